From an optimization exercise on the open Yosys and OpenROAD flow, aimed at small area, a short achievable clock period and few clock cycles per item; shortcuts taken in it are not production practice.
At most, simulation tests tie the RTL to the original design; equivalence was not proved.
Runs are listed by start time; runs that overlapped did not see each other's results, and the first one shown may already differ from the original design.
The series may have gaps, and a smaller design here may also do less where the tests do not look.
No functional check of the RTL was part of runs 7, 8 and 10.
Power and IR drop assume default switching activity.

<file path="config.mk">
export PLATFORM = sky130hd
export DESIGN_NAME = takum_unit
export DESIGN_NICKNAME = takum_unit
export VERILOG_FILES = /design/flow/design.v
export SDC_FILE = /design/flow/constraint.sdc
export NUM_CORES = 4
export LEC_CHECK = 0
export CAP_MARGIN = 20
export CORE_MARGIN = 2
export CORE_UTILIZATION = 40
export SLEW_MARGIN = 20
</file>
<file path="constraint.sdc">
create_clock -name core_clock -period 90.0 [get_ports {clk}]
set_input_delay 18.0000 -clock core_clock [delete_from_list [all_inputs] [get_ports {clk}]]
set_output_delay 18.0000 -clock core_clock [all_outputs]
set_load 0.01 [all_outputs]
</file>
<file path="design.v">
module takum_to_l (
    input  wire [15:0]        w,
    output wire               sign,
    output wire signed [20:0] l       
);
    wire [15:0] mag = w[15] ? (16'd0 - w) : w;
    wire        d   = mag[14];
    wire [2:0]  rr  = mag[13:11];
    wire [2:0]  r   = d ? rr : (3'd7 - rr);
    wire [10:0] low = mag[10:0];              
    reg signed [9:0] bias;
    always @(*) begin
        if (d) bias = (10'sd1 <<< rr) - 10'sd1;
        else   bias = 10'sd1 - (10'sd1 <<< (4'd8 - {1'b0, rr}));
    end
    wire [17:0] frac_part = {7'd0, low} << r;
    assign l    = ($signed({{11{bias[9]}}, bias}) <<< 11) + $signed({3'd0, frac_part});
    assign sign = w[15];
endmodule
module takum_from_l (
    input  wire               sign,
    input  wire signed [55:0] x,
    input  wire               sticky,
    output wire [15:0]        w
);
    localparam signed [55:0] XMIN = -56'sd255 * 56'sd4096;    
    localparam signed [55:0] XMAX = 56'sd4079 * 56'sd256;     
    reg signed [21:0] xc;
    reg               st;
    always @(*) begin
        if (x <= XMIN) begin
            xc = XMIN[21:0];
            st = 1'b0;
        end else if (x >= XMAX) begin
            xc = XMAX[21:0];
            st = 1'b0;
        end else begin
            xc = x[21:0];
            st = sticky;
        end
    end
    wire signed [9:0] c = xc[21:12];
    wire [11:0]       f = xc[11:0];
    wire [9:0] cpos = c[9] ? (10'd0 - c) : (c + 10'd1);
    reg  [2:0] lg;
    always @(*) begin
        casez (cpos[7:0])
            8'b1???????: lg = 3'd7;
            8'b01??????: lg = 3'd6;
            8'b001?????: lg = 3'd5;
            8'b0001????: lg = 3'd4;
            8'b00001???: lg = 3'd3;
            8'b000001??: lg = 3'd2;
            8'b0000001?: lg = 3'd1;
            default:     lg = 3'd0;
        endcase
    end
    wire       d  = ~c[9];
    wire [2:0] rr = d ? lg : (3'd7 - lg);
    wire [2:0] r  = lg;                        
    reg signed [9:0] bias;
    always @(*) begin
        if (d) bias = (10'sd1 <<< rr) - 10'sd1;
        else   bias = 10'sd1 - (10'sd1 <<< (4'd8 - {1'b0, rr}));
    end
    wire [9:0] cc  = c - bias;                 
    wire [6:0] cf  = cc[6:0];
    wire [18:0] cat      = {cf, f};
    wire [18:0] kept     = cat >> ({1'b0, r} + 4'd1);
    wire        rbit     = f[r];
    wire [11:0] lowmask  = (12'd1 << r) - 12'd1;
    wire        stk      = |(f & lowmask) | st;
    wire        rnd_up   = rbit & (stk | kept[0]);
    wire [15:0] body     = ({12'd0, d, rr} << 11) + {5'd0, kept[10:0]} + {15'd0, rnd_up};
    wire [15:0] body_s = (body > 16'h7FFF) ? 16'h7FFF : body;
    assign w = sign ? (16'd0 - body_s) : body_s;
endmodule
module takum_unit (
    input  wire        clk,
    input  wire        rst,
    input  wire        req_valid,
    output wire        req_ready,
    input  wire [3:0]  op,
    input  wire [15:0] a,
    input  wire [15:0] b,
    input  wire [31:0] k,
    input  wire        f_s,
    input  wire        f_d,
    input  wire [2:0]  f_r,
    input  wire [6:0]  f_c,
    input  wire [10:0] f_m,
    input  wire        l_sign,
    input  wire [20:0] l_in,
    output reg         resp_valid,
    output reg  [15:0] y,
    output reg  [1:0]  cls,
    output reg         g_s,
    output reg         g_d,
    output reg  [2:0]  g_r,
    output reg  [2:0]  g_rv,
    output reg  [5:0]  g_p,
    output reg  [6:0]  g_c,
    output reg  [10:0] g_m,
    output reg         l_sign_out,
    output reg  [20:0] l_out
);
    localparam [3:0] OP_FDEC  = 4'b0000;
    localparam [3:0] OP_FENC  = 4'b0001;
    localparam [3:0] OP_TOL   = 4'b0010;
    localparam [3:0] OP_FROML = 4'b0011;
    localparam [3:0] OP_MUL   = 4'b1000;
    localparam [3:0] OP_DIV   = 4'b1001;
    localparam [3:0] OP_INV   = 4'b1010;
    localparam [3:0] OP_IPOW  = 4'b1011;
    localparam [3:0] OP_SQRT  = 4'b1100;
    localparam [3:0] OP_ROOT  = 4'b1101;
    localparam [15:0] ZERO = 16'h0000;
    localparam [15:0] NAR  = 16'h8000;
    localparam [15:0] ONE  = 16'h4000;
    assign req_ready = 1'b1;
    reg        q_valid;
    reg [3:0]  q_op;
    reg [15:0] q_a, q_b;
    reg [31:0] q_k;
    reg        q_fs, q_fd;
    reg [2:0]  q_fr;
    reg [6:0]  q_fc;
    reg [10:0] q_fm;
    reg        q_lsign;
    reg [20:0] q_lin;
    always @(posedge clk) begin
        if (rst) begin
            q_valid <= 1'b0;
        end else begin
            q_valid <= req_valid;
        end
        if (req_valid) begin
            q_op    <= op;
            q_a     <= a;
            q_b     <= b;
            q_k     <= k;
            q_fs    <= f_s;
            q_fd    <= f_d;
            q_fr    <= f_r;
            q_fc    <= f_c;
            q_fm    <= f_m;
            q_lsign <= l_sign;
            q_lin   <= l_in;
        end
    end
    wire a_zero = (q_a == ZERO);
    wire a_nar  = (q_a == NAR);
    wire b_zero = (q_b == ZERO);
    wire b_nar  = (q_b == NAR);
    wire a_neg  = q_a[15] & ~a_nar;
    wire signed [31:0] ks = q_k;
    wire k_zero = (q_k == 32'd0);
    wire k_pos  = ~q_k[31] & ~k_zero;
    wire [2:0]  dec_r   = q_a[14] ? q_a[13:11] : (3'd7 - q_a[13:11]);
    wire [3:0]  dec_p   = 4'd11 - {1'b0, dec_r};
    wire [10:0] dec_c   = q_a[10:0] >> dec_p;
    wire [10:0] dec_m   = q_a[10:0] & ((11'd1 << dec_p) - 11'd1);
    wire [2:0]  enc_r   = q_fd ? q_fr : (3'd7 - q_fr);
    wire [3:0]  enc_p   = 4'd11 - {1'b0, enc_r};
    wire [6:0]  enc_c   = q_fc & ((7'd1 << enc_r) - 7'd1);
    wire [10:0] enc_m   = q_fm & ((11'd1 << enc_p) - 11'd1);
    wire [15:0] enc_w   = {q_fs, q_fd, q_fr, ({4'd0, enc_c} << enc_p) | enc_m};
    wire               sa, sb;
    wire signed [20:0] la, lb;
    takum_to_l u_tol_a (.w(q_a), .sign(sa), .l(la));
    takum_to_l u_tol_b (.w(q_b), .sign(sb), .l(lb));
    wire signed [21:0] l_sum  = la + lb;
    wire signed [21:0] l_diff = la - lb;
    wire signed [52:0] l_prod = la * ks;
    wire [20:0] la_abs  = la[20] ? (21'd0 - la) : la;
    wire [21:0] num     = {la_abs, 1'b0};
    wire [31:0] quo     = {10'd0, num} / q_k;
    wire [31:0] rem     = {10'd0, num} % q_k;
    wire        div_stk = (rem != 32'd0);
    wire signed [55:0] root_x = la[20] ? -($signed({24'd0, quo}) + $signed({55'd0, div_stk}))
                                        : $signed({24'd0, quo});
    reg               fl_sign;
    reg signed [55:0] fl_x;
    reg               fl_sticky;
    always @(*) begin
        fl_sign   = 1'b0;
        fl_x      = 56'sd0;
        fl_sticky = 1'b0;
        case (q_op)
            OP_FROML: begin
                fl_sign = q_lsign;
                fl_x    = $signed(q_lin) <<< 1;
            end
            OP_MUL: begin
                fl_sign = sa ^ sb;
                fl_x    = l_sum <<< 1;
            end
            OP_DIV: begin
                fl_sign = sa ^ sb;
                fl_x    = l_diff <<< 1;
            end
            OP_INV: begin
                fl_sign = sa;
                fl_x    = -(la <<< 1);
            end
            OP_IPOW: begin
                fl_sign = sa & q_k[0];
                fl_x    = l_prod <<< 1;
            end
            OP_SQRT: begin
                fl_sign = 1'b0;
                fl_x    = la;                   
            end
            OP_ROOT: begin
                fl_sign   = sa;
                fl_x      = root_x;
                fl_sticky = div_stk;
            end
            default: ;
        endcase
    end
    wire [15:0] fl_w;
    takum_from_l u_froml (.sign(fl_sign), .x(fl_x), .sticky(fl_sticky), .w(fl_w));
    reg [15:0] res_y;
    always @(*) begin
        case (q_op)
            OP_FENC:  res_y = enc_w;
            OP_FROML: res_y = fl_w;
            OP_MUL:   res_y = (a_nar | b_nar) ? NAR : (a_zero | b_zero) ? ZERO : fl_w;
            OP_DIV:   res_y = (a_nar | b_nar | b_zero) ? NAR : a_zero ? ZERO : fl_w;
            OP_INV:   res_y = (a_nar | a_zero) ? NAR : fl_w;
            OP_IPOW:  res_y = a_nar ? NAR : a_zero ? (k_pos ? ZERO : NAR) : k_zero ? ONE : fl_w;
            OP_SQRT:  res_y = (a_nar | a_neg) ? NAR : a_zero ? ZERO : fl_w;
            OP_ROOT:  res_y = (a_nar | ~k_pos) ? NAR : a_zero ? ZERO : (a_neg & ~q_k[0]) ? NAR : fl_w;
            default:  res_y = ZERO;
        endcase
    end
    wire [1:0] a_cls = a_nar ? 2'd2 : a_zero ? 2'd1 : 2'd0;
    always @(posedge clk) begin
        if (rst) begin
            resp_valid <= 1'b0;
        end else begin
            resp_valid <= q_valid;
        end
        y          <= res_y;
        cls        <= a_cls;
        g_s        <= q_a[15];
        g_d        <= q_a[14];
        g_r        <= q_a[13:11];
        g_rv       <= dec_r;
        g_p        <= {2'd0, dec_p};
        g_c        <= dec_c[6:0];
        g_m        <= dec_m;
        l_sign_out <= sa;
        l_out      <= la;
    end
endmodule
</file>
<file path="run.sh">
#!/bin/bash
# synth_recipe.tcl (not shown) runs the flow's synth.tcl, then flattens the netlist and writes it again
# the make line also repeats each setting of config.mk as NAME=value (left out here)
make -C /OpenROAD-flow-scripts/flow DESIGN_CONFIG=/design/flow/config.mk WORK_HOME=/design/flow/orfs CLKGATE_MAP_FILE= SYNTH_SCRIPT=/design/flow/synth_recipe.tcl finish
</file>
==> impl_metrics.ini, run 1 <==
[run_status]
run_status = no timing/DRC/antenna violations

[final_layout]
commonest_non_fill_non_tap_cell_in_the_layout = sky130_fd_sc_hd__nand2_1
top_library_cells_by_usage_in_the_layout_fill_and_taps_aside = 1254 x sky130_fd_sc_hd__nand2_1, 921 x sky130_fd_sc_hd__inv_1, 799 x sky130_fd_sc_hd__nor2_1
sequential_cell_area_sq_mm = 0.00479
final_nets = 11400
multi_input_area_sq_mm = 0.0628
fin_util_pct = 44.6
finish.instance_area_sq_mm = 0.0797
area_growth_syn_to_layout_pct = 10.4
fillCellCount = 18300
share_of_cells_above_drive_strength_1_pct = 7.68

[clocking]
tritoncts.num_buffers = 17
cts_root_cell = sky130_fd_sc_hd__clkbuf_16
max-clock-path-buffers = 2
cts.reportedPaths.clkPinSlew_ns = 0.09
clock_sinks = 183
postCtsHoldBufs = 0
ctsHtreeMaxLevel = 4
cts_tree = built
insertion_delay_ns = 0.57

[routing]
vias = 74800
via_per_inst = 6.16
drtAntennaViolNets = 0
drt_pass1_iterations = 7
drt-total-wl_mm = 332
wl_per_cell_um = 27.4
drcViolationCount = 0
first_iter_violations = 7567

[setup_path]
worstPathMaxFanout = 27
timing.critical_path.from_type = register
critPathSlowestCell = sky130_fd_sc_hd__o31ai_1
crit_required_ns = 90.39
crit_type = register to register
setup.reg_to_reg.worst_slack_ns = 4.81
timing.critical_path.slowest_cell_delay_ns = 1.00
critical_path.most_common_cell = sky130_fd_sc_hd__ha_1
critPathArrivalTime_ns = 85.58
critPathCaptureType = register

[sta]
period_minus_slack_ns = 85.19
maxSlewViolCount = 0
setup_total_negative_slack_ns = 0
max_freq_ghz = 0.0117
setup-violations-final = 0
timing.final.hold_violations = 0
clock-skew-final_ns = 0.0379
tightest_slew_ns = 1.20
period_share_pct = 94.7
worst_slew_margin_pct = 18.9

[grt]
grt_usage_pct = 35.3
grt_max_degree = 63
grt_antenna_before_repair = 10
first_global_vias = 73000
grt_first_pass_wirelength_mm = 489
overflow = 0

[yosys]
synth-main-ff-cell = sky130_fd_sc_hd__edfxtp_1
average_size_of_a_mapped_cell_sq_um = 7.53
synth-warning-count = 3
syn_inst = 9592
synth.lib_cells_used.distinct = 122
ys_async_sr_fraction_pct = 0
synth_enable_flop_cells = 113
post_synth_instance_area_sq_mm = 0.0722
fraction_of_the_yosys_area_taken_by_sequential_cells_pct = 6.64
ys_ff_latch = 183

[floorplanning]
chipHeight_um = 429
coreArea_sq_mm = 0.179
placementRows = 155
die-area_sq_mm = 0.184
die-width_um = 429
floorplan.initialDensity_pct = 40.4
num_io_pins = 190

[placed_design]
portBuffers = 186
place_congestion = 1.03
hpwlAfterDp_mm = 268
area_of_placed_instances_sq_mm = 0.0783

[job]
max_cap_violations = 0

[min_path]
hold_class = register to register
==> area by class of cell <==
cell class	count	share of cell area, %
repair buffers	576	6.11
flip-flops and latches	183	6.02
clock inverters	15	0.236
multi-input cells	8046	78.9
inverters	953	4.51
diodes	6	0.0188
clock buffers	17	0.534
repair inverters	2	0.0126
well taps	2355	3.70
==> state kept, by name, indices dropped and copies added (netlist names), 2 cells and up <==
register,flops
g_c,7
g_rv,2
y,16
q_a,16
q_fm,11
q_op,4
g_m,11
l_out,21
q_fr,3
g_p,4
cls,2
q_k,32
q_b,16
q_fc,7
q_lin,21
g_r,3
==> synth_stat cells, types with 99 or more instances <==
cell type | number | area (sq um)
sky130_fd_sc_hd__and2_1 | 191 | 1190
sky130_fd_sc_hd__xnor2_1 | 320 | 2800
sky130_fd_sc_hd__edfxtp_1 | 113 | 3390
sky130_fd_sc_hd__ha_1 | 784 | 9810
sky130_fd_sc_hd__a211oi_1 | 99 | 743
sky130_fd_sc_hd__o21ai_0 | 443 | 2220
sky130_fd_sc_hd__or3_1 | 103 | 644
sky130_fd_sc_hd__xor2_1 | 210 | 1840
sky130_fd_sc_hd__a21oi_1 | 635 | 3180
sky130_fd_sc_hd__a31oi_1 | 133 | 832
sky130_fd_sc_hd__nand2_1 | 1255 | 4710
sky130_fd_sc_hd__fa_1 | 674 | 13500
sky130_fd_sc_hd__inv_1 | 941 | 3530
sky130_fd_sc_hd__nor2_1 | 809 | 3040
sky130_fd_sc_hd__nand3_1 | 205 | 1030
sky130_fd_sc_hd__nor3_1 | 250 | 1250
sky130_fd_sc_hd__o21a_1 | 194 | 1460
sky130_fd_sc_hd__clkbuf_1 | 324 | 1220
sky130_fd_sc_hd__a21o_1 | 216 | 1620
==> per-layer routing <==
metal | vias to the layer above | global-route usage, % | wire length [um] | share of wire, %
li1 | 33900 | - | - | -
met1 | 36700 | 49.5 | 146000 | 44
met2 | 3599 | 53.6 | 142000 | 43
met3 | 579 | 5.61 | 28400 | 8.6
met4 | 10 | 14.5 | 16100 | 4.8
met5 | - | 0 | 68 | 0.020
==> repair_timing <==
action,in CTS,in global routing
hold endpoints to repair,0,0
resized for setup,7,132
setup buffers,2,31
endpoints found under the setup margin,16,16
pin swaps,0,12
gates cloned,0,2
==> path summary, 6_finish.rpt <==
check | start | end | cells after the start
setup / recovery | q_k[13]$_DFFE_PP_ | y[14]$_SDFF_PN0_ | 384
setup reg to reg | q_k[13]$_DFFE_PP_ | y[14]$_SDFF_PN0_ | 384
hold reg to reg | q_a[13]$_DFFE_PP_ | g_r[2]$_DFF_P_ | 0
hold / removal | q_a[13]$_DFFE_PP_ | g_r[2]$_DFF_P_ | 0
==> critical path, delay by kind of cell (launching register included) <==
family / cells / cell delay (ns)
AOI/OAI and AO/OA: 171 / 38.89
and+or+nand+nor: 117 / 22.56
adders and majority gates: 37 / 11.27
buffers and inverters: 50 / 9.68
xor gates and xnor gates: 6 / 1.29
muxes: 3 / 0.72
DFF: 1 / 0.36
==> stage by stage <==
step	hold WS, ns	std cells	setup WS [ns]
CTS	0.447	12100	0.0518
global route	0.460	12100	-0.111
global placement	0.421	12100	-0.0729
detailed placement	0.428	12100	-0.437
finish	0.446	12200	4.81
floorplan	0.343	9603	3.87
==> cells by family (layout without fill, tap and decap cells) <==
group	after synthesis	after routing	synth area share, %
and+or+nand+nor	3389	3389	22.0
AOI/OAI and AO/OA	2514	2514	23.2
adders and majority gates	1459	1459	32.3
buffers and inverters	1374	1563	7.33
xor gates and xnor gates	534	534	6.52
DFF	183	183	6.64
muxes	137	137	2.07
other	2	19	0.0104
Testbench counts, summed over its fixed seeds: cycles 24,016, items 24,000.
Power of run 1 is left out: the tool's default activity adds up to more than one toggle a clock period on the data nets, which glitch-free logic cannot reach.
==> inputs of run 2 (changes only) <==
==> design.v (replaced) <==
module takum_unit (
    input  wire        clk,
    input  wire        rst,
    input  wire        req_valid,
    output wire        req_ready,
    input  wire [3:0]  op,
    input  wire [15:0] a,
    input  wire [15:0] b,
    input  wire [31:0] k,
    input  wire        f_s,
    input  wire        f_d,
    input  wire [2:0]  f_r,
    input  wire [6:0]  f_c,
    input  wire [10:0] f_m,
    input  wire        l_sign,
    input  wire [20:0] l_in,
    output reg         resp_valid,
    output wire [15:0] y,
    output wire [1:0]  cls,
    output wire        g_s,
    output wire        g_d,
    output wire [2:0]  g_r,
    output wire [2:0]  g_rv,
    output wire [5:0]  g_p,
    output wire [6:0]  g_c,
    output wire [10:0] g_m,
    output wire        l_sign_out,
    output wire [20:0] l_out
);
    localparam [19:0] CUT = 20'b0001_0001_0000_0100_0000;
    localparam [3:0] OP_FDEC  = 4'b0000;
    localparam [3:0] OP_FENC  = 4'b0001;
    localparam [3:0] OP_TOL   = 4'b0010;
    localparam [3:0] OP_FROML = 4'b0011;
    localparam [3:0] OP_MUL   = 4'b1000;
    localparam [3:0] OP_DIV   = 4'b1001;
    localparam [3:0] OP_INV   = 4'b1010;
    localparam [3:0] OP_IPOW  = 4'b1011;
    localparam [3:0] OP_SQRT  = 4'b1100;
    localparam [3:0] OP_ROOT  = 4'b1101;
    localparam [1:0] K_ARITH = 2'd0;
    localparam [1:0] K_FENC  = 2'd1;
    localparam [1:0] K_FDEC  = 2'd2;
    localparam [1:0] K_TOL   = 2'd3;
    localparam [1:0] SP_NONE = 2'd0;
    localparam [1:0] SP_NAR  = 2'd1;
    localparam [1:0] SP_ZERO = 2'd2;
    localparam [1:0] SP_ONE  = 2'd3;
    assign req_ready = 1'b1;
    reg        v0;
    reg [3:0]  op0;
    reg [15:0] a0, b0;
    reg [31:0] k0;
    reg        fs0, fd0;
    reg [2:0]  fr0;
    reg [6:0]  fc0;
    reg [10:0] fm0;
    reg        ls0;
    reg [20:0] lin0;
    always @(posedge clk) begin
        v0   <= ~rst & req_valid;
        op0  <= op;
        a0   <= a;
        b0   <= b;
        k0   <= k;
        fs0  <= f_s;
        fd0  <= f_d;
        fr0  <= f_r;
        fc0  <= f_c;
        fm0  <= f_m;
        ls0  <= l_sign;
        lin0 <= l_in;
    end
    function [19:0] lmag_of;
        input [15:0] w;
        reg   [15:0] nw;
        reg   [14:0] body;
        reg   [19:0] sh;
        begin
            nw      = 16'd0 - w;
            body    = w[14] ? w[14:0] : nw[14:0];
            sh      = {8'd1, body[10:0]} << body[13:11];
            lmag_of = sh - 20'd2048;
        end
    endfunction
    wire [19:0] am = lmag_of(a0);           
    wire [19:0] bm = lmag_of(b0);
    wire        an = a0[15] ~^ a0[14];      
    wire        bn = b0[15] ~^ b0[14];
    wire [19:0] la = an ? (20'd0 - am) : am;    
    wire [19:0] lb = bn ? (20'd0 - bm) : bm;
    wire a_zero = (a0 == 16'h0000);
    wire a_nar  = (a0 == 16'h8000);
    wire b_zero = (b0 == 16'h0000);
    wire b_nar  = (b0 == 16'h8000);
    wire a_neg  = a0[15] & ~a_nar;
    wire sa     = a0[15];
    wire sb     = b0[15];
    wire k_zero = (k0 == 32'd0);
    wire k_pos  = ~k0[31] & ~k_zero;
    wire [20:0] smd  = {la[19], la} + (op0[0] ? -{lb[19], lb} : {lb[19], lb});
    wire        smn  = smd[20];
    wire [20:0] smm  = smn ? (21'd0 - smd) : smd;           
    wire [20:0] lim  = lin0[20] ? (21'd0 - lin0) : lin0;   
    wire [31:0] kab  = k0[31] ? (32'd0 - k0) : k0;
    wire        kbig = |kab[31:20];
    wire [19:0] ksat = kbig ? 20'hFFFFF : kab[19:0];
    reg         povf;
    integer     i;
    always @(*) begin
        povf = 1'b0;
        for (i = 0; i < 20; i = i + 1)
            povf = povf | (ksat[i] & (|(am >> (19 - i))));
    end
    wire [19:0] kdiv = (|k0[31:20]) ? 20'hFFFFF : k0[19:0];
    wire [2:0]  enc_r = fd0 ? fr0 : (3'd7 - fr0);
    wire [3:0]  enc_p = 4'd11 - {1'b0, enc_r};
    wire [6:0]  enc_c = fc0 & ((7'd1 << enc_r) - 7'd1);
    wire [10:0] enc_m = fm0 & ((11'd1 << enc_p) - 11'd1);
    wire [15:0] enc_w = {fs0, fd0, fr0, ({4'd0, enc_c} << enc_p) | enc_m};
    function [19:0] sat20;
        input [21:0] m;
        begin
            sat20 = (|m[21:20]) ? 20'hFFFFF : m[19:0];
        end
    endfunction
    reg  [19:0] p_sr, p_y;
    reg         p_mul;       
    reg  [1:0]  p_kind;
    reg  [1:0]  p_sp;        
    reg         p_s, p_n, p_ovf;
    wire [1:0]  a_cls = a_nar ? 2'd2 : a_zero ? 2'd1 : 2'd0;
    always @(*) begin
        p_sr   = 20'd0;
        p_y    = 20'd1;
        p_mul  = 1'b0;
        p_kind = K_ARITH;
        p_sp   = SP_NONE;
        p_s    = 1'b0;
        p_n    = 1'b0;
        p_ovf  = 1'b0;
        case (op0)
            OP_FDEC: begin
                p_kind = K_FDEC;
                p_sr   = {4'd0, a0};
                p_sp   = a_cls;
            end
            OP_FENC: begin
                p_kind = K_FENC;
                p_sr   = {4'd0, enc_w};
            end
            OP_TOL: begin
                p_kind = K_TOL;
                p_sr   = la;
                p_sp   = a_cls;
                p_s    = sa;
            end
            OP_FROML: begin
                p_sr   = sat20({lim, 1'b0});
                p_s    = ls0;
                p_n    = lin0[20];
            end
            OP_MUL, OP_DIV: begin
                p_sr   = sat20({smm, 1'b0});
                p_s    = sa ^ sb;
                p_n    = smn;
                p_sp   = (a_nar | b_nar | (op0[0] & b_zero)) ? SP_NAR :
                         (a_zero | (~op0[0] & b_zero))       ? SP_ZERO : SP_NONE;
            end
            OP_INV: begin
                p_sr   = sat20({1'b0, am, 1'b0});
                p_s    = sa;
                p_n    = ~an;
                p_sp   = (a_nar | a_zero) ? SP_NAR : SP_NONE;
            end
            OP_IPOW: begin
                p_mul  = 1'b1;
                p_sr   = ksat;
                p_y    = am;
                p_s    = sa & k0[0];
                p_n    = an ^ k0[31];
                p_ovf  = (kbig | povf) & (am != 20'd0);
                p_sp   = a_nar ? SP_NAR : a_zero ? (k_pos ? SP_ZERO : SP_NAR) :
                         k_zero ? SP_ONE : SP_NONE;
            end
            OP_SQRT: begin
                p_sr   = am;
                p_n    = an;
                p_sp   = (a_nar | a_neg) ? SP_NAR : a_zero ? SP_ZERO : SP_NONE;
            end
            OP_ROOT: begin
                p_sr   = {am[18:0], 1'b0};
                p_y    = kdiv;
                p_s    = sa;
                p_n    = an;
                p_sp   = (a_nar | ~k_pos) ? SP_NAR : a_zero ? SP_ZERO :
                         (a_neg & ~k0[0]) ? SP_NAR : SP_NONE;
            end
            default: begin
                p_sp   = SP_ZERO;
            end
        endcase
    end
    wire [19:0] acc_w [0:20];
    wire [19:0] sr_w  [0:20];
    wire [19:0] y_w   [0:20];
    wire [8:0]  ctl_w [0:20];    
    assign acc_w[0] = 20'd0;
    assign sr_w[0]  = p_sr;
    assign y_w[0]   = p_y;
    assign ctl_w[0] = {v0, p_mul, p_s, p_n, p_ovf, p_kind, p_sp};
    genvar t;
    generate
        for (t = 0; t < 20; t = t + 1) begin : row
            wire [19:0] yy, sr, accin;
            wire [8:0]  ctl;
            if (CUT[t]) begin : cut
                reg [19:0] acc_r, sr_r, y_r;
                reg [8:0]  ctl_r;
                always @(posedge clk) begin
                    acc_r <= acc_w[t];
                    sr_r  <= sr_w[t];
                    y_r   <= y_w[t];
                    ctl_r <= {~rst & ctl_w[t][8], ctl_w[t][7:0]};
                end
                assign accin = acc_r;
                assign sr    = sr_r;
                assign yy    = y_r;
                assign ctl   = ctl_r;
            end else begin : nocut
                assign accin = acc_w[t];
                assign sr    = sr_w[t];
                assign yy    = y_w[t];
                assign ctl   = ctl_w[t];
            end
            wire        mulm = ctl[7];
            wire [t:0]  x;
            if (t == 0) begin : x0
                assign x = mulm ? 1'b0 : sr[19];
            end else begin : xn
                assign x = {accin[t-1:0], mulm ? 1'b0 : sr[19]};
            end
            wire [t:0]  op2  = mulm ? (sr[19] ? yy[t:0] : {(t+1){1'b0}}) : ~yy[t:0];
            wire [t+1:0] sum = {1'b0, x} + {1'b0, op2} + {{(t+1){1'b0}}, ~mulm};
            wire        zhi;
            if (t == 19) begin : zt
                assign zhi = 1'b1;
            end else begin : zn
                assign zhi = ~|yy[19:t+1];
            end
            wire        q    = sum[t+1] & zhi;
            wire [t:0]  nacc = (~mulm & ~q) ? x : sum[t:0];
            if (t == 19) begin : an19
                assign acc_w[t+1] = nacc;
            end else begin : ann
                assign acc_w[t+1] = {{(19-t){1'b0}}, nacc};
            end
            assign sr_w[t+1]  = {sr[18:0], ~mulm & q};
            assign y_w[t+1]   = yy;
            assign ctl_w[t+1] = ctl;
        end
    endgenerate
    wire [19:0] acc_f = acc_w[20];
    wire [19:0] sr_f  = sr_w[20];
    wire [8:0]  ctl_f = ctl_w[20];
    wire        vf    = ctl_f[8];
    wire        mulf  = ctl_f[7];
    wire        sf    = ctl_f[6];
    wire        nf    = ctl_f[5];
    wire        ovff  = ctl_f[4];
    wire [1:0]  kindf = ctl_f[3:2];
    wire [1:0]  spf   = ctl_f[1:0];
    wire [20:0] mag  = mulf ? {acc_f, 1'b0} : {1'b0, sr_f};    
    wire        stin = ~mulf & (|acc_f);
    wire [8:0]  uhi  = {1'b0, mag[19:12]} + 9'd1;              
    wire        sat  = ovff | mag[20] | uhi[8];
    reg  [2:0]  rg;
    always @(*) begin
        casez (uhi[7:0])
            8'b1???????: rg = 3'd7;
            8'b01??????: rg = 3'd6;
            8'b001?????: rg = 3'd5;
            8'b0001????: rg = 3'd4;
            8'b00001???: rg = 3'd3;
            8'b000001??: rg = 3'd2;
            8'b0000001?: rg = 3'd1;
            default:     rg = 3'd0;
        endcase
    end
    wire [19:0] u     = {uhi[7:0], mag[11:0]};
    wire [19:0] ush   = u >> rg;
    wire [10:0] mant  = ush[11:1];
    wire        rbit  = ush[0];
    wire [7:0]  lmask = (8'd1 << rg) - 8'd1;
    wire        stk   = (|(u[7:0] & lmask)) | stin;
    wire        rup   = rbit & (stk | mant[0]);
    wire [15:0] e     = sat ? 16'h8000 : ({2'b01, rg, mant} + {15'd0, rup});
    wire [15:0] vv    = nf ? (e ^ 16'h8000) : (e[15] ? 16'h7FFF : e);
    wire [15:0] w     = (sf ^ nf) ? (16'd0 - vv) : vv;
    wire [15:0] yar   = (spf == SP_NAR)  ? 16'h8000 :
                        (spf == SP_ZERO) ? 16'h0000 :
                        (spf == SP_ONE)  ? 16'h4000 : w;
    wire [15:0] fa    = sr_f[15:0];
    wire [2:0]  dr    = fa[14] ? fa[13:11] : ~fa[13:11];
    wire [3:0]  dp    = 4'd11 - {1'b0, dr};
    wire [10:0] dc    = fa[10:0] >> dp;
    wire [10:0] dm    = fa[10:0] & ((11'd1 << dp) - 11'd1);
    reg [28:0] o;
    reg [1:0]  oc;
    reg [28:0] on;
    always @(*) begin
        case (kindf)
            K_ARITH: on = {13'd0, yar};
            K_FENC:  on = {13'd0, fa};
            K_FDEC:  on = {~dr[2], ~dr[1:0], fa[13:11], fa[14], fa[15], dr, dc[6:0], dm};
            default: on = {7'd0, sf, sr_f[19], sr_f};
        endcase
    end
    always @(posedge clk) begin
        resp_valid <= ~rst & vf;
        o  <= on;
        oc <= spf;
    end
    assign y          = o[15:0];
    assign g_m        = o[10:0];
    assign g_c        = o[17:11];
    assign g_rv       = o[20:18];
    assign g_s        = o[21];
    assign g_d        = o[22];
    assign g_r        = o[25:23];
    assign g_p        = {2'b00, o[28], o[20], o[27:26]};
    assign l_out      = o[20:0];
    assign l_sign_out = o[21];
    assign cls        = oc;
endmodule
==> run 2 against run 1 <==
Against the previous run: fmax grew to 4.4 times the previous value; first-iteration DRC count decreased by 62%; final cell count shrank 54%; synthesized area down 53%; global-route usage decreased by 10 points; wire length decreased by 66%; flip-flop and latch count is 144 higher; critical path depth fell by 383; register-to-register slack better by 66 ns; non-clock buffer count shrank 342; synthesized cell count fell by 54%; critical path type is now register to output port.
==> impl_metrics.ini, run 2 <==
[run_status]
run_status = no timing/DRC/antenna violations

[job]
max_cap_violations = 0

[yosys]
synth_enable_flop_cells = 0
post_synth_instance_area_sq_mm = 0.0337
synth.cells.most_frequent = 397 x sky130_fd_sc_hd__nor2_1, 381 x sky130_fd_sc_hd__nand2_1, 329 x sky130_fd_sc_hd__a21oi_1
synth.top_cells.by_area = sky130_fd_sc_hd__dfxtp_1 19%, sky130_fd_sc_hd__ha_1 8.4%, sky130_fd_sc_hd__a21o_1 5.5%
average_size_of_a_mapped_cell_sq_um = 7.60
synth_top_area_share_pct = 19.4
synthDominantAreaCellType = sky130_fd_sc_hd__dfxtp_1
synth_simple_gate_area_share_pct = 22.1
synth-warning-count = 1
area_fraction_in_compound_gates_after_synthesis_pct = 29.2
post_synth_fa_ha_maj_area_fraction_pct = 10.8
muxShareOfSynthArea_pct = 4.46
ys_ff_latch = 327
yosysMostFrequentCell = sky130_fd_sc_hd__nor2_1
synthXorXnorAreaFrac_pct = 8.16
fraction_of_the_yosys_area_taken_by_sequential_cells_pct = 19.4
synth-main-ff-cell = sky130_fd_sc_hd__dfxtp_1
synth_comb_area_leader = compound AO/OA/AOI/OAI gates
syn_inst = 4430
ys_async_sr_fraction_pct = 0
synth.lib_cells_used.distinct = 134

[setup_path]
crit_buf_inv = 1
critPathArrivalTime_ns = 1.51
crit_chain = clkdlybuf4s50_1
critPathCaptureType = output port
timing.rr.start = row[16].cut.ctl_r[7]$_DFF_P_
crit_required_ns = 72.00
timing.critical_path.from_type = register
crit_type = register to output port
cp_top_family = buffers and inverters
timing.rr.end = o[13]$_DFF_P_
setup.reg_to_reg.worst_slack_ns = 71.23
worstPathMaxFanout = 3
rr_worst_depth = 62
timing.critical_path.slowest_cell_delay_ns = 0.55
critPathSlowestCell = sky130_fd_sc_hd__clkdlybuf4s50_1

[final_layout]
fin_util_pct = 44.8
commonest_non_fill_non_tap_cell_in_the_layout = sky130_fd_sc_hd__nor2_1
area_growth_syn_to_layout_pct = 11.1
final_nets = 4825
share_of_cells_above_drive_strength_1_pct = 6.86
finish.instance_area_sq_mm = 0.0374
top_library_cells_by_usage_in_the_layout_fill_and_taps_aside = 397 x sky130_fd_sc_hd__nor2_1, 381 x sky130_fd_sc_hd__nand2_1, 328 x sky130_fd_sc_hd__a21oi_1

[floorplanning]
chipHeight_um = 294
die-area_sq_mm = 0.0866
coreArea_sq_mm = 0.0836
floorplan.initialDensity_pct = 40.3
die-width_um = 294
placementRows = 106
num_io_pins = 190

[clocking]
max-clock-path-buffers = 3
insertion_delay_ns = 0.60
cts_tree = built
tritoncts.num_buffers = 39
ctsResizeCount = 0
cts_post_setup_buffers_inserted = 0
postCtsHoldBufs = 0
ctsHtreeMaxLevel = 2
cts_root_cell = sky130_fd_sc_hd__clkbuf_16
cts.reportedPaths.clkPinSlew_ns = 0.06
clock_sinks = 327

[routing]
drt-total-wl_mm = 113
vias = 32900
drtAntennaViolNets = 0
wl_per_cell_um = 20.3
first_iter_violations = 2876
drcViolationCount = 0
via_per_inst = 5.93
drt_pass1_iterations = 6

[grt]
grt_antenna_before_repair = 5
overflow = 0
grt_first_pass_wirelength_mm = 175
first_global_vias = 30700
grt_max_degree = 58
grt_usage_pct = 25.3

[sta]
max_freq_ghz = 0.0513
rsz0062_at_grt = no
clock-skew-final_ns = 0.0322
setup_total_negative_slack_ns = 0
setup-violations-final = 0
period_minus_slack_ns = 19.51
tightest_slew_ns = 1.12
maxSlewViolCount = 0
fin_ws_ns = 70.49
timing.final.hold_violations = 0
worst_slew_margin_pct = 24.0
period_share_pct = 21.7

[min_path]
hold_crit_endpoint = row[16].cut.ctl_r[0]$_DFF_P_
hold_depth = 0
hold_class = register to register
worst_hold_startpoint = row[12].cut.ctl_r[0]$_DFF_P_

[placed_design]
place_congestion = 0.984
place_ws_ns = 71.10
area_of_placed_instances_sq_mm = 0.0360
portBuffers = 186
hpwlAfterDp_mm = 88.5
## run 2: cell types whose count changed in the layout (fill, tap and decap cells not counted), sizes merged, moves of 257 or more
| cell | previous run | this run |
|---|---|---|
| nor2 | 812 | 405 |
| dfxtp | 70 | 327 |
| nand2 | 1255 | 382 |
| inv | 950 | 191 |
| buf | 390 | 48 |
| ha | 784 | 227 |
| fa | 674 | 39 |
| a21oi | 636 | 332 |
## run 2: area by class of cell
type | count | area (sq um)
clock inverter | 27 | 364
tap | 1080 | 1350
timing repair buffer | 234 | 2220
sequential | 327 | 6550
multi-input combinational | 3658 | 25200
fill | 8386 | 46100
inverter | 183 | 687
antenna | 1 | 2.50
clock buffer | 44 | 1020
## run 2: logic make-up after synthesis
group,Yosys count
buf+inv,446
mux,137
fa+ha+maj,269
other cells,2
compound gates,1465
xor+xnor,308
flops,327
simple gates,1476
## run 2: metal layers
metal  up-vias  global-route usage [%]  wire [um]
met1     15400                    34.0      50400
met3       219                    3.37       7100
met5         -                       0         27
met4         4                    10.1       4590
li1      16100                       -          -
met2      1232                    40.9      50600
## run 2: worst max-delay path by stage
stage / end / start / depth (start not counted) / slack [ns]
finish: l_out[14] / o[14]$_DFF_P_ / 1 / 70.49
CTS: l_out[14] / o[14]$_DFF_P_ / 1 / 70.44
global placement: y[14] / o[14]$_DFF_P_ / 1 / 71.12
global route: row[6].accin[1]$_DFF_P_ / b0[0]$_DFF_P_ / 70 / 69.46
detailed placement: l_out[14] / o[14]$_DFF_P_ / 1 / 71.10
floorplan: g_rv[2] / o[20]$_DFF_P_ / 1 / 71.49
## run 2: through the flow
stage	hold slack (ns)	instances
3_3_place_gp	0.310	5482
2_1_floorplan	0.310	4431
5_1_grt	0.312	5553
4_1_cts	0.313	5553
3_5_place_dp	0.312	5482
6_report	0.310	5554
Testbench counts for the RTL of run 2, summed over its fixed seeds: cycles 24,040, items 24,000.
Power of run 2 is left out for the same reason.
==> inputs of run 3 (changes only) <==
==> design.v (replaced) <==
module takum_unit (
    input  wire        clk,
    input  wire        rst,
    input  wire        req_valid,
    output wire        req_ready,
    input  wire [3:0]  op,
    input  wire [15:0] a,
    input  wire [15:0] b,
    input  wire [31:0] k,
    input  wire        f_s,
    input  wire        f_d,
    input  wire [2:0]  f_r,
    input  wire [6:0]  f_c,
    input  wire [10:0] f_m,
    input  wire        l_sign,
    input  wire [20:0] l_in,
    output reg         resp_valid,
    output wire [15:0] y,
    output wire [1:0]  cls,
    output wire        g_s,
    output wire        g_d,
    output wire [2:0]  g_r,
    output wire [2:0]  g_rv,
    output wire [5:0]  g_p,
    output wire [6:0]  g_c,
    output wire [10:0] g_m,
    output wire        l_sign_out,
    output wire [20:0] l_out
);
    localparam [19:0] CUT = 20'b1010_1010_1001_0000_0100;
    localparam [3:0] OP_FDEC  = 4'b0000;
    localparam [3:0] OP_FENC  = 4'b0001;
    localparam [3:0] OP_TOL   = 4'b0010;
    localparam [3:0] OP_FROML = 4'b0011;
    localparam [3:0] OP_MUL   = 4'b1000;
    localparam [3:0] OP_DIV   = 4'b1001;
    localparam [3:0] OP_INV   = 4'b1010;
    localparam [3:0] OP_IPOW  = 4'b1011;
    localparam [3:0] OP_SQRT  = 4'b1100;
    localparam [3:0] OP_ROOT  = 4'b1101;
    localparam [1:0] K_ARITH = 2'd0;
    localparam [1:0] K_FENC  = 2'd1;
    localparam [1:0] K_FDEC  = 2'd2;
    localparam [1:0] K_TOL   = 2'd3;
    localparam [1:0] SP_NONE = 2'd0;
    localparam [1:0] SP_NAR  = 2'd1;
    localparam [1:0] SP_ZERO = 2'd2;
    localparam [1:0] SP_MAX  = 2'd3;    
    function [21:0] inc21;           
        input [20:0] x;
        input        ci;
        reg          c;
        integer      j;
        begin
            c = ci;
            for (j = 0; j < 21; j = j + 1) begin
                inc21[j] = x[j] ^ c;
                c        = x[j] & c;
            end
            inc21[21] = c;
        end
    endfunction
    function [21:0] add21;           
        input [20:0] x;
        input [20:0] y;
        input        ci;
        reg          c;
        integer      j;
        begin
            c = ci;
            for (j = 0; j < 21; j = j + 1) begin
                add21[j] = x[j] ^ y[j] ^ c;
                c        = (x[j] & y[j]) | (x[j] & c) | (y[j] & c);
            end
            add21[21] = c;
        end
    endfunction
    assign req_ready = 1'b1;
    reg        v0;
    reg [3:0]  op0;
    reg [15:0] a0;
    reg [31:0] x0;
    wire [31:0] xin = op[3] ? ((op[2] | op[1]) ? k : {16'd0, b})
                            : (op[1] ? {10'd0, l_sign, l_in} : {9'd0, f_s, f_d, f_r, f_c, f_m});
    always @(posedge clk) begin
        v0   <= ~rst & req_valid;
        op0  <= op;
        a0   <= a;
        x0   <= xin;
    end
    wire [15:0] b0   = x0[15:0];
    wire [31:0] k0   = x0;
    wire        fs0  = x0[22];
    wire        fd0  = x0[21];
    wire [2:0]  fr0  = x0[20:18];
    wire [6:0]  fc0  = x0[17:11];
    wire [10:0] fm0  = x0[10:0];
    wire        ls0  = x0[21];
    wire [20:0] lin0 = x0[20:0];
    function [19:0] lmag_of;
        input [15:0] w;
        reg   [21:0] nb;
        reg   [14:0] body;
        reg   [19:0] sh;
        reg   [21:0] dec;
        begin
            nb      = inc21({6'd0, w[14:0] ^ {15{~w[14]}}}, ~w[14]);
            body    = nb[14:0];
            sh      = {8'd1, body[10:0]} << body[13:11];
            dec     = add21({1'b0, sh}, 21'h1FF800, 1'b0);    
            lmag_of = dec[19:0];
        end
    endfunction
    wire [19:0] am = lmag_of(a0);           
    wire [19:0] bm = lmag_of(b0);
    wire        an = a0[15] ~^ a0[14];      
    wire        bn = b0[15] ~^ b0[14];
    wire a_zero = (a0 == 16'h0000);
    wire a_nar  = (a0 == 16'h8000);
    wire b_zero = (b0 == 16'h0000);
    wire b_nar  = (b0 == 16'h8000);
    wire a_neg  = a0[15] & ~a_nar;
    wire sa     = a0[15];
    wire sb     = b0[15];
    wire k_zero = (k0 == 32'd0);
    wire k_pos  = ~k0[31] & ~k_zero;
    wire        msub = an ^ bn ^ op0[0];
    wire [21:0] mt   = add21({1'b0, am}, {1'b0, bm} ^ {21{msub}}, msub);
    wire        mneg = msub & mt[20];                    
    wire        movf = ~msub & (mt[19] | (&mt[18:11]));  
    wire        lovf = lin0[20] ? (~lin0[19] | ((lin0[18:12] == 7'd0) & (~lin0[11] | (lin0[10:0] == 11'd0))))
                                : (lin0[19] | (&lin0[18:11]));
    wire [21:0] kn   = inc21({1'b0, k0[19:0] ^ {20{k0[31]}}}, k0[31]);
    wire        kbig = k0[31] ? ~((&k0[30:20]) & (k0[19:0] != 20'd0)) : (|k0[30:20]);
    wire [19:0] ksat = kbig ? 20'hFFFFF : kn[19:0];
    reg         povf;
    integer     i;
    always @(*) begin
        povf = 1'b0;
        for (i = 0; i < 20; i = i + 1)
            povf = povf | (ksat[i] & (|(am >> (19 - i))));
    end
    wire [19:0] kdiv = (|k0[31:20]) ? 20'hFFFFF : k0[19:0];
    wire [2:0]  enc_r = fd0 ? fr0 : ~fr0;
    wire [3:0]  enc_p = 4'd11 - {1'b0, enc_r};
    wire [6:0]  enc_c = fc0 & ~(7'h7F << enc_r);
    wire [10:0] enc_m = fm0 & ~(11'h7FF << enc_p);
    wire [15:0] enc_w = {fs0, fd0, fr0, ({4'd0, enc_c} << enc_p) | enc_m};
    wire [1:0]  a_cls = a_nar ? 2'd2 : a_zero ? 2'd1 : 2'd0;
    localparam [19:0] ONE20 = 20'd1;
    localparam [19:0] NEG20 = 20'hFFFFF;
    reg  [19:0] p_sr, p_y;
    reg         p_mul;       
    reg  [1:0]  p_kind;
    reg  [1:0]  p_sp;        
    reg         p_s, p_n, p_ovf;
    always @(*) begin
        p_sr   = 20'd0;
        p_y    = ONE20;
        p_mul  = 1'b0;
        p_kind = K_ARITH;
        p_sp   = SP_NONE;
        p_s    = 1'b0;
        p_n    = 1'b0;
        p_ovf  = 1'b0;
        case (op0)
            OP_FDEC: begin
                p_kind = K_FDEC;
                p_sr   = {4'd0, a0};
                p_sp   = a_cls;
            end
            OP_FENC: begin
                p_kind = K_FENC;
                p_sr   = {4'd0, enc_w};
            end
            OP_TOL: begin            
                p_kind = K_TOL;
                p_mul  = 1'b1;
                p_y    = am;
                p_sr   = an ? NEG20 : ONE20;
                p_sp   = a_cls;
                p_s    = sa;
            end
            OP_FROML: begin          
                p_mul  = 1'b1;
                p_y    = lin0[19:0];
                p_sr   = lin0[20] ? NEG20 : ONE20;
                p_s    = ls0;
                p_n    = lin0[20];
                p_ovf  = lovf;
            end
            OP_MUL, OP_DIV: begin    
                p_mul  = 1'b1;
                p_y    = mt[19:0];
                p_sr   = mneg ? NEG20 : ONE20;
                p_s    = sa ^ sb;
                p_n    = an ^ mneg;
                p_ovf  = movf;
                p_sp   = (a_nar | b_nar | (op0[0] & b_zero)) ? SP_NAR :
                         (a_zero | (~op0[0] & b_zero))       ? SP_ZERO : SP_NONE;
            end
            OP_INV: begin
                p_mul  = 1'b1;
                p_y    = am;
                p_sr   = ONE20;
                p_s    = sa;
                p_n    = ~an;
                p_sp   = (a_nar | a_zero) ? SP_NAR : SP_NONE;
            end
            OP_IPOW: begin           
                p_mul  = 1'b1;
                p_y    = am;
                p_sr   = ksat;
                p_s    = sa & k0[0];
                p_n    = an ^ k0[31];
                p_ovf  = povf & (am != 20'd0);
                p_sp   = a_nar ? SP_NAR : a_zero ? (k_pos ? SP_ZERO : SP_NAR) : SP_NONE;
            end
            OP_SQRT: begin
                p_sr   = am;
                p_n    = an;
                p_sp   = (a_nar | a_neg) ? SP_NAR : a_zero ? SP_ZERO : SP_NONE;
            end
            OP_ROOT: begin
                p_sr   = {am[18:0], 1'b0};
                p_y    = kdiv;
                p_s    = sa;
                p_n    = an;
                p_sp   = (a_nar | ~k_pos) ? SP_NAR : a_zero ? SP_ZERO :
                         (a_neg & ~k0[0]) ? SP_NAR : SP_NONE;
            end
            default: begin
                p_sp   = SP_ZERO;
            end
        endcase
        if (p_ovf && p_sp == SP_NONE) p_sp = p_n ? SP_ZERO : SP_MAX;
    end
    wire [19:0] acc_w [0:20];
    wire [19:0] sr_w  [0:20];
    wire [19:0] y_w   [0:20];    
    wire [7:0]  ctl_w [0:20];    
    assign acc_w[0] = 20'd0;
    assign sr_w[0]  = p_sr;
    assign y_w[0]   = p_mul ? p_y : ~p_y;
    assign ctl_w[0] = {v0, p_mul, p_s, p_n, p_kind, p_sp};
    genvar t, j;
    generate
        for (t = 0; t < 20; t = t + 1) begin : row
            wire [19:0] yy, sr, accin;
            wire [7:0]  ctl;
            if (CUT[t]) begin : cut
                reg [19:0] acc_r, sr_r, y_r;
                reg [7:0]  ctl_r;
                always @(posedge clk) begin
                    acc_r <= acc_w[t];
                    sr_r  <= sr_w[t];
                    y_r   <= y_w[t];
                    ctl_r <= {~rst & ctl_w[t][7], ctl_w[t][6:0]};
                end
                assign accin = acc_r;
                assign sr    = sr_r;
                assign yy    = y_r;
                assign ctl   = ctl_r;
            end else begin : nocut
                assign accin = acc_w[t];
                assign sr    = sr_w[t];
                assign yy    = y_w[t];
                assign ctl   = ctl_w[t];
            end
            wire        mulm = ctl[6];
            wire [t:0]  x;
            if (t == 0) begin : x0
                assign x = ~mulm & sr[19];
            end else begin : xn
                assign x = {accin[t-1:0], ~mulm & sr[19]};
            end
            wire [t+1:0] cc;
            wire [t:0]  sum;
            assign cc[0] = ~mulm;
            for (j = 0; j <= t; j = j + 1) begin : fa
                assign sum[j]  = x[j] ^ yy[j] ^ cc[j];
                assign cc[j+1] = (x[j] & yy[j]) | (x[j] & cc[j]) | (yy[j] & cc[j]);
            end
            wire        zhi;
            if (t == 19) begin : zt
                assign zhi = 1'b1;
            end else begin : zn
                assign zhi = &yy[19:t+1];
            end
            wire        q    = cc[t+1] & zhi;
            wire        sel  = mulm ? sr[19] : q;
            wire [t:0]  nacc = sel ? sum : x;
            if (t == 19) begin : an19
                assign acc_w[t+1] = nacc;
            end else begin : ann
                assign acc_w[t+1] = {{(19-t){1'b0}}, nacc};
            end
            assign sr_w[t+1]  = {sr[18:0], ~mulm & q};
            assign y_w[t+1]   = yy;
            assign ctl_w[t+1] = ctl;
        end
    endgenerate
    wire [19:0] acc_f = acc_w[20];
    wire [19:0] sr_f  = sr_w[20];
    wire [7:0]  ctl_f = ctl_w[20];
    wire        vf    = ctl_f[7];
    wire        mulf  = ctl_f[6];
    wire        sf    = ctl_f[5];
    wire        nf    = ctl_f[4];
    wire [1:0]  kindf = ctl_f[3:2];
    wire [1:0]  spf   = ctl_f[1:0];
    wire [20:0] mag  = mulf ? {acc_f, 1'b0} : {1'b0, sr_f};
    wire        stin = ~mulf & (|acc_f);
    wire [21:0] uh   = inc21({13'd0, mag[19:12]}, 1'b1);       
    wire [7:0]  uhi  = uh[7:0];
    wire        sat  = mag[20] | uh[8];
    reg  [2:0]  rg;
    always @(*) begin
        casez (uhi)
            8'b1???????: rg = 3'd7;
            8'b01??????: rg = 3'd6;
            8'b001?????: rg = 3'd5;
            8'b0001????: rg = 3'd4;
            8'b00001???: rg = 3'd3;
            8'b000001??: rg = 3'd2;
            8'b0000001?: rg = 3'd1;
            default:     rg = 3'd0;
        endcase
    end
    wire [19:0] u     = {uhi, mag[11:0]};
    wire [19:0] ush   = u >> rg;
    wire [10:0] mant  = ush[11:1];
    wire        rbit  = ush[0];
    wire [7:0]  lmask = ~(8'hFF << rg);
    wire        stk   = (|(u[7:0] & lmask)) | stin;
    wire        rup   = rbit & (stk | mant[0]);
    wire [15:0] body  = {2'b01, rg, mant};
    wire        bmax  = &body[14:0];
    wire [15:0] bsel  = sat ? (nf ? 16'h0000 : 16'h7FFF) : (nf ? (body ^ 16'h8000) : body);
    wire        rsel  = ~sat & rup & (nf | ~bmax);
    wire        wneg  = sf ^ nf;
    wire [21:0] wsum  = inc21({5'd0, bsel ^ {16{wneg}}}, rsel ^ wneg);
    wire [15:0] w     = wsum[15:0];
    wire [15:0] yar   = (spf == SP_NAR)  ? 16'h8000 :
                        (spf == SP_ZERO) ? 16'h0000 :
                        (spf == SP_MAX)  ? {sf, {14{~sf}}, 1'b1} : w;
    wire [15:0] fa    = sr_f[15:0];
    wire [2:0]  dr    = fa[14] ? fa[13:11] : ~fa[13:11];
    wire [3:0]  dp    = 4'd11 - {1'b0, dr};
    wire [10:0] dc    = fa[10:0] >> dp;
    wire [10:0] dm    = fa[10:0] & ~(11'h7FF << dp);
    reg [28:0] o;
    reg [1:0]  oc;
    reg [28:0] on;
    always @(*) begin
        case (kindf)
            K_ARITH: on = {13'd0, yar};
            K_FENC:  on = {13'd0, fa};
            K_FDEC:  on = {~dr[2], ~dr[1:0], fa[13:11], fa[14], fa[15], dr, dc[6:0], dm};
            default: on = {7'd0, sf, acc_f[19], acc_f};
        endcase
    end
    always @(posedge clk) begin
        resp_valid <= ~rst & vf;
        o  <= on;
        oc <= spf;
    end
    assign y          = o[15:0];
    assign g_m        = o[10:0];
    assign g_c        = o[17:11];
    assign g_rv       = o[20:18];
    assign g_s        = o[21];
    assign g_d        = o[22];
    assign g_r        = o[25:23];
    assign g_p        = {2'b00, o[28], o[20], o[27:26]};
    assign l_out      = o[20:0];
    assign l_sign_out = o[21];
    assign cls        = oc;
endmodule
==> run 3 against run 2 <==
Against the previous run: die area fell by 18%; sequential share of layout area rose by 14 points; global-route usage fell by 2.9 points.
==> impl_metrics.ini, run 3 <==
[setup_path]
critPathArrivalTime_ns = 1.73
critPathCaptureType = output port
crit_buf_inv = 1
crit_type = register to output port
crit_chain = clkdlybuf4s50_1
cp_top_family = buffers and inverters
timing.rr.end = row[19].accin[1]$_DFF_P_
timing.rr.start = row[17].cut.ctl_r[6]$_DFF_P_
timing.critical_path.slowest_cell_delay_ns = 0.61
worstPathMaxFanout = 3
rr_worst_depth = 46
crit_required_ns = 72.00
timing.critical_path.from_type = register
critPathSlowestCell = sky130_fd_sc_hd__clkdlybuf4s50_1
setup.reg_to_reg.worst_slack_ns = 72.46

[sta]
worst_hold_slack_ns = 0.323
tightest_slew_ns = 1.21
period_minus_slack_ns = 19.73
worst_slew_margin_pct = 18.7
setup_total_negative_slack_ns = 0
period_share_pct = 21.9
clock-skew-final_ns = 0.0219
max_freq_ghz = 0.0507
maxSlewViolCount = 0
timing.final.hold_violations = 0
rsz0062_at_grt = no
setup-violations-final = 0
fin_ws_ns = 70.27

[yosys]
post_synth_instance_area_sq_mm = 0.0275
fraction_of_the_yosys_area_taken_by_sequential_cells_pct = 36.9
synth.cells.most_frequent = 506 x sky130_fd_sc_hd__dfxtp_1, 229 x sky130_fd_sc_hd__inv_1, 209 x sky130_fd_sc_hd__fa_1
ys_ff_latch = 506
synth.top_cells.by_area = sky130_fd_sc_hd__dfxtp_1 37%, sky130_fd_sc_hd__fa_1 15%, sky130_fd_sc_hd__mux2i_1 5.3%
synthDominantAreaCellType = sky130_fd_sc_hd__dfxtp_1
synth.lib_cells_used.distinct = 88
synth_top_area_share_pct = 36.9
ys_async_sr_fraction_pct = 0
yosysMostFrequentCell = sky130_fd_sc_hd__dfxtp_1
synth-main-ff-cell = sky130_fd_sc_hd__dfxtp_1
synth-warning-count = 1
synth_enable_flop_cells = 0
syn_inst = 2777
average_size_of_a_mapped_cell_sq_um = 9.89

[placed_design]
dp_cells = 3706
place_ws_ns = 70.09
area_of_placed_instances_sq_mm = 0.0299
hpwlAfterDp_mm = 62.9
place_congestion = 0.936
portBuffers = 186

[power]
leakagePower_uw = 0.0134
power-per-cell-area_mw_per_mm2 = 33.8
ir_drop_mv = 0.0175

[final_layout]
area_growth_syn_to_layout_pct = 15.8
insertedDiodeCount = 0
top_library_cells_by_usage_in_the_layout_fill_and_taps_aside = 506 x sky130_fd_sc_hd__dfxtp_1, 229 x sky130_fd_sc_hd__inv_1, 209 x sky130_fd_sc_hd__fa_1
final_nets = 3309
share_of_cells_above_drive_strength_1_pct = 7.33
commonest_non_fill_non_tap_cell_in_the_layout = sky130_fd_sc_hd__dfxtp_1
fillCellCount = 6382
finish.instance_area_sq_mm = 0.0318
final_non_filler_cell_total = 3803

[min_path]
hold_depth = 0
worst_hold_startpoint = row[13].cut.ctl_r[5]$_DFF_P_
hold_class = register to register
hold_crit_endpoint = row[15].cut.ctl_r[5]$_DFF_P_

[grt]
grt_max_degree = 53
grt_antenna_before_repair = 0
grt_first_pass_wirelength_mm = 122
overflow = 0
first_global_vias = 20800
grt_usage_pct = 22.4

[floorplanning]
chipHeight_um = 266
die-width_um = 266
placementRows = 96
num_io_pins = 190
die-area_sq_mm = 0.0708
coreArea_sq_mm = 0.0682
floorplan.initialDensity_pct = 40.2

[clocking]
insertion_delay_ns = 0.62
cts_tree = built
cts_root_cell = sky130_fd_sc_hd__clkbuf_16
clock_sinks = 506
ctsResizeCount = 0
ctsHtreeMaxLevel = 2
tritoncts.num_buffers = 52
cts.reportedPaths.clkPinSlew_ns = 0.06
cts_post_setup_buffers_inserted = 0
postCtsHoldBufs = 0
max-clock-path-buffers = 3

[routing]
drt-total-wl_mm = 78.6
wl_per_cell_um = 20.7
drt_pass1_iterations = 7
drcViolationCount = 0
via_per_inst = 5.30
vias = 20200
first_iter_violations = 1288
drtAntennaViolNets = 0

[run_status]
run_status = no timing/DRC/antenna violations

[job]
max_cap_violations = 0
## run 3: cell types whose count changed in the layout (fill, tap and decap cells not counted), moves of 151 or more
cell,before,now
sky130_fd_sc_hd__a21oi_1,328,112
sky130_fd_sc_hd__nand2_1,381,200
sky130_fd_sc_hd__fa_1,39,209
sky130_fd_sc_hd__nor2_1,397,186
sky130_fd_sc_hd__dfxtp_1,325,506
sky130_fd_sc_hd__o21ai_0,321,170
sky130_fd_sc_hd__a21o_1,245,19
## run 3: final cells by class
type	instances	area, sq um	share of cell area (%)
Multi-Input combinational cell	1854	15600	49.1
Sequential cell	506	10100	31.8
Timing Repair Buffer	233	2210	6.96
Clock buffer	62	1390	4.37
Tap cell	882	1100	3.47
Inverter	231	867	2.73
Clock inverter	35	494	1.55
## run 3: worst max-delay path by stage
stage	slack, ns	cells after the start	startpoint	endpoint
global placement	70.20	5	op[1]	x0[6]$_DFF_P_
CTS	70.24	1	o[14]$_DFF_P_	g_c[3]
finish	70.27	1	o[14]$_DFF_P_	g_c[3]
detailed placement	70.09	5	op[1]	x0[13]$_DFF_P_
global route	70.24	1	o[14]$_DFF_P_	g_c[3]
floorplan	70.82	6	op[1]	x0[10]$_DFF_P_
## run 3: routing by layer
| layer | vias to the layer above | wire length, um | global-route usage (%) |
|---|---|---|---|
| met5 | - | 0 | 0 |
| met4 | 0 | 3600 | 9.93 |
| met3 | 154 | 3360 | 2.96 |
| met2 | 576 | 40100 | 40.9 |
| met1 | 9792 | 31500 | 26.2 |
| li1 | 9631 | - | - |
## run 3: logic make-up (layout without fill, tap and decap cells)
| logic type | count (synthesis) | after routing | synth area share [%] |
|---|---|---|---|
| flip-flops | 506 | 506 | 36.9 |
| AND/OR/NAND/NOR | 682 | 682 | 12.2 |
| other | 2 | 3 | 0.0273 |
| XOR/XNOR | 128 | 128 | 4.20 |
| buffers and inverters | 418 | 561 | 6.42 |
| AO/OA/AOI/OAI | 527 | 527 | 12.0 |
| multiplexers | 199 | 199 | 8.18 |
| adder cells (fa/ha/maj) | 315 | 315 | 20.1 |
## run 3: where the power goes
| part | leakage, uW | switching, uW | internal, uW | total [uW] |
|---|---|---|---|---|
| Combinational | 0.00825 | 292 | 229 | 521 |
| Sequential | 0.00421 | 41.2 | 281 | 322 |
| Clock | 0.000924 | 94.3 | 138 | 233 |
| Total | 0.0134 | 427 | 649 | 1080 |
## run 3: per-stage QoR
step                      power (uW)  util (%)
after floorplan                  691         -
after global routing            1170      46.6
after CTS                       1090      46.6
after global placement           839      43.9
after detailed placement         854      43.9
final                           1080      46.6
Testbench counts for the RTL of run 3, summed over its fixed seeds: cycles 24,072, items 24,000.
==> inputs of run 4 (changes only) <==
==> flow/run.sh (new file) <==
#!/bin/bash
# The standard layout, with plain buffers (buf_1) on the ports instead of
# the delay cell buffer_ports picks by default.
set -euo pipefail
export BUFFER_PORTS_ARGS="-buffer_cell sky130_fd_sc_hd__buf_1"
bash standard.sh finish > standard.log 2>&1
==> standard.sh (new file) <==
#!/bin/bash
# synth_recipe.tcl (not shown) runs the flow's synth.tcl, then flattens the netlist and writes it again
# the make line also repeats each setting of config.mk as NAME=value (left out here)
make -C /OpenROAD-flow-scripts/flow DESIGN_CONFIG=/design/flow/config.mk WORK_HOME=/design/flow/orfs CLKGATE_MAP_FILE= SYNTH_SCRIPT=/design/flow/synth_recipe.tcl "${@:-finish}"
removed: run.sh
==> run 4 against run 3 <==
Against the previous run: still clean; count of clock-buffer cells in the layout is 9 higher; final cell count shrank 0.24%; power decreased by 2.1%; synthesized cell count unchanged; flip-flop and latch count is the same; fmax is 2.1% higher; setup slack improved by 0.41 ns; critical path depth is the same; clock skew increased by 0.016 ns; combinational power down 3%; non-clock buffer count decreased by 6; final area decreased by 4.0%; largest cell class unchanged; largest power group unchanged.
==> impl_metrics.ini, run 4 <==
[yosys]
synth-warning-count = 1
synth_top_area_share_pct = 36.9
yosysMostFrequentCell = sky130_fd_sc_hd__dfxtp_1
synth_enable_flop_cells = 0
average_size_of_a_mapped_cell_sq_um = 9.89
synth.cells.most_frequent = 506 x sky130_fd_sc_hd__dfxtp_1, 229 x sky130_fd_sc_hd__inv_1, 209 x sky130_fd_sc_hd__fa_1
synthDominantAreaCellType = sky130_fd_sc_hd__dfxtp_1
synth.lib_cells_used.distinct = 88
ys_async_sr_fraction_pct = 0
synth.top_cells.by_area = sky130_fd_sc_hd__dfxtp_1 37%, sky130_fd_sc_hd__fa_1 15%, sky130_fd_sc_hd__mux2i_1 5.3%
ys_ff_latch = 506
syn_inst = 2777
synth-main-ff-cell = sky130_fd_sc_hd__dfxtp_1
post_synth_instance_area_sq_mm = 0.0275
fraction_of_the_yosys_area_taken_by_sequential_cells_pct = 36.9

[job]
max_cap_violations = 0

[power]
ir_drop_mv = 0.0145
report.power.total_uw = 1050
leakagePower_uw = 0.0128
power-per-cell-area_mw_per_mm2 = 34.5

[floorplanning]
floorplan.initialDensity_pct = 40.2
num_io_pins = 190
coreArea_sq_mm = 0.0682
chipHeight_um = 266
die-area_sq_mm = 0.0708
placementRows = 96
die-width_um = 266

[sta]
setup-violations-final = 0
clock-skew-final_ns = 0.0375
tightest_slew_ns = 1.11
setup_total_negative_slack_ns = 0
period_share_pct = 21.5
period_minus_slack_ns = 19.31
max_freq_ghz = 0.0518
fin_ws_ns = 70.69
worst_slew_margin_pct = 25.1
timing.final.hold_violations = 0
worst_hold_slack_ns = 0.322
rsz0062_at_grt = no
maxSlewViolCount = 0

[final_layout]
commonest_non_fill_non_tap_cell_in_the_layout = sky130_fd_sc_hd__dfxtp_1
fillCellCount = 6568
share_of_cells_above_drive_strength_1_pct = 6.87
insertedDiodeCount = 0
top_library_cells_by_usage_in_the_layout_fill_and_taps_aside = 506 x sky130_fd_sc_hd__dfxtp_1, 229 x sky130_fd_sc_hd__inv_1, 209 x sky130_fd_sc_hd__fa_1
area_growth_syn_to_layout_pct = 11.2
finish.instance_area_sq_mm = 0.0305
final_nets = 3303

[routing]
via_per_inst = 5.33
drt-total-wl_mm = 76.6
first_iter_violations = 1349
drtAntennaViolNets = 0
wl_per_cell_um = 20.2
drt_pass1_iterations = 6
drcViolationCount = 0
vias = 20200

[clocking]
cts_root_cell = sky130_fd_sc_hd__clkbuf_16
max-clock-path-buffers = 3
ctsHtreeMaxLevel = 2
tritoncts.num_buffers = 52
postCtsHoldBufs = 0
insertion_delay_ns = 0.62
cts.reportedPaths.clkPinSlew_ns = 0.06
cts_post_setup_buffers_inserted = 0
ctsResizeCount = 0
cts_tree = built
clock_sinks = 506

[placed_design]
place_congestion = 0.957
area_of_placed_instances_sq_mm = 0.0287
portBuffers = 186
place_ws_ns = 70.40
hpwlAfterDp_mm = 60.7

[setup_path]
rr_worst_depth = 47
cp_top_family = flip-flops
critPathSlowestCell = sky130_fd_sc_hd__dfxtp_1
worstPathMaxFanout = 3
timing.critical_path.from_type = register
critPathCaptureType = output port
critPathArrivalTime_ns = 1.32
timing.critical_path.slowest_cell_delay_ns = 0.50
crit_buf_inv = 1
worst-path-stages = 1
crit_required_ns = 72.00
crit_chain = buf_1
crit_type = register to output port

[grt]
first_global_vias = 21000
grt_first_pass_wirelength_mm = 119
grt_antenna_before_repair = 1
overflow = 0
grt_usage_pct = 21.7
grt_max_degree = 53

[run_status]
run_status = no timing/DRC/antenna violations

[min_path]
hold_depth = 0
hold_class = register to register
-- run 4: cell counts after synthesis --
No cell type changed its count.
-- run 4: stage by stage --
| step | instances | utilization, % |
|---|---|---|
| floorplan | 2778 | - |
| global placement | 3700 | 42.1 |
| detailed placement | 3700 | 42.1 |
| CTS | 3794 | 44.8 |
| global route | 3794 | 44.8 |
| finish | 3794 | 44.8 |
-- run 4: final timing paths --
path | start | endpoint | slack (ns)
worst min register to register | row[17].cut.sr_r[7]$_DFF_P_ | row[19].cut.sr_r[9]$_DFF_P_ | 0.32
worst max-delay path | o[14]$_DFF_P_ | g_c[3] | 70.69
worst min-delay path | row[17].cut.sr_r[7]$_DFF_P_ | row[19].cut.sr_r[9]$_DFF_P_ | 0.32
worst max register to register | row[17].cut.ctl_r[6]$_DFF_P_ | row[19].accin[2]$_DFF_P_ | 72.31
-- run 4: report_power, final --
| part | internal (uW) | switching (uW) |
|---|---|---|
| clock network | 133 | 91.2 |
| logic | 216 | 291 |
| registers | 281 | 41.0 |
-- run 4: layout make-up --
| class | count | area [sq um] | area share [%] |
|---|---|---|---|
| Multi-Input combinational cell | 1854 | 15600 | 51.1 |
| Tap cell | 882 | 1100 | 3.61 |
| Inverter | 231 | 867 | 2.84 |
| Clock buffer | 71 | 1470 | 4.82 |
| Clock inverter | 23 | 354 | 1.16 |
| Timing Repair Buffer | 227 | 1010 | 3.30 |
| Sequential cell | 506 | 10100 | 33.2 |
-- run 4: metal layers --
metal / vias to the layer above / global-route usage, % / part of all wire, %
li1: 9606 / - / -
met1: 9809 / 25.1 / 39
met2: 638 / 39.1 / 51
met3: 178 / 3.16 / 4.9
met4: 0 / 11.1 / 5.3
met5: - / 0 / 0
-- run 4: kinds of logic after synthesis --
group                    count (synthesis)  synth area share (%)
multiplexers                           199                  8.18
buffers and inverters                  418                  6.42
flip-flops                             506                  36.9
AND/OR/NAND/NOR                        682                  12.2
XOR/XNOR                               128                  4.20
adder cells (fa/ha/maj)                315                  20.1
AO/OA/AOI/OAI                          527                  12.0
other                                    2                0.0273
==> inputs of run 5 (changes only) <==
==> run.sh (new file) <==
#!/bin/bash
# synth_recipe.tcl (not shown) runs the flow's synth.tcl, then flattens the netlist and writes it again
# the make line also repeats each setting of config.mk as NAME=value (left out here)
make -C /OpenROAD-flow-scripts/flow DESIGN_CONFIG=/design/flow/config.mk WORK_HOME=/design/flow/orfs CLKGATE_MAP_FILE= SYNTH_SCRIPT=/design/flow/synth_recipe.tcl finish
--- a/config.mk
+++ b/config.mk
@@ -7,5 +7,6 @@
 export LEC_CHECK = 0
 export CAP_MARGIN = 20
 export CORE_MARGIN = 2
-export CORE_UTILIZATION = 40
+export CORE_UTILIZATION = 60
+export CTS_BUF_LIST = sky130_fd_sc_hd__clkbuf_4
 export SLEW_MARGIN = 20
removed: flow/run.sh
removed: standard.sh
==> run 5 against run 4 <==
Against the previous run: critical path depth stayed put; critical endpoint is now g_p[2]; power fell by 2.6%; combinational power grew 4%; first-iteration DRC count up 35%; sequential share of layout area fell by 0.48 points; clock skew up 0.049 ns; synthesized area unchanged.
==> impl_metrics.ini, run 5 <==
[setup_path]
setup.reg_to_reg.worst_slack_ns = 72.50
critPathCaptureType = output port
crit_type = register to output port
crit_chain = clkdlybuf4s50_1
timing.critical_path.slowest_cell_delay_ns = 0.56
worstPathMaxFanout = 3
crit_required_ns = 72.00
crit_buf_inv = 1
critPathSlowestCell = sky130_fd_sc_hd__clkdlybuf4s50_1
cp_top_family = buffers and inverters
timing.critical_path.from_type = register
critPathArrivalTime_ns = 1.72

[sta]
period_minus_slack_ns = 19.72
setup_total_negative_slack_ns = 0
period_share_pct = 21.9
worst_slew_margin_pct = 27.2
timing.final.hold_violations = 0
maxSlewViolCount = 0
worst_hold_slack_ns = 0.280
rsz0062_at_grt = no
tightest_slew_ns = 1.09
clock-skew-final_ns = 0.0867
max_freq_ghz = 0.0507
setup-violations-final = 0

[grt]
first_global_vias = 21800
grt_max_degree = 53
grt_usage_pct = 31.9
overflow = 0
grt_first_pass_wirelength_mm = 117
grt_antenna_before_repair = 3

[yosys]
synth_enable_flop_cells = 0
synth.lib_cells_used.distinct = 88
fraction_of_the_yosys_area_taken_by_sequential_cells_pct = 36.9
ys_ff_latch = 506
post_synth_instance_area_sq_mm = 0.0275
synthDominantAreaCellType = sky130_fd_sc_hd__dfxtp_1
synth.cells.most_frequent = 506 x sky130_fd_sc_hd__dfxtp_1, 229 x sky130_fd_sc_hd__inv_1, 209 x sky130_fd_sc_hd__fa_1
synth.top_cells.by_area = sky130_fd_sc_hd__dfxtp_1 37%, sky130_fd_sc_hd__fa_1 15%, sky130_fd_sc_hd__mux2i_1 5.3%
syn_inst = 2777
synth-main-ff-cell = sky130_fd_sc_hd__dfxtp_1
synth-warning-count = 1
ys_async_sr_fraction_pct = 0
synth_top_area_share_pct = 36.9
yosysMostFrequentCell = sky130_fd_sc_hd__dfxtp_1
average_size_of_a_mapped_cell_sq_um = 9.89

[routing]
drt-total-wl_mm = 75.4
drt_pass1_iterations = 6
vias = 21000
drcViolationCount = 0
via_per_inst = 5.77
wl_per_cell_um = 20.8
first_iter_violations = 1825
drtAntennaViolNets = 0

[power]
ir_drop_mv = 0.0270
leakagePower_uw = 0.0133
power-per-cell-area_mw_per_mm2 = 33.1

[floorplanning]
die-area_sq_mm = 0.0475
coreArea_sq_mm = 0.0453
placementRows = 78
num_io_pins = 190
die-width_um = 218
floorplan.initialDensity_pct = 60.6
chipHeight_um = 218

[clocking]
cts_root_cell = sky130_fd_sc_hd__clkbuf_4
ctsHtreeMaxLevel = 3
cts.reportedPaths.clkPinSlew_ns = 0.07
max-clock-path-buffers = 3
clock_sinks = 506
cts_tree = built
postCtsHoldBufs = 0
insertion_delay_ns = 0.84
ctsResizeCount = 0
tritoncts.num_buffers = 119
cts_post_setup_buffers_inserted = 0

[placed_design]
hpwlAfterDp_mm = 59.4
portBuffers = 186
dp_cells = 3413
place_congestion = 1.01

[final_layout]
area_growth_syn_to_layout_pct = 12.9
share_of_cells_above_drive_strength_1_pct = 9.67
final_nets = 3365
fillCellCount = 3446
top_library_cells_by_usage_in_the_layout_fill_and_taps_aside = 506 x sky130_fd_sc_hd__dfxtp_1, 229 x sky130_fd_sc_hd__inv_1, 209 x sky130_fd_sc_hd__fa_1
commonest_non_fill_non_tap_cell_in_the_layout = sky130_fd_sc_hd__dfxtp_1
final_non_filler_cell_total = 3631

[run_status]
run_status = no timing/DRC/antenna violations

[job]
max_cap_violations = 0

[min_path]
hold_class = register to register
==> run 5: logic make-up (layout without fill, tap and decap cells) <==
| kind of cell | count (synthesis) | in the layout | synth area share, % |
|---|---|---|---|
| xor gates and xnor gates | 128 | 128 | 4.20 |
| and+or+nand+nor | 682 | 682 | 12.2 |
| AOI/OAI and AO/OA | 527 | 527 | 12.0 |
| adders and majority gates | 315 | 315 | 20.1 |
| muxes | 199 | 199 | 8.18 |
| buffers and inverters | 418 | 669 | 6.42 |
| other | 2 | 5 | 0.0273 |
| DFF | 506 | 506 | 36.9 |
==> run 5: power breakdown <==
group          switching (uW)  internal (uW)
combinational             295            232
clock                    86.8           91.1
sequential               41.6            281
total                     423            604
==> run 5: final timing paths <==
path,from,to,cells past startpoint
max,o[20]$_DFF_P_,g_p[2],1
min,row[13].cut.sr_r[1]$_DFF_P_,row[15].cut.sr_r[3]$_DFF_P_,0
max reg2reg,row[17].cut.ctl_r[6]$_DFF_P_,row[19].accin[18]$_DFF_P_,47
min reg2reg,row[13].cut.sr_r[1]$_DFF_P_,row[15].cut.sr_r[3]$_DFF_P_,0
==> run 5: worst register-to-register path: cells and delay by family (launching register included) <==
family	cells	cell delay [ns]
buffers and inverters	3	0.46
DFF	1	0.43
and+or+nand+nor	5	1.25
muxes	1	0.42
adders and majority gates	35	13.74
AOI/OAI and AO/OA	3	1.13
==> run 5: area by class of cell <==
class	instances	area, sq um	area share (%)
Clock inverter	44	225	0.727
Tap cell	600	751	2.42
Timing Repair Buffer	222	2130	6.88
Clock buffer	172	1290	4.17
Inverter	231	867	2.80
Multi-Input combinational cell	1854	15600	50.3
Antenna cell	2	5.00	0.0161
Sequential cell	506	10100	32.7
==> run 5: layer usage <==
metal | up-vias | GRT usage, % | wire [um]
li1 | 9825 | - | -
met3 | 216 | 5.06 | 4140
met1 | 10100 | 37.4 | 29500
met2 | 806 | 56.4 | 38000
met5 | - | 0 | 0
met4 | 0 | 16.1 | 3700
==> run 5: through the flow <==
step                      total power, uW  area, sq um  util (%)  setup slack (ns)
after floorplan                       691        27500         -             70.82
final                                1030        31000      68.4             70.28
after global placement                822        29500      65.1             70.15
after global routing                 1120        31000      68.4             70.14
after CTS                            1030        31000      68.4             70.15
after detailed placement              851        29500      65.1             70.03
==> inputs of run 6 (changes only) <==
--- a/design.v
+++ b/design.v
@@ -27,7 +27,7 @@
     output wire        l_sign_out,
     output wire [20:0] l_out
 );
-    localparam [19:0] CUT = 20'b1010_1010_1001_0000_0100;
+    localparam [19:0] CUT = 20'b0010_0000_1000_0001_0000;
     localparam [3:0] OP_FDEC  = 4'b0000;
     localparam [3:0] OP_FENC  = 4'b0001;
     localparam [3:0] OP_TOL   = 4'b0010;
@@ -275,11 +275,11 @@
                 assign x = {accin[t-1:0], ~mulm & sr[19]};
             end
             wire [t+1:0] cc;
-            wire [t:0]  sum;
+            wire [t:0]  hs;              
             assign cc[0] = ~mulm;
             for (j = 0; j <= t; j = j + 1) begin : fa
-                assign sum[j]  = x[j] ^ yy[j] ^ cc[j];
-                assign cc[j+1] = (x[j] & yy[j]) | (x[j] & cc[j]) | (yy[j] & cc[j]);
+                assign hs[j]   = yy[j] ^ cc[j];
+                assign cc[j+1] = (x[j] & yy[j]) | (cc[j] & (x[j] | yy[j]));
             end
             wire        zhi;
             if (t == 19) begin : zt
@@ -289,7 +289,7 @@
             end
             wire        q    = cc[t+1] & zhi;
             wire        sel  = mulm ? sr[19] : q;
-            wire [t:0]  nacc = sel ? sum : x;
+            wire [t:0]  nacc = x ^ (hs & {(t+1){sel}});
             if (t == 19) begin : an19
                 assign acc_w[t+1] = nacc;
             end else begin : ann
==> flow/run.sh (new file) <==
#!/bin/bash
# The standard layout, with plain buffers (buf_1) on the ports instead of
# the delay cell buffer_ports picks by default.
set -euo pipefail
export BUFFER_PORTS_ARGS="-buffer_cell sky130_fd_sc_hd__buf_1"
bash standard.sh finish > standard.log 2>&1
==> standard.sh (new file) <==
#!/bin/bash
# synth_recipe.tcl (not shown) runs the flow's synth.tcl, then flattens the netlist and writes it again
# the make line also repeats each setting of config.mk as NAME=value (left out here)
make -C /OpenROAD-flow-scripts/flow DESIGN_CONFIG=/design/flow/config.mk WORK_HOME=/design/flow/orfs CLKGATE_MAP_FILE= SYNTH_SCRIPT=/design/flow/synth_recipe.tcl "${@:-finish}"
--- a/config.mk
+++ b/config.mk
@@ -5,8 +5,8 @@
 export SDC_FILE = /design/flow/constraint.sdc
 export NUM_CORES = 4
 export LEC_CHECK = 0
+export ABC_AREA = 1
 export CAP_MARGIN = 20
 export CORE_MARGIN = 2
-export CORE_UTILIZATION = 60
-export CTS_BUF_LIST = sky130_fd_sc_hd__clkbuf_4
+export CORE_UTILIZATION = 40
 export SLEW_MARGIN = 20
removed: run.sh
==> run 6 against run 5 <==
Against the previous run: sequential share of layout area fell by 13 points; hold slack improved by 0.043 ns; count of clock-buffer cells in the layout fell by 137; global-route usage fell by 8.7 points; non-clock buffer count fell by 13; flip-flop and latch count fell by 245; core utilization fell by 25 points; first-iteration DRC count fell by 9.9%; wire length fell by 1.7%; critical path depth rose by 161; largest cell class unchanged.
==> impl_metrics.ini, run 6 <==
[run_status]
run_status = no timing/DRC/antenna violations

[setup_path]
timing.rr.end = o[15]$_DFF_P_
critPathSlowestCell = sky130_fd_sc_hd__nor2_1
timing.critical_path.slowest_cell_delay_ns = 0.68
timing.critical_path.to = o[15]$_DFF_P_
rr_worst_depth = 162
worst_setup_path_startpoint = row[17].cut.ctl_r[6]$_DFF_P_
crit_required_ns = 90.49
worstPathMaxFanout = 31
crit_type = register to register
critPathArrivalTime_ns = 20.55
critical_path.most_common_cell = sky130_fd_sc_hd__nand2_2
timing.rr.start = row[17].cut.ctl_r[6]$_DFF_P_
timing.critical_path.from_type = register
critPathCaptureType = register
setup.reg_to_reg.worst_slack_ns = 69.94

[clocking]
max-clock-path-buffers = 3
cts_root_cell = sky130_fd_sc_hd__clkbuf_16
clock_sinks = 261
insertion_delay_ns = 0.61
tritoncts.num_buffers = 31
cts_tree = built
postCtsHoldBufs = 0
cts.reportedPaths.clkPinSlew_ns = 0.07
cts_post_setup_buffers_inserted = 0
ctsHtreeMaxLevel = 1
ctsResizeCount = 0

[sta]
setup-violations-final = 0
period_minus_slack_ns = 20.06
max_freq_ghz = 0.0499
timing.final.hold_violations = 0
maxSlewViolCount = 0
rsz0062_at_grt = no
worst_slew_margin_pct = 36.4
period_share_pct = 22.3
clock-skew-final_ns = 0.0379
tightest_slew_ns = 0.954
setup_total_negative_slack_ns = 0

[routing]
vias = 23400
drt_pass1_iterations = 5
drt-total-wl_mm = 74.1
via_per_inst = 5.07
first_iter_violations = 1644
drcViolationCount = 0
drtAntennaViolNets = 0
wl_per_cell_um = 16.0

[floorplanning]
floorplan.initialDensity_pct = 40.3
coreArea_sq_mm = 0.0601
die-area_sq_mm = 0.0625
chipHeight_um = 250
num_io_pins = 190
placementRows = 90
die-width_um = 250

[grt]
grt_first_pass_wirelength_mm = 118
first_global_vias = 22000
grt_usage_pct = 23.2
grt_antenna_before_repair = 0
overflow = 0
grt_max_degree = 35

[placed_design]
place_congestion = 0.993
hpwlAfterDp_mm = 60.3
portBuffers = 186

[job]
max_cap_violations = 0

[yosys]
ys_ff_latch = 261
synthDominantAreaCellType = sky130_fd_sc_hd__dfxtp_1
synth.cells.most_frequent = 1008 x sky130_fd_sc_hd__nand2_1, 459 x sky130_fd_sc_hd__inv_1, 400 x sky130_fd_sc_hd__nand3_1
synth.lib_cells_used.distinct = 75
syn_inst = 3742
synth_top_area_share_pct = 21.6
synth-main-ff-cell = sky130_fd_sc_hd__dfxtp_1
synth.top_cells.by_area = sky130_fd_sc_hd__dfxtp_1 22%, sky130_fd_sc_hd__nand2_1 16%, sky130_fd_sc_hd__xor2_1 9.1%
post_synth_instance_area_sq_mm = 0.0242
synth_enable_flop_cells = 0
fraction_of_the_yosys_area_taken_by_sequential_cells_pct = 21.6
ys_async_sr_fraction_pct = 0
yosysMostFrequentCell = sky130_fd_sc_hd__nand2_1
average_size_of_a_mapped_cell_sq_um = 6.47
synth-warning-count = 1

[final_layout]
insertedDiodeCount = 0
share_of_cells_above_drive_strength_1_pct = 9.40
area_growth_syn_to_layout_pct = 7.13
top_library_cells_by_usage_in_the_layout_fill_and_taps_aside = 1008 x sky130_fd_sc_hd__nand2_1, 459 x sky130_fd_sc_hd__inv_1, 400 x sky130_fd_sc_hd__nand3_1
final_nets = 4039
commonest_non_fill_non_tap_cell_in_the_layout = sky130_fd_sc_hd__nand2_1

[min_path]
hold_class = register to register
run 6: cell count changes after synthesis, moves of 51 or more:
cell / previous run / this run
sky130_fd_sc_hd__a21oi_1: 112 / 57
sky130_fd_sc_hd__clkbuf_1: 111 / 57
sky130_fd_sc_hd__dfxtp_1: 506 / 261
sky130_fd_sc_hd__fa_1: 209 / 19
sky130_fd_sc_hd__inv_1: 229 / 459
sky130_fd_sc_hd__mux2i_1: 145 / 10
sky130_fd_sc_hd__nand2_1: 200 / 1008
sky130_fd_sc_hd__nand2_2: 0 / 128
sky130_fd_sc_hd__nand3_1: 33 / 400
sky130_fd_sc_hd__nand3_2: 0 / 55
sky130_fd_sc_hd__nor2b_1: 51 / 0
sky130_fd_sc_hd__xor2_1: 38 / 253
run 6: area by class of cell:
type                    count  area (sq um)
repair buffers            209           871
multi-input cells        2830         16000
flip-flops and latches    261          5230
well taps                 782           978
clock inverters            23           285
clock buffers              35           821
fillers                  6519         34200
inverters                 482          1810
run 6: worst max-delay path: cells and delay by family (launching register included):
kind	cells	cell delay, ns
AOI/OAI and AO/OA	15	1.33
xor gates and xnor gates	4	0.78
adders and majority gates	26	5.80
buffers and inverters	9	1.72
DFF	1	0.31
and+or+nand+nor	108	9.93
run 6: per-stage QoR:
stage	worst slack [ns]	cells	utilization [%]	instance area, sq um	hold slack (ns)
floorplan	71.11	3743	-	24200	0.310
global placement	69.92	4564	41.3	24800	0.311
detailed placement	69.88	4564	41.3	24800	0.312
CTS	69.98	4622	43.2	25900	0.322
global route	67.75	4622	43.2	25900	0.327
finish	69.94	4622	43.2	25900	0.323
run 6: worst min-delay path by stage:
stage                                           start  depth (start not counted)  slack (ns)                            to
after floorplan           row[4].cut.ctl_r[0]$_DFF_P_                          0        0.31  row[11].cut.ctl_r[0]$_DFF_P_
after global placement    row[11].cut.sr_r[0]$_DFF_P_                          0        0.31   row[17].cut.sr_r[6]$_DFF_P_
after detailed placement  row[4].cut.sr_r[11]$_DFF_P_                          0        0.31  row[11].cut.sr_r[18]$_DFF_P_
after CTS                 row[4].cut.ctl_r[2]$_DFF_P_                          0        0.32  row[11].cut.ctl_r[2]$_DFF_P_
after global routing      row[4].cut.ctl_r[2]$_DFF_P_                          0        0.33  row[11].cut.ctl_r[2]$_DFF_P_
final                     row[4].cut.sr_r[12]$_DFF_P_                          0        0.32  row[11].cut.sr_r[19]$_DFF_P_
run 6: kinds of logic (layout without fill, tap and decap cells):
family                     after synthesis  count (layout)  share of synthesized area (%)
other                                    2               3                         0.0310
buffers and inverters                  652             749                           12.6
DFF                                    261             261                           21.6
AOI/OAI and AO/OA                      428             428                           10.7
xor gates and xnor gates               319             319                           11.6
muxes                                   10              10                          0.413
and+or+nand+nor                       1957            1957                           36.7
adders and majority gates              113             113                           6.40
run 6: metal layers:
layer | global-route usage (%) | share of wire [%] | wire [um]
met5 | 0 | 0 | 0
met2 | 41.7 | 48 | 35700
met1 | 27.8 | 42 | 30900
met4 | 9.58 | 4.5 | 3320
met3 | 3.07 | 5.7 | 4210
Testbench counts for the RTL of run 6, summed over its fixed seeds: cycles 24,040, items 24,000.
Power of run 6 is not shown: the default activity estimate is doubtful for this run.
==> inputs of run 7 (changes only) <==
--- a/design.v
+++ b/design.v
@@ -27,7 +27,7 @@
     output wire        l_sign_out,
     output wire [20:0] l_out
 );
-    localparam [19:0] CUT = 20'b0010_0000_1000_0001_0000;
+    localparam [19:0] CUT = 20'b0100_0000_1000_0000_1000;
     localparam [3:0] OP_FDEC  = 4'b0000;
     localparam [3:0] OP_FENC  = 4'b0001;
     localparam [3:0] OP_TOL   = 4'b0010;
@@ -79,9 +79,9 @@
     reg        v0;
     reg [3:0]  op0;
     reg [15:0] a0;
-    reg [31:0] x0;
-    wire [31:0] xin = op[3] ? ((op[2] | op[1]) ? k : {16'd0, b})
-                            : (op[1] ? {10'd0, l_sign, l_in} : {9'd0, f_s, f_d, f_r, f_c, f_m});
+    reg [22:0] x0;
+    wire [22:0] xin = op[3] ? ((op[2] | op[1]) ? {k[31], ~|k[30:20], &k[30:20], k[19:0]} : {7'd0, b})
+                            : (op[1] ? {1'b0, l_sign, l_in} : {f_s, f_d, f_r, f_c, f_m});
     always @(posedge clk) begin
         v0   <= ~rst & req_valid;
         op0  <= op;
@@ -89,7 +89,10 @@
         x0   <= xin;
     end
     wire [15:0] b0   = x0[15:0];
-    wire [31:0] k0   = x0;
+    wire        k31  = x0[22];       
+    wire        kz   = x0[21];       
+    wire        ko   = x0[20];       
+    wire [19:0] klo  = x0[19:0];
     wire        fs0  = x0[22];
     wire        fd0  = x0[21];
     wire [2:0]  fr0  = x0[20:18];
@@ -122,16 +125,16 @@
     wire a_neg  = a0[15] & ~a_nar;
     wire sa     = a0[15];
     wire sb     = b0[15];
-    wire k_zero = (k0 == 32'd0);
-    wire k_pos  = ~k0[31] & ~k_zero;
+    wire k_zero = ~k31 & kz & (klo == 20'd0);
+    wire k_pos  = ~k31 & ~k_zero;
     wire        msub = an ^ bn ^ op0[0];
     wire [21:0] mt   = add21({1'b0, am}, {1'b0, bm} ^ {21{msub}}, msub);
     wire        mneg = msub & mt[20];                    
     wire        movf = ~msub & (mt[19] | (&mt[18:11]));  
     wire        lovf = lin0[20] ? (~lin0[19] | ((lin0[18:12] == 7'd0) & (~lin0[11] | (lin0[10:0] == 11'd0))))
                                 : (lin0[19] | (&lin0[18:11]));
-    wire [21:0] kn   = inc21({1'b0, k0[19:0] ^ {20{k0[31]}}}, k0[31]);
-    wire        kbig = k0[31] ? ~((&k0[30:20]) & (k0[19:0] != 20'd0)) : (|k0[30:20]);
+    wire [21:0] kn   = inc21({1'b0, klo ^ {20{k31}}}, k31);
+    wire        kbig = k31 ? ~(ko & (klo != 20'd0)) : ~kz;
     wire [19:0] ksat = kbig ? 20'hFFFFF : kn[19:0];
     reg         povf;
     integer     i;
@@ -140,7 +143,7 @@
         for (i = 0; i < 20; i = i + 1)
             povf = povf | (ksat[i] & (|(am >> (19 - i))));
     end
-    wire [19:0] kdiv = (|k0[31:20]) ? 20'hFFFFF : k0[19:0];
+    wire [19:0] kdiv = (k31 | ~kz) ? 20'hFFFFF : klo;
     wire [2:0]  enc_r = fd0 ? fr0 : ~fr0;
     wire [3:0]  enc_p = 4'd11 - {1'b0, enc_r};
     wire [6:0]  enc_c = fc0 & ~(7'h7F << enc_r);
@@ -211,8 +214,8 @@
                 p_mul  = 1'b1;
                 p_y    = am;
                 p_sr   = ksat;
-                p_s    = sa & k0[0];
-                p_n    = an ^ k0[31];
+                p_s    = sa & klo[0];
+                p_n    = an ^ k31;
                 p_ovf  = povf & (am != 20'd0);
                 p_sp   = a_nar ? SP_NAR : a_zero ? (k_pos ? SP_ZERO : SP_NAR) : SP_NONE;
             end
@@ -227,7 +230,7 @@
                 p_s    = sa;
                 p_n    = an;
                 p_sp   = (a_nar | ~k_pos) ? SP_NAR : a_zero ? SP_ZERO :
-                         (a_neg & ~k0[0]) ? SP_NAR : SP_NONE;
+                         (a_neg & ~klo[0]) ? SP_NAR : SP_NONE;
             end
             default: begin
                 p_sp   = SP_ZERO;
--- a/config.mk
+++ b/config.mk
@@ -8,5 +8,7 @@
 export ABC_AREA = 1
 export CAP_MARGIN = 20
 export CORE_MARGIN = 2
-export CORE_UTILIZATION = 40
+export CORE_UTILIZATION = 55
+export CTS_CLUSTER_DIAMETER = 80
+export CTS_CLUSTER_SIZE = 25
 export SLEW_MARGIN = 20
==> run 7 against run 6 <==
Against the previous run: final area fell by 7.9%; hold slack got worse by 0.0025 ns; count of clock-buffer cells in the layout fell by 14; clock skew fell by 0.018 ns; non-clock buffer count fell by 1; die area fell by 31%; flip-flop and latch count fell by 9; critical path type unchanged; critical endpoint unchanged.
==> impl_metrics.ini, run 7 <==
[run_status]
run_status = no timing/DRC/antenna violations

[setup_path]
crit_required_ns = 90.40
worstPathMaxFanout = 27
timing.critical_path.from_type = register
critical_path.most_common_cell = sky130_fd_sc_hd__nand2_1
critPathArrivalTime_ns = 21.81
crit_type = register to register
timing.critical_path.slowest_cell_delay_ns = 0.43
critPathCaptureType = register
critPathSlowestCell = sky130_fd_sc_hd__nand2_1
cp_top_family = simple AND/OR/NAND/NOR gates
setup.reg_to_reg.worst_slack_ns = 68.59
crit_buf_inv = 6

[floorplanning]
coreArea_sq_mm = 0.0408
num_io_pins = 190
die-area_sq_mm = 0.0430
die-width_um = 207
floorplan.initialDensity_pct = 55.7
placementRows = 74
chipHeight_um = 207

[placed_design]
place_congestion = 1.02
hpwlAfterDp_mm = 56.4
portBuffers = 186
place_ws_ns = 68.82
area_of_placed_instances_sq_mm = 0.0232

[routing]
vias = 22900
drt_pass1_iterations = 8
drt-total-wl_mm = 70.3
via_per_inst = 5.58
drtAntennaViolNets = 0
drcViolationCount = 0
first_iter_violations = 1825
wl_per_cell_um = 17.1

[sta]
setup_total_negative_slack_ns = 0
period_share_pct = 23.8
max_freq_ghz = 0.0467
timing.final.hold_violations = 0
period_minus_slack_ns = 21.41
clock-skew-final_ns = 0.0202
fin_ws_ns = 68.59
rsz0062_at_grt = no
worst_slew_margin_pct = 27.1
maxSlewViolCount = 0
tightest_slew_ns = 1.09
setup-violations-final = 0

[clocking]
cts_root_cell = sky130_fd_sc_hd__clkbuf_16
insertion_delay_ns = 0.53
ctsHtreeMaxLevel = 1
clock_sinks = 252
cts.reportedPaths.clkPinSlew_ns = 0.08
tritoncts.num_buffers = 19
max-clock-path-buffers = 3
cts_post_setup_buffers_inserted = 0
ctsResizeCount = 0
cts_tree = built
postCtsHoldBufs = 0

[final_layout]
area_growth_syn_to_layout_pct = 5.02
share_of_cells_above_drive_strength_1_pct = 5.82
top_library_cells_by_usage_in_the_layout_fill_and_taps_aside = 938 x sky130_fd_sc_hd__nand2_1, 405 x sky130_fd_sc_hd__inv_1, 346 x sky130_fd_sc_hd__nand3_1
insertedDiodeCount = 0
commonest_non_fill_non_tap_cell_in_the_layout = sky130_fd_sc_hd__nand2_1
finish.instance_area_sq_mm = 0.0239
final_nets = 3785
fin_util_pct = 58.5

[yosys]
synth.top_cells.by_area = sky130_fd_sc_hd__dfxtp_1 22%, sky130_fd_sc_hd__nand2_1 15%, sky130_fd_sc_hd__xor2_1 9.6%
synth_enable_flop_cells = 0
synth-warning-count = 1
synth.lib_cells_used.distinct = 68
synth.cells.most_frequent = 938 x sky130_fd_sc_hd__nand2_1, 405 x sky130_fd_sc_hd__inv_1, 346 x sky130_fd_sc_hd__nand3_1
post_synth_instance_area_sq_mm = 0.0227
synth-main-ff-cell = sky130_fd_sc_hd__dfxtp_1
average_size_of_a_mapped_cell_sq_um = 6.50
syn_inst = 3501
synthDominantAreaCellType = sky130_fd_sc_hd__dfxtp_1
ys_ff_latch = 252
synth_top_area_share_pct = 22.2
ys_async_sr_fraction_pct = 0
yosysMostFrequentCell = sky130_fd_sc_hd__nand2_1
fraction_of_the_yosys_area_taken_by_sequential_cells_pct = 22.2

[grt]
grt_usage_pct = 31.7
overflow = 0
first_global_vias = 21300
grt_first_pass_wirelength_mm = 111
grt_max_degree = 37
grt_antenna_before_repair = 0

[min_path]
hold_class = register to register

[job]
max_cap_violations = 0
run 7: changes by cell type after synthesis, moves of 10 or more:
cell,previous run,this run
sky130_fd_sc_hd__a21oi_1,57,47
sky130_fd_sc_hd__inv_1,459,405
sky130_fd_sc_hd__nand2_1,1008,938
sky130_fd_sc_hd__nand2_2,128,28
sky130_fd_sc_hd__nand3_1,400,346
sky130_fd_sc_hd__o21ai_0,200,225
sky130_fd_sc_hd__o21ai_1,15,31
sky130_fd_sc_hd__o221ai_1,7,21
sky130_fd_sc_hd__or2_1,4,18
sky130_fd_sc_hd__or2_2,43,32
sky130_fd_sc_hd__xnor2_1,64,79
run 7: per-layer routing:
layer  vias up  wire length [um]  track usage [%]
met2       800             33200             54.5
met1     10600             30200             40.8
met4         0              2610             11.7
met5         -                 0                0
met3       161              4260             3.65
li1      11400                 -                -
run 7: kinds of logic after synthesis:
| group | synth area share, % |
|---|---|
| buffers and inverters | 11.8 |
| DFF | 22.2 |
| other | 0.0330 |
| AOI/OAI and AO/OA | 12.5 |
| muxes | 0.528 |
| adders and majority gates | 6.95 |
| xor gates and xnor gates | 12.6 |
| and+or+nand+nor | 33.4 |
run 7: worst paths after layout:
path,startpoint,to,depth (start not counted)
min reg2reg,row[11].cut.ctl_r[1]$_DFF_P_,row[18].cut.ctl_r[1]$_DFF_P_,0
max,row[18].cut.ctl_r[6]$_DFF_P_,o[15]$_DFF_P_,128
max reg2reg,row[18].cut.ctl_r[6]$_DFF_P_,o[15]$_DFF_P_,128
min,row[11].cut.ctl_r[1]$_DFF_P_,row[18].cut.ctl_r[1]$_DFF_P_,0
run 7: stage by stage:
stage	std cells	hold WS (ns)
after floorplan	3502	0.310
after global placement	4074	0.310
after detailed placement	4074	0.312
after CTS	4107	0.319
after global routing	4107	0.335
final	4107	0.321
run 7: cell type report:
class | instances | area [sq um]
fillers | 4038 | 16900
multi-input cells | 2651 | 15000
flip-flops and latches | 252 | 5040
inverters | 431 | 1630
repair buffers | 208 | 863
well taps | 532 | 666
clock buffers | 21 | 493
clock inverters | 12 | 153
Power of run 7 is not shown: the default activity estimate is doubtful for this run.
==> inputs of run 8 (changes only) <==
==> flow/run.sh (replaced) <==
#!/bin/bash
set -euo pipefail
export BUFFER_PORTS_ARGS="-buffer_cell sky130_fd_sc_hd__buf_1"
export SETUP_SLACK_MARGIN=71
bash standard.sh finish > standard.log 2>&1
--- a/config.mk
+++ b/config.mk
@@ -9,6 +9,4 @@
 export CAP_MARGIN = 20
 export CORE_MARGIN = 2
 export CORE_UTILIZATION = 55
-export CTS_CLUSTER_DIAMETER = 80
-export CTS_CLUSTER_SIZE = 25
 export SLEW_MARGIN = 20
==> run 8 against run 7 <==
Against the previous run: critical path type unchanged; first-iteration DRC count rose by 13%; synthesized cell count is the same; flip-flop and latch count did not move; global-route usage grew 1.1 points; clock skew grew 0.010 ns; synthesized area unchanged; largest cell class unchanged; register-to-register slack improved by 2.3 ns; final cell count rose by 2.4%; still clean; hold slack got worse by 0.0088 ns; fmax grew 12%.
==> impl_metrics.ini, run 8 <==
[routing]
wl_per_cell_um = 17.8
first_iter_violations = 2061
via_per_inst = 5.65
drtAntennaViolNets = 0
vias = 23700
drcViolationCount = 0
drt_pass1_iterations = 6
drt-total-wl_mm = 74.9

[setup_path]
critPathCaptureType = register
crit_required_ns = 90.45
critPathSlowestCell = sky130_fd_sc_hd__a221oi_2
crit_type = register to register
timing.critical_path.slowest_cell_delay_ns = 0.36
critPathArrivalTime_ns = 19.60
worstPathMaxFanout = 6
timing.critical_path.from_type = register
critical_path.most_common_cell = sky130_fd_sc_hd__ha_4

[clocking]
cts.reportedPaths.clkPinSlew_ns = 0.06
tritoncts.num_buffers = 29
max-clock-path-buffers = 3
cts_tree = built
cts_root_cell = sky130_fd_sc_hd__clkbuf_16
clock_sinks = 252
postCtsHoldBufs = 0
ctsHtreeMaxLevel = 1
insertion_delay_ns = 0.58

[placed_design]
portBuffers = 186
dp_cells = 4074
hpwlAfterDp_mm = 56.4
place_congestion = 1.02

[sta]
setup_total_negative_slack_ns = 0
maxSlewViolCount = 0
setup-violations-final = 0
worst_slew_margin_pct = 33.2
timing.final.hold_violations = 0
clock-skew-final_ns = 0.0305
period_share_pct = 21.3
rsz0062_at_grt = yes
tightest_slew_ns = 1.00
max_freq_ghz = 0.0522
period_minus_slack_ns = 19.16

[floorplanning]
num_io_pins = 190
chipHeight_um = 207
die-width_um = 207
die-area_sq_mm = 0.0430
placementRows = 74
coreArea_sq_mm = 0.0408
floorplan.initialDensity_pct = 55.7

[final_layout]
top_library_cells_by_usage_in_the_layout_fill_and_taps_aside = 906 x sky130_fd_sc_hd__nand2_1, 401 x sky130_fd_sc_hd__inv_1, 336 x sky130_fd_sc_hd__nand3_1
area_growth_syn_to_layout_pct = 15.3
commonest_non_fill_non_tap_cell_in_the_layout = sky130_fd_sc_hd__nand2_1
insertedDiodeCount = 0
final_nets = 3872
share_of_cells_above_drive_strength_1_pct = 14.0
fin_util_pct = 64.2
final_non_filler_cell_total = 4204
fillCellCount = 3733

[grt]
first_global_vias = 21800
grt_max_degree = 37
grt_first_pass_wirelength_mm = 115
grt_usage_pct = 32.8
overflow = 0
grt_antenna_before_repair = 1

[yosys]
fraction_of_the_yosys_area_taken_by_sequential_cells_pct = 22.2
synthDominantAreaCellType = sky130_fd_sc_hd__dfxtp_1
synth_enable_flop_cells = 0
post_synth_instance_area_sq_mm = 0.0227
synth-main-ff-cell = sky130_fd_sc_hd__dfxtp_1
syn_inst = 3501
average_size_of_a_mapped_cell_sq_um = 6.50
ys_async_sr_fraction_pct = 0
yosysMostFrequentCell = sky130_fd_sc_hd__nand2_1
synth.top_cells.by_area = sky130_fd_sc_hd__dfxtp_1 22%, sky130_fd_sc_hd__nand2_1 15%, sky130_fd_sc_hd__xor2_1 9.6%
synth_top_area_share_pct = 22.2
ys_ff_latch = 252
synth-warning-count = 1
synth.cells.most_frequent = 938 x sky130_fd_sc_hd__nand2_1, 405 x sky130_fd_sc_hd__inv_1, 346 x sky130_fd_sc_hd__nand3_1
synth.lib_cells_used.distinct = 68

[min_path]
hold_class = register to register

[run_status]
run_status = no timing/DRC/antenna violations

[job]
max_cap_violations = 0
==> run 8: cell types whose count changed in the layout (fill, tap and decap cells not counted), sizes merged <==
| cell | previous run | this run |
|---|---|---|
| buf | 208 | 276 |
| clkdlybuf4s15 | 0 | 1 |
| nand2 | 971 | 973 |
| clkinv | 20 | 23 |
| bufinv | 0 | 5 |
| clkinvlp | 0 | 10 |
| clkbuf | 21 | 34 |
| bufbuf | 0 | 1 |
| inv | 423 | 417 |
==> run 8: logic make-up (layout without fill, tap and decap cells) <==
family                   count (synthesis)  in the layout  share of synthesized area, %
AND/OR/NAND/NOR                       1720           1722                          33.4
buffers and inverters                  599            767                          11.8
AO/OA/AOI/OAI                          472            472                          12.5
XOR/XNOR                               328            328                          12.6
flip-flops                             252            252                          22.2
adder cells (fa/ha/maj)                116            116                          6.95
multiplexers                            12             12                         0.528
other                                    2              3                        0.0330
==> run 8: layout make-up <==
cell class	instances	area, sq um	share of cell area (%)
multi-input combinational	2653	15800	60.1
clock buffer	34	785	2.99
timing repair inverter	5	36.3	0.138
clock inverter	19	254	0.968
inverter	431	1660	6.34
tap	532	666	2.54
sequential	252	5130	19.5
timing repair buffer	278	1940	7.40
==> run 8: layer usage <==
metal	GRT usage [%]	share of wire (%)
met5	0	0.017
met4	12.6	4.1
met1	41.5	41
met2	56.7	48
met3	4.04	6.8
==> run 8: path summary, 6_finish.rpt <==
kind | from | slack (ns) | endpoint | cells after the start
max | row[18].cut.ctl_r[6]$_DFF_P_ | 70.84 | o[15]$_DFF_P_ | 129
min | row[3].cut.sr_r[0]$_DFF_P_ | 0.31 | row[11].cut.sr_r[8]$_DFF_P_ | 0
max reg2reg | row[18].cut.ctl_r[6]$_DFF_P_ | 70.84 | o[15]$_DFF_P_ | 129
min reg2reg | row[3].cut.sr_r[0]$_DFF_P_ | 0.31 | row[11].cut.sr_r[8]$_DFF_P_ | 0
==> run 8: worst max-delay path: cells and delay by family, from the launching register on <==
kind	cells	cell delay, ns
AND/OR/NAND/NOR	64	8.05
adder cells (fa/ha/maj)	31	6.63
AO/OA/AOI/OAI	24	2.87
buffers and inverters	6	0.62
XOR/XNOR	4	0.47
flip-flops	1	0.35
==> run 8: what timing repair did <==
| action | CTS | global route |
|---|---|---|
| gates cloned | 5 | 4 |
| pin swaps | 41 | 71 |
| resized for setup | 239 | 123 |
| endpoints found under the hold margin | 0 | 0 |
| setup buffers | 29 | 39 |
| setup endpoints to repair | 106 | 101 |
==> run 8: through the flow <==
stage                     hold WS, ns  setup slack (ns)  cell area, sq um
after global placement          0.310             69.50             23200
after detailed placement        0.312             68.82             23200
after global routing            0.329             70.11             26200
after floorplan                 0.310             71.10             22800
final                           0.312             70.84             26200
after CTS                       0.319             70.61             25400
Power of run 8 is not shown: the default activity estimate is doubtful for this run.
==> inputs of run 9 (changes only) <==
--- a/design.v
+++ b/design.v
@@ -60,6 +60,23 @@
             inc21[21] = c;
         end
     endfunction
+    function [21:0] pinc21;          
+        input [20:0] x;
+        input        ci;
+        reg   [20:0] p;
+        integer      l, j;
+        begin
+            p = x;
+            for (l = 0; l < 5; l = l + 1)
+                for (j = 0; j < 21; j = j + 1)
+                    if ((j >> l) & 1)
+                        p[j] = p[j] & p[((j >> l) << l) - 1];
+            pinc21[0] = x[0] ^ ci;
+            for (j = 1; j < 21; j = j + 1)
+                pinc21[j] = x[j] ^ (ci & p[j-1]);
+            pinc21[21] = ci & p[20];
+        end
+    endfunction
     function [21:0] add21;           
         input [20:0] x;
         input [20:0] y;
@@ -128,7 +145,7 @@
     wire k_zero = ~k31 & kz & (klo == 20'd0);
     wire k_pos  = ~k31 & ~k_zero;
     wire        msub = an ^ bn ^ op0[0];
-    wire [21:0] mt   = add21({1'b0, am}, {1'b0, bm} ^ {21{msub}}, msub);
+    wire [21:0] mt   = {1'b0, am} + ({1'b0, bm} ^ {21{msub}}) + msub;
     wire        mneg = msub & mt[20];                    
     wire        movf = ~msub & (mt[19] | (&mt[18:11]));  
     wire        lovf = lin0[20] ? (~lin0[19] | ((lin0[18:12] == 7'd0) & (~lin0[11] | (lin0[10:0] == 11'd0))))
@@ -314,7 +331,7 @@
     wire [1:0]  spf   = ctl_f[1:0];
     wire [20:0] mag  = mulf ? {acc_f, 1'b0} : {1'b0, sr_f};
     wire        stin = ~mulf & (|acc_f);
-    wire [21:0] uh   = inc21({13'd0, mag[19:12]}, 1'b1);       
+    wire [21:0] uh   = pinc21({13'd0, mag[19:12]}, 1'b1);       
     wire [7:0]  uhi  = uh[7:0];
     wire        sat  = mag[20] | uh[8];
     reg  [2:0]  rg;
@@ -342,7 +359,7 @@
     wire [15:0] bsel  = sat ? (nf ? 16'h0000 : 16'h7FFF) : (nf ? (body ^ 16'h8000) : body);
     wire        rsel  = ~sat & rup & (nf | ~bmax);
     wire        wneg  = sf ^ nf;
-    wire [21:0] wsum  = inc21({5'd0, bsel ^ {16{wneg}}}, rsel ^ wneg);
+    wire [21:0] wsum  = pinc21({5'd0, bsel ^ {16{wneg}}}, rsel ^ wneg);
     wire [15:0] w     = wsum[15:0];
     wire [15:0] yar   = (spf == SP_NAR)  ? 16'h8000 :
                         (spf == SP_ZERO) ? 16'h0000 :
==> flow/run.sh (replaced) <==
#!/bin/bash
# The standard layout, with plain buffers (buf_1) on the ports instead of
# the delay cell buffer_ports picks by default.
set -euo pipefail
export BUFFER_PORTS_ARGS="-buffer_cell sky130_fd_sc_hd__buf_1"
bash standard.sh finish > standard.log 2>&1
--- a/config.mk
+++ b/config.mk
@@ -9,4 +9,6 @@
 export CAP_MARGIN = 20
 export CORE_MARGIN = 2
 export CORE_UTILIZATION = 55
+export CTS_CLUSTER_DIAMETER = 80
+export CTS_CLUSTER_SIZE = 25
 export SLEW_MARGIN = 20
==> run 9 against run 8 <==
Against the previous run: count of clock-buffer cells in the layout down 15; sequential share of layout area up 0.96 points; register-to-register slack better by 1.9 ns; fmax shrank 1.0%; critical path type is now input port to register.
==> impl_metrics.ini, run 9 <==
[sta]
max_freq_ghz = 0.0517
worst_slew_margin_pct = 34.3
period_minus_slack_ns = 19.35
clock-skew-final_ns = 0.0357
setup_total_negative_slack_ns = 0
period_share_pct = 21.5
tightest_slew_ns = 0.978
fin_ws_ns = 70.65
maxSlewViolCount = 0
timing.final.hold_violations = 0
setup-violations-final = 0
rsz0062_at_grt = no

[routing]
first_iter_violations = 1981
vias = 24200
wl_per_cell_um = 16.7
via_per_inst = 5.58
drcViolationCount = 0
drtAntennaViolNets = 0
drt-total-wl_mm = 72.6
drt_pass1_iterations = 6

[grt]
grt_max_degree = 37
grt.met3_usage_pct = 3.48
gr-usage-met2_pct = 55.7
grt_first_pass_wirelength_mm = 115
first_global_vias = 22200
grt_usage_pct = 32.0
grt_antenna_before_repair = 3
global_route.usage.met1_pct = 40.5
top_usage_layer = met2
overflow = 0

[final_layout]
top_library_cells_by_usage_in_the_layout_fill_and_taps_aside = 1031 x sky130_fd_sc_hd__nand2_1, 439 x sky130_fd_sc_hd__inv_1, 360 x sky130_fd_sc_hd__nand3_1
fillCellCount = 4193
final_nets = 3999
area_growth_syn_to_layout_pct = 4.74
share_of_cells_above_drive_strength_1_pct = 5.68
commonest_non_fill_non_tap_cell_in_the_layout = sky130_fd_sc_hd__nand2_1

[yosys]
post_synth_instance_area_sq_mm = 0.0235
synth.cells.most_frequent = 1031 x sky130_fd_sc_hd__nand2_1, 439 x sky130_fd_sc_hd__inv_1, 360 x sky130_fd_sc_hd__nand3_1
synth_enable_flop_cells = 0
synth.lib_cells_used.distinct = 69
synth-warning-count = 1
synth-main-ff-cell = sky130_fd_sc_hd__dfxtp_1
synth.top_cells.by_area = sky130_fd_sc_hd__dfxtp_1 21%, sky130_fd_sc_hd__nand2_1 16%, sky130_fd_sc_hd__xor2_1 10%
synthDominantAreaCellType = sky130_fd_sc_hd__dfxtp_1
average_size_of_a_mapped_cell_sq_um = 6.28
syn_inst = 3741
ys_async_sr_fraction_pct = 0
yosysMostFrequentCell = sky130_fd_sc_hd__nand2_1
ys_ff_latch = 252
synth_top_area_share_pct = 21.5
fraction_of_the_yosys_area_taken_by_sequential_cells_pct = 21.5

[setup_path]
timing.critical_path.slowest_cell_delay_ns = 0.68
timing.rr.start = row[18].cut.ctl_r[6]$_DFF_P_
rr_worst_depth = 117
setup.reg_to_reg.worst_slack_ns = 72.79
crit_type = input port to register
timing.rr.end = o[15]$_DFF_P_
crit_buf_inv = 2
critPathSlowestCell = sky130_fd_sc_hd__buf_1
worst_setup_path_startpoint = op[3]
timing.critical_path.from_type = input port
critPathCaptureType = register
worst-path-stages = 5
crit_chain = buf_1, inv_1, nor4_1, nand4_1, o31ai_1
critPathArrivalTime_ns = 19.79
crit_required_ns = 90.43
cp_top_family = buffers and inverters
timing.critical_path.to = x0[21]$_DFF_P_
worstPathMaxFanout = 25

[clocking]
cts_root_cell = sky130_fd_sc_hd__clkbuf_16
insertion_delay_ns = 0.54
postCtsHoldBufs = 0
clock_sinks = 252
cts.reportedPaths.clkPinSlew_ns = 0.09
max-clock-path-buffers = 3
cts_tree = built
cts_post_setup_buffers_inserted = 0
tritoncts.num_buffers = 19
ctsResizeCount = 0
ctsHtreeMaxLevel = 1

[placed_design]
place_ws_ns = 70.15
hpwlAfterDp_mm = 58.8
place_congestion = 1.02
portBuffers = 186

[min_path]
hold_class = register to register
hold_depth = 0

[floorplanning]
floorplan.initialDensity_pct = 55.9
die-width_um = 211
chipHeight_um = 211
num_io_pins = 190
die-area_sq_mm = 0.0444
coreArea_sq_mm = 0.0420
placementRows = 75

[job]
max_cap_violations = 0

[run_status]
run_status = no timing/DRC/antenna violations
run 9: how the worst min path moves through the flow:
stage	start	end	slack (ns)
detailed placement	row[3].cut.ctl_r[0]$_DFF_P_	row[11].cut.ctl_r[0]$_DFF_P_	0.31
global placement	row[3].cut.ctl_r[4]$_DFF_P_	row[11].cut.ctl_r[4]$_DFF_P_	0.31
finish	row[11].cut.sr_r[11]$_DFF_P_	row[18].cut.sr_r[18]$_DFF_P_	0.32
floorplan	row[3].cut.ctl_r[0]$_DFF_P_	row[11].cut.ctl_r[0]$_DFF_P_	0.31
global route	row[11].cut.sr_r[11]$_DFF_P_	row[18].cut.sr_r[18]$_DFF_P_	0.32
CTS	row[11].cut.sr_r[11]$_DFF_P_	row[18].cut.sr_r[18]$_DFF_P_	0.32
run 9: final cells by class:
class / count / area (sq um) / share of cell area [%]
Clock inverter: 13 / 193 / 0.783
Sequential cell: 252 / 5040 / 20.5
Multi-Input combinational cell: 2843 / 15600 / 63.4
Antenna cell: 1 / 2.50 / 0.0102
Clock buffer: 19 / 475 / 1.93
Inverter: 473 / 1780 / 7.23
Tap cell: 539 / 674 / 2.74
Timing Repair Buffer: 205 / 841 / 3.42
run 9: kinds of logic after synthesis:
logic type / synth area share [%]
AND/OR/NAND/NOR: 34.3
AO/OA/AOI/OAI: 13.7
multiplexers: 0.596
other: 0.0320
XOR/XNOR: 12.8
flip-flops: 21.5
adder cells (fa/ha/maj): 4.96
buffers and inverters: 12.1
run 9: metal layers:
metal  share of wire, %  up-vias
li1                   -    12100
met1                 43    11100
met2                 47      905
met3                6.4      161
met4                4.2        2
met5              0.018        -
run 9: metrics by stage:
stage	util, %	instances	hold slack [ns]	cell area (sq um)
finish	58.5	4345	0.320	24600
global route	58.5	4344	0.321	24600
CTS	58.5	4344	0.319	24600
detailed placement	56.9	4312	0.312	23900
global placement	56.9	4312	0.311	23900
floorplan	-	3742	0.310	23500
run 9: worst register-to-register path: cells and delay by family (launching register included):
kind | cells | cell delay [ns]
AO/OA/AOI/OAI | 40 | 4.70
XOR/XNOR | 4 | 1.55
adder cells (fa/ha/maj) | 6 | 1.71
buffers and inverters | 4 | 0.56
flip-flops | 1 | 0.91
AND/OR/NAND/NOR | 63 | 7.72
Testbench counts for the RTL of run 9, summed over its fixed seeds: cycles 24,040, items 24,000.
Power of run 9 is not shown: the default activity estimate is doubtful for this run.
==> inputs of run 10 (changes only) <==
--- a/design.v
+++ b/design.v
@@ -27,7 +27,7 @@
     output wire        l_sign_out,
     output wire [20:0] l_out
 );
-    localparam [19:0] CUT = 20'b0100_0000_1000_0000_1000;
+    localparam [19:0] CUT = 20'b0000_0001_0000_0100_0000;
     localparam [3:0] OP_FDEC  = 4'b0000;
     localparam [3:0] OP_FENC  = 4'b0001;
     localparam [3:0] OP_TOL   = 4'b0010;
==> run 10 against run 9 <==
Against the previous run: clock skew decreased by 0.0083 ns; setup slack got worse by 2.0 ns; critical endpoint is now o[0]$_DFF_P_; register-to-register slack got worse by 4.1 ns; still clean; critical path type is now register to register.
==> impl_metrics.ini, run 10 <==
[yosys]
synthDominantAreaCellType = sky130_fd_sc_hd__nand2_1
post_synth_instance_area_sq_mm = 0.0229
synth-warning-count = 1
syn_inst = 3741
synth-main-ff-cell = sky130_fd_sc_hd__dfxtp_1
synth.lib_cells_used.distinct = 61
synth_top_area_share_pct = 17.0
synth.cells.most_frequent = 1034 x sky130_fd_sc_hd__nand2_1, 419 x sky130_fd_sc_hd__inv_1, 386 x sky130_fd_sc_hd__nand3_1
ys_async_sr_fraction_pct = 0
yosysMostFrequentCell = sky130_fd_sc_hd__nand2_1
synth_enable_flop_cells = 0
ys_ff_latch = 190
synth.top_cells.by_area = sky130_fd_sc_hd__nand2_1 17%, sky130_fd_sc_hd__dfxtp_1 17%, sky130_fd_sc_hd__xor2_1 10%
fraction_of_the_yosys_area_taken_by_sequential_cells_pct = 16.6
average_size_of_a_mapped_cell_sq_um = 6.11

[setup_path]
rr_worst_depth = 178
timing.critical_path.from_type = register
crit_required_ns = 90.32
worstPathMaxFanout = 26
timing.critical_path.slowest_cell_delay_ns = 0.76
critPathCaptureType = register
crit_type = register to register
critPathSlowestCell = sky130_fd_sc_hd__dfxtp_1
critPathArrivalTime_ns = 21.67
critical_path.most_common_cell = sky130_fd_sc_hd__nand3_2

[floorplanning]
coreArea_sq_mm = 0.0409
die-width_um = 208
floorplan.initialDensity_pct = 55.9
die-area_sq_mm = 0.0432
placementRows = 74
chipHeight_um = 208
num_io_pins = 190

[final_layout]
top_library_cells_by_usage_in_the_layout_fill_and_taps_aside = 1034 x sky130_fd_sc_hd__nand2_1, 419 x sky130_fd_sc_hd__inv_1, 386 x sky130_fd_sc_hd__nand3_1
insertedDiodeCount = 0
commonest_non_fill_non_tap_cell_in_the_layout = sky130_fd_sc_hd__nand2_1
area_growth_syn_to_layout_pct = 4.92
final_nets = 3987
share_of_cells_above_drive_strength_1_pct = 7.17
final_non_filler_cell_total = 4328
fillCellCount = 4079

[job]
max_cap_violations = 0

[sta]
timing.final.hold_violations = 0
max_freq_ghz = 0.0468
setup_total_negative_slack_ns = 0
worst_slew_margin_pct = 29.2
rsz0062_at_grt = no
period_minus_slack_ns = 21.35
maxSlewViolCount = 0
tightest_slew_ns = 1.05
setup-violations-final = 0
clock-skew-final_ns = 0.0275
period_share_pct = 23.7

[run_status]
run_status = no timing/DRC/antenna violations

[clocking]
ctsResizeCount = 0
postCtsHoldBufs = 0
clock_sinks = 190
cts_tree = built
cts_post_setup_buffers_inserted = 0
insertion_delay_ns = 0.51
ctsHtreeMaxLevel = 4
cts_root_cell = sky130_fd_sc_hd__clkbuf_16
max-clock-path-buffers = 2
cts.reportedPaths.clkPinSlew_ns = 0.08
tritoncts.num_buffers = 17

[routing]
vias = 24900
drt_pass1_iterations = 6
wl_per_cell_um = 17.9
via_per_inst = 5.75
drtAntennaViolNets = 0
first_iter_violations = 2429
drt-total-wl_mm = 77.3
drcViolationCount = 0

[grt]
overflow = 0
grt_max_degree = 38
grt_first_pass_wirelength_mm = 122
first_global_vias = 23300
grt_usage_pct = 34.9
grt_antenna_before_repair = 0

[min_path]
hold_depth = 0
hold_class = register to register

[placed_design]
portBuffers = 186
place_congestion = 1.09
dp_cells = 4296
hpwlAfterDp_mm = 62.1
==> run 10: cell types whose count changed after synthesis, sizes merged, moves of 16 or more <==
cell | before | now
a21oi | 80 | 64
nand3 | 386 | 498
nor2 | 272 | 314
dfxtp | 252 | 190
inv | 460 | 444
o21ai | 287 | 210
==> run 10: critical path: cells and delay by family, from the launching register on <==
kind,cells,cell delay (ns)
compound gates,3,0.51
xor+xnor,5,1.32
fa+ha+maj,2,0.56
buf+inv,4,0.67
flops,1,0.76
simple gates,164,17.23
==> run 10: final timing paths <==
path	start	end	slack (ns)
min reg2reg	row[6].cut.ctl_r[0]$_DFF_P_	row[12].cut.ctl_r[0]$_DFF_P_	0.33
min	row[6].cut.ctl_r[0]$_DFF_P_	row[12].cut.ctl_r[0]$_DFF_P_	0.33
max	row[12].cut.y_r[3]$_DFF_P_	o[0]$_DFF_P_	68.65
max reg2reg	row[12].cut.y_r[3]$_DFF_P_	o[0]$_DFF_P_	68.65
==> run 10: per-stage QoR <==
step / hold WS (ns) / instance area (sq um) / worst slack, ns / utilization [%]
after global routing: 0.336 / 24000 / 66.00 / 58.6
after CTS: 0.331 / 24000 / 68.98 / 58.6
after global placement: 0.310 / 23300 / 70.07 / 57.0
after floorplan: 0.310 / 22900 / 71.10 / -
after detailed placement: 0.312 / 23300 / 69.07 / 57.0
final: 0.332 / 24000 / 68.65 / 58.6
==> run 10: logic make-up after synthesis <==
kind of cell / count (synthesis) / synth area share [%]
and+or+nand+nor: 2023 / 40.9
buffers and inverters: 642 / 12.1
AOI/OAI and AO/OA: 425 / 11.0
xor gates and xnor gates: 351 / 13.5
DFF: 190 / 16.6
adders and majority gates: 97 / 5.24
muxes: 11 / 0.482
other: 2 / 0.0328
==> run 10: final cells by class <==
cell class	count	area [sq um]	share of cell area, %
multi-input cells	2910	16300	67.9
flip-flops and latches	190	3800	15.9
inverters	457	1720	7.18
repair buffers	207	856	3.57
well taps	532	666	2.77
clock buffers	17	425	1.77
clock inverters	15	228	0.949
==> run 10: layer usage <==
| layer | vias up | GRT usage [%] | routed length [um] |
|---|---|---|---|
| met5 | - | 0 | 0 |
| met3 | 213 | 5.66 | 5920 |
| li1 | 12100 | - | - |
| met4 | 0 | 16.7 | 3810 |
| met2 | 1096 | 56.1 | 34400 |
| met1 | 11500 | 45.5 | 33200 |
Power of run 10 is not shown: default switching activity piles up to over one toggle a cycle in this logic, so the estimate is an artifact.
==> inputs of run 11 (changes only) <==
--- a/design.v
+++ b/design.v
@@ -27,7 +27,7 @@
     output wire        l_sign_out,
     output wire [20:0] l_out
 );
-    localparam [19:0] CUT = 20'b0000_0001_0000_0100_0000;
+    localparam [19:0] CUT = 20'b0100_0000_1000_0000_1000;
     localparam [3:0] OP_FDEC  = 4'b0000;
     localparam [3:0] OP_FENC  = 4'b0001;
     localparam [3:0] OP_TOL   = 4'b0010;
==> flow/run.sh (replaced) <==
#!/bin/bash
set -euo pipefail
export BUFFER_PORTS_ARGS="-buffer_cell sky130_fd_sc_hd__buf_1"
export SETUP_SLACK_MARGIN=71
bash standard.sh finish > standard.log 2>&1
==> run 11 against run 10 <==
Against the previous run: still clean; critical endpoint is now l_out[8]; fmax is 12% higher; sequential share of layout area is 4.4 points higher; count of clock-buffer cells in the layout is 2 higher; register-to-register slack better by 4.2 ns; highest routed layer is now met5.
==> impl_metrics.ini, run 11 <==
[sta]
clock-skew-final_ns = 0.0358
max_freq_ghz = 0.0525
maxSlewViolCount = 0
tightest_slew_ns = 1.00
fin_ws_ns = 70.96
period_minus_slack_ns = 19.04
period_share_pct = 21.2
rsz0062_at_grt = yes
setup-violations-final = 0
timing.final.hold_violations = 0
setup_total_negative_slack_ns = 0
worst_slew_margin_pct = 31.4

[floorplanning]
num_io_pins = 190
chipHeight_um = 211
coreArea_sq_mm = 0.0420
die-area_sq_mm = 0.0444
die-width_um = 211
placementRows = 75
floorplan.initialDensity_pct = 55.9

[routing]
drtAntennaViolNets = 0
drt-total-wl_mm = 73.7
wl_per_cell_um = 17.0
via_per_inst = 5.60
vias = 24400
drt_pass1_iterations = 6
first_iter_violations = 2025
drcViolationCount = 0

[clocking]
cts_root_cell = sky130_fd_sc_hd__clkbuf_16
cts.reportedPaths.clkPinSlew_ns = 0.08
max-clock-path-buffers = 3
tritoncts.num_buffers = 19
insertion_delay_ns = 0.54
clock_sinks = 252
ctsHtreeMaxLevel = 1
cts_tree = built

[yosys]
yosysMostFrequentCell = sky130_fd_sc_hd__nand2_1
average_size_of_a_mapped_cell_sq_um = 6.28
synth_comb_area_leader = simple AND/OR/NAND/NOR gates
fraction_of_the_yosys_area_taken_by_sequential_cells_pct = 21.5
post_synth_fa_ha_maj_area_fraction_pct = 4.96
synth_enable_flop_cells = 0
post_synth_instance_area_sq_mm = 0.0235
muxShareOfSynthArea_pct = 0.596
synth.top_cells.by_area = sky130_fd_sc_hd__dfxtp_1 21%, sky130_fd_sc_hd__nand2_1 16%, sky130_fd_sc_hd__xor2_1 10%
synth-warning-count = 1
synth.lib_cells_used.distinct = 69
synth_top_area_share_pct = 21.5
synth-main-ff-cell = sky130_fd_sc_hd__dfxtp_1
synth.cells.most_frequent = 1031 x sky130_fd_sc_hd__nand2_1, 439 x sky130_fd_sc_hd__inv_1, 360 x sky130_fd_sc_hd__nand3_1
area_fraction_in_compound_gates_after_synthesis_pct = 13.7
ys_async_sr_fraction_pct = 0
synthXorXnorAreaFrac_pct = 12.8
ys_ff_latch = 252
synth_simple_gate_area_share_pct = 34.3
synthDominantAreaCellType = sky130_fd_sc_hd__dfxtp_1
syn_inst = 3741

[final_layout]
share_of_cells_above_drive_strength_1_pct = 8.25
area_growth_syn_to_layout_pct = 7.18
fillCellCount = 4105
final_nets = 4002
top_library_cells_by_usage_in_the_layout_fill_and_taps_aside = 1031 x sky130_fd_sc_hd__nand2_1, 438 x sky130_fd_sc_hd__inv_1, 360 x sky130_fd_sc_hd__nand3_1
commonest_non_fill_non_tap_cell_in_the_layout = sky130_fd_sc_hd__nand2_1

[setup_path]
timing.critical_path.slowest_cell_delay_ns = 0.39
crit_required_ns = 72.00
critPathCaptureType = output port
critPathSlowestCell = sky130_fd_sc_hd__dfxtp_4
worstPathMaxFanout = 3
crit_chain = buf_6
timing.critical_path.from_type = register
critPathArrivalTime_ns = 1.04
crit_buf_inv = 1
cp_top_family = flip-flops
crit_type = register to output port

[grt]
grt_first_pass_wirelength_mm = 116
grt_max_degree = 37
first_global_vias = 22400
grt_antenna_before_repair = 3
overflow = 0
grt_usage_pct = 32.3

[job]
max_cap_violations = 0

[placed_design]
portBuffers = 186
place_congestion = 1.02
hpwlAfterDp_mm = 58.8
place_ws_ns = 70.15

[min_path]
hold_class = register to register

[run_status]
run_status = no timing/DRC/antenna violations
[run 11: logic make-up after synthesis]
group,count (synthesis)
AO/OA/AOI/OAI,534
other,2
adder cells (fa/ha/maj),93
flip-flops,252
buffers and inverters,647
AND/OR/NAND/NOR,1856
XOR/XNOR,343
multiplexers,14
[run 11: final cells by class]
| class | instances | area, sq um | share of cell area (%) |
|---|---|---|---|
| multi-input combinational | 2843 | 15600 | 62.0 |
| sequential | 252 | 5110 | 20.3 |
| inverter | 473 | 1780 | 7.08 |
| timing repair buffer | 207 | 1330 | 5.30 |
| tap | 539 | 674 | 2.68 |
| clock buffer | 19 | 475 | 1.89 |
| clock inverter | 13 | 193 | 0.765 |
| timing repair inverter | 1 | 5.00 | 0.0199 |
| antenna | 1 | 2.50 | 0.00994 |
[run 11: routing by layer]
layer  share of wire (%)  routed length [um]  vias to the layer above  track usage (%)
li1                    -                   -                    12100                -
met1                  42               31200                    11100             40.6
met2                  47               34600                      940             56.5
met3                 6.4                4730                      172             3.60
met4                 4.3                3150                        2             12.7
met5               0.018                  13                        -                0
[run 11: final timing paths]
kind	from	endpoint	slack (ns)	depth (start not counted)
setup / recovery	o[8]$_DFF_P_	l_out[8]	70.96	1
hold / removal	row[11].cut.sr_r[11]$_DFF_P_	row[18].cut.sr_r[18]$_DFF_P_	0.32	0
setup reg to reg	row[18].cut.ctl_r[6]$_DFF_P_	o[15]$_DFF_P_	72.89	117
hold reg to reg	row[11].cut.sr_r[11]$_DFF_P_	row[18].cut.sr_r[18]$_DFF_P_	0.32	0
[run 11: repair_timing]
item                                    4_1_cts  5_1_grt
setup buffers                                 0        2
resized for setup                           154       21
hold buffers                                  0        0
cloned                                        0        1
endpoints found under the setup margin       93       76
[run 11: per-stage QoR]
stage	cell area, sq um	util [%]	instances	hold slack (ns)
3_3_place_gp	23900	56.9	4312	0.311
6_report	25200	59.9	4348	0.321
4_1_cts	25100	59.7	4344	0.319
2_1_floorplan	23500	-	3742	0.310
5_1_grt	25200	59.9	4347	0.321
3_5_place_dp	23900	56.9	4312	0.312
Testbench counts for the RTL of run 11, summed over its fixed seeds: cycles 24,040, items 24,000.
Power of run 11 is not shown: the default activity estimate is doubtful for this run.
==> inputs of run 12 (changes only) <==
--- a/design.v
+++ b/design.v
@@ -160,7 +160,6 @@
         for (i = 0; i < 20; i = i + 1)
             povf = povf | (ksat[i] & (|(am >> (19 - i))));
     end
-    wire [19:0] kdiv = (k31 | ~kz) ? 20'hFFFFF : klo;
     wire [2:0]  enc_r = fd0 ? fr0 : ~fr0;
     wire [3:0]  enc_p = 4'd11 - {1'b0, enc_r};
     wire [6:0]  enc_c = fc0 & ~(7'h7F << enc_r);
@@ -196,8 +195,8 @@
             OP_TOL: begin            
                 p_kind = K_TOL;
                 p_mul  = 1'b1;
-                p_y    = am;
-                p_sr   = an ? NEG20 : ONE20;
+                p_y    = an ? NEG20 : ONE20;
+                p_sr   = am;
                 p_sp   = a_cls;
                 p_s    = sa;
             end
@@ -221,16 +220,15 @@
             end
             OP_INV: begin
                 p_mul  = 1'b1;
-                p_y    = am;
-                p_sr   = ONE20;
+                p_sr   = am;
                 p_s    = sa;
                 p_n    = ~an;
                 p_sp   = (a_nar | a_zero) ? SP_NAR : SP_NONE;
             end
             OP_IPOW: begin           
                 p_mul  = 1'b1;
-                p_y    = am;
-                p_sr   = ksat;
+                p_y    = ksat;
+                p_sr   = am;
                 p_s    = sa & klo[0];
                 p_n    = an ^ k31;
                 p_ovf  = povf & (am != 20'd0);
@@ -243,7 +241,7 @@
             end
             OP_ROOT: begin
                 p_sr   = {am[18:0], 1'b0};
-                p_y    = kdiv;
+                p_y    = ksat;
                 p_s    = sa;
                 p_n    = an;
                 p_sp   = (a_nar | ~k_pos) ? SP_NAR : a_zero ? SP_ZERO :
--- a/config.mk
+++ b/config.mk
@@ -8,7 +8,7 @@
 export ABC_AREA = 1
 export CAP_MARGIN = 20
 export CORE_MARGIN = 2
-export CORE_UTILIZATION = 55
+export CORE_UTILIZATION = 65
 export CTS_CLUSTER_DIAMETER = 80
 export CTS_CLUSTER_SIZE = 25
 export SLEW_MARGIN = 20
==> run 12 against run 11 <==
Against the previous run: global-route usage increased by 3.6 points; critical endpoint is now l_out[18]; critical path type unchanged; register-to-register slack improved by 0.34 ns; critical path depth unchanged; setup slack got worse by 0.013 ns; sequential share of layout area about the same; non-clock buffer count decreased by 4.
==> impl_metrics.ini, run 12 <==
[yosys]
fraction_of_the_yosys_area_taken_by_sequential_cells_pct = 21.2
post_synth_instance_area_sq_mm = 0.0237
ys_async_sr_fraction_pct = 0
average_size_of_a_mapped_cell_sq_um = 6.51
synth_top_area_share_pct = 21.2
synth.top_cells.by_area = sky130_fd_sc_hd__dfxtp_1 21%, sky130_fd_sc_hd__nand2_1 15%, sky130_fd_sc_hd__xor2_1 10%
synth_enable_flop_cells = 0
synth.cells.most_frequent = 963 x sky130_fd_sc_hd__nand2_1, 424 x sky130_fd_sc_hd__inv_1, 310 x sky130_fd_sc_hd__nand3_1
syn_inst = 3647
yosysMostFrequentCell = sky130_fd_sc_hd__nand2_1
synth.lib_cells_used.distinct = 88
ys_ff_latch = 252
synthDominantAreaCellType = sky130_fd_sc_hd__dfxtp_1
synth-main-ff-cell = sky130_fd_sc_hd__dfxtp_1
synth-warning-count = 1

[grt]
grt_usage_pct = 35.9
first_global_vias = 22300
grt_max_degree = 37
overflow = 0
grt_first_pass_wirelength_mm = 112
grt_antenna_before_repair = 0

[routing]
wl_per_cell_um = 16.9
first_iter_violations = 1972
drtAntennaViolNets = 0
drt_pass1_iterations = 8
via_per_inst = 5.76
drcViolationCount = 0
vias = 24100
drt-total-wl_mm = 70.8

[placed_design]
area_of_placed_instances_sq_mm = 0.0240
place_congestion = 1.04
hpwlAfterDp_mm = 56.1
portBuffers = 186

[setup_path]
crit_buf_inv = 1
worst-path-stages = 1
timing.critical_path.slowest_cell_delay_ns = 0.38
worstPathMaxFanout = 2
critPathArrivalTime_ns = 1.05
critPathCaptureType = output port
crit_type = register to output port
timing.critical_path.from_type = register
crit_required_ns = 72.00
crit_chain = buf_6
rr_worst_depth = 117
critPathSlowestCell = sky130_fd_sc_hd__dfxtp_2
cp_top_family = flip-flops

[job]
max_cap_violations = 0

[sta]
setup_total_negative_slack_ns = 0
period_minus_slack_ns = 19.05
timing.final.hold_violations = 0
setup-violations-final = 0
rsz0062_at_grt = yes
max_freq_ghz = 0.0525
tightest_slew_ns = 1.15
maxSlewViolCount = 0
clock-skew-final_ns = 0.0174
worst_slew_margin_pct = 22.6
period_share_pct = 21.2

[floorplanning]
num_io_pins = 190
floorplan.initialDensity_pct = 65.5
chipHeight_um = 195
placementRows = 70
coreArea_sq_mm = 0.0363
die-width_um = 195
die-area_sq_mm = 0.0381

[clocking]
max-clock-path-buffers = 3
clock_sinks = 252
ctsHtreeMaxLevel = 1
cts_tree = built
tritoncts.num_buffers = 19
cts_post_setup_buffers_inserted = 0
insertion_delay_ns = 0.54
cts_root_cell = sky130_fd_sc_hd__clkbuf_16
cts.reportedPaths.clkPinSlew_ns = 0.09

[run_status]
run_status = no timing/DRC/antenna violations

[min_path]
hold_class = register to register
hold_depth = 0

[final_layout]
commonest_non_fill_non_tap_cell_in_the_layout = sky130_fd_sc_hd__nand2_1
area_growth_syn_to_layout_pct = 5.40
insertedDiodeCount = 0
share_of_cells_above_drive_strength_1_pct = 10.4
top_library_cells_by_usage_in_the_layout_fill_and_taps_aside = 963 x sky130_fd_sc_hd__nand2_1, 423 x sky130_fd_sc_hd__inv_1, 310 x sky130_fd_sc_hd__nand3_1
final_nets = 3909
fillCellCount = 3133
finish.instance_area_sq_mm = 0.0250
## run 12: changes by cell type after synthesis, sizes merged, moves of 10 or more
cell,before,now
inv,460,441
o21ai,287,261
nand2,1067,1032
a21oi,80,61
nand3,386,360
xor2,269,279
## run 12: metrics by stage
stage,utilization [%],hold WS [ns],cells,worst slack (ns)
floorplan,-,0.310,3648,71.10
global placement,66.1,0.312,4150,70.49
detailed placement,66.1,0.312,4150,70.51
CTS,68.3,0.326,4181,70.97
global route,69.0,0.334,4182,70.92
finish,69.0,0.323,4182,70.95
## run 12: worst paths after layout
kind	endpoint	slack (ns)	startpoint
setup reg to reg	o[15]$_DFF_P_	73.23	row[18].cut.ctl_r[6]$_DFF_P_
hold / removal	row[11].cut.sr_r[18]$_DFF_P_	0.32	row[3].cut.sr_r[10]$_DFF_P_
setup / recovery	l_out[18]	70.95	o[18]$_DFF_P_
hold reg to reg	row[11].cut.sr_r[18]$_DFF_P_	0.32	row[3].cut.sr_r[10]$_DFF_P_
## run 12: worst reg2reg max path, delay by kind of cell (launching register included)
kind | cells | cell delay, ns
AND/OR/NAND/NOR | 57 | 6.81
multiplexers | 1 | 0.15
AO/OA/AOI/OAI | 43 | 5.39
flip-flops | 1 | 0.90
buffers and inverters | 7 | 0.66
XOR/XNOR | 4 | 1.26
adder cells (fa/ha/maj) | 5 | 1.43
## run 12: metal layers
layer / GRT usage [%] / share of wire, %
met1: 44.0 / 40
met2: 62.8 / 47
met3: 4.06 / 7.6
met4: 17.4 / 5.2
met5: 0 / 0
## run 12: logic make-up (layout without fill, tap and decap cells)
group,Yosys count,count (layout),share of synthesized area (%)
other,2,3,0.0316
AOI/OAI and AO/OA,488,488,13.0
xor gates and xnor gates,353,353,13.1
and+or+nand+nor,1809,1809,34.4
adders and majority gates,93,93,4.91
DFF,252,252,21.2
buffers and inverters,629,695,12.4
muxes,21,21,0.890
## run 12: cell type report
cell class                      count  area, sq um  area share, %
Inverter                          460         1760           7.01
Sequential cell                   252         5080           20.3
Clock inverter                     10          168          0.670
Timing Repair inverter              1         7.51         0.0300
Tap cell                          468          586           2.34
Multi-Input combinational cell   2767        15800           63.0
Timing Repair Buffer              203         1180           4.71
Clock buffer                       21          483           1.93
## run 12: repair_timing
action | CTS | global route
gates resized for setup | 94 | 51
hold buffers | 0 | 0
setup endpoints to repair | 68 | 86
endpoints found under the hold margin | 0 | 0
gates cloned | 0 | 1
Testbench counts for the RTL of run 12, summed over its fixed seeds: cycles 24,040, items 24,000.
Power of run 12 is not shown: the default activity estimate is doubtful for this run.
==> inputs of run 13 (changes only) <==
==> flow/run.sh (replaced) <==
#!/bin/bash
# The standard layout, with plain buffers (buf_1) on the ports instead of
# the delay cell buffer_ports picks by default.
set -euo pipefail
export BUFFER_PORTS_ARGS="-buffer_cell sky130_fd_sc_hd__buf_1"
bash standard.sh finish > standard.log 2>&1
==> run 13 against run 12 <==
Against the previous run: still clean on timing, DRC and antenna; first-iteration DRC count fell by 7.8%; global-route usage fell by 0.20 points; fmax fell by 0.11%; final area fell by 1.6%; synthesized cell count did not move; register-to-register slack improved by 0.19 ns; die area did not move; synthesized area did not move; count of clock-buffer cells in the layout did not move; critical endpoint is now g_c[3].
==> impl_metrics.ini, run 13 <==
[yosys]
synth.cells.most_frequent = 963 x sky130_fd_sc_hd__nand2_1, 424 x sky130_fd_sc_hd__inv_1, 310 x sky130_fd_sc_hd__nand3_1
ys_ff_latch = 252
average_size_of_a_mapped_cell_sq_um = 6.51
fraction_of_the_yosys_area_taken_by_sequential_cells_pct = 21.2
synth.lib_cells_used.distinct = 88
synth_top_area_share_pct = 21.2
yosysMostFrequentCell = sky130_fd_sc_hd__nand2_1
synth_enable_flop_cells = 0
synth.top_cells.by_area = sky130_fd_sc_hd__dfxtp_1 21%, sky130_fd_sc_hd__nand2_1 15%, sky130_fd_sc_hd__xor2_1 10%
synth-warning-count = 1
post_synth_instance_area_sq_mm = 0.0237
syn_inst = 3647
synth-main-ff-cell = sky130_fd_sc_hd__dfxtp_1
synthDominantAreaCellType = sky130_fd_sc_hd__dfxtp_1
ys_async_sr_fraction_pct = 0

[routing]
via_per_inst = 5.75
wl_per_cell_um = 16.6
drtAntennaViolNets = 0
first_iter_violations = 1818
route.met2.wl_mm = 32.3
met3WireLength_mm = 4.97
drcViolationCount = 0
drt_pass1_iterations = 6
wirelength_met1_mm = 28.5
drt-total-wl_mm = 69.4
vias = 24000
top_signal_layer_used = met4

[setup_path]
timing.critical_path.from_type = register
critPathSlowestCell = sky130_fd_sc_hd__dfxtp_1
crit_chain = buf_1
cp_top_family = flip-flops
timing.critical_path.slowest_cell_delay_ns = 0.35
crit_type = register to output port
critPathCaptureType = output port
critPathArrivalTime_ns = 1.07
worstPathMaxFanout = 3
crit_buf_inv = 1
crit_required_ns = 72.00

[floorplanning]
num_io_pins = 190
coreArea_sq_mm = 0.0363
floorplan.initialDensity_pct = 65.5
die-width_um = 195
placementRows = 70
chipHeight_um = 195
die-area_sq_mm = 0.0381

[clocking]
cts_post_setup_buffers_inserted = 0
tritoncts.num_buffers = 19
cts_tree = built
insertion_delay_ns = 0.54
postCtsHoldBufs = 0
cts_root_cell = sky130_fd_sc_hd__clkbuf_16
max-clock-path-buffers = 3
ctsHtreeMaxLevel = 1
cts.reportedPaths.clkPinSlew_ns = 0.09
ctsResizeCount = 0
clock_sinks = 252

[final_layout]
final_nets = 3908
top_library_cells_by_usage_in_the_layout_fill_and_taps_aside = 963 x sky130_fd_sc_hd__nand2_1, 424 x sky130_fd_sc_hd__inv_1, 310 x sky130_fd_sc_hd__nand3_1
insertedDiodeCount = 0
share_of_cells_above_drive_strength_1_pct = 7.81
area_growth_syn_to_layout_pct = 3.70
commonest_non_fill_non_tap_cell_in_the_layout = sky130_fd_sc_hd__nand2_1

[sta]
setup_total_negative_slack_ns = 0
timing.final.hold_violations = 0
maxSlewViolCount = 0
setup-violations-final = 0
period_share_pct = 21.2
rsz0062_at_grt = no
max_freq_ghz = 0.0524
worst_slew_margin_pct = 22.9
clock-skew-final_ns = 0.0171
tightest_slew_ns = 1.14
period_minus_slack_ns = 19.07

[grt]
grt_antenna_before_repair = 0
first_global_vias = 22200
overflow = 0
grt_usage_pct = 35.7
grt_first_pass_wirelength_mm = 111
grt_max_degree = 37

[placed_design]
portBuffers = 186
place_congestion = 1.04
hpwlAfterDp_mm = 56.1

[min_path]
hold_class = register to register

[job]
max_cap_violations = 0

[run_status]
run_status = no timing/DRC/antenna violations
## run 13: cell counts after synthesis
Identical to the previous run, type by type.
## run 13: per-layer routing
metal | global-route usage, % | vias to the layer above
li1 | - | 11800
met1 | 43.9 | 11000
met2 | 62.3 | 999
met3 | 3.99 | 198
met4 | 17.5 | 0
met5 | 0 | -
## run 13: layout make-up
cell class,count,area [sq um]
Fill cell,3210,11600
Clock inverter,10,168
Inverter,460,1750
Sequential cell,252,5040
Timing Repair Buffer,203,826
Tap cell,468,586
Multi-Input combinational cell,2767,15800
Clock buffer,21,483
## run 13: final timing paths
check,startpoint,cells past startpoint,slack (ns),to
max,o[14]$_DFF_P_,1,70.93,g_c[3]
min,row[3].cut.sr_r[10]$_DFF_P_,0,0.32,row[11].cut.sr_r[18]$_DFF_P_
max reg2reg,row[18].cut.ctl_r[6]$_DFF_P_,117,73.42,o[15]$_DFF_P_
min reg2reg,row[3].cut.sr_r[10]$_DFF_P_,0,0.32,row[11].cut.sr_r[18]$_DFF_P_
## run 13: cells by family after synthesis
logic type	share of synthesized area [%]
AOI/OAI and AO/OA	13.0
xor gates and xnor gates	13.1
adders and majority gates	4.91
buffers and inverters	12.4
DFF	21.2
muxes	0.890
other	0.0316
and+or+nand+nor	34.4
## run 13: per-stage QoR
step	setup WS (ns)	hold slack, ns	cell area [sq um]	utilization [%]	std cells
floorplan	71.10	0.310	23800	-	3648
global placement	70.49	0.312	24000	66.1	4150
detailed placement	70.51	0.312	24000	66.1	4150
CTS	70.89	0.326	24600	67.9	4181
global route	70.88	0.334	24600	67.9	4181
finish	70.93	0.323	24600	67.9	4181
Power of run 13 is not shown: the default activity estimate is doubtful for this run.
==> inputs of run 14 (changes only) <==
==> run.sh (new file) <==
#!/bin/bash
# synth_recipe.tcl (not shown) runs the flow's synth.tcl, then flattens the netlist and writes it again
# the make line also repeats each setting of config.mk as NAME=value (left out here)
make -C /OpenROAD-flow-scripts/flow DESIGN_CONFIG=/design/flow/config.mk WORK_HOME=/design/flow/orfs CLKGATE_MAP_FILE= SYNTH_SCRIPT=/design/flow/synth_recipe.tcl finish
removed: flow/run.sh
removed: standard.sh
==> run 14 against run 13 <==
Against the previous run: still clean; final cell count is essentially flat; register-to-register slack got worse by 0.18 ns; via count increased by 2.4%; final area grew 4.8%; flip-flop and latch count unchanged; wire length up 6.5%; clock skew increased by 0.0097 ns; sequential share of layout area fell by 0.95 points; critical path depth is 4 higher; core utilization up 3.3 points; global-route usage increased by 2.1 points; die area did not move; highest routed layer unchanged.
==> impl_metrics.ini, run 14 <==
[sta]
timing.final.hold_violations = 0
setup_total_negative_slack_ns = 0
tightest_slew_ns = 1.00
period_minus_slack_ns = 19.65
max_freq_ghz = 0.0509
clock-skew-final_ns = 0.0268
period_share_pct = 21.8
fin_ws_ns = 70.35
setup-violations-final = 0
maxSlewViolCount = 0
worst_slew_margin_pct = 33.0
rsz0062_at_grt = no
worst_hold_slack_ns = 0.327

[yosys]
fraction_of_the_yosys_area_taken_by_sequential_cells_pct = 21.2
ys_ff_latch = 252
synth.top_cells.by_area = sky130_fd_sc_hd__dfxtp_1 21%, sky130_fd_sc_hd__nand2_1 15%, sky130_fd_sc_hd__xor2_1 10%
average_size_of_a_mapped_cell_sq_um = 6.51
synth-main-ff-cell = sky130_fd_sc_hd__dfxtp_1
yosysMostFrequentCell = sky130_fd_sc_hd__nand2_1
post_synth_instance_area_sq_mm = 0.0237
synthDominantAreaCellType = sky130_fd_sc_hd__dfxtp_1
synth.cells.most_frequent = 963 x sky130_fd_sc_hd__nand2_1, 424 x sky130_fd_sc_hd__inv_1, 310 x sky130_fd_sc_hd__nand3_1
synth.lib_cells_used.distinct = 88
synth_top_area_share_pct = 21.2
syn_inst = 3647
synth-warning-count = 1
ys_async_sr_fraction_pct = 0
synth_enable_flop_cells = 0

[min_path]
hold_class = register to register

[grt]
grt_usage_pct = 37.9
grt_first_pass_wirelength_mm = 117
grt_antenna_before_repair = 0
overflow = 0
grt_max_degree = 37
first_global_vias = 23300

[floorplanning]
chipHeight_um = 195
num_io_pins = 190
placementRows = 70
die-area_sq_mm = 0.0381
die-width_um = 195
floorplan.initialDensity_pct = 65.5
coreArea_sq_mm = 0.0363

[setup_path]
crit_type = input port to register
critPathArrivalTime_ns = 20.09
critPathCaptureType = register
timing.critical_path.from_type = input port
worstPathMaxFanout = 25
crit_required_ns = 90.44

[routing]
vias = 24600
drtAntennaViolNets = 0
wl_per_cell_um = 17.7
drcViolationCount = 0
first_iter_violations = 2397
drt_pass1_iterations = 7
drt-total-wl_mm = 73.9
via_per_inst = 5.88

[clocking]
postCtsHoldBufs = 0
clock_sinks = 252
cts_root_cell = sky130_fd_sc_hd__clkbuf_16
tritoncts.num_buffers = 18
ctsHtreeMaxLevel = 1
cts_post_setup_buffers_inserted = 0
max-clock-path-buffers = 3
cts.reportedPaths.clkPinSlew_ns = 0.09
ctsResizeCount = 0
cts_tree = built
insertion_delay_ns = 0.54

[final_layout]
share_of_cells_above_drive_strength_1_pct = 7.94
commonest_non_fill_non_tap_cell_in_the_layout = sky130_fd_sc_hd__nand2_1
top_library_cells_by_usage_in_the_layout_fill_and_taps_aside = 963 x sky130_fd_sc_hd__nand2_1, 424 x sky130_fd_sc_hd__inv_1, 310 x sky130_fd_sc_hd__nand3_1
multi_input_area_sq_mm = 0.0158
final_nets = 3911
fillCellCount = 2981
insertedDiodeCount = 0
sequential_cell_area_sq_mm = 0.00504
area_growth_syn_to_layout_pct = 8.73

[run_status]
run_status = no timing/DRC/antenna violations

[placed_design]
place_ws_ns = 69.85
portBuffers = 186
place_congestion = 1.02
hpwlAfterDp_mm = 59.3

[job]
max_cap_violations = 0
## run 14: cell types whose count changed in the layout (fill, tap and decap cells not counted), sizes merged
cell           change
buf              -182
bufinv             +1
inv                -2
clkinvlp           +1
clkdlybuf4s50    +186
clkinv             +2
clkbuf             -2
## run 14: through the flow
| stage | instance area (sq um) | cells | util, % |
|---|---|---|---|
| final | 25800 | 4185 | 71.2 |
| after global routing | 25800 | 4185 | 71.2 |
| after CTS | 25800 | 4185 | 71.2 |
| after detailed placement | 25200 | 4154 | 69.4 |
| after global placement | 25200 | 4154 | 69.4 |
| after floorplan | 23800 | 3648 | - |
## run 14: final cells by class
type / count / share of cell area, %
clock inverter: 12 / 0.746
inverter: 460 / 6.78
sequential: 252 / 19.5
clock buffer: 19 / 1.80
multi-input combinational: 2767 / 61.0
tap: 468 / 2.27
timing repair buffer: 207 / 7.82
## run 14: cells by family (layout without fill, tap and decap cells)
| family | after synthesis | after routing | share of synthesized area, % |
|---|---|---|---|
| buffers and inverters | 629 | 698 | 12.4 |
| muxes | 21 | 21 | 0.890 |
| xor gates and xnor gates | 353 | 353 | 13.1 |
| and+or+nand+nor | 1809 | 1809 | 34.4 |
| AOI/OAI and AO/OA | 488 | 488 | 13.0 |
| adders and majority gates | 93 | 93 | 4.91 |
| other | 2 | 3 | 0.0316 |
| DFF | 252 | 252 | 21.2 |
## run 14: metal layers
metal	vias to the layer above	global-route usage (%)	share of wire, %
met5	-	0	0
li1	11900	-	-
met4	0	20.5	6.1
met2	1202	67.2	48
met1	11300	44.3	39
met3	259	4.87	7.7
## run 14: critical path, cell delays in order
cell and delay (ns):
sky130_fd_sc_hd__clkdlybuf4s50_1 0.99, sky130_fd_sc_hd__inv_1 0.53, sky130_fd_sc_hd__nor4_1 0.33, sky130_fd_sc_hd__nand4_1 0.14, sky130_fd_sc_hd__o31ai_1 0.09
## run 14: path summary, 6_finish.rpt
kind                                      from                           to  slack [ns]  depth (start not counted)
setup / recovery                         op[3]               x0[21]$_DFF_P_       70.35                          5
hold / removal      row[3].cut.sr_r[1]$_DFF_P_  row[11].cut.sr_r[9]$_DFF_P_        0.33                          0
setup reg to reg  row[18].cut.ctl_r[6]$_DFF_P_                o[15]$_DFF_P_       73.24                        117
hold reg to reg     row[3].cut.sr_r[1]$_DFF_P_  row[11].cut.sr_r[9]$_DFF_P_        0.33                          0
Power of run 14 is not shown: the default activity estimate is doubtful for this run.

separate check: timing with driven ports:
The flow's constraints put no driver on any port. The routed layouts listed below were extracted and timed again, unchanged, in two steps.
Step 1 (the two cells are an assumption about what drives the block):
set clk [get_ports {clk}]
set_driving_cell -lib_cell sky130_fd_sc_hd__clkbuf_16 $clk
set_driving_cell -lib_cell sky130_fd_sc_hd__buf_2 [delete_from_list [all_inputs] $clk]
Step 2 times the ports against the registers' clock, not the clock port: input delays grow and output delays shrink by t, the midpoint of the rising clock arrivals with the driver on.
a / b / c = ideal ports / drivers / drivers and shift; a / b = the first two.
run	shift t [ns]	slack for setup (ns)	cell pins on the clock port's net
run 1	0.621	4.812 / 4.812 / 4.812	1
run 2	0.653	70.490 / 70.424 / 71.077	1
run 3	0.671	70.274 / 70.207 / 70.108	1
run 4	0.674	70.685 / 70.615 / 70.383	1
run 5	0.839	70.276 / 70.232 / 70.288	1
run 6	0.649	69.943 / 69.943 / 69.865	1
run 7	0.586	68.588 / 68.588 / 68.588	1
run 8	0.628	70.842 / 70.842 / 70.450	1
run 9	0.580	70.646 / 70.676 / 70.096	1
run 10	0.557	68.647 / 68.647 / 68.647	1
run 11	0.581	70.961 / 70.903 / 70.537	1
run 12	0.589	70.948 / 70.887 / 70.660	1
run 13	0.591	70.927 / 70.866 / 70.486	1
run 14	0.593	70.353 / 70.394 / 69.801	1
After both steps setup and hold are still met in every run listed. The setup slack of run 14, which loses most, moves by +0.041 ns with the drivers and by -0.552 ns with both steps.
